This design comes from an exercise in tuning for small area, a short achievable clock period and few clock cycles per item on the open sky130 flow, not from production work. RTL that was checked went through simulation tests only; none was proved equivalent to the original. Order is by start time. A run may have started before the one above it ended, and the first run may already hold edits. Some runs may be left out. An edit can pass the tests and still lose a function that they never use. For runs 4 to 8, 12 to 20 and 27, only the layout was checked, not whether the RTL still works. No activity file was given, so power comes from the tool's default toggle rates.

==> flow/design.v <==
module qsearch_mb (
    input  wire        clk,
    input  wire        rst,         
    input  wire        in_valid,
    output wire        in_ready,
    input  wire [15:0] in_coef,     
    input  wire        in_mode,     
    output wire        out_valid,
    input  wire        out_ready,
    output wire [3:0]  out_qno,     
    output wire        out_fit,     
    output wire [11:0] out_cost,    
    output wire [11:0] out_cls      
);
    reg         stall;             
    reg         v0;
    reg  [15:0] c0;
    reg         m0;
    assign in_ready = !stall;
    always @(posedge clk) begin
        v0 <= in_valid && !stall && !rst;
        c0 <= in_coef;
        m0 <= in_mode;
    end
    reg  [5:0]  cnt;               
    reg  [2:0]  blk;
    reg         bmode;
    reg         g11, g23, g35;     
    reg  [2:0]  cat [0:5];         
    reg  [1:0]  zone1;
    reg         dc1;               
    reg         e1;                
    reg  [2:0]  blke;              
    reg         eob2;              
    wire [15:0] mag  = c0[15] ? (16'd0 - c0) : c0;
    wire        ac0  = v0 && (cnt != 6'd0);
    wire        md   = (cnt == 6'd0) ? m0 : bmode;
    wire [1:0]  zone = md ? cnt[1:0] : cnt[5:4];
    function [2:0] cat_of(input [15:0] m, input [2:0] s);
        reg [15:0] a;
        begin
            a = m >> s;
            if (a > 16'd255)     cat_of = 3'd5;
            else if (a > 16'd3)  cat_of = 3'd4;
            else                 cat_of = {1'b0, a[1:0]};
        end
    endfunction
    integer k;
    always @(posedge clk) begin
        if (rst) begin
            cnt  <= 6'd0;
            blk  <= 3'd0;
            e1   <= 1'b0;
            eob2 <= 1'b0;
        end else begin
            if (v0) begin
                cnt <= cnt + 6'd1;
                if (cnt == 6'd63) blk <= (blk == 3'd5) ? 3'd0 : blk + 3'd1;
            end
            e1   <= v0 && (cnt == 6'd63);
            eob2 <= e1;
        end
        if (v0 && cnt == 6'd0) bmode <= m0;
        if (v0 && cnt == 6'd1) begin
            g11 <= mag > 16'd11;
            g23 <= mag > 16'd23;
            g35 <= mag > 16'd35;
        end else if (ac0) begin
            g11 <= g11 | (mag > 16'd11);
            g23 <= g23 | (mag > 16'd23);
            g35 <= g35 | (mag > 16'd35);
        end
        if (v0 && cnt == 6'd63) blke <= blk;
        for (k = 0; k < 6; k = k + 1)
            cat[k] <= ac0 ? cat_of(mag, k[2:0]) : 3'd7;
        zone1 <= zone;
        dc1   <= v0 && (cnt == 6'd0);
    end
    localparam [16*13-1:0] ROWS = {
        16'h5544,    
        16'h5443,    
        16'h2111,    
        16'h1111,    
        16'h4433,    
        16'h4332,    
        16'h3322,    
        16'h3221,    
        16'h2211,    
        16'h2110,    
        16'h1100,    
        16'h1000,    
        16'h0000     
    };
    wire [6:0]  u_acc [0:12];
    wire        u_ovf [0:12];
    genvar u;
    generate
        for (u = 0; u < 13; u = u + 1) begin : unit
            localparam [15:0] ROW = ROWS[16*u +: 16];
            reg  [6:0] acc;
            reg  [1:0] run;        
            reg        ovf;        
            reg  [2:0] c;
            reg  [4:0] tok;
            reg  [1:0] run_n;
            reg        bad;
            wire [7:0] sum = {1'b0, acc} + {3'd0, tok};
            always @(*) begin
                c     = cat[ROW[4*zone1 +: 3]];
                tok   = 5'd0;
                run_n = 2'd0;
                bad   = 1'b0;
                case (c)
                    3'd0: run_n = (run == 2'd3) ? 2'd3 : run + 2'd1;
                    3'd1: case (run)
                              2'd0: tok = 5'd3;  2'd1: tok = 5'd5;
                              2'd2: tok = 5'd6;  default: tok = 5'd16;
                          endcase
                    3'd2: case (run)
                              2'd0: tok = 5'd4;  2'd1: tok = 5'd11;
                              default: tok = 5'd17;
                          endcase
                    3'd3: case (run)
                              2'd0: tok = 5'd5;  2'd1: tok = 5'd12;
                              default: tok = 5'd18;
                          endcase
                    3'd4: case (run)
                              2'd0: tok = 5'd16; 2'd1: tok = 5'd23;
                              default: tok = 5'd29;
                          endcase
                    3'd5: bad = 1'b1;
                    default: run_n = run;
                endcase
            end
            always @(posedge clk) begin
                if (dc1) begin
                    acc <= 7'd31;
                    run <= 2'd0;
                    ovf <= 1'b0;
                end else begin
                    acc <= sum[6:0];
                    run <= run_n;
                    ovf <= ovf | sum[7] | bad;
                end
            end
            assign u_acc[u] = acc;
            assign u_ovf[u] = ovf;
        end
    endgenerate
    localparam [4*9-1:0] CQ = {4'd1, 4'd3, 4'd5, 4'd7, 4'd9, 4'd11, 4'd13, 4'd14, 4'd15};
    localparam [4*9-1:0] CN = {4'd8, 4'd7, 4'd6, 4'd5, 4'd4, 4'd3, 4'd2, 4'd1, 4'd0};
    localparam [4*9-1:0] CC = {4'd12, 4'd11, 4'd8, 4'd7, 4'd6, 4'd5, 4'd4, 4'd10, 4'd9};
    reg  [9:0]  tot [0:8];
    reg  [8:0]  fit;
    reg  [11:0] cls;
    reg         pend;              
    wire [1:0]  bcls   = g35 ? 2'd3 : g23 ? 2'd2 : g11 ? 2'd1 : 2'd0;
    wire        chroma = blke[2];
    wire        first  = (blke == 3'd0);
    genvar n;
    generate
        for (n = 0; n < 9; n = n + 1) begin : cand
            wire [6:0] a  = g35 ? u_acc[CC[4*n +: 4]] : u_acc[CN[4*n +: 4]];
            wire       o  = g35 ? u_ovf[CC[4*n +: 4]] : u_ovf[CN[4*n +: 4]];
            wire       ok = !o && !(chroma && a[6] && a[5]);
            always @(posedge clk) begin
                if (eob2) begin
                    tot[n] <= (first ? 10'd862 : tot[n]) + {3'd0, a};
                    fit[n] <= (first || fit[n]) && ok;
                end
            end
        end
    endgenerate
    reg         ov;
    reg  [3:0]  r_qno;
    reg         r_fit;
    reg  [9:0]  r_cost;
    reg  [3:0]  s_qno;
    reg  [9:0]  s_cost;
    integer j;
    always @(*) begin
        s_qno  = 4'd0;
        s_cost = 10'd0;
        for (j = 8; j >= 0; j = j - 1)
            if (fit[j]) begin
                s_qno  = CQ[4*j +: 4];
                s_cost = tot[j];
            end
    end
    always @(posedge clk) begin
        if (eob2) cls[2*blke +: 2] <= bcls;
        if (pend && !ov) begin
            r_qno  <= s_qno;
            r_fit  <= |fit;
            r_cost <= s_cost;
        end
        if (rst) begin
            pend  <= 1'b0;
            ov    <= 1'b0;
            stall <= 1'b0;
        end else begin
            if (eob2 && blke == 3'd5) pend <= 1'b1;
            else if (!ov)             pend <= 1'b0;
            ov    <= ov ? !out_ready : pend;
            stall <= (pend || ov) && (blk == 3'd0) && (cnt[5:2] == 4'b1111);
        end
    end
    assign out_valid = ov;
    assign out_qno   = r_qno;
    assign out_fit   = r_fit;
    assign out_cost  = {2'd0, r_cost};
    assign out_cls   = cls;
endmodule
==> flow/run.sh <==
#!/bin/bash
# synth_recipe.tcl (not shown) runs the flow's synth.tcl, then flattens the netlist and writes it again
# the make line also repeats each setting of config.mk as NAME=value (left out here)
make -C /OpenROAD-flow-scripts/flow DESIGN_CONFIG=/design/flow/config.mk WORK_HOME=/design/flow/orfs CLKGATE_MAP_FILE= SYNTH_SCRIPT=/design/flow/synth_recipe.tcl finish
==> flow/config.mk <==
export PLATFORM = sky130hd
export DESIGN_NAME = qsearch_mb
export DESIGN_NICKNAME = qsearch_mb
export VERILOG_FILES = /design/flow/design.v
export SDC_FILE = /design/flow/constraint.sdc
export NUM_CORES = 4
export LEC_CHECK = 0
export CAP_MARGIN = 20
export CORE_MARGIN = 2
export CORE_UTILIZATION = 25
export SLEW_MARGIN = 20
export SYNTH_MEMORY_MAX_BITS = 8192
==> flow/constraint.sdc <==
create_clock -name core_clock -period 12.5 [get_ports {clk}]
set_input_delay 2.5000 -clock core_clock [delete_from_list [all_inputs] [get_ports {clk}]]
set_output_delay 2.5000 -clock core_clock [all_outputs]
set_load 0.01 [all_outputs]
==> summary.txt, run 1 <==
fin worst setup slack 7.64 ns; Startpoint Class flip-flop; Max Buffers Root-to-Sink 3; first-pass GRT wire length between 80000 and 90000 µm; worst-margin pin slew around 1 ns; GRT Resource Usage Total 12.0%; post-CTS setup buffers 0; R2R depth 18; worst path arrival time 5.27 ns; Post-Syn Area 21300 µm²; Most Frequent Cell on Critical Path nor2_1; WHS Path Cells 1; Final Routed Wirelength roughly 52000 µm; Worst path slowest cell ha_1; final setup fails 0; nets@finish 2606; Place WS 7.32 ns; routed via count 16300; io pins 52; pwr dens 118 nW/µm²; max-slew violation count 0; delay-heaviest family, CP adder cells; routability cong. 0.871; Seq/Total Area, Yosys 36.0%; Final TNS setup 0 ns; # DRC 0; GRT overflow 0; number of gates resized after cts 0; antenna violations before repair 0; fin crit period 4.86 ns; RSZ-0062 raised after global routing no; Reg2Reg Launch Point zone1[1]$_DFF_P_; Slew HR 31.9%; DR pass1 iterations 5; R2R Setup Slk 7.64 ns; DIE WIDTH 296 µm; worst path bufs/invs 1; Mapped Avg Cell Area 9.13 µm²; worst hold endpoint eob2$_SDFF_PP0_; Peak Freq 206 MHz; share of layout cells above drive strength 1 9.47%; Yosys cell types 78; ys flop type dfxtp_1; Ys Warns 3; peak supply drop 0.0000877 V; Final ANT Viol Nets 0; Post-Synthesis Cells 2327; EDFF count, synth 133; clock-pin slew on the worst setup and hold paths around 0.06 ns; number of synthesized register bits 316; Hold Startpoint e1$_SDFF_PP0_; Lkg Pwr 9.55 nW; drt via density about 4.7; clk sink count 316; WP data required 12.92 ns; critical-path cell list ha_1 -> nor2_1 -> nand2_1 -> nor2_1 -> a31oi_1 -> nor2b_1 -> o21a_1 -> a22o_1 -> ha_1 -> inv_1 -> fa_1 -> nor2b_1 -> o21ai_0 -> nand2_1 -> and2_1 -> o21ai_0 -> xor2_1 -> nor2_1; Worst Setup End Kind flip-flop; Inserted Clock Buffers 39; hold_buf cts 0; CTS tree done; DP HPWL 38700 µm; worst-path maximum fanout 29; ys async rst share 0%; antenna cells 0; DR WL/cell 14.9 µm; Clock Latency Late Sink 0.58 ns; CP max stage delay about 0.95 ns; H-Tree Depth 2; Core Region 84000 µm²; # fillers between 8000 and 9000; area grow syn2layout 13.8%; DR iter-0 viols 1082; final hold violations 0; final period utilization 38.8%; initial core utilization about a quarter; vias in the first global route approximately 16000; FP Rows 106; die area 87400 µm²; Root Driver clkbuf_16; total power between 2 and 3 mW; Setup Skew between 0.03 and 0.04 ns; reg-to-reg endpoint unit[11].acc[6]$_SDFF_PP0_; crit path kind reg -> reg; largest net degree at the start of global routing 98; count of input and output buffers slightly below 50; outcome complete, no violations; Max-cap violations 0; min-delay worst type reg -> reg; Die H roughly 300 µm
## how the worst max path moves through the flow
stage                     start                    endpoint  slack (ns)  depth (start not counted)
2_1_floorplan  zone1[1]$_DFF_P_  unit[11].acc[6]$_SDFF_PP0_        8.35                         21
3_3_place_gp   zone1[1]$_DFF_P_  unit[11].acc[6]$_SDFF_PP0_        7.42                         17
3_5_place_dp   zone1[1]$_DFF_P_  unit[11].acc[6]$_SDFF_PP0_        7.32                         18
4_1_cts        zone1[1]$_DFF_P_  unit[11].acc[6]$_SDFF_PP0_        7.31                         18
5_1_grt        zone1[1]$_DFF_P_  unit[11].acc[6]$_SDFF_PP0_        7.16                         18
6_report       zone1[1]$_DFF_P_  unit[11].acc[6]$_SDFF_PP0_        7.64                         18
## placed cells by master, fill, tap and decap left out, drive strengths merged, types with 19 or more instances in the layout
cell type	n
a22oi	30
xor2	46
o22ai	19
clkbuf	46
nor3	47
nor2	224
nand2	166
and2	20
clkdlybuf4s50	49
o31ai	23
fa	22
dfxtp	183
a21boi	23
o21ai	135
o21a	22
a21oi	146
xnor2	76
nor2b	64
nand3b	23
ha	218
nand3	21
or2	65
mux2i	26
a31oi	35
nand2b	39
edfxtp	133
mux2	65
o21bai	35
a21o	45
inv	153
## metal layers
metal | up-vias | part of all wire, % | track usage, %
met5 | - | 0 | 0
met4 | 0 | 2.2 | 3.50
li1 | 8296 | - | -
met3 | 74 | 3.4 | 1.47
met1 | 7706 | 45 | 14.8
met2 | 254 | 50 | 21.7
## flip-flops by register name, indices dropped and copies added (netlist names), 4 cells and up
register  flops
c0           16
cls          12
fit           9
unit.acc     91
r_qno         4
cat          18
tot          90
unit.ovf     13
r_cost       10
cnt           6
unit.run     26
## cell type report
class / count / area (µm²) / share of cell area (%)
clock inverters: 25 / 231 / 0.957
flip-flops and latches: 316 / 7670 / 31.7
multi-input cells: 1779 / 12700 / 52.6
repair buffers: 58 / 558 / 2.31
clock buffers: 46 / 1030 / 4.27
well taps: 1134 / 1420 / 5.87
inverters: 151 / 567 / 2.34
## logic make-up (layout without fill, tap and decap cells)
family          count (synthesis)  after routing  synth area share, %
mux                            91             91                 4.67
simple gates                  724            724                 16.9
other cells                     1              2               0.0176
flops                         316            316                 36.0
compound gates                600            600                 18.3
xor+xnor                      122            122                 5.03
buf+inv                       233            280                 4.20
fa+ha+maj                     240            240                 14.9
## synthesized netlist by cell type (all sizes together), types with 4 or more instances
cell	instances	area share [%]
a211o	5	0.21
a21boi	23	0.81
a21o	45	1.6
a21oi	146	3.4
a22o	13	0.54
a22oi	30	1.1
a2bb2oi	6	0.25
a31o	5	0.21
a31oi	35	1.0
a32o	7	0.33
and2	20	0.59
and3	4	0.12
and4	4	0.18
buf	6	0.19
clkbuf	76	1.3
dfxtp	183	17
edfxtp	133	19
fa	22	2.1
ha	218	13
inv	150	2.6
mux2	65	3.4
mux2i	26	1.2
nand2	166	2.9
nand2b	39	1.2
nand3	21	0.55
nand3b	23	0.81
nand4	10	0.32
nor2	224	4.0
nor2b	64	1.9
nor3	47	1.1
nor4	10	0.36
o211ai	11	0.39
o21a	22	0.78
o21ai	135	3.2
o21bai	35	1.2
o22ai	19	0.56
o31ai	23	0.84
o32ai	9	0.37
o41a	7	0.37
or2	65	1.9
or3	15	0.47
or4	5	0.19
xnor2	76	3.1
xor2	46	1.9
## through the flow
stage / util (%) / cells / cell area (µm²) / hold slack [ns]
2_1_floorplan: - / 2328 / 21300 / 0.395
3_3_place_gp: 27.3 / 3438 / 22900 / 0.429
3_5_place_dp: 27.3 / 3438 / 22900 / 0.426
4_1_cts: 28.8 / 3509 / 24200 / 0.442
5_1_grt: 28.8 / 3509 / 24200 / 0.453
6_report: 28.8 / 3509 / 24200 / 0.438
## where the power goes
part           leakage [nW]  internal [mW]  switching [mW]
combinational          6.25          0.232           0.266
sequential             2.68           1.16          0.0753
clock                 0.612          0.640           0.488
## worst reg2reg max path, cell delays in order, from the launching register on
cell	delay [ns]
dfxtp_2	0.75
ha_1	0.95
nor2_1	0.17
nand2_1	0.19
nor2_1	0.06
a31oi_1	0.48
nor2b_1	0.37
o21a_1	0.22
a22o_1	0.15
ha_1	0.17
inv_1	0.05
fa_1	0.36
nor2b_1	0.16
o21ai_0	0.09
nand2_1	0.08
and2_1	0.14
o21ai_0	0.09
xor2_1	0.17
nor2_1	0.05
Testbench counts, summed over its fixed seeds: cycles 49,192, mbs 128.
==> run 2: changes to the inputs <==
--- a/flow/config.mk
+++ b/flow/config.mk
@@ -5,6 +5,7 @@
 export SDC_FILE = /design/flow/constraint.sdc
 export NUM_CORES = 4
 export LEC_CHECK = 0
+export ABC_CLOCK_PERIOD_IN_PS = 3000
 export CAP_MARGIN = 20
 export CORE_MARGIN = 2
 export CORE_UTILIZATION = 25
==> run 2 against run 1 <==
  * Critical endpoint unchanged
  * Sequential power about the same
  * Highest routed layer unchanged
  * Area after synthesis is the same
  * Global-route usage is the same
  * Cell count did not move
  * Sequential cell count is the same
  * Clock power hardly changed
  * Die area stayed put
  * Clock skew unchanged
  * Routed wire length stayed put
  * Fmax stayed put
  * Still clean on timing, DRC and antenna
  * Via count stayed put
  * Sequential share of layout area did not move
==> summary.txt, run 2 <==
EDFF count, synth 133 (unchanged); final hold violations 0 (unchanged); share of layout cells above drive strength 1 9.47% (unchanged); io pins 52 (unchanged); RSZ-0062 raised after global routing no (unchanged); Fin Hold WS 0.438 ns (unchanged); Core Region 84000 µm² (unchanged); Seq/Total Area, Yosys 36.0% (unchanged); Startpoint Class flip-flop (unchanged); DR WL/cell 14.9 µm (unchanged); DR pass1 iterations 5 (unchanged); area grow syn2layout 13.8% (unchanged); R2R Setup Slk 7.64 ns (about the same); Hold Startpoint e1$_SDFF_PP0_ (unchanged); Max Buffers Root-to-Sink 3 (unchanged); register area 7670 µm² (unchanged); Post-Synthesis Cells 2327 (unchanged); R2R depth 18 (unchanged); min-delay worst type reg -> reg (unchanged); worst hold endpoint eob2$_SDFF_PP0_ (unchanged); final period utilization 38.8% (unchanged); number of gates resized after cts 0 (unchanged); post-CTS setup buffers 0 (unchanged); max-slew violation count 0 (unchanged); count of input and output buffers 49 (unchanged); Post-Syn Area 21300 µm² (unchanged); antenna cells 0 (unchanged); crit path kind reg -> reg (unchanged); DIE WIDTH 296 µm (unchanged); Slew HR 31.9% (unchanged); pwr dens 118 nW/µm² (unchanged); drt via density 4.65 (unchanged); DR iter-0 viols 1082 (unchanged); sequential share of power 43.1% (about the same); fin crit period 4.86 ns (unchanged); ys async rst share 0% (unchanged); vias in the first global route 16100 (unchanged); Reg2Reg Launch Point zone1[1]$_DFF_P_ (unchanged); hold_buf cts 0 (unchanged); Peak Freq 206 MHz (unchanged); DP HPWL 38700 µm (unchanged); number of synthesized register bits 316 (unchanged); antenna violations before repair 0 (unchanged); outcome complete, no violations (unchanged); switching power 0.829 mW (unchanged); Clk pwr share 39.5% (about the same); Max-cap violations 0 (unchanged); H-Tree Depth 2 (unchanged); clk sink count 316 (unchanged); clock-pin slew on the worst setup and hold paths 0.06 ns (about the same); ys flop type dfxtp_1 (unchanged); count leader, synth nor2_1 (unchanged); most frequent cells in the layout 224 x nor2_1, 217 x ha_1, 180 x dfxtp_1 (unchanged); Clock Latency Late Sink 0.58 ns (about the same); WP data required 12.92 ns (about the same); Setup Skew 0.0318 ns (unchanged); FP Rows 106 (unchanged); Final Routed Wirelength 52200 µm (unchanged); largest net degree at the start of global routing 98 (unchanged); routability cong. 0.871 (unchanged); # fillers 8836 (unchanged); max reg flops 91 (unchanged); Inserted Clock Buffers 39 (unchanged); WHS Path Cells 1 (unchanged); worst-path maximum fanout 29 (unchanged); Mapped Avg Cell Area 9.13 µm² (unchanged); nets@finish 2606 (unchanged); routed via count 16300 (unchanged); Final ANT Viol Nets 0 (unchanged); Final TNS setup 0 ns (unchanged); Worst Setup End Kind flip-flop (unchanged); Synth area leader edfxtp_1 (unchanged); initial core utilization 25.3% (unchanged); Root Driver clkbuf_16 (unchanged); # DRC 0 (unchanged); commonest non-fill, non-tap cell in the layout nor2_1 (unchanged); worst path arrival time 5.27 ns (about the same); Ys Warns 3 (unchanged); Yosys cell types 78 (unchanged); Switching Fraction 29.0% (unchanged); GRT overflow 0 (unchanged); Int Pwr 2.03 mW (unchanged); Lkg Pwr 9.55 nW (unchanged); peak supply drop 0.0000877 V (unchanged); area occupied by multi-input gates 12700 µm² (unchanged); Synth area leaders edfxtp_1 19%, dfxtp_1 17%, ha_1 13% (unchanged); final setup fails 0 (unchanged); Post-synth top cells 224 x nor2_1, 218 x ha_1, 183 x dfxtp_1 (unchanged); first-pass GRT wire length 84800 µm (unchanged); GRT Resource Usage Total 12.0% (unchanged); Largest Register unit.acc (unchanged); Die H 296 µm (unchanged); reg-to-reg endpoint unit[11].acc[6]$_SDFF_PP0_ (unchanged); CTS tree done (unchanged); die area 87400 µm² (unchanged); top cell type's share of synthesized area 18.8% (unchanged); biggest registers after layout unit.acc (91), tot (90), unit.run (26) (unchanged); power share of the combinational group 17.4% (about the same); worst-margin pin slew 1.02 ns (unchanged)
[run 2: power by group through the flow]
stage	logic, mW	registers, mW	clock network (mW)
after floorplan	0.401	1.22	0
after global placement	0.492	1.25	0
after detailed placement	0.500	1.25	0
after CTS	0.504	1.23	1.16
after global routing	0.573	1.24	1.20
final	0.498	1.23	1.13
[run 2: logic make-up (layout without fill, tap and decap cells)]
group,Yosys count,after routing,synth area share [%]
xor+xnor,122,122,5.03
flops,316,316,36.0
other cells,1,2,0.0176
buf+inv,233,280,4.20
compound gates,600,600,18.3
simple gates,724,724,16.9
fa+ha+maj,240,240,14.9
mux,91,91,4.67
[run 2: critical path, cell delays in order, from the launching register on]
cell,delay [ns]
dfxtp_2,0.75
ha_1,0.95
nor2_1,0.17
nand2_1,0.19
nor2_1,0.06
a31oi_1,0.48
nor2b_1,0.37
o21a_1,0.22
a22o_1,0.15
ha_1,0.17
inv_1,0.05
fa_1,0.36
nor2b_1,0.16
o21ai_0,0.09
nand2_1,0.08
and2_1,0.14
o21ai_0,0.09
xor2_1,0.17
nor2_1,0.05
[run 2: layer usage]
| layer | wire, µm | share of wire [%] | GRT usage (%) | up-vias |
|---|---|---|---|---|
| li1 | - | - | - | 8296 |
| met1 | 23400 | 45 | 14.8 | 7706 |
| met2 | 25900 | 50 | 21.7 | 254 |
| met3 | 1770 | 3.4 | 1.47 | 74 |
| met4 | 1170 | 2.2 | 3.50 | 0 |
| met5 | 0 | 0 | 0 | - |
[run 2: layout make-up]
type                            instances  area share (%)
Clock buffer                           46            4.27
Clock inverter                         25           0.957
Inverter                              151            2.34
Multi-Input combinational cell       1779            52.6
Sequential cell                       316            31.7
Tap cell                             1134            5.87
Timing Repair Buffer                   58            2.31
[run 2: worst max-delay path by stage]
stage | start | end | depth (start not counted)
2_1_floorplan | zone1[1]$_DFF_P_ | unit[11].acc[6]$_SDFF_PP0_ | 21
3_3_place_gp | zone1[1]$_DFF_P_ | unit[11].acc[6]$_SDFF_PP0_ | 17
3_5_place_dp | zone1[1]$_DFF_P_ | unit[11].acc[6]$_SDFF_PP0_ | 18
4_1_cts | zone1[1]$_DFF_P_ | unit[11].acc[6]$_SDFF_PP0_ | 18
5_1_grt | zone1[1]$_DFF_P_ | unit[11].acc[6]$_SDFF_PP0_ | 18
6_report | zone1[1]$_DFF_P_ | unit[11].acc[6]$_SDFF_PP0_ | 18
[run 2: through the flow]
stage          instances  setup slack [ns]  utilization, %  cell area (µm²)  power, mW
2_1_floorplan       2328              8.35               -            21300       1.62
3_3_place_gp        3438              7.42            27.3            22900       1.74
3_5_place_dp        3438              7.32            27.3            22900       1.75
4_1_cts             3509              7.31            28.8            24200       2.90
5_1_grt             3509              7.16            28.8            24200       3.01
6_report            3509              7.64            28.8            24200       2.86
==> run 3: changes to the inputs <==
==> flow/config.mk (replaced) <==
export PLATFORM = sky130hd
export DESIGN_NAME = qsearch_mb
export DESIGN_NICKNAME = qsearch_mb
export VERILOG_FILES = /design/flow/design.v
export SDC_FILE = /design/flow/constraint.sdc
export NUM_CORES = 4
export LEC_CHECK = 0
export CAP_MARGIN = 50
export CORE_MARGIN = 2
export CORE_UTILIZATION = 25
export SLEW_MARGIN = 70
export SYNTH_MEMORY_MAX_BITS = 8192
==> run 3 against run 2 <==
  * Clock skew down 0.013 ns
  * Worst hold slack worse by 0.00095 ns
  * Area after synthesis unchanged
  * Cell area up 2.7%
  * Sequential share of layout area down 0.74 points
  * Sequential power about the same
  * Count of clock-buffer cells in the layout up 6
  * Via count up 0.24%
  * Combinational power up 3%
  * Core utilization up 0.77 points
  * Power up 0.31%
  * Die area unchanged
  * Highest routed layer unchanged
==> summary.txt, run 3 <==
DR iter-0 viols 882 (was 1082); largest net degree at the start of global routing 68 (was 98); pwr dens 115 nW/µm² (was 118 nW/µm²); routed via count 16400 (was 16300); die area 87400 µm² (unchanged); Worst path slowest cell ha_2 (was ha_1); final instance area 24800 µm² (was 24200 µm²); Final ANT Viol Nets 0 (unchanged); max-slew violation count 0 (unchanged); Seq/Total Area, Yosys 36.0% (unchanged); antenna cells 0 (unchanged); post-CTS setup buffers 0 (unchanged); Placed Cells 3458 (was 3438); io pins 52 (unchanged); Mapped Avg Cell Area 9.13 µm² (unchanged); count leader, synth nor2_1 (unchanged); clock-pin slew on the worst setup and hold paths 0.06 ns (about the same); count of input and output buffers 49 (unchanged); Synth area leaders edfxtp_1 19%, dfxtp_1 17%, ha_1 13% (unchanged); adder-cell area share of the yosys netlist 14.9% (unchanged); clk sink count 316 (unchanged); combinational family with the most area after synthesis compound AO/OA/AOI/OAI gates (unchanged); Int Pwr 2.04 mW (was 2.03 mW); Post-synth top cells 224 x nor2_1, 218 x ha_1, 183 x dfxtp_1 (unchanged); min-delay worst type reg -> reg (unchanged); max reg flops 91 (unchanged); biggest registers after layout unit.acc (91), tot (90), unit.run (26) (unchanged); delay-heaviest family, CP adder cells (unchanged); RSZ-0062 raised after global routing no (unchanged); peak supply drop 0.0000852 V (was 0.0000877 V); number of gates resized after cts 0 (unchanged); hold_buf cts 0 (unchanged); FP Rows 106 (unchanged); Synth area leader edfxtp_1 (unchanged); Worst Setup End Kind flip-flop (unchanged); Ys Warns 3 (unchanged); Max-cap violations 0 (unchanged); CP max stage delay 0.62 ns (was 0.95 ns); initial core utilization 25.3% (unchanged); vias in the first global route 16100 (about the same); Switching Fraction 28.7% (was 29.0%); H-Tree Depth 2 (unchanged); Largest Register unit.acc (unchanged); GRT Resource Usage Total 12.1% (was 12.0%); Lkg Pwr 9.74 nW (was 9.55 nW); critical-path cell list inv_1 -> ha_2 -> a211o_1 -> nand2_1 -> a31oi_2 -> nor2b_1 -> o21a_1 -> a22o_1 -> ha_1 -> inv_1 -> fa_1 -> nor2b_1 -> o21ai_0 -> nand2_1 -> and2_1 -> o21ai_0 -> xor2_1 -> nor2_1 (was ha_1 -> nor2_1 -> nand2_1 -> nor2_1 -> a31oi_1 -> nor2b_1 -> o21a_1 -> a22o_1 -> ha_1 -> inv_1 -> fa_1 -> nor2b_1 -> o21ai_0 -> nand2_1 -> and2_1 -> o21ai_0 -> xor2_1 -> nor2_1); total power 2.87 mW (was 2.86 mW); Max Buffers Root-to-Sink 3 (unchanged); Post-Syn Area 21300 µm² (unchanged); EDFF count, synth 133 (unchanged); mux share of post-synthesis cell area 4.67% (unchanged); outcome complete, no violations (unchanged); power share of the combinational group 17.8% (was 17.4%); routability cong. 0.871 (unchanged); Peak Freq 240 MHz (was 206 MHz); Setup Skew 0.0185 ns (was 0.0318 ns); Root Driver clkbuf_16 (unchanged); ys async rst share 0% (unchanged); Core Region 84000 µm² (unchanged); area grow syn2layout 16.8% (was 13.8%); fin crit period 4.17 ns (was 4.86 ns); sequential share of power 43.0% (was 43.1%); most frequent cells in the layout 217 x nor2_1, 215 x ha_1, 170 x dfxtp_1 (was 224 x nor2_1, 217 x ha_1, 180 x dfxtp_1); drt via density 4.64 (was 4.65); Post-Synthesis Cells 2327 (unchanged); first-pass GRT wire length 85500 µm (was 84800 µm); worst path arrival time 4.66 ns (was 5.27 ns); Final TNS setup 0 ns (unchanged); DR pass1 iterations 5 (unchanged); commonest non-fill, non-tap cell in the layout nor2_1 (unchanged); Inserted Clock Buffers 38 (was 39); simple-gate area share of the yosys netlist 16.9% (unchanged); Clock Latency Late Sink 0.57 ns (was 0.58 ns); Clk pwr share 39.1% (was 39.5%); switching power 0.822 mW (was 0.829 mW); final hold violations 0 (unchanged); nets@finish 2629 (was 2606); Final Routed Wirelength 52600 µm (was 52200 µm); xor-xnor portion of the synthesized cell area 5.03% (unchanged); antenna violations before repair 0 (unchanged); WP data required 13.00 ns (was 12.92 ns); crit path kind reg -> reg (unchanged); worst-path maximum fanout 23 (was 29); GRT overflow 0 (unchanged); final period utilization 33.3% (was 38.8%); # DRC 0 (unchanged); ys flop type dfxtp_1 (unchanged); DIE WIDTH 296 µm (unchanged); number of synthesized register bits 316 (unchanged); top cell type's share of synthesized area 18.8% (unchanged); final non-filler cell total 3529 (was 3509); Yosys cell types 78 (unchanged); share of layout cells above drive strength 1 12.6% (was 9.47%); post-synthesis compound-gate area fraction 18.3% (unchanged); worst path bufs/invs 2 (was 1); CTS tree done (unchanged); # fillers 8740 (was 8836); placed cell area 23500 µm² (was 22900 µm²); Die H 296 µm (unchanged); Startpoint Class flip-flop (unchanged); DR WL/cell 14.9 µm (about the same); DP HPWL 39900 µm (was 38700 µm); final setup fails 0 (unchanged)
run 3: cell types whose count changed in the layout (fill, tap and decap cells not counted), moves of 6 or more:
cell / previous run / this run
buf_2: 0 / 12
clkbuf_1: 4 / 11
dfxtp_1: 180 / 170
dfxtp_2: 1 / 8
mux2i_1: 26 / 15
mux2i_4: 0 / 6
nor2_1: 224 / 217
nor2_2: 0 / 7
o21ai_0: 128 / 117
o21ai_2: 0 / 6
run 3: layout make-up:
cell class,instances,area (µm²),area share [%]
multi-input cells,1779,13100,52.6
flip-flops and latches,316,7690,31.0
well taps,1134,1420,5.71
clock buffers,52,1030,4.16
repair buffers,82,858,3.46
inverters,151,569,2.29
clock inverters,15,195,0.786
run 3: worst register-to-register path: cells and delay by family, from the launching register on:
kind | cells | cell delay [ns]
adder cells (fa/ha/maj) | 3 | 1.16
AO/OA/AOI/OAI | 6 | 1.14
AND/OR/NAND/NOR | 6 | 0.88
flip-flops | 1 | 0.53
buffers and inverters | 2 | 0.25
XOR/XNOR | 1 | 0.16
run 3: kinds of logic (layout without fill, tap and decap cells):
kind of cell             after synthesis  after routing
multiplexers                          91             91
other                                  1              2
XOR/XNOR                             122            122
flip-flops                           316            316
buffers and inverters                233            300
adder cells (fa/ha/maj)              240            240
AO/OA/AOI/OAI                        600            600
AND/OR/NAND/NOR                      724            724
run 3: worst paths after layout:
path	startpoint	end	slack (ns)	cells after the start
min reg2reg	e1$_SDFF_PP0_	eob2$_SDFF_PP0_	0.44	1
min	e1$_SDFF_PP0_	eob2$_SDFF_PP0_	0.44	1
max	zone1[1]$_DFF_P_	unit[11].acc[6]$_SDFF_PP0_	8.33	18
max reg2reg	zone1[1]$_DFF_P_	unit[11].acc[6]$_SDFF_PP0_	8.33	18
run 3: routing by layer:
layer	global-route usage (%)	vias up	share of wire (%)
li1	-	8334	-
met1	14.9	7720	45
met2	21.7	238	49
met3	1.50	77	3.3
met4	4.07	0	2.7
met5	0	-	0
run 3: through the flow:
| stage | setup WS [ns] | utilization [%] | hold WS [ns] |
|---|---|---|---|
| after floorplan | 8.35 | - | 0.395 |
| after global routing | 7.93 | 29.6 | 0.455 |
| after detailed placement | 8.47 | 27.9 | 0.433 |
| final | 8.33 | 29.6 | 0.437 |
| after global placement | 7.42 | 27.3 | 0.429 |
| after CTS | 8.42 | 29.4 | 0.443 |
run 3: power groups by stage:
| stage | Sequential, mW | Clock (mW) | Combinational [mW] |
|---|---|---|---|
| 2_1_floorplan | 1.22 | 0 | 0.401 |
| 3_3_place_gp | 1.25 | 0 | 0.492 |
| 3_5_place_dp | 1.25 | 0 | 0.509 |
| 4_1_cts | 1.23 | 1.15 | 0.513 |
| 5_1_grt | 1.24 | 1.19 | 0.583 |
| 6_report | 1.23 | 1.12 | 0.511 |
==> run 4: changes to the inputs <==
--- a/flow/design.v
+++ b/flow/design.v
@@ -26,56 +26,12 @@
     reg  [2:0]  blk;
     reg         bmode;
     reg         g11, g23, g35;     
-    reg  [2:0]  cat [0:5];         
-    reg  [1:0]  zone1;
+    reg  [2:0]  ucat [0:12];       
     reg         dc1;               
+    reg         f1;                
     reg         e1;                
     reg  [2:0]  blke;              
     reg         eob2;              
-    wire [15:0] mag  = c0[15] ? (16'd0 - c0) : c0;
-    wire        ac0  = v0 && (cnt != 6'd0);
-    wire        md   = (cnt == 6'd0) ? m0 : bmode;
-    wire [1:0]  zone = md ? cnt[1:0] : cnt[5:4];
-    function [2:0] cat_of(input [15:0] m, input [2:0] s);
-        reg [15:0] a;
-        begin
-            a = m >> s;
-            if (a > 16'd255)     cat_of = 3'd5;
-            else if (a > 16'd3)  cat_of = 3'd4;
-            else                 cat_of = {1'b0, a[1:0]};
-        end
-    endfunction
-    integer k;
-    always @(posedge clk) begin
-        if (rst) begin
-            cnt  <= 6'd0;
-            blk  <= 3'd0;
-            e1   <= 1'b0;
-            eob2 <= 1'b0;
-        end else begin
-            if (v0) begin
-                cnt <= cnt + 6'd1;
-                if (cnt == 6'd63) blk <= (blk == 3'd5) ? 3'd0 : blk + 3'd1;
-            end
-            e1   <= v0 && (cnt == 6'd63);
-            eob2 <= e1;
-        end
-        if (v0 && cnt == 6'd0) bmode <= m0;
-        if (v0 && cnt == 6'd1) begin
-            g11 <= mag > 16'd11;
-            g23 <= mag > 16'd23;
-            g35 <= mag > 16'd35;
-        end else if (ac0) begin
-            g11 <= g11 | (mag > 16'd11);
-            g23 <= g23 | (mag > 16'd23);
-            g35 <= g35 | (mag > 16'd35);
-        end
-        if (v0 && cnt == 6'd63) blke <= blk;
-        for (k = 0; k < 6; k = k + 1)
-            cat[k] <= ac0 ? cat_of(mag, k[2:0]) : 3'd7;
-        zone1 <= zone;
-        dc1   <= v0 && (cnt == 6'd0);
-    end
     localparam [16*13-1:0] ROWS = {
         16'h5544,    
         16'h5443,    
@@ -91,12 +47,62 @@
         16'h1000,    
         16'h0000     
     };
+    wire [15:0] mag  = c0[15] ? (16'd0 - c0) : c0;
+    wire        ac0  = v0 && (cnt != 6'd0);
+    wire        md   = (cnt == 6'd0) ? m0 : bmode;
+    wire [1:0]  zone = md ? cnt[1:0] : cnt[5:4];
+    function [2:0] cat_of(input [15:0] m, input [2:0] s);
+        reg [15:0] a;
+        begin
+            a = m >> s;
+            if (a > 16'd255)     cat_of = 3'd5;
+            else if (a > 16'd3)  cat_of = 3'd4;
+            else                 cat_of = {1'b0, a[1:0]};
+        end
+    endfunction
+    wire [2:0]  cat_s [0:5];
+    genvar sg;
+    generate
+        for (sg = 0; sg < 6; sg = sg + 1) begin : shs
+            assign cat_s[sg] = cat_of(mag, sg);
+        end
+    endgenerate
+    integer k;
+    always @(posedge clk) begin
+        if (rst) begin
+            cnt  <= 6'd0;
+            blk  <= 3'd0;
+            e1   <= 1'b0;
+            eob2 <= 1'b0;
+        end else begin
+            if (v0) begin
+                cnt <= cnt + 6'd1;
+                if (cnt == 6'd63) blk <= (blk == 3'd5) ? 3'd0 : blk + 3'd1;
+            end
+            e1   <= v0 && (cnt == 6'd63);
+            eob2 <= e1;
+        end
+        if (v0 && cnt == 6'd0) bmode <= m0;
+        if (v0 && cnt == 6'd1) begin
+            g11 <= mag > 16'd11;
+            g23 <= mag > 16'd23;
+            g35 <= mag > 16'd35;
+        end else if (ac0) begin
+            g11 <= g11 | (mag > 16'd11);
+            g23 <= g23 | (mag > 16'd23);
+            g35 <= g35 | (mag > 16'd35);
+        end
+        if (v0 && cnt == 6'd63) blke <= blk;
+        for (k = 0; k < 13; k = k + 1)
+            ucat[k] <= ac0 ? cat_s[ROWS[16*k + 4*zone +: 3]] : 3'd7;
+        dc1   <= v0 && (cnt == 6'd0);
+        f1    <= v0 && (cnt == 6'd1);
+    end
     wire [6:0]  u_acc [0:12];
     wire        u_ovf [0:12];
     genvar u;
     generate
         for (u = 0; u < 13; u = u + 1) begin : unit
-            localparam [15:0] ROW = ROWS[16*u +: 16];
             reg  [6:0] acc;
             reg  [1:0] run;        
             reg        ovf;        
@@ -104,9 +110,11 @@
             reg  [4:0] tok;
             reg  [1:0] run_n;
             reg        bad;
-            wire [7:0] sum = {1'b0, acc} + {3'd0, tok};
+            wire [6:0] base = f1 ? 7'd31 : acc;
+            wire       ovfb = !f1 && ovf;
+            wire [7:0] sum = {1'b0, base} + {3'd0, tok};
             always @(*) begin
-                c     = cat[ROW[4*zone1 +: 3]];
+                c     = ucat[u];
                 tok   = 5'd0;
                 run_n = 2'd0;
                 bad   = 1'b0;
@@ -133,15 +141,9 @@
                 endcase
             end
             always @(posedge clk) begin
-                if (dc1) begin
-                    acc <= 7'd31;
-                    run <= 2'd0;
-                    ovf <= 1'b0;
-                end else begin
-                    acc <= sum[6:0];
-                    run <= run_n;
-                    ovf <= ovf | sum[7] | bad;
-                end
+                acc <= sum[6:0];
+                run <= dc1 ? 2'd0 : run_n;
+                ovf <= ovfb | sum[7] | bad;
             end
             assign u_acc[u] = acc;
             assign u_ovf[u] = ovf;
==> run 4 against run 3 <==
  * Clock skew up 0.0066 ns
  * Power up 21%
  * Largest cell class unchanged
  * Worst hold slack worse by 0.0027 ns
==> summary.txt, run 4 <==
outcome complete, no violations (unchanged); Root Driver clkbuf_16 (unchanged); DR WL/cell 14.8 µm (was 14.9 µm); WP data required 10.00 ns (was 13.00 ns); nets@finish 2710 (was 2629); Mapped Avg Cell Area 9.15 µm² (was 9.13 µm²); Worst Setup End Kind output pin (was flip-flop); fin crit period 4.11 ns (was 4.17 ns); Max Buffers Root-to-Sink 3 (unchanged); Post-Syn Area 22000 µm² (was 21300 µm²); Synth area leader dfxtp_1 (was edfxtp_1); clock-pin slew on the worst setup and hold paths 0.06 ns (about the same); number of gates resized after cts 0 (unchanged); clk sink count 336 (was 316); max reg flops 91 (unchanged); # fillers 9107 (was 8740); H-Tree Depth 2 (unchanged); Largest Register unit.acc (unchanged); Stages on worst setup path 1 (was 18); number of synthesized register bits 336 (was 316); first-pass GRT wire length 86500 µm (was 85500 µm); RSZ-0062 raised after global routing no (unchanged); Inserted Clock Buffers 40 (was 38); hold_buf cts 0 (unchanged); post-CTS setup buffers 0 (unchanged); worst-path maximum fanout 5 (was 23); Ys Warns 3 (unchanged); final setup fails 0 (unchanged); count leader, synth ha_1 (was nor2_1); CP max stage delay 0.59 ns (was 0.62 ns); Post-synth top cells 223 x ha_1, 203 x dfxtp_1, 189 x nor2_1 (was 224 x nor2_1, 218 x ha_1, 183 x dfxtp_1); die area 90400 µm² (was 87400 µm²); worst path bufs/invs 1 (was 2); Peak Freq 243 MHz (was 240 MHz); routed via count 16800 (was 16400); sequential share of power 40.2% (was 43.0%); share of layout cells above drive strength 1 14.1% (was 12.6%); Die H 301 µm (was 296 µm); drt via density 4.62 (was 4.64); area occupied by multi-input gates 13200 µm² (was 13100 µm²); Seq/Total Area, Yosys 36.6% (was 36.0%); commonest non-fill, non-tap cell in the layout ha_1 (was nor2_1); R2R depth 15 (was 18); Core Region 87000 µm² (was 84000 µm²); Max-cap violations 0 (unchanged); Lkg Pwr 10.1 nW (was 9.74 nW); Startpoint Class flip-flop (unchanged); fin worst setup slack 8.39 ns (was 8.33 ns); DIE WIDTH 301 µm (was 296 µm); Final Routed Wirelength 53800 µm (was 52600 µm); Final TNS setup 0 ns (unchanged); ys flop type dfxtp_1 (unchanged); DP HPWL 40500 µm (was 39900 µm); Yosys cell types 75 (was 78); switching power 1.01 mW (was 0.822 mW); delay-heaviest family, CP buffers and inverters (was adder cells); largest net degree at the start of global routing 64 (was 68); power share of the combinational group 22.3% (was 17.8%); Clock Latency Late Sink 0.57 ns (about the same); peak supply drop 0.0000953 V (was 0.0000852 V); final hold violations 0 (unchanged); antenna violations before repair 0 (unchanged); Clk pwr share 37.5% (was 39.1%); Setup Skew 0.0252 ns (was 0.0185 ns); biggest registers after layout unit.acc (91), tot (90), ucat (39) (was unit.acc (91), tot (90), unit.run (26)); critical-path cell list clkdlybuf4s50_1 (was inv_1 -> ha_2 -> a211o_1 -> nand2_1 -> a31oi_2 -> nor2b_1 -> o21a_1 -> a22o_1 -> ha_1 -> inv_1 -> fa_1 -> nor2b_1 -> o21ai_0 -> nand2_1 -> and2_1 -> o21ai_0 -> xor2_1 -> nor2_1); GRT Resource Usage Total 11.8% (was 12.1%); GRT overflow 0 (unchanged); io pins 52 (unchanged); WHS Path Cells 1 (unchanged); ys async rst share 0% (unchanged); initial core utilization 25.3% (about the same); routability cong. 0.835 (was 0.871); Int Pwr 2.47 mW (was 2.04 mW); Synth area leaders dfxtp_1 18%, edfxtp_1 18%, ha_1 13% (was edfxtp_1 19%, dfxtp_1 17%, ha_1 13%); vias in the first global route 16100 (about the same); Worst path slowest cell clkdlybuf4s50_1 (was ha_2); top cell type's share of synthesized area 18.5% (was 18.8%); area grow syn2layout 16.7% (was 16.8%); DR pass1 iterations 5 (unchanged); min-delay worst type reg -> reg (unchanged); Post-Synthesis Cells 2405 (was 2327); crit path kind reg -> out (was reg -> reg); max-slew violation count 0 (unchanged); antenna cells 0 (unchanged); # DRC 0 (unchanged); FP Rows 108 (was 106); Final ANT Viol Nets 0 (unchanged); final period utilization 32.9% (was 33.3%); CTS tree done (unchanged); count of input and output buffers 49 (unchanged); most frequent cells in the layout 218 x ha_1, 195 x dfxtp_1, 183 x nor2_1 (was 217 x nor2_1, 215 x ha_1, 170 x dfxtp_1); DR iter-0 viols 1129 (was 882); worst path arrival time 1.61 ns (was 4.66 ns); pwr dens 136 nW/µm² (was 115 nW/µm²); EDFF count, synth 133 (unchanged); register area 8070 µm² (was 7690 µm²); Switching Fraction 29.0% (was 28.7%); Place WS 8.77 ns (was 8.47 ns)
## run 4: cell types whose count changed after synthesis, sizes merged, moves of 20 or more
cell,delta
dfxtp,+20
inv,+26
xnor2,+27
a21oi,+30
nand3,+20
nor2,-35
or2,+46
## run 4: logic make-up (layout without fill, tap and decap cells)
kind of cell | count (synthesis) | count (layout) | synth area share, %
xor+xnor | 150 | 150 | 5.97
buf+inv | 274 | 344 | 4.78
fa+ha+maj | 246 | 246 | 14.7
flops | 336 | 336 | 36.6
other cells | 1 | 2 | 0.0170
compound gates | 585 | 585 | 16.9
simple gates | 718 | 718 | 16.2
mux | 95 | 95 | 4.71
## run 4: metrics by stage
stage               utilization (%)  instance area [µm²]  hold slack [ns]  total power, mW  cells
floorplan                         -                22000            0.395             1.99   2406
global placement               27.2                23600            0.419             2.17   3523
detailed placement             27.7                24100            0.418             2.19   3555
CTS                            29.4                25600            0.437             3.51   3629
global route                   29.5                25700            0.461             3.67   3631
finish                         29.5                25700            0.434             3.48   3631
## run 4: power by group through the flow
| stage | Combinational, mW | Sequential (mW) | Clock [mW] |
|---|---|---|---|
| after global placement | 0.750 | 1.42 | 0 |
| after detailed placement | 0.776 | 1.42 | 0 |
| after CTS | 0.779 | 1.40 | 1.34 |
| final | 0.777 | 1.40 | 1.31 |
| after floorplan | 0.638 | 1.35 | 0 |
| after global routing | 0.890 | 1.41 | 1.37 |
## run 4: final cells by class
type	count	share of cell area (%)
Multi-Input combinational cell	1796	51.2
Tap cell	1155	5.63
Clock inverter	20	1.14
Timing Repair Buffer	93	3.34
Clock buffer	54	4.62
Inverter	177	2.59
Sequential cell	336	31.4
## run 4: worst paths after layout
kind | startpoint | slack (ns) | end
max | ov$_SDFF_PP0_ | 8.39 | out_valid
min reg2reg | stall$_SDFF_PP0_ | 0.43 | v0$_DFF_P_
min | stall$_SDFF_PP0_ | 0.43 | v0$_DFF_P_
max reg2reg | blke[0]$_DFFE_PP_ | 8.73 | tot[1][8]$_DFFE_PP_
## run 4: layer usage
metal | wire length (µm) | global-route usage (%)
met1 | 26300 | 16.8
met2 | 23500 | 18.4
met3 | 2720 | 1.79
met4 | 1310 | 3.67
met5 | 0 | 0
==> run 5: changes to the inputs <==
--- a/flow/config.mk
+++ b/flow/config.mk
@@ -5,8 +5,8 @@
 export SDC_FILE = /design/flow/constraint.sdc
 export NUM_CORES = 4
 export LEC_CHECK = 0
-export CAP_MARGIN = 50
+export CAP_MARGIN = 80
 export CORE_MARGIN = 2
 export CORE_UTILIZATION = 25
-export SLEW_MARGIN = 70
+export SLEW_MARGIN = 90
 export SYNTH_MEMORY_MAX_BITS = 8192
==> run 5 against run 4 <==
  * Fmax decreased by 65%
  * Still clean on timing, DRC and antenna
  * Worst setup slack worse by 7.8 ns
  * Highest routed layer is now met5
  * First-iteration DRC count rose by 47%
  * Sequential share of layout area fell by 11 points
  * Sequential power increased by 4%
  * Synthesized cell count unchanged
==> summary.txt, run 5 <==
DR iter-0 viols 1659 (was 1129); top cell type's share of synthesized area 18.5% (unchanged); vias in the first global route 23200 (was 16100); peak supply drop 0.000110 V (was 0.0000953 V); Worst Setup End Kind flip-flop (was output pin); Peak Freq 84.0 MHz (was 243 MHz); io pins 52 (unchanged); final setup fails 0 (unchanged); area grow syn2layout 90.7% (was 16.7%); WP data required 13.05 ns (was 10.00 ns); largest net degree at the start of global routing 19 (was 64); post-synthesis compound-gate area fraction 16.9% (unchanged); clk sink count 336 (unchanged); ys async rst share 0% (unchanged); DR WL/cell 21.3 µm (was 14.8 µm); RSZ-0062 raised after global routing no (unchanged); Max-cap violations 0 (unchanged); simple-gate area share of the yosys netlist 16.2% (unchanged); Setup Skew 0.0494 ns (was 0.0252 ns); Clock Latency Late Sink 0.63 ns (was 0.57 ns); first-pass GRT wire length 119000 µm (was 86500 µm); FP Rows 108 (unchanged); Largest Register unit.acc (unchanged); nets@finish 3801 (was 2710); DIE WIDTH 301 µm (unchanged); mux share of post-synthesis cell area 4.71% (unchanged); Startpoint Class flip-flop (unchanged); number of synthesized register bits 336 (unchanged); H-Tree Depth 2 (unchanged); pwr dens 104 nW/µm² (was 136 nW/µm²); hold_buf cts 0 (unchanged); crit path kind reg -> reg (was reg -> out); max reg flops 91 (unchanged); antenna violations before repair 3 (was 0); Final TNS setup 0 ns (unchanged); share of layout cells above drive strength 1 52.7% (was 14.1%); min-delay worst type reg -> reg (unchanged); Ys Warns 3 (unchanged); # fillers 6838 (was 9107); DR pass1 iterations 5 (unchanged); routed via count 24400 (was 16800); Root Driver clkbuf_16 (unchanged); # DRC 0 (unchanged); Lkg Pwr 15.9 nW (was 10.1 nW); biggest registers after layout unit.acc (91), tot (90), ucat (39) (unchanged); Inserted Clock Buffers 41 (was 40); Final ANT Viol Nets 0 (unchanged); clock-pin slew on the worst setup and hold paths 0.06 ns (about the same); max-slew violation count 0 (unchanged); adder-cell area share of the yosys netlist 14.7% (unchanged); ys flop type dfxtp_1 (unchanged); final period utilization 95.2% (was 32.9%); Seq/Total Area, Yosys 36.6% (unchanged); fin crit period 11.91 ns (was 4.11 ns); routability cong. 0.835 (unchanged); Synth area leader dfxtp_1 (unchanged); register area 8450 µm² (was 8070 µm²); Mapped Avg Cell Area 9.15 µm² (unchanged); Max Buffers Root-to-Sink 3 (unchanged); combinational family with the most area after synthesis compound AO/OA/AOI/OAI gates (unchanged); GRT Resource Usage Total 16.3% (was 11.8%); EDFF count, synth 133 (unchanged); final hold violations 0 (unchanged); CP max stage delay 0.53 ns (was 0.59 ns); Synth area leaders dfxtp_1 18%, edfxtp_1 18%, ha_1 13% (unchanged); Post-Synthesis Cells 2405 (unchanged); commonest non-fill, non-tap cell in the layout clkdlybuf4s50_1 (was ha_1); xor-xnor portion of the synthesized cell area 5.97% (unchanged); area occupied by multi-input gates 21000 µm² (was 13200 µm²); count of input and output buffers 49 (unchanged); die area 90400 µm² (unchanged); R2R Setup Slk 0.59 ns (was 8.73 ns); Most Frequent Cell on Critical Path clkdlybuf4s50_1; Worst path slowest cell clkdlybuf4s50_1 (unchanged); Core Region 87000 µm² (unchanged); Post-Syn Area 22000 µm² (unchanged); worst-path maximum fanout 5 (unchanged); DP HPWL 59400 µm (was 40500 µm); GRT overflow 0 (unchanged); Die H 301 µm (unchanged); CTS tree done (unchanged); Final Routed Wirelength 101000 µm (was 53800 µm); drt via density 5.17 (was 4.62); Post-synth top cells 223 x ha_1, 203 x dfxtp_1, 189 x nor2_1 (unchanged); total power 4.38 mW (was 3.48 mW); outcome complete, no violations (unchanged); initial core utilization 25.3% (unchanged); most frequent cells in the layout 462 x clkdlybuf4s50_1, 243 x clkbuf_2, 150 x buf_1 (was 218 x ha_1, 195 x dfxtp_1, 183 x nor2_1); count leader, synth ha_1 (unchanged); worst path arrival time 12.46 ns (was 1.61 ns); Yosys cell types 75 (unchanged)
-- run 5: cell types whose count changed in the layout (fill, tap and decap cells not counted), sizes merged --
| cell | before | now |
|---|---|---|
| clkinv | 11 | 15 |
| buf | 45 | 339 |
| clkdlybuf4s15 | 0 | 2 |
| bufinv | 7 | 2 |
| clkdlybuf4s50 | 48 | 462 |
| clkdlybuf4s25 | 0 | 29 |
| clkbuf | 54 | 377 |
| inv | 178 | 174 |
| dlymetal6s2s | 0 | 30 |
| diode | 0 | 1 |
| clkdlybuf4s18 | 0 | 5 |
-- run 5: kinds of logic after synthesis --
family / Yosys count
flops: 336
buf+inv: 274
xor+xnor: 150
other cells: 1
simple gates: 718
mux: 95
compound gates: 585
fa+ha+maj: 246
-- run 5: layout make-up --
cell class | instances | share of cell area, %
multi-input cells | 1796 | 50.1
repair buffers | 1183 | 21.3
flip-flops and latches | 336 | 20.1
well taps | 1155 | 3.44
clock buffers | 61 | 2.84
inverters | 177 | 1.71
clock inverters | 15 | 0.421
diodes | 1 | 0.00597
-- run 5: power by group --
part | switching, mW | leakage, nW | internal, mW | total, mW
Combinational | 0.854 | 12.4 | 0.829 | 1.68
Sequential | 0.159 | 2.88 | 1.29 | 1.45
Clock | 0.543 | 0.662 | 0.709 | 1.25
Total | 1.56 | 15.9 | 2.82 | 4.38
-- run 5: path summary, 6_finish.rpt --
kind                 startpoint                     to  cells after the start
setup reg to reg  c0[1]$_DFF_P_  ucat[0][1]$_SDFF_PN1_                     33
setup / recovery  c0[1]$_DFF_P_  ucat[0][1]$_SDFF_PN1_                     33
hold reg to reg   e1$_SDFF_PP0_        eob2$_SDFF_PP0_                      1
hold / removal    e1$_SDFF_PP0_        eob2$_SDFF_PP0_                      1
-- run 5: timing repair --
item	in CTS	in global routing
pin swaps	1	8
setup buffers	2	8
setup endpoints to repair	1	8
resized for setup	2	13
-- run 5: per-layer routing --
layer | wire [µm] | vias up | track usage, %
met5 | 27 | - | 0
met4 | 8810 | 4 | 8.09
met3 | 5560 | 592 | 2.14
met2 | 50200 | 1156 | 29.6
met1 | 36200 | 11900 | 18.7
li1 | - | 10700 | -
-- run 5: stage by stage --
stage               worst slack, ns  hold WS (ns)  std cells  utilization, %  instance area, µm²
floorplan                      9.01         0.395       2406               -               22000
detailed placement            -1.46         0.424       4385            41.0               35700
global placement               8.39         0.419       3523            27.2               23600
global route                  0.203         0.461       4723            48.2               41900
finish                        0.595         0.449       4724            48.2               41900
CTS                           0.202         0.443       4455            42.5               37000
-- run 5: critical path: cells and delay by family, from the launching register on --
family          cells  cell delay, ns
compound gates      3            0.52
buf+inv            26           10.32
simple gates        3            0.43
fa+ha+maj           1            0.17
flops               1            0.37
==> run 6: changes to the inputs <==
==> flow/flow/run.sh (new file) <==
#!/bin/bash
# Standard layout, with the port buffers made of plain buffers
# (sky130_fd_sc_hd__buf_2) instead of the delay buffers buffer_ports picks.
set -euo pipefail
echo 'export BUFFER_PORTS_ARGS = -buffer_cell sky130_fd_sc_hd__buf_2' >> "$FLOW_CONFIG"
bash standard.sh > standard.log 2>&1
==> flow/standard.sh (new file) <==
#!/bin/bash
# synth_recipe.tcl (not shown) runs the flow's synth.tcl, then flattens the netlist and writes it again
# the make line also repeats each setting of config.mk as NAME=value (left out here)
make -C /OpenROAD-flow-scripts/flow DESIGN_CONFIG=/design/flow/config.mk WORK_HOME=/design/flow/orfs CLKGATE_MAP_FILE= SYNTH_SCRIPT=/design/flow/synth_recipe.tcl "${@:-finish}"
--- a/flow/config.mk
+++ b/flow/config.mk
@@ -5,8 +5,9 @@
 export SDC_FILE = /design/flow/constraint.sdc
 export NUM_CORES = 4
 export LEC_CHECK = 0
-export CAP_MARGIN = 80
+export CAP_MARGIN = 50
 export CORE_MARGIN = 2
 export CORE_UTILIZATION = 25
-export SLEW_MARGIN = 90
+export SLEW_MARGIN = 70
 export SYNTH_MEMORY_MAX_BITS = 8192
+export BUFFER_PORTS_ARGS = -buffer_cell sky130_fd_sc_hd__buf_2
removed: flow/run.sh
==> run 6 against run 5 <==
  * Power shrank 21%
  * Register-to-register slack better by 8.2 ns
  * Worst hold slack got worse by 0.0077 ns
  * Sequential power shrank 3%
  * Critical path type unchanged
  * Clock power is essentially flat
==> summary.txt, run 6 <==
post-CTS setup buffers 0 (was 2); routed via count 17000 (was 24400); Post-Synthesis Cells 2405 (unchanged); Final TNS setup 0 ns (unchanged); Core Region 87000 µm² (unchanged); worst path arrival time 4.03 ns (was 12.46 ns); GRT Resource Usage Total 11.8% (was 16.3%); DR WL/cell 14.9 µm (was 21.3 µm); ys async rst share 0% (unchanged); WP data required 12.79 ns (was 13.05 ns); pwr dens 135 nW/µm² (was 104 nW/µm²); biggest registers after layout unit.acc (91), tot (90), ucat (39) (unchanged); worst path bufs/invs 3 (was 26); largest net degree at the start of global routing 71 (was 19); Place WS 8.81 ns (was -1.46 ns); most frequent cells in the layout 218 x ha_1, 197 x dfxtp_1, 186 x nor2_1 (was 462 x clkdlybuf4s50_1, 243 x clkbuf_2, 150 x buf_1); RSZ-0062 raised after global routing no (unchanged); Mapped Avg Cell Area 9.15 µm² (unchanged); Startpoint Class flip-flop (unchanged); GRT overflow 0 (unchanged); drt via density 4.67 (was 5.17); FP Rows 108 (unchanged); final period utilization 29.9% (was 95.2%); critical-path cell list inv_1 -> ha_1 -> ha_2 -> buf_8 -> buf_12 -> or2_2 -> fa_1 -> a21o_1 -> a21oi_1 -> o21bai_1 -> a21oi_1 -> nor2b_1 -> o21ai_0 -> xor2_1 -> nand2_1; top cell type's share of synthesized area 18.5% (unchanged); number of gates resized after cts 0 (was 2); CP max stage delay 0.52 ns (was 0.53 ns); hold_buf cts 0 (unchanged); Post-synth top cells 223 x ha_1, 203 x dfxtp_1, 189 x nor2_1 (unchanged); Yosys cell types 75 (unchanged); initial core utilization 25.3% (unchanged); Max-cap violations 0 (unchanged); clock-pin slew on the worst setup and hold paths 0.06 ns (about the same); final instance area 25500 µm² (was 41900 µm²); final non-filler cell total 3635 (was 4724); worst-path maximum fanout 46 (was 5); Fin Hold WS 0.442 ns (was 0.449 ns); min-delay worst type reg -> reg (unchanged); # DRC 0 (unchanged); final hold violations 0 (unchanged); Clock Latency Late Sink 0.59 ns (was 0.63 ns); Seq/Total Area, Yosys 36.6% (unchanged); DP HPWL 41100 µm (was 59400 µm); number of synthesized register bits 336 (unchanged); DR pass1 iterations 5 (unchanged); routability cong. 0.832 (was 0.835); Final Routed Wirelength 54000 µm (was 101000 µm); Max Buffers Root-to-Sink 3 (unchanged); Placed Cells 3560 (was 4385); count of input and output buffers 49 (unchanged); Final ANT Viol Nets 0 (unchanged); Inserted Clock Buffers 39 (was 41); max-slew violation count 0 (unchanged); first-pass GRT wire length 86700 µm (was 119000 µm); crit path kind reg -> reg (unchanged); peak supply drop 0.0000996 V (was 0.000110 V); EDFF count, synth 133 (unchanged); total power 3.45 mW (was 4.38 mW); ys flop type dfxtp_1 (unchanged); fin worst setup slack 8.77 ns (was 0.595 ns); Final Util 29.2% (was 48.2%); Setup Skew 0.0436 ns (was 0.0494 ns); Lkg Pwr 10.2 nW (was 15.9 nW); area grow syn2layout 15.7% (was 90.7%); placed cell area 23900 µm² (was 35700 µm²); Peak Freq 268 MHz (was 84.0 MHz); io pins 52 (unchanged); Root Driver clkbuf_16 (unchanged); CTS tree done (unchanged); fin crit period 3.73 ns (was 11.91 ns); nets@finish 2715 (was 3801); final setup fails 0 (unchanged); DIE WIDTH 301 µm (unchanged); outcome complete, no violations (unchanged); vias in the first global route 16200 (was 23200); delay-heaviest family, CP compound AO/OA/AOI/OAI gates (was buffers and inverters); Most Frequent Cell on Critical Path a21oi_1 (was clkdlybuf4s50_1); Largest Register unit.acc (unchanged); Die H 301 µm (unchanged); max reg flops 91 (unchanged); Worst path slowest cell edfxtp_1 (was clkdlybuf4s50_1); antenna violations before repair 1 (was 3); share of layout cells above drive strength 1 15.8% (was 52.7%); clk sink count 336 (unchanged); commonest non-fill, non-tap cell in the layout ha_1 (was clkdlybuf4s50_1); antenna cells 0 (was 1); Worst Setup End Kind flip-flop (unchanged); worst-margin pin slew 0.496 ns; Synth area leaders dfxtp_1 18%, edfxtp_1 18%, ha_1 13% (unchanged); count leader, synth ha_1 (unchanged); die area 90400 µm² (unchanged); DR iter-0 viols 1020 (was 1659); Synth area leader dfxtp_1 (unchanged); Ys Warns 3 (unchanged); Post-Syn Area 22000 µm² (unchanged); H-Tree Depth 2 (unchanged); Slew HR roughly 67%
[run 6: cell counts after synthesis]
Identical to the previous run, type by type.
[run 6: routing by layer]
| layer | track usage, % | wire [µm] | vias to the layer above |
|---|---|---|---|
| li1 | - | - | 8558 |
| met1 | 16.7 | 26600 | 7984 |
| met2 | 18.6 | 23600 | 346 |
| met4 | 3.19 | 1150 | 0 |
| met3 | 1.96 | 2660 | 75 |
| met5 | 0 | 0 | - |
[run 6: area by class of cell]
cell class,count,area [µm²]
fill,9142,61600
timing repair buffer,99,703
sequential,336,8070
clock buffer,47,1070
inverter,177,669
multi-input combinational,1796,13100
tap,1155,1450
clock inverter,25,369
[run 6: logic make-up after synthesis]
| family | count (synthesis) | synth area share [%] |
|---|---|---|
| compound gates | 585 | 16.9 |
| simple gates | 718 | 16.2 |
| other cells | 1 | 0.0170 |
| buf+inv | 274 | 4.78 |
| fa+ha+maj | 246 | 14.7 |
| flops | 336 | 36.6 |
| mux | 95 | 4.71 |
| xor+xnor | 150 | 5.97 |
[run 6: path summary, 6_finish.rpt]
check                        end               from  cells past startpoint  slack [ns]
min reg2reg      eob2$_SDFF_PP0_      e1$_SDFF_PP0_                      1        0.44
max reg2reg  tot[1][8]$_DFFE_PP_  blke[0]$_DFFE_PP_                     15        8.77
max          tot[1][8]$_DFFE_PP_  blke[0]$_DFFE_PP_                     15        8.77
min              eob2$_SDFF_PP0_      e1$_SDFF_PP0_                      1        0.44
[run 6: power breakdown]
| group | switching (mW) | internal (mW) |
|---|---|---|
| logic | 0.394 | 0.377 |
| clock network | 0.492 | 0.780 |
| registers | 0.126 | 1.28 |
| total | 1.01 | 2.44 |
==> run 7: changes to the inputs <==
--- a/flow/design.v
+++ b/flow/design.v
@@ -12,13 +12,13 @@
     output wire [11:0] out_cost,    
     output wire [11:0] out_cls      
 );
-    reg         stall;             
+    reg         rdy;               
     reg         v0;
     reg  [15:0] c0;
     reg         m0;
-    assign in_ready = !stall;
+    assign in_ready = rdy;
     always @(posedge clk) begin
-        v0 <= in_valid && !stall && !rst;
+        v0 <= in_valid && rdy && !rst;
         c0 <= in_coef;
         m0 <= in_mode;
     end
@@ -47,24 +47,29 @@
         16'h1000,    
         16'h0000     
     };
-    wire [15:0] mag  = c0[15] ? (16'd0 - c0) : c0;
+    wire        neg  = c0[15];
+    wire [15:0] y    = c0 ^ {16{neg}};
     wire        ac0  = v0 && (cnt != 6'd0);
     wire        md   = (cnt == 6'd0) ? m0 : bmode;
     wire [1:0]  zone = md ? cnt[1:0] : cnt[5:4];
-    function [2:0] cat_of(input [15:0] m, input [2:0] s);
-        reg [15:0] a;
+    function ge(input [15:0] yy, input nn, input [15:0] t);
+        ge = (yy >= t) || (nn && yy == t - 16'd1);
+    endfunction
+    function [2:0] cat_of(input [15:0] yy, input nn, input [2:0] s);
         begin
-            a = m >> s;
-            if (a > 16'd255)     cat_of = 3'd5;
-            else if (a > 16'd3)  cat_of = 3'd4;
-            else                 cat_of = {1'b0, a[1:0]};
+            if (ge(yy, nn, 16'd256 << s))     cat_of = 3'd5;
+            else if (ge(yy, nn, 16'd4 << s)) cat_of = 3'd4;
+            else if (ge(yy, nn, 16'd3 << s)) cat_of = 3'd3;
+            else if (ge(yy, nn, 16'd2 << s)) cat_of = 3'd2;
+            else if (ge(yy, nn, 16'd1 << s)) cat_of = 3'd1;
+            else                             cat_of = 3'd0;
         end
     endfunction
     wire [2:0]  cat_s [0:5];
     genvar sg;
     generate
         for (sg = 0; sg < 6; sg = sg + 1) begin : shs
-            assign cat_s[sg] = cat_of(mag, sg);
+            assign cat_s[sg] = cat_of(y, neg, sg);
         end
     endgenerate
     integer k;
@@ -84,13 +89,13 @@
         end
         if (v0 && cnt == 6'd0) bmode <= m0;
         if (v0 && cnt == 6'd1) begin
-            g11 <= mag > 16'd11;
-            g23 <= mag > 16'd23;
-            g35 <= mag > 16'd35;
+            g11 <= ge(y, neg, 16'd12);
+            g23 <= ge(y, neg, 16'd24);
+            g35 <= ge(y, neg, 16'd36);
         end else if (ac0) begin
-            g11 <= g11 | (mag > 16'd11);
-            g23 <= g23 | (mag > 16'd23);
-            g35 <= g35 | (mag > 16'd35);
+            g11 <= g11 | ge(y, neg, 16'd12);
+            g23 <= g23 | ge(y, neg, 16'd24);
+            g35 <= g35 | ge(y, neg, 16'd36);
         end
         if (v0 && cnt == 6'd63) blke <= blk;
         for (k = 0; k < 13; k = k + 1)
@@ -112,7 +117,16 @@
             reg        bad;
             wire [6:0] base = f1 ? 7'd31 : acc;
             wire       ovfb = !f1 && ovf;
-            wire [7:0] sum = {1'b0, base} + {3'd0, tok};
+            wire [7:0] sum;
+            wire [7:0] cy;
+            wire [6:0] tk = {2'd0, tok};
+            assign cy[0] = 1'b0;
+            genvar b;
+            for (b = 0; b < 7; b = b + 1) begin : rc
+                assign sum[b]  = base[b] ^ tk[b] ^ cy[b];
+                assign cy[b+1] = (base[b] & tk[b]) | (cy[b] & (base[b] ^ tk[b]));
+            end
+            assign sum[7] = cy[7];
             always @(*) begin
                 c     = ucat[u];
                 tok   = 5'd0;
@@ -158,17 +172,33 @@
     reg         pend;              
     wire [1:0]  bcls   = g35 ? 2'd3 : g23 ? 2'd2 : g11 ? 2'd1 : 2'd0;
     wire        chroma = blke[2];
-    wire        first  = (blke == 3'd0);
+    reg         r1;                
+    reg         ofree;             
+    wire        cap    = pend && ofree;    
+    wire        tinit  = cap || r1;        
     genvar n;
     generate
         for (n = 0; n < 9; n = n + 1) begin : cand
             wire [6:0] a  = g35 ? u_acc[CC[4*n +: 4]] : u_acc[CN[4*n +: 4]];
             wire       o  = g35 ? u_ovf[CC[4*n +: 4]] : u_ovf[CN[4*n +: 4]];
             wire       ok = !o && !(chroma && a[6] && a[5]);
+            wire [9:0] tb = tot[n];
+            wire [9:0] ta = {3'd0, a};
+            wire [9:0] ts;
+            wire [10:0] tc;
+            assign tc[0] = 1'b0;
+            genvar b;
+            for (b = 0; b < 10; b = b + 1) begin : rc
+                assign ts[b]   = tb[b] ^ ta[b] ^ tc[b];
+                assign tc[b+1] = (tb[b] & ta[b]) | (tc[b] & (tb[b] ^ ta[b]));
+            end
             always @(posedge clk) begin
-                if (eob2) begin
-                    tot[n] <= (first ? 10'd862 : tot[n]) + {3'd0, a};
-                    fit[n] <= (first || fit[n]) && ok;
+                if (tinit) begin
+                    tot[n] <= 10'd862;
+                    fit[n] <= 1'b1;
+                end else if (eob2) begin
+                    tot[n] <= ts;
+                    fit[n] <= fit[n] && ok;
                 end
             end
         end
@@ -191,7 +221,8 @@
     end
     always @(posedge clk) begin
         if (eob2) cls[2*blke +: 2] <= bcls;
-        if (pend && !ov) begin
+        r1 <= rst;
+        if (cap) begin
             r_qno  <= s_qno;
             r_fit  <= |fit;
             r_cost <= s_cost;
@@ -199,12 +230,14 @@
         if (rst) begin
             pend  <= 1'b0;
             ov    <= 1'b0;
-            stall <= 1'b0;
+            ofree <= 1'b1;
+            rdy   <= 1'b1;
         end else begin
             if (eob2 && blke == 3'd5) pend <= 1'b1;
-            else if (!ov)             pend <= 1'b0;
+            else if (ofree)           pend <= 1'b0;
             ov    <= ov ? !out_ready : pend;
-            stall <= (pend || ov) && (blk == 3'd0) && (cnt[5:2] == 4'b1111);
+            ofree <= ofree ? !pend : out_ready;
+            rdy   <= !((pend || !ofree) && (blk == 3'd0) && (cnt[5:2] == 4'b1111));
         end
     end
     assign out_valid = ov;
--- a/flow/config.mk
+++ b/flow/config.mk
@@ -7,7 +7,7 @@
 export LEC_CHECK = 0
 export CAP_MARGIN = 50
 export CORE_MARGIN = 2
-export CORE_UTILIZATION = 25
+export CORE_UTILIZATION = 50
 export SLEW_MARGIN = 70
 export SYNTH_MEMORY_MAX_BITS = 8192
 export BUFFER_PORTS_ARGS = -buffer_cell sky130_fd_sc_hd__buf_2
==> run 7 against run 6 <==
  * Still clean on timing, DRC and antenna
  * First-iteration DRC count fell by 7.4%
  * Critical path depth fell by 1
  * Clock power fell by 9%
  * Die area fell by 54%
  * Critical endpoint is now tot[6][8]$_SDFFE_PP1P_
==> summary.txt, run 7 <==
outcome complete, no violations (unchanged); final setup fails 0 (unchanged); Peak Freq 198 MHz (was 268 MHz); Most Frequent Cell on Critical Path fa_1 (was a21oi_1); hold_buf cts 0 (unchanged); first-pass GRT wire length 77900 µm (was 86700 µm); Setup Skew 0.00948 ns (was 0.0436 ns); DR iter-0 viols 945 (was 1020); fin crit period 5.04 ns (was 3.73 ns); routed length on met1 23700 µm (was 26600 µm); CTS tree done (unchanged); number of synthesized register bits 338 (was 336); Final Routed Wirelength 47600 µm (was 54000 µm); ys flop type dfxtp_1 (unchanged); Die H 205 µm (was 301 µm); routed via count 15000 (was 17000); worst path bufs/invs 2 (was 3); antenna cells 0 (unchanged); worst-path maximum fanout 48 (was 46); GRT Resource Usage Total 23.2% (was 11.8%); delay-heaviest family, CP adder cells (was compound AO/OA/AOI/OAI gates); area grow syn2layout 10.7% (was 15.7%); Post-Synthesis Cells 2167 (was 2405); CP max stage delay 0.45 ns (was 0.52 ns); Worst Setup SP g35$_DFFE_PP_ (was blke[0]$_DFFE_PP_); Post-synth top cells 304 x dfxtp_1, 222 x nand2_1, 212 x nor2_1 (was 223 x ha_1, 203 x dfxtp_1, 189 x nor2_1); io pins 52 (unchanged); total power 2.88 mW (was 3.45 mW); count of input and output buffers 49 (unchanged); met3 wire length 1740 µm (was 2660 µm); Ys Warns 3 (unchanged); initial core utilization 50.7% (was 25.3%); pwr dens 129 nW/µm² (was 135 nW/µm²); FP Rows 73 (was 108); Place WS 7.53 ns (was 8.81 ns); Yosys cell types 72 (was 75); Lkg Pwr 9.04 nW (was 10.2 nW); final hold violations 0 (unchanged); DP HPWL 34800 µm (was 41100 µm); count leader, synth dfxtp_1 (was ha_1); share of layout cells above drive strength 1 15.2% (was 15.8%); die area 42000 µm² (was 90400 µm²); max-slew violation count 0 (unchanged); DIE WIDTH 205 µm (was 301 µm); EDFF count, synth 34 (was 133); clock-pin slew on the worst setup and hold paths 0.06 ns (about the same); Final TNS setup 0 ns (unchanged); antenna violations before repair 0 (was 1); met2 WL 21100 µm (was 23600 µm); Max Buffers Root-to-Sink 3 (unchanged); largest net degree at the start of global routing 51 (was 71); RSZ-0062 raised after global routing no (unchanged); Reg2Reg Launch Point g35$_DFFE_PP_ (was blke[0]$_DFFE_PP_); Largest Register unit.acc (unchanged); DR pass1 iterations 5 (unchanged); Root Driver clkbuf_16 (unchanged); Mapped Avg Cell Area 9.32 µm² (was 9.15 µm²); H-Tree Depth 2 (unchanged); Core Region 39800 µm² (was 87000 µm²); final period utilization 40.3% (was 29.9%); Seq/Total Area, Yosys 35.2% (was 36.6%); Max-cap violations 0 (unchanged); max reg flops 91 (unchanged); Worst Setup End Kind flip-flop (unchanged); drt via density 5.55 (was 4.67); Clock Latency Late Sink 0.56 ns (was 0.59 ns); ys async rst share 0% (unchanged); commonest non-fill, non-tap cell in the layout dfxtp_1 (was ha_1); Worst path slowest cell edfxtp_1 (unchanged); Synth area leaders dfxtp_1 30%, fa_1 11%, ha_1 10% (was dfxtp_1 18%, edfxtp_1 18%, ha_1 13%); min-delay worst type reg -> reg (unchanged); uppermost layer routed met4 (unchanged); WP data required 12.94 ns (was 12.79 ns); peak supply drop 0.0000930 V (was 0.0000996 V); crit path kind reg -> reg (unchanged); DR WL/cell 17.6 µm (was 14.9 µm); Synth area leader dfxtp_1 (unchanged); worst path arrival time 5.48 ns (was 4.03 ns); Final Util 56.2% (was 29.2%); biggest registers after layout unit.acc (91), tot (90), ucat (39) (unchanged); Inserted Clock Buffers 39 (unchanged); clk sink count 338 (was 336); number of gates resized after cts 0 (unchanged); top cell type's share of synthesized area 30.1% (was 18.5%); Post-Syn Area 20200 µm² (was 22000 µm²); GRT overflow 0 (unchanged); Startpoint Class flip-flop (unchanged); most frequent cells in the layout 270 x dfxtp_1, 221 x nand2_1, 210 x nor2_1 (was 218 x ha_1, 197 x dfxtp_1, 186 x nor2_1); post-CTS setup buffers 0 (unchanged); nets@finish 2442 (was 2715); # fillers 3609 (was 9142); routability cong. 0.882 (was 0.832); vias in the first global route 14400 (was 16200); Hold Startpoint m0$_DFF_P_ (was e1$_SDFF_PP0_); fin worst setup slack 7.46 ns (was 8.77 ns); critical-path cell list buf_4 -> buf_8 -> mux2_2 -> ha_1 -> fa_1 -> fa_1 -> fa_1 -> fa_1 -> fa_1 -> fa_1 -> ha_1 -> ha_1 -> mux2i_1 -> nand2_1 (was inv_1 -> ha_1 -> ha_2 -> buf_8 -> buf_12 -> or2_2 -> fa_1 -> a21o_1 -> a21oi_1 -> o21bai_1 -> a21oi_1 -> nor2b_1 -> o21ai_0 -> xor2_1 -> nand2_1); Final ANT Viol Nets 0 (unchanged); # DRC 0 (unchanged)
-- run 7: cell types whose count changed in the layout (fill, tap and decap cells not counted), moves of 56 or more --
cell      previous run  this run
xnor2_1            100         3
dfxtp_1            197       270
nand2_1            165       221
a21oi_1            175       108
or2_2              111        53
edfxtp_1           133        34
fa_1                22       106
mux2i_1             26       104
inv_1              174        92
-- run 7: area by class of cell --
class	instances	area, µm²	share of cell area (%)
clock buffer	60	1240	5.54
clock inverter	10	81.3	0.364
inverter	96	360	1.61
multi-input combinational	1604	12400	55.4
sequential	338	7160	32.0
tap	525	657	2.94
timing repair buffer	71	490	2.19
-- run 7: worst paths after layout --
kind	endpoint	slack, ns	cells after the start
hold / removal	bmode$_DFFE_PP_	0.43	0
setup reg to reg	tot[6][8]$_SDFFE_PP1P_	7.46	14
setup / recovery	tot[6][8]$_SDFFE_PP1P_	7.46	14
hold reg to reg	bmode$_DFFE_PP_	0.43	0
-- run 7: per-layer routing --
metal | track usage [%] | up-vias
met5 | 0 | -
met2 | 35.7 | 276
met3 | 2.80 | 65
li1 | - | 7487
met4 | 6.91 | 0
met1 | 34.1 | 7170
-- run 7: worst reg2reg max path: stages, from the launching register on --
cell and delay, ns:
edfxtp_1 0.45, buf_4 0.39, buf_8 0.41, mux2_2 0.40, ha_1 0.19, fa_1 0.39, fa_1 0.42, fa_1 0.41
fa_1 0.41, fa_1 0.40, fa_1 0.38, ha_1 0.19, ha_1 0.27, mux2i_1 0.14, nand2_1 0.07
-- run 7: power breakdown --
group | switching [mW] | internal [mW] | total (mW)
Sequential | 0.105 | 1.20 | 1.30
Combinational | 0.215 | 0.198 | 0.413
Clock | 0.460 | 0.703 | 1.16
-- run 7: cell families (layout without fill, tap and decap cells) --
| kind of cell | Yosys count | after routing | share of synthesized area, % |
|---|---|---|---|
| other | 1 | 2 | 0.0186 |
| adders and majority gates | 271 | 271 | 20.7 |
| buffers and inverters | 226 | 237 | 4.29 |
| xor gates and xnor gates | 8 | 8 | 0.347 |
| AOI/OAI and AO/OA | 406 | 406 | 12.7 |
| and+or+nand+nor | 738 | 738 | 17.3 |
| DFF | 338 | 338 | 35.2 |
| muxes | 179 | 179 | 9.39 |
-- run 7: through the flow --
step	hold WS (ns)	cells	instance area [µm²]
after floorplan	0.408	2168	20200
after global placement	0.418	2620	20700
after detailed placement	0.420	2634	21000
after CTS	0.437	2704	22300
after global routing	0.459	2704	22400
final	0.431	2704	22400
==> run 8: changes to the inputs <==
--- a/flow/config.mk
+++ b/flow/config.mk
@@ -7,7 +7,7 @@
 export LEC_CHECK = 0
 export CAP_MARGIN = 50
 export CORE_MARGIN = 2
-export CORE_UTILIZATION = 50
+export CORE_UTILIZATION = 25
 export SLEW_MARGIN = 70
 export SYNTH_MEMORY_MAX_BITS = 8192
 export BUFFER_PORTS_ARGS = -buffer_cell sky130_fd_sc_hd__buf_2
==> run 8 against run 7 <==
  * Area after synthesis unchanged
  * Core utilization decreased by 27 points
  * Still clean
  * Die area increased by 98%
  * First-iteration DRC count decreased by 15%
==> summary.txt, run 8 <==
DP HPWL 34300 µm (was 34800 µm); routability cong. 0.799 (was 0.882); DIE WIDTH 288 µm (was 205 µm); Post-Synthesis Cells 2167 (unchanged); ys async rst share 0% (unchanged); reg-to-reg endpoint tot[5][8]$_SDFFE_PP1P_ (was tot[6][8]$_SDFFE_PP1P_); # DRC 0 (unchanged); Synth area leaders dfxtp_1 30%, fa_1 11%, ha_1 10% (unchanged); FP Rows 104 (was 73); Post-synth top cells 304 x dfxtp_1, 222 x nand2_1, 212 x nor2_1 (unchanged); R2R depth 14 (unchanged); io pins 52 (unchanged); Max-cap violations 0 (unchanged); Mapped Avg Cell Area 9.32 µm² (unchanged); Largest Register unit.acc (unchanged); Yosys cell types 72 (unchanged); routed via count 14900 (was 15000); Seq/Total Area, Yosys 35.2% (unchanged); biggest registers after layout unit.acc (91), tot (90), ucat (39) (unchanged); nets@finish 2445 (was 2442); DR pass1 iterations 5 (unchanged); pwr dens 127 nW/µm² (was 129 nW/µm²); R2R Setup Slk 7.90 ns (was 7.46 ns); antenna violations before repair 0 (unchanged); GRT overflow 0 (unchanged); number of synthesized register bits 338 (unchanged); final period utilization 36.8% (was 40.3%); DR iter-0 viols 804 (was 945); vias in the first global route 14000 (was 14400); total power 2.95 mW (was 2.88 mW); Clock Latency Late Sink 0.57 ns (was 0.56 ns); final hold violations 0 (unchanged); RSZ-0062 raised after global routing no (unchanged); initial core utilization 25.2% (was 50.7%); most frequent cells in the layout 266 x dfxtp_1, 222 x nand2_1, 210 x nor2_1 (was 270 x dfxtp_1, 221 x nand2_1, 210 x nor2_1); die area 83100 µm² (was 42000 µm²); Startpoint Class flip-flop (unchanged); count leader, synth dfxtp_1 (unchanged); first-pass GRT wire length 76300 µm (was 77900 µm); min-delay worst type reg -> reg (unchanged); clk sink count 338 (unchanged); ys flop type dfxtp_1 (unchanged); Inserted Clock Buffers 42 (was 39); outcome complete, no violations (unchanged); final setup fails 0 (unchanged); max reg flops 91 (unchanged); Peak Freq 217 MHz (was 198 MHz); Place WS 7.96 ns (was 7.53 ns); Core Region 80300 µm² (was 39800 µm²); Worst Setup EP tot[5][8]$_SDFFE_PP1P_ (was tot[6][8]$_SDFFE_PP1P_); Root Driver clkbuf_16 (unchanged); fin crit period 4.60 ns (was 5.04 ns); WP data required 12.96 ns (was 12.94 ns); Die H 288 µm (was 205 µm); H-Tree Depth 2 (unchanged); fin worst setup slack 7.90 ns (was 7.46 ns); EDFF count, synth 34 (unchanged); count of input and output buffers 49 (unchanged); worst-path maximum fanout 40 (was 48); Synth area leader dfxtp_1 (unchanged); Final TNS setup 0 ns (unchanged); Post-Syn Area 20200 µm² (unchanged); number of gates resized after cts 0 (unchanged); Reg2Reg Launch Point g35$_DFFE_PP_ (unchanged); GRT Resource Usage Total 11.3% (was 23.2%); area grow syn2layout 15.1% (was 10.7%); share of layout cells above drive strength 1 15.6% (was 15.2%); CTS tree done (unchanged); Worst Setup End Kind flip-flop (unchanged); antenna cells 0 (unchanged); largest net degree at the start of global routing 69 (was 51); Lkg Pwr 9.11 nW (was 9.04 nW); hold_buf cts 0 (unchanged); max-slew violation count 0 (unchanged); commonest non-fill, non-tap cell in the layout dfxtp_1 (unchanged); top cell type's share of synthesized area 30.1% (unchanged); DR WL/cell 14.5 µm (was 17.6 µm); Worst Setup SP g35$_DFFE_PP_ (unchanged); Max Buffers Root-to-Sink 3 (unchanged); peak supply drop 0.0000953 V (was 0.0000930 V); crit path kind reg -> reg (unchanged); Setup Skew 0.0288 ns (was 0.00948 ns); post-CTS setup buffers 0 (unchanged); Ys Warns 3 (unchanged); drt via density 4.59 (was 5.55); Final Routed Wirelength 47000 µm (was 47600 µm); clock-pin slew on the worst setup and hold paths 0.06 ns (about the same); Final ANT Viol Nets 0 (unchanged); worst path arrival time 5.06 ns (was 5.48 ns)
==> run 8: cell counts after synthesis <==
No cell type changed its count.
==> run 8: worst min path at each step <==
stage                  startpoint         endpoint  slack, ns  depth (start not counted)
floorplan              m0$_DFF_P_  bmode$_DFFE_PP_       0.41                          0
global placement    e1$_SDFF_PP0_  eob2$_SDFF_PP0_       0.42                          1
detailed placement  e1$_SDFF_PP0_  eob2$_SDFF_PP0_       0.43                          1
CTS                 e1$_SDFF_PP0_  eob2$_SDFF_PP0_       0.45                          1
global route        e1$_SDFF_PP0_  eob2$_SDFF_PP0_       0.48                          1
finish              e1$_SDFF_PP0_  eob2$_SDFF_PP0_       0.44                          1
==> run 8: cells by family (layout without fill, tap and decap cells) <==
kind of cell             after synthesis  after routing  share of synthesized area [%]
multiplexers                         179            179                           9.39
adder cells (fa/ha/maj)              271            271                           20.7
other                                  1              2                         0.0186
flip-flops                           338            338                           35.2
XOR/XNOR                               8              8                          0.347
buffers and inverters                226            244                           4.29
AO/OA/AOI/OAI                        406            406                           12.7
AND/OR/NAND/NOR                      738            738                           17.3
==> run 8: stage by stage <==
step	hold WS [ns]	cells	instance area, µm²	util (%)
after floorplan	0.408	2168	20200	-
after global placement	0.419	3154	21300	26.6
after detailed placement	0.427	3166	21700	27.0
after CTS	0.447	3243	23100	28.8
after global routing	0.478	3246	23200	28.9
final	0.442	3246	23200	28.9
==> run 8: layout make-up <==
cell class / instances / area, µm²
sequential: 338 / 7170
multi-input combinational: 1604 / 12400
clock inverter: 24 / 269
timing repair buffer: 71 / 554
inverter: 96 / 360
tap: 1060 / 1330
clock buffer: 53 / 1170
fill: 8378 / 57000
==> run 8: metal layers <==
| layer | GRT usage [%] | part of all wire (%) |
|---|---|---|
| met5 | 0 | 0 |
| met2 | 17.3 | 44 |
| met4 | 2.89 | 2.1 |
| met3 | 1.53 | 3.9 |
| met1 | 16.5 | 50 |
==> run 8: critical path, cell delays in order (launching register included) <==
cell      delay, ns
edfxtp_1       0.38
buf_8          0.21
buf_12         0.26
mux2_2         0.36
ha_1           0.20
fa_1           0.38
fa_1           0.43
fa_1           0.41
fa_1           0.42
fa_1           0.40
fa_1           0.40
ha_1           0.19
ha_1           0.27
mux2i_1        0.13
nand2_1        0.06
==> run 8: report_power, final <==
part           switching [mW]  total, mW  internal (mW)
sequential             0.0954       1.29           1.20
combinational           0.214      0.411          0.196
clock                   0.496       1.25          0.755
total                   0.806       2.95           2.15
==> run 9: changes to the inputs <==
--- a/flow/design.v
+++ b/flow/design.v
@@ -118,15 +118,15 @@
             wire [6:0] base = f1 ? 7'd31 : acc;
             wire       ovfb = !f1 && ovf;
             wire [7:0] sum;
-            wire [7:0] cy;
-            wire [6:0] tk = {2'd0, tok};
+            wire [5:0] cy;
             assign cy[0] = 1'b0;
             genvar b;
-            for (b = 0; b < 7; b = b + 1) begin : rc
-                assign sum[b]  = base[b] ^ tk[b] ^ cy[b];
-                assign cy[b+1] = (base[b] & tk[b]) | (cy[b] & (base[b] ^ tk[b]));
-            end
-            assign sum[7] = cy[7];
+            for (b = 0; b < 5; b = b + 1) begin : rc
+                assign sum[b]  = base[b] ^ tok[b] ^ cy[b];
+                assign cy[b+1] = (base[b] & tok[b]) | (cy[b] & (base[b] ^ tok[b]));
+            end
+            wire [2:0] hi1 = {1'b0, base[6:5]} + 3'd1;
+            assign sum[7:5] = cy[5] ? hi1 : {1'b0, base[6:5]};
             always @(*) begin
                 c     = ucat[u];
                 tok   = 5'd0;
@@ -170,6 +170,8 @@
     reg  [8:0]  fit;
     reg  [11:0] cls;
     reg         pend;              
+    reg         eob3;              
+    reg         sel35;             
     wire [1:0]  bcls   = g35 ? 2'd3 : g23 ? 2'd2 : g11 ? 2'd1 : 2'd0;
     wire        chroma = blke[2];
     reg         r1;                
@@ -179,26 +181,36 @@
     genvar n;
     generate
         for (n = 0; n < 9; n = n + 1) begin : cand
-            wire [6:0] a  = g35 ? u_acc[CC[4*n +: 4]] : u_acc[CN[4*n +: 4]];
-            wire       o  = g35 ? u_ovf[CC[4*n +: 4]] : u_ovf[CN[4*n +: 4]];
-            wire       ok = !o && !(chroma && a[6] && a[5]);
-            wire [9:0] tb = tot[n];
-            wire [9:0] ta = {3'd0, a};
-            wire [9:0] ts;
-            wire [10:0] tc;
-            assign tc[0] = 1'b0;
+            wire [4:0] alo = g35 ? u_acc[CC[4*n +: 4]][4:0] : u_acc[CN[4*n +: 4]][4:0];
+            wire [1:0] ahi = sel35 ? u_acc[CC[4*n +: 4]][6:5] : u_acc[CN[4*n +: 4]][6:5];
+            wire       o   = sel35 ? u_ovf[CC[4*n +: 4]] : u_ovf[CN[4*n +: 4]];
+            wire       ok  = !o && !(chroma && ahi[1] && ahi[0]);
+            reg        cs;
+            wire [4:0] slo, shi;
+            wire [5:0] cl, ch;
+            wire [4:0] bhi = {3'd0, ahi};
+            assign cl[0] = 1'b0;
+            assign ch[0] = cs;
             genvar b;
-            for (b = 0; b < 10; b = b + 1) begin : rc
-                assign ts[b]   = tb[b] ^ ta[b] ^ tc[b];
-                assign tc[b+1] = (tb[b] & ta[b]) | (tc[b] & (tb[b] ^ ta[b]));
+            for (b = 0; b < 5; b = b + 1) begin : rc
+                assign slo[b]   = tot[n][b] ^ alo[b] ^ cl[b];
+                assign cl[b+1]  = (tot[n][b] & alo[b]) | (cl[b] & (tot[n][b] ^ alo[b]));
+                assign shi[b]   = tot[n][5+b] ^ bhi[b] ^ ch[b];
+                assign ch[b+1]  = (tot[n][5+b] & bhi[b]) | (ch[b] & (tot[n][5+b] ^ bhi[b]));
             end
             always @(posedge clk) begin
                 if (tinit) begin
                     tot[n] <= 10'd862;
                     fit[n] <= 1'b1;
-                end else if (eob2) begin
-                    tot[n] <= ts;
-                    fit[n] <= fit[n] && ok;
+                end else begin
+                    if (eob2) begin
+                        tot[n][4:0] <= slo;
+                        cs          <= cl[5];
+                    end
+                    if (eob3) begin
+                        tot[n][9:5] <= shi;
+                        fit[n]      <= fit[n] && ok;
+                    end
                 end
             end
         end
@@ -222,6 +234,8 @@
     always @(posedge clk) begin
         if (eob2) cls[2*blke +: 2] <= bcls;
         r1 <= rst;
+        eob3 <= eob2 && !rst;
+        if (eob2) sel35 <= g35;
         if (cap) begin
             r_qno  <= s_qno;
             r_fit  <= |fit;
@@ -233,7 +247,7 @@
             ofree <= 1'b1;
             rdy   <= 1'b1;
         end else begin
-            if (eob2 && blke == 3'd5) pend <= 1'b1;
+            if (eob3 && blke == 3'd5) pend <= 1'b1;
             else if (ofree)           pend <= 1'b0;
             ov    <= ov ? !out_ready : pend;
             ofree <= ofree ? !pend : out_ready;
==> run 9 against run 8 <==
  * Worst hold slack worse by 0.0027 ns
  * Synthesized cell count up 6.2%
  * Combinational power rose by 18%
  * First-iteration DRC count is 16% higher
  * Critical path type is now reg -> out
==> summary.txt, run 9 <==
outcome complete, no violations (unchanged); final period utilization 29.4% (was 36.8%); die area 85900 µm² (was 83100 µm²); Final Util 28.7% (was 28.9%); Post-Synthesis Cells 2301 (was 2167); area grow syn2layout 14.3% (was 15.1%); reg-to-reg endpoint unit[8].acc[6]$_DFF_P_ (was tot[5][8]$_SDFFE_PP1P_); clock-pin slew on the worst setup and hold paths 0.06 ns (about the same); Die H 293 µm (was 288 µm); worst path arrival time 1.17 ns (was 5.06 ns); register area 7480 µm² (was 7170 µm²); routed via count 15400 (was 14900); EDFF count, synth 44 (was 34); RSZ-0062 raised after global routing no (unchanged); io pins 52 (unchanged); Core Region 83200 µm² (was 80300 µm²); xor-xnor portion of the synthesized cell area 1.13% (was 0.347%); Placed Cells 3320 (was 3166); initial core utilization 25.1% (was 25.2%); post-CTS setup buffers 0 (unchanged); combinational family with the most area after synthesis adder cells (unchanged); final hold violations 0 (unchanged); hold_buf cts 0 (unchanged); Mapped Avg Cell Area 9.08 µm² (was 9.32 µm²); uppermost layer routed met4 (unchanged); fin crit period 3.67 ns (was 4.60 ns); min-delay worst type reg -> reg (unchanged); Seq/Total Area, Yosys 35.5% (was 35.2%); FP Rows 106 (was 104); Post-synth top cells 305 x dfxtp_1, 229 x inv_1, 225 x nor2_1 (was 304 x dfxtp_1, 222 x nand2_1, 212 x nor2_1); Reg2Reg Launch Point unit[8].run[1]$_SDFFE_PP0P_ (was g35$_DFFE_PP_); met2 WL 21400 µm (was 20700 µm); commonest non-fill, non-tap cell in the layout dfxtp_1 (unchanged); Peak Freq 273 MHz (was 217 MHz); worst hold endpoint eob2$_SDFF_PP0_ (unchanged); Max-cap violations 0 (unchanged); critical-path cell list buf_2 (was buf_8 -> buf_12 -> mux2_2 -> ha_1 -> fa_1 -> fa_1 -> fa_1 -> fa_1 -> fa_1 -> fa_1 -> ha_1 -> ha_1 -> mux2i_1 -> nand2_1); routed length on met1 24600 µm (was 23500 µm); peak supply drop 0.0000970 V (was 0.0000953 V); Inserted Clock Buffers 42 (unchanged); WP data required 10.00 ns (was 12.96 ns); vias in the first global route 14500 (was 14000); adder-cell area share of the yosys netlist 19.2% (was 20.7%); H-Tree Depth 2 (unchanged); Worst Setup End Kind output pin (was flip-flop); worst-path maximum fanout 2 (was 40); # fillers 8659 (was 8378); fin worst setup slack 8.83 ns (was 7.90 ns); DR pass1 iterations 6 (was 5); Fin Hold WS 0.440 ns (was 0.442 ns); antenna violations before repair 0 (unchanged); most frequent cells in the layout 275 x dfxtp_1, 229 x inv_1, 222 x nor2_1 (was 266 x dfxtp_1, 222 x nand2_1, 210 x nor2_1); clk sink count 349 (was 338); ys flop type dfxtp_1 (unchanged); # DRC 0 (unchanged); Hold Startpoint e1$_SDFF_PP0_ (unchanged); DIE WIDTH 293 µm (was 288 µm); number of synthesized register bits 349 (was 338); placed cell area 22400 µm² (was 21700 µm²); simple-gate area share of the yosys netlist 15.3% (was 17.3%); largest net degree at the start of global routing 65 (was 69); R2R depth 13 (was 14); Setup Skew 0.0359 ns (was 0.0288 ns); Stages on worst setup path 1 (was 14); Synth area leaders dfxtp_1 29%, fa_1 10%, ha_1 9.1% (was dfxtp_1 30%, fa_1 11%, ha_1 10%); DR WL/cell 14.4 µm (was 14.5 µm); number of gates resized after cts 0 (unchanged); total power 3.06 mW (was 2.95 mW); Largest Register unit.acc (unchanged); Place WS 9.12 ns (was 7.96 ns); Ys Warns 3 (unchanged); ys async rst share 0% (unchanged); GRT Resource Usage Total 11.4% (was 11.3%); delay-heaviest family, CP flip-flops (was adder cells); DR iter-0 viols 929 (was 804); Post-Syn Area 20900 µm² (was 20200 µm²); pwr dens 128 nW/µm² (was 127 nW/µm²); area occupied by multi-input gates 12200 µm² (was 12400 µm²); Worst path slowest cell dfxtp_1 (was fa_1); GRT overflow 0 (unchanged); count of input and output buffers 49 (unchanged); Root Driver clkbuf_16 (unchanged); Clock Latency Late Sink 0.59 ns (was 0.57 ns); Startpoint Class flip-flop (unchanged); nets@finish 2566 (was 2445); final non-filler cell total 3398 (was 3246); R2R Setup Slk 9.23 ns (was 7.90 ns); Lkg Pwr 9.62 nW (was 9.11 nW); CTS tree done (unchanged); Yosys cell types 72 (unchanged); DP HPWL 36200 µm (was 34300 µm); max reg flops 91 (unchanged); drt via density 4.53 (was 4.59); Final TNS setup 0 ns (unchanged); Synth area leader dfxtp_1 (unchanged); CP max stage delay 0.43 ns (about the same); met3 wire length 2030 µm (was 1830 µm); mux share of post-synthesis cell area 7.28% (was 9.39%); crit path kind reg -> out (was reg -> reg); top cell type's share of synthesized area 29.2% (was 30.1%); max-slew violation count 0 (unchanged); Final Routed Wirelength 49000 µm (was 47000 µm); count leader, synth dfxtp_1 (unchanged); final instance area 23900 µm² (was 23200 µm²); worst path bufs/invs 1 (was 2); antenna cells 0 (unchanged); biggest registers after layout unit.acc (91), tot (90), ucat (39) (unchanged); Final ANT Viol Nets 0 (unchanged); share of layout cells above drive strength 1 13.3% (was 15.6%); Max Buffers Root-to-Sink 3 (unchanged); first-pass GRT wire length 79600 µm (was 76300 µm); post-synthesis compound-gate area fraction 14.9% (was 12.7%); final setup fails 0 (unchanged); WHS Path Cells 1 (unchanged); routability cong. 0.814 (was 0.799)
run 9: changes by cell type in the layout (fill, tap and decap cells not counted), moves of 18 or more:
cell     delta
mux2_2     -18
inv_1     +136
nand2_1    -18
nand3_1    -33
a21oi_1    +22
run 9: power by group:
group | switching [mW] | internal [mW]
clock | 0.510 | 0.714
combinational | 0.265 | 0.219
sequential | 0.102 | 1.25
total | 0.877 | 2.18
run 9: cell type report:
| type | count | area share (%) |
|---|---|---|
| inverters | 230 | 3.61 |
| flip-flops and latches | 349 | 31.3 |
| multi-input cells | 1591 | 51.2 |
| clock inverters | 18 | 0.906 |
| well taps | 1080 | 5.66 |
| clock buffers | 57 | 4.94 |
| repair buffers | 73 | 2.35 |
run 9: logic make-up after synthesis:
logic type      Yosys count
xor+xnor                 27
other cells               1
buf+inv                 362
mux                     145
flops                   349
compound gates          479
simple gates            680
fa+ha+maj               258
run 9: worst max path at each step:
stage | slack (ns) | end | startpoint
after floorplan | 9.24 | tot[5][4]$_SDFFE_PP1P_ | g35$_DFFE_PP_
after global placement | 8.99 | ofree$_SDFF_PP1_ | rst
after detailed placement | 9.12 | ucat[11][1]$_SDFF_PN1_ | cnt[5]$_SDFFE_PP0P_
after CTS | 8.79 | in_ready | rdy$_SDFF_PP1_
after global routing | 8.77 | in_ready | rdy$_SDFF_PP1_
final | 8.83 | in_ready | rdy$_SDFF_PP1_
run 9: per-layer routing:
layer	vias to the layer above	global-route usage [%]
li1	7841	-
met1	7225	16.5
met2	278	17.4
met3	60	1.82
met4	0	2.89
met5	-	0
Testbench counts for the RTL of run 9, summed over its fixed seeds: cycles 49,200, mbs 128.
==> run 10: changes to the inputs <==
--- a/flow/config.mk
+++ b/flow/config.mk
@@ -7,7 +7,7 @@
 export LEC_CHECK = 0
 export CAP_MARGIN = 50
 export CORE_MARGIN = 2
-export CORE_UTILIZATION = 25
+export CORE_UTILIZATION = 40
 export SLEW_MARGIN = 70
 export SYNTH_MEMORY_MAX_BITS = 8192
 export BUFFER_PORTS_ARGS = -buffer_cell sky130_fd_sc_hd__buf_2
==> run 10 against run 9 <==
  * Sequential share of layout area increased by 0.63 points
  * Sequential power barely moved
  * Sequential cell count unchanged
  * Synthesized cell count unchanged
  * Critical path type unchanged
  * Largest power group unchanged
==> summary.txt, run 10 <==
outcome complete, no violations (unchanged); Seq/Total Area, Yosys 35.5% (unchanged); min-delay worst type reg -> reg (unchanged); GRT Resource Usage Total 18.6% (was 11.4%); reg-to-reg endpoint tot[4][4]$_SDFFE_PP1P_ (was unit[8].acc[6]$_DFF_P_); R2R depth 14 (was 13); total power 3.08 mW (was 3.06 mW); most frequent cells in the layout 275 x dfxtp_1, 229 x inv_1, 222 x nor2_1 (unchanged); DR pass1 iterations 5 (was 6); power share of the combinational group 16.0% (was 15.8%); delay-heaviest family, CP flip-flops (unchanged); Worst Setup SP cls[4]$_DFFE_PP_ (was rdy$_SDFF_PP1_); worst path bufs/invs 1 (unchanged); top cell type's share of synthesized area 29.2% (unchanged); Post-synth top cells 305 x dfxtp_1, 229 x inv_1, 225 x nor2_1 (unchanged); placed cell area 21900 µm² (was 22400 µm²); biggest registers after layout unit.acc (91), tot (90), ucat (39) (unchanged); number of gates resized after cts 0 (unchanged); FP Rows 83 (was 106); critical-path cell list buf_2 (unchanged); vias in the first global route 15200 (was 14500); Max-cap violations 0 (unchanged); Yosys cell types 72 (unchanged); Peak Freq 275 MHz (was 273 MHz); CTS tree done (unchanged); ys async rst share 0% (unchanged); R2R Setup Slk 9.22 ns (was 9.23 ns); Startpoint Class flip-flop (unchanged); clk sink count 349 (unchanged); fin worst setup slack 8.86 ns (was 8.83 ns); worst-path maximum fanout 2 (unchanged); Final TNS setup 0 ns (unchanged); Mapped Avg Cell Area 9.08 µm² (unchanged); crit path kind reg -> out (unchanged); Worst path slowest cell edfxtp_1 (was dfxtp_1); max reg flops 91 (unchanged); EDFF count, synth 44 (unchanged); Inserted Clock Buffers 40 (was 42); GRT overflow 0 (unchanged); final period utilization 29.1% (was 29.4%); drt via density 5.22 (was 4.53); Final ANT Viol Nets 0 (unchanged); fin crit period 3.64 ns (was 3.67 ns); clock-pin slew on the worst setup and hold paths 0.06 ns (about the same); final hold violations 0 (unchanged); pwr dens 131 nW/µm² (was 128 nW/µm²); final instance area 23400 µm² (was 23900 µm²); DP HPWL 36500 µm (was 36200 µm); Ys Warns 3 (unchanged); H-Tree Depth 2 (unchanged); commonest non-fill, non-tap cell in the layout dfxtp_1 (unchanged); Int Pwr 2.21 mW (was 2.18 mW); sequential share of power 43.8% (was 44.1%); CP max stage delay 0.42 ns (was 0.43 ns); Root Driver clkbuf_16 (unchanged); Largest Register unit.acc (unchanged); Setup Skew 0.0218 ns (was 0.0359 ns); initial core utilization 40.6% (was 25.1%); number of synthesized register bits 349 (unchanged); Max Buffers Root-to-Sink 3 (unchanged); Die H 233 µm (was 293 µm); antenna cells 0 (unchanged); Place WS 9.15 ns (was 9.12 ns); share of layout cells above drive strength 1 13.3% (about the same); WP data required 10.00 ns (about the same); Clock Latency Late Sink 0.57 ns (was 0.59 ns); DIE WIDTH 233 µm (was 293 µm); max-slew violation count 0 (unchanged); count of input and output buffers 49 (unchanged); nets@finish 2566 (unchanged); Switching Fraction 28.1% (was 28.7%); Synth area leaders dfxtp_1 29%, fa_1 10%, ha_1 9.1% (unchanged); area grow syn2layout 12.1% (was 14.3%); routed via count 15700 (was 15400); die area 54100 µm² (was 85900 µm²); WHS Path Cells 2 (was 1); Core Region 51500 µm² (was 83200 µm²); switching power 0.866 mW (was 0.877 mW); first-pass GRT wire length 81100 µm (was 79600 µm); final setup fails 0 (unchanged); final non-filler cell total 2999 (was 3398); Placed Cells 2922 (was 3320); largest net degree at the start of global routing 57 (was 65); worst path arrival time 1.14 ns (was 1.17 ns); # fillers 4924 (was 8659); Synth area leader dfxtp_1 (unchanged); Final Routed Wirelength 49500 µm (was 49000 µm); Worst Setup End Kind output pin (unchanged); post-CTS setup buffers 0 (unchanged); RSZ-0062 raised after global routing no (unchanged); Lkg Pwr 9.64 nW (was 9.62 nW); # DRC 0 (unchanged); Reg2Reg Launch Point g35$_DFFE_PP_ (was unit[8].run[1]$_SDFFE_PP0P_); count leader, synth dfxtp_1 (unchanged); Post-Synthesis Cells 2301 (unchanged); peak supply drop 0.0000996 V (was 0.0000970 V); DR WL/cell 16.5 µm (was 14.4 µm); hold_buf cts 0 (unchanged); ys flop type dfxtp_1 (unchanged); routability cong. 0.832 (was 0.814); Clk pwr share 40.2% (was 40.1%); DR iter-0 viols 923 (was 929); io pins 52 (unchanged); Post-Syn Area 20900 µm² (unchanged); Worst Setup EP out_cls[4] (was in_ready); antenna violations before repair 0 (unchanged); Stages on worst setup path 1 (unchanged)
==> run 10: area by class of cell <==
class / count / area (µm²) / area share [%]
clock buffer: 54 / 1210 / 5.15
clock inverter: 20 / 201 / 0.860
inverter: 230 / 863 / 3.69
multi-input combinational: 1591 / 12200 / 52.2
sequential: 349 / 7480 / 31.9
tap: 680 / 851 / 3.63
timing repair buffer: 75 / 586 / 2.50
==> run 10: through the flow <==
stage / utilization, % / hold slack [ns]
6_report: 45.5 / 0.439
5_1_grt: 45.5 / 0.452
4_1_cts: 45.2 / 0.446
3_5_place_dp: 42.4 / 0.435
3_3_place_gp: 41.9 / 0.422
2_1_floorplan: - / 0.408
==> run 10: power by group through the flow <==
stage	logic, mW	registers, mW	clock network (mW)
global route	0.571	1.36	1.31
detailed placement	0.490	1.37	0
CTS	0.492	1.35	1.27
finish	0.493	1.35	1.24
floorplan	0.392	1.32	0
global placement	0.463	1.37	0
==> run 10: worst min path at each step <==
stage                    from              end  slack [ns]
6_report       rdy$_SDFF_PP1_       v0$_DFF_P_        0.44
4_1_cts         e1$_SDFF_PP0_  eob2$_SDFF_PP0_        0.45
3_5_place_dp   rdy$_SDFF_PP1_       v0$_DFF_P_        0.43
5_1_grt         e1$_SDFF_PP0_  eob2$_SDFF_PP0_        0.45
3_3_place_gp    e1$_SDFF_PP0_  eob2$_SDFF_PP0_        0.42
2_1_floorplan      m0$_DFF_P_  bmode$_DFFE_PP_        0.41
==> run 10: per-layer routing <==
metal / vias up / part of all wire (%) / track usage, % / routed length [µm]
li1: 7831 / - / - / -
met5: - / 0 / 0 / 0
met1: 7479 / 49 / 26.1 / 24000
met3: 59 / 3.8 / 2.82 / 1900
met4: 0 / 1.9 / 4.74 / 919
met2: 288 / 46 / 29.8 / 22700
==> run 10: logic make-up (layout without fill, tap and decap cells) <==
family / Yosys count / in the layout / share of synthesized area (%)
mux: 145 / 145 / 7.28
fa+ha+maj: 258 / 258 / 19.2
compound gates: 479 / 479 / 14.9
flops: 349 / 349 / 35.5
xor+xnor: 27 / 27 / 1.13
simple gates: 680 / 680 / 15.3
buf+inv: 362 / 379 / 6.60
other cells: 1 / 2 / 0.0179
==> run 11: changes to the inputs <==
--- a/flow/config.mk
+++ b/flow/config.mk
@@ -8,6 +8,8 @@
 export CAP_MARGIN = 50
 export CORE_MARGIN = 2
 export CORE_UTILIZATION = 40
+export CTS_CLUSTER_DIAMETER = 120
+export CTS_CLUSTER_SIZE = 24
 export SLEW_MARGIN = 70
 export SYNTH_MEMORY_MAX_BITS = 8192
 export BUFFER_PORTS_ARGS = -buffer_cell sky130_fd_sc_hd__buf_2
==> run 11 against run 10 <==
  * Still clean on timing, DRC and antenna
  * Core utilization down 1.7 points
  * Non-clock buffer count unchanged
  * First-iteration DRC count fell by 1.1%
  * Worst hold slack worse by 0.0062 ns
  * Critical path depth unchanged
  * Sequential cell count did not move
  * Sequential power about the same
==> summary.txt, run 11 <==
Setup Skew 0.0236 ns (was 0.0218 ns); Switching Fraction 30.0% (was 28.1%); worst-path maximum fanout 2 (unchanged); antenna cells 0 (unchanged); Inserted Clock Buffers 18 (was 40); WHS Path Cells 2 (unchanged); Yosys cell types 72 (unchanged); Max-cap violations 0 (unchanged); Ys Warns 3 (unchanged); fin crit period 3.61 ns (was 3.64 ns); Post-Synthesis Cells 2301 (unchanged); Final TNS setup 0 ns (unchanged); CP max stage delay 0.43 ns (was 0.42 ns); final period utilization 28.9% (was 29.1%); DR iter-0 viols 913 (was 923); Clk pwr share 26.6% (was 40.2%); count leader, synth dfxtp_1 (unchanged); initial core utilization 40.6% (unchanged); routability cong. 0.832 (unchanged); Place WS 9.15 ns (unchanged); critical-path cell list buf_2 (unchanged); io pins 52 (unchanged); biggest registers after layout unit.acc (91), tot (90), ucat (39) (unchanged); most frequent cells in the layout 275 x dfxtp_1, 229 x inv_1, 222 x nor2_1 (unchanged); pwr dens 111 nW/µm² (was 131 nW/µm²); final setup fails 0 (unchanged); nets@finish 2544 (was 2566); clock-pin slew on the worst setup and hold paths 0.09 ns (was 0.06 ns); Die H 233 µm (unchanged); worst path arrival time 1.11 ns (was 1.14 ns); Post-Syn Area 20900 µm² (unchanged); Core Region 51500 µm² (unchanged); outcome complete, no violations (unchanged); largest net degree at the start of global routing 57 (unchanged); max reg flops 91 (unchanged); first-pass GRT wire length 79900 µm (was 81100 µm); Placed Cells 2922 (unchanged); FP Rows 83 (unchanged); peak supply drop 0.0000834 V (was 0.0000996 V); DR pass1 iterations 5 (unchanged); Final Routed Wirelength 48800 µm (was 49500 µm); # DRC 0 (unchanged); vias in the first global route 15000 (was 15200); count of input and output buffers 49 (unchanged); Stages on worst setup path 1 (unchanged); commonest non-fill, non-tap cell in the layout dfxtp_1 (unchanged); GRT Resource Usage Total 18.2% (was 18.6%); H-Tree Depth 1 (was 2); Largest Register unit.acc (unchanged); area occupied by multi-input gates 12200 µm² (unchanged); DP HPWL 36500 µm (unchanged); clk sink count 349 (unchanged); top cell type's share of synthesized area 29.2% (unchanged); Synth area leader dfxtp_1 (unchanged); CTS tree done (unchanged); Worst Setup End Kind output pin (unchanged); ys async rst share 0% (unchanged); routed via count 15500 (was 15700); antenna violations before repair 0 (unchanged); die area 54100 µm² (unchanged); delay-heaviest family, CP flip-flops (unchanged); DR WL/cell 16.5 µm (about the same); final hold violations 0 (unchanged); Final Util 43.8% (was 45.5%); Root Driver clkbuf_16 (unchanged); Final ANT Viol Nets 0 (unchanged); WP data required 10.00 ns (about the same); Seq/Total Area, Yosys 35.5% (unchanged); R2R depth 14 (unchanged); met2 WL 22500 µm (was 22700 µm); number of synthesized register bits 349 (unchanged); final non-filler cell total 2955 (was 2999); fin worst setup slack 8.89 ns (was 8.86 ns); Synth area leaders dfxtp_1 29%, fa_1 10%, ha_1 9.1% (unchanged); max-slew violation count 0 (unchanged); crit path kind reg -> out (unchanged); DIE WIDTH 233 µm (unchanged); Int Pwr 1.75 mW (was 2.21 mW); min-delay worst type reg -> reg (unchanged); GRT overflow 0 (unchanged); Worst path slowest cell edfxtp_1 (unchanged); RSZ-0062 raised after global routing no (unchanged); register area 7480 µm² (unchanged); post-CTS setup buffers 0 (unchanged); share of layout cells above drive strength 1 11.5% (was 13.3%); worst path bufs/invs 1 (unchanged); switching power 0.751 mW (was 0.866 mW); power share of the combinational group 19.6% (was 16.0%); Startpoint Class flip-flop (unchanged); number of gates resized after cts 0 (unchanged); drt via density 5.25 (was 5.22); Mapped Avg Cell Area 9.08 µm² (unchanged); Lkg Pwr 9.20 nW (was 9.64 nW); ys flop type dfxtp_1 (unchanged); Post-synth top cells 305 x dfxtp_1, 229 x inv_1, 225 x nor2_1 (unchanged); EDFF count, synth 44 (unchanged); routed length on met1 23800 µm (was 24000 µm); # fillers 5023 (was 4924); met3 wire length 1730 µm (was 1900 µm); Clock Latency Late Sink 0.54 ns (was 0.57 ns); sequential share of power 53.7% (was 43.8%); Peak Freq 277 MHz (was 275 MHz); Max Buffers Root-to-Sink 3 (unchanged); hold_buf cts 0 (unchanged); area grow syn2layout 7.83% (was 12.1%); uppermost layer routed met4 (unchanged)
-- run 11: cell counts after synthesis --
No cell type changed its count.
-- run 11: area by class of cell --
| cell class | instances | area share (%) |
|---|---|---|
| multi-input combinational | 1591 | 54.3 |
| sequential | 349 | 33.2 |
| inverter | 230 | 3.83 |
| tap | 680 | 3.77 |
| timing repair buffer | 75 | 2.60 |
| clock buffer | 29 | 2.28 |
| clock inverter | 1 | 0.0500 |
-- run 11: final timing paths --
kind / startpoint / to / slack, ns
hold reg to reg: rdy$_SDFF_PP1_ / v0$_DFF_P_ / 0.43
hold / removal: rdy$_SDFF_PP1_ / v0$_DFF_P_ / 0.43
setup reg to reg: g35$_DFFE_PP_ / tot[4][4]$_SDFFE_PP1P_ / 9.20
setup / recovery: cls[4]$_DFFE_PP_ / out_cls[4] / 8.89
-- run 11: metal layers --
layer | global-route usage [%] | vias up
met5 | 0 | -
met1 | 26.1 | 7446
met3 | 1.72 | 46
met4 | 3.84 | 0
met2 | 29.6 | 250
li1 | - | 7774
-- run 11: stage by stage --
| stage | power (mW) | hold WS [ns] | area [µm²] |
|---|---|---|---|
| after global routing | 2.66 | 0.464 | 22500 |
| after detailed placement | 1.86 | 0.435 | 21900 |
| after floorplan | 1.71 | 0.408 | 20900 |
| final | 2.50 | 0.433 | 22500 |
| after global placement | 1.83 | 0.422 | 21600 |
| after CTS | 2.53 | 0.436 | 22400 |
-- run 11: cells by family (layout without fill, tap and decap cells) --
| kind of cell | Yosys count | after routing | synth area share [%] |
|---|---|---|---|
| simple gates | 680 | 680 | 15.3 |
| flops | 349 | 349 | 35.5 |
| compound gates | 479 | 479 | 14.9 |
| fa+ha+maj | 258 | 258 | 19.2 |
| other cells | 1 | 2 | 0.0179 |
| buf+inv | 362 | 335 | 6.60 |
| xor+xnor | 27 | 27 | 1.13 |
| mux | 145 | 145 | 7.28 |
-- run 11: power by group through the flow --
stage                     combinational [mW]  sequential (mW)  clock, mW
after detailed placement               0.490             1.37          0
final                                  0.491             1.35      0.667
after global routing                   0.571             1.36      0.730
after CTS                              0.491             1.35      0.694
after global placement                 0.463             1.37          0
after floorplan                        0.392             1.32          0
==> run 12: changes to the inputs <==
--- a/flow/design.v
+++ b/flow/design.v
@@ -55,14 +55,16 @@
     function ge(input [15:0] yy, input nn, input [15:0] t);
         ge = (yy >= t) || (nn && yy == t - 16'd1);
     endfunction
+    localparam [2:0] C_Z = 3'd0, C_A1 = 3'd1, C_A2 = 3'd3, C_A3 = 3'd2,
+                     C_A4 = 3'd6, C_BAD = 3'd7, C_NOP = 3'd4;
     function [2:0] cat_of(input [15:0] yy, input nn, input [2:0] s);
         begin
-            if (ge(yy, nn, 16'd256 << s))     cat_of = 3'd5;
-            else if (ge(yy, nn, 16'd4 << s)) cat_of = 3'd4;
-            else if (ge(yy, nn, 16'd3 << s)) cat_of = 3'd3;
-            else if (ge(yy, nn, 16'd2 << s)) cat_of = 3'd2;
-            else if (ge(yy, nn, 16'd1 << s)) cat_of = 3'd1;
-            else                             cat_of = 3'd0;
+            if (ge(yy, nn, 16'd256 << s))     cat_of = C_BAD;
+            else if (ge(yy, nn, 16'd4 << s)) cat_of = C_A4;
+            else if (ge(yy, nn, 16'd3 << s)) cat_of = C_A3;
+            else if (ge(yy, nn, 16'd2 << s)) cat_of = C_A2;
+            else if (ge(yy, nn, 16'd1 << s)) cat_of = C_A1;
+            else                             cat_of = C_Z;
         end
     endfunction
     wire [2:0]  cat_s [0:5];
@@ -99,7 +101,7 @@
         end
         if (v0 && cnt == 6'd63) blke <= blk;
         for (k = 0; k < 13; k = k + 1)
-            ucat[k] <= ac0 ? cat_s[ROWS[16*k + 4*zone +: 3]] : 3'd7;
+            ucat[k] <= ac0 ? cat_s[ROWS[16*k + 4*zone +: 3]] : C_NOP;
         dc1   <= v0 && (cnt == 6'd0);
         f1    <= v0 && (cnt == 6'd1);
     end
@@ -133,24 +135,24 @@
                 run_n = 2'd0;
                 bad   = 1'b0;
                 case (c)
-                    3'd0: run_n = (run == 2'd3) ? 2'd3 : run + 2'd1;
-                    3'd1: case (run)
+                    C_Z: run_n = (run == 2'd3) ? 2'd3 : run + 2'd1;
+                    C_A1: case (run)
                               2'd0: tok = 5'd3;  2'd1: tok = 5'd5;
                               2'd2: tok = 5'd6;  default: tok = 5'd16;
                           endcase
-                    3'd2: case (run)
+                    C_A2: case (run)
                               2'd0: tok = 5'd4;  2'd1: tok = 5'd11;
                               default: tok = 5'd17;
                           endcase
-                    3'd3: case (run)
+                    C_A3: case (run)
                               2'd0: tok = 5'd5;  2'd1: tok = 5'd12;
                               default: tok = 5'd18;
                           endcase
-                    3'd4: case (run)
+                    C_A4: case (run)
                               2'd0: tok = 5'd16; 2'd1: tok = 5'd23;
                               default: tok = 5'd29;
                           endcase
-                    3'd5: bad = 1'b1;
+                    C_BAD: bad = 1'b1;
                     default: run_n = run;
                 endcase
             end
==> run 12 against run 11 <==
  * First-iteration DRC count up 1.2%
  * Largest power group unchanged
  * Cell count down 2.0%
  * Register-to-register slack worse by 0.09 ns
  * Clock skew up 0.016 ns
  * Via count down 2.4%
  * Sequential share of layout area up 0.23 points
  * Critical path type unchanged
  * Sequential cell count unchanged
  * Core utilization down 0.16 points
  * Worst setup slack worse by 0.022 ns
  * Count of clock-buffer cells in the layout down 1
  * Still clean on timing, DRC and antenna
  * Synthesized cell count down 2.5%
  * Combinational power up 4.7%
==> summary.txt, run 12 <==
area grow syn2layout 7.59% (was 7.83%); GRT Resource Usage Total 17.5% (was 18.2%); DR WL/cell 16.2 µm (was 16.5 µm); worst path bufs/invs 1 (unchanged); final period utilization 29.1% (was 28.9%); critical-path cell list buf_2 (unchanged); min-delay worst type reg -> reg (unchanged); final hold violations 0 (unchanged); die area 53800 µm² (was 54100 µm²); Inserted Clock Buffers 18 (unchanged); Post-synth top cells 305 x dfxtp_1, 224 x nand2_1, 209 x inv_1 (was 305 x dfxtp_1, 229 x inv_1, 225 x nor2_1); DIE WIDTH 232 µm (was 233 µm); Peak Freq 275 MHz (was 277 MHz); first-pass GRT wire length 76900 µm (was 79900 µm); largest net degree at the start of global routing 76 (was 57); Mapped Avg Cell Area 9.26 µm² (was 9.08 µm²); DP HPWL 35200 µm (was 36500 µm); RSZ-0062 raised after global routing no (unchanged); commonest non-fill, non-tap cell in the layout dfxtp_1 (unchanged); number of gates resized after cts 0 (unchanged); io pins 52 (unchanged); ys async rst share 0% (unchanged); GRT overflow 0 (unchanged); fin crit period 3.63 ns (was 3.61 ns); H-Tree Depth 1 (unchanged); Synth area leader dfxtp_1 (unchanged); biggest registers after layout unit.acc (91), tot (90), ucat (39) (unchanged); max-slew violation count 0 (unchanged); crit path kind reg -> out (unchanged); Max-cap violations 0 (unchanged); Switching Fraction 29.7% (was 30.0%); Ys Warns 3 (unchanged); sequential share of power 53.8% (was 53.7%); power share of the combinational group 20.1% (was 19.6%); final setup fails 0 (unchanged); EDFF count, synth 44 (unchanged); Max Buffers Root-to-Sink 3 (unchanged); Final ANT Viol Nets 0 (unchanged); top cell type's share of synthesized area 29.4% (was 29.2%); drt via density 5.23 (was 5.25); Setup Skew 0.0398 ns (was 0.0236 ns); clk sink count 349 (unchanged); switching power 0.759 mW (was 0.751 mW); Worst Setup End Kind output pin (unchanged); Final TNS setup 0 ns (unchanged); # DRC 0 (unchanged); CP max stage delay 0.42 ns (was 0.43 ns); Clock Latency Late Sink 0.55 ns (was 0.54 ns); routed via count 15100 (was 15500); antenna cells 0 (unchanged); Lkg Pwr 8.91 nW (was 9.20 nW); routability cong. 0.848 (was 0.832); Startpoint Class flip-flop (unchanged); final instance area 22400 µm² (was 22500 µm²); WP data required 10.00 ns (about the same); Largest Register unit.acc (unchanged); Synth area leaders dfxtp_1 29%, fa_1 10%, ha_1 8.4% (was dfxtp_1 29%, fa_1 10%, ha_1 9.1%); Clk pwr share 26.1% (was 26.6%); worst-path maximum fanout 2 (unchanged); share of layout cells above drive strength 1 12.6% (was 11.5%); Final Routed Wirelength 46900 µm (was 48800 µm); delay-heaviest family, CP flip-flops (unchanged); CTS tree done (unchanged); vias in the first global route 14500 (was 15000); Seq/Total Area, Yosys 35.7% (was 35.5%); Post-Synthesis Cells 2244 (was 2301); nets@finish 2472 (was 2544); clock-pin slew on the worst setup and hold paths 0.10 ns (was 0.09 ns); DR iter-0 viols 924 (was 913); Core Region 51300 µm² (was 51500 µm²); count leader, synth dfxtp_1 (unchanged); initial core utilization 40.5% (was 40.6%); DR pass1 iterations 5 (unchanged); Post-Syn Area 20800 µm² (was 20900 µm²); most frequent cells in the layout 275 x dfxtp_1, 223 x nand2_1, 208 x inv_1 (was 275 x dfxtp_1, 229 x inv_1, 222 x nor2_1); Yosys cell types 89 (was 72); Worst path slowest cell edfxtp_1 (unchanged); count of input and output buffers 49 (unchanged); Int Pwr 1.80 mW (was 1.75 mW); outcome complete, no violations (unchanged); ys flop type dfxtp_1 (unchanged); post-CTS setup buffers 0 (unchanged); FP Rows 83 (unchanged); peak supply drop 0.000114 V (was 0.0000834 V); antenna violations before repair 0 (unchanged); worst path arrival time 1.13 ns (was 1.11 ns); placed cell area 21700 µm² (was 21900 µm²); hold_buf cts 0 (unchanged); pwr dens 114 nW/µm² (was 111 nW/µm²); number of synthesized register bits 349 (unchanged); Die H 232 µm (was 233 µm); max reg flops 91 (unchanged); Root Driver clkbuf_16 (unchanged)
run 12: through the flow:
stage	utilization [%]	setup slack, ns	instances	total power [mW]	hold WS [ns]
global placement	41.8	9.18	2851	1.89	0.426
global route	43.6	8.82	2897	2.73	0.460
floorplan	-	9.24	2245	1.75	0.408
CTS	43.3	8.84	2893	2.59	0.450
detailed placement	42.2	9.13	2862	1.92	0.429
finish	43.6	8.87	2897	2.56	0.433
run 12: final timing paths:
path                                     from                     end  slack [ns]  cells after the start
setup / recovery             cls[6]$_DFFE_PP_              out_cls[6]        8.87                      1
hold / removal                     m0$_DFF_P_         bmode$_DFFE_PP_        0.43                      0
setup reg to reg  unit[2].run[0]$_SDFFE_PP0P_  unit[2].acc[6]$_DFF_P_        9.11                     12
hold reg to reg                    m0$_DFF_P_         bmode$_DFFE_PP_        0.43                      0
run 12: kinds of logic (layout without fill, tap and decap cells):
group                    Yosys count  count (layout)  share of synthesized area, %
adder cells (fa/ha/maj)          245             245                          18.6
AO/OA/AOI/OAI                    398             398                          12.6
other                              1               2                        0.0180
multiplexers                     174             174                          8.78
buffers and inverters            344             316                          6.45
AND/OR/NAND/NOR                  702             702                          16.5
flip-flops                       349             349                          35.7
XOR/XNOR                          31              31                          1.31
run 12: power groups by stage:
stage               clock network (mW)  logic [mW]  registers [mW]
floorplan                            0       0.415            1.34
global placement                     0       0.487            1.40
detailed placement                   0       0.516            1.40
CTS                              0.698       0.517            1.38
global route                     0.734       0.598            1.39
finish                           0.669       0.514            1.38
run 12: metal layers:
layer	part of all wire (%)	vias to the layer above	GRT usage [%]
met5	0	-	0
met4	2.0	0	3.71
met3	3.4	57	1.93
met2	45	305	28.3
met1	49	7207	25.0
li1	-	7570	-
run 12: layout make-up:
cell class / count / area, µm²
tap: 680 / 851
fill: 4989 / 28900
inverter: 212 / 796
sequential: 349 / 7470
multi-input combinational: 1552 / 12200
clock buffer: 28 / 488
clock inverter: 3 / 55.1
timing repair buffer: 73 / 529
run 12: worst register-to-register path: stages, from the launching register on:
cell	delay, ns
dfxtp_1	0.42
inv_1	0.11
ha_1	0.27
or3_1	0.43
nor2_1	0.11
a21oi_1	0.05
o21ai_0	0.33
fa_1	0.26
fa_1	0.17
inv_1	0.05
fa_1	0.37
fa_1	0.43
mux2_2	0.29
==> run 13: changes to the inputs <==
--- a/flow/design.v
+++ b/flow/design.v
@@ -26,7 +26,8 @@
     reg  [2:0]  blk;
     reg         bmode;
     reg         g11, g23, g35;     
-    reg  [2:0]  ucat [0:12];       
+    reg  [2:0]  catr [0:5];        
+    reg  [1:0]  zone1;             
     reg         dc1;               
     reg         f1;                
     reg         e1;                
@@ -100,8 +101,9 @@
             g35 <= g35 | ge(y, neg, 16'd36);
         end
         if (v0 && cnt == 6'd63) blke <= blk;
-        for (k = 0; k < 13; k = k + 1)
-            ucat[k] <= ac0 ? cat_s[ROWS[16*k + 4*zone +: 3]] : C_NOP;
+        for (k = 0; k < 6; k = k + 1)
+            catr[k] <= ac0 ? cat_s[k] : C_NOP;
+        zone1 <= zone;
         dc1   <= v0 && (cnt == 6'd0);
         f1    <= v0 && (cnt == 6'd1);
     end
@@ -130,7 +132,12 @@
             wire [2:0] hi1 = {1'b0, base[6:5]} + 3'd1;
             assign sum[7:5] = cy[5] ? hi1 : {1'b0, base[6:5]};
             always @(*) begin
-                c     = ucat[u];
+                case (zone1)
+                    2'd0:    c = catr[ROWS[16*u +: 3]];
+                    2'd1:    c = catr[ROWS[16*u + 4 +: 3]];
+                    2'd2:    c = catr[ROWS[16*u + 8 +: 3]];
+                    default: c = catr[ROWS[16*u + 12 +: 3]];
+                endcase
                 tok   = 5'd0;
                 run_n = 2'd0;
                 bad   = 1'b0;
==> run 13 against run 12 <==
  * Still clean
  * Count of clock-buffer cells in the layout down 3
  * Critical endpoint is now unit[12].ovf$_DFF_P_
  * Clock skew down 0.0070 ns
  * Cell count down 3.8%
  * Combinational power up 31%
  * Die area down 4.4%
  * Cell area down 3.6%
  * Sequential power down 4%
  * Largest power group unchanged
==> summary.txt, run 13 <==
Post-Syn Area 19900 µm² (was 20800 µm²); final setup fails 0 (unchanged); Max-cap violations 0 (unchanged); # DRC 0 (unchanged); clock-pin slew on the worst setup and hold paths 0.10 ns (about the same); WP data required 12.92 ns (was 10.00 ns); R2R depth 15 (was 12); worst-margin pin slew 0.465 ns; FP Rows 81 (was 83); largest net degree at the start of global routing 50 (was 76); combinational family with the most area after synthesis adder cells (unchanged); Largest Register unit.acc (unchanged); drt via density 5.32 (was 5.23); routed via count 14800 (was 15100); nets@finish 2377 (was 2472); Seq/Total Area, Yosys 35.5% (was 35.7%); R2R Setup Slk 7.87 ns (was 9.11 ns); EDFF count, synth 44 (unchanged); Lkg Pwr 8.61 nW (was 8.91 nW); fin crit period 4.63 ns (was 3.63 ns); final instance area 21600 µm² (was 22400 µm²); Final Util 44.0% (was 43.6%); Final Routed Wirelength 47400 µm (was 46900 µm); H-Tree Depth 1 (unchanged); io pins 52 (unchanged); Synth area leader dfxtp_1 (unchanged); Final TNS setup 0 ns (unchanged); DP HPWL 35400 µm (was 35200 µm); Inserted Clock Buffers 17 (was 18); GRT overflow 0 (unchanged); Final ANT Viol Nets 0 (unchanged); share of layout cells above drive strength 1 13.9% (was 12.6%); number of synthesized register bits 330 (was 349); ys flop type dfxtp_1 (unchanged); adder-cell area share of the yosys netlist 19.1% (was 18.6%); pwr dens 121 nW/µm² (was 114 nW/µm²); RSZ-0062 raised after global routing no (unchanged); Peak Freq 216 MHz (was 275 MHz); DIE WIDTH 227 µm (was 232 µm); GRT Resource Usage Total 18.6% (was 17.5%); biggest registers after layout unit.acc (91), tot (90), unit.run (26) (was unit.acc (91), tot (90), ucat (39)); top cell type's share of synthesized area 28.8% (was 29.4%); outcome complete, no violations (unchanged); Reg2Reg Launch Point zone1[0]$_DFF_P_ (was unit[2].run[0]$_SDFFE_PP0P_); antenna violations before repair 0 (unchanged); DR pass1 iterations 7 (was 5); area grow syn2layout 8.52% (was 7.59%); xor-xnor portion of the synthesized cell area 1.23% (was 1.31%); antenna cells 0 (unchanged); max-slew violation count 0 (unchanged); count of input and output buffers 49 (unchanged); worst-path maximum fanout 30 (was 2); count leader, synth dfxtp_1 (unchanged); commonest non-fill, non-tap cell in the layout dfxtp_1 (unchanged); # fillers 4704 (was 4989); min-delay worst type reg -> reg (unchanged); first-pass GRT wire length 76400 µm (was 76900 µm); number of gates resized after cts 0 (unchanged); mux share of post-synthesis cell area 9.60% (was 8.78%); Setup Skew 0.0328 ns (was 0.0398 ns); Die H 227 µm (was 232 µm); Root Driver clkbuf_16 (unchanged); post-synthesis compound-gate area fraction 13.8% (was 12.6%); reg-to-reg endpoint unit[12].ovf$_DFF_P_ (was unit[2].acc[6]$_DFF_P_); post-CTS setup buffers 0 (unchanged); final hold violations 0 (unchanged); peak supply drop 0.0000820 V (was 0.000114 V); WHS Path Cells 2 (was 0); Startpoint Class flip-flop (unchanged); Fin Hold WS 0.427 ns (was 0.433 ns); worst hold endpoint v0$_DFF_P_ (was bmode$_DFFE_PP_); Post-Synthesis Cells 2134 (was 2244); placed cell area 21000 µm² (was 21700 µm²); final period utilization 37.0% (was 29.1%); Core Region 49000 µm² (was 51300 µm²); Mapped Avg Cell Area 9.31 µm² (was 9.26 µm²); initial core utilization 40.6% (was 40.5%); clk sink count 330 (was 349); DR WL/cell 17.0 µm (was 16.2 µm); routability cong. 0.847 (was 0.848); Slew HR 68.1%; crit path kind reg -> reg (was reg -> out); Max Buffers Root-to-Sink 3 (unchanged); Hold Startpoint rdy$_SDFF_PP1_ (was m0$_DFF_P_); worst path arrival time 5.05 ns (was 1.13 ns); ys async rst share 0% (unchanged); simple-gate area share of the yosys netlist 15.6% (was 16.5%); die area 51500 µm² (was 53800 µm²); Post-synth top cells 286 x dfxtp_1, 239 x nand2_1, 158 x inv_1, 158 x nor2_1, 134 x ha_1 (was 305 x dfxtp_1, 224 x nand2_1, 209 x inv_1); Ys Warns 3 (unchanged); most frequent cells in the layout 270 x dfxtp_1, 238 x nand2_1, 157 x inv_1 (was 275 x dfxtp_1, 223 x nand2_1, 208 x inv_1); Worst Setup End Kind flip-flop (was output pin); vias in the first global route 14400 (was 14500); DR iter-0 viols 922 (was 924); CTS tree done (unchanged); Clock Latency Late Sink 0.54 ns (was 0.55 ns); Synth area leaders dfxtp_1 29%, fa_1 11%, ha_1 8.4% (was dfxtp_1 29%, fa_1 10%, ha_1 8.4%); Yosys cell types 65 (was 89); max reg flops 91 (unchanged); hold_buf cts 0 (unchanged)
[run 13: cell types whose count changed in the layout (fill, tap and decap cells not counted), sizes merged, moves of 14 or more]
cell / before / now
a22oi: 19 / 48
dfxtp: 305 / 286
inv: 210 / 159
nand2: 225 / 239
nor2: 175 / 158
nor3: 84 / 60
or2: 47 / 66
[run 13: per-layer routing]
metal  track usage, %  vias up  wire length (µm)
li1                 -     7335                 -
met1             26.3     7105             22700
met2             30.3      336             21800
met3             1.79       57              1890
met4             4.80        0               942
met5                0        -                 0
[run 13: how the worst max path moves through the flow]
stage | slack [ns] | endpoint | cells past startpoint | from
2_1_floorplan | 8.18 | unit[12].ovf$_DFF_P_ | 15 | zone1[0]$_DFF_P_
3_3_place_gp | 7.76 | unit[12].ovf$_DFF_P_ | 15 | zone1[0]$_DFF_P_
3_5_place_dp | 7.76 | unit[12].ovf$_DFF_P_ | 15 | zone1[0]$_DFF_P_
4_1_cts | 7.72 | unit[12].ovf$_DFF_P_ | 15 | zone1[0]$_DFF_P_
5_1_grt | 7.63 | unit[12].ovf$_DFF_P_ | 15 | zone1[0]$_DFF_P_
6_report | 7.87 | unit[12].ovf$_DFF_P_ | 15 | zone1[0]$_DFF_P_
[run 13: where the power goes]
part | leakage [nW] | switching (mW) | internal, mW | total [mW]
Clock | 0.228 | 0.358 | 0.258 | 0.617
Sequential | 2.72 | 0.118 | 1.21 | 1.33
Combinational | 5.66 | 0.367 | 0.304 | 0.671
Total | 8.61 | 0.843 | 1.78 | 2.62
[run 13: cell type report]
type	instances	area [µm²]	area share, %
Timing Repair Buffer	73	517	2.40
Clock inverter	2	17.5	0.0813
Sequential cell	330	7080	32.9
Inverter	158	593	2.75
Multi-Input combinational cell	1536	12100	55.9
Tap cell	664	831	3.85
Clock buffer	25	455	2.11
[run 13: worst max-delay path, stage by stage, from the launching register on]
cell and delay, ns:
dfxtp_1 0.38, inv_1 0.06, ha_2 0.26, nor2_2 0.12
buf_6 0.35, mux2i_1 0.38, nor2_1 0.15, o21ai_0 0.22
o21ai_0 0.11, a21o_1 0.20, ha_1 0.19, fa_1 0.39
fa_1 0.43, fa_1 0.46, fa_1 0.49, a221o_1 0.30
[run 13: logic make-up (layout without fill, tap and decap cells)]
logic type                 Yosys count  in the layout
AOI/OAI and AO/OA                  419            419
xor gates and xnor gates            28             28
adders and majority gates          240            240
buffers and inverters              269            258
DFF                                330            330
muxes                              182            182
other                                1              2
and+or+nand+nor                    665            665
[run 13: metrics by stage]
stage               total power, mW  setup WS [ns]  instances
floorplan                      1.80           8.18       2135
global placement               1.97           7.76       2752
detailed placement             2.02           7.76       2760
CTS                            2.64           7.72       2787
global route                   2.79           7.63       2788
finish                         2.62           7.87       2788
==> run 14: changes to the inputs <==
--- a/flow/design.v
+++ b/flow/design.v
@@ -26,8 +26,7 @@
     reg  [2:0]  blk;
     reg         bmode;
     reg         g11, g23, g35;     
-    reg  [2:0]  catr [0:5];        
-    reg  [1:0]  zone1;             
+    reg  [2:0]  ucat [0:12];       
     reg         dc1;               
     reg         f1;                
     reg         e1;                
@@ -101,9 +100,8 @@
             g35 <= g35 | ge(y, neg, 16'd36);
         end
         if (v0 && cnt == 6'd63) blke <= blk;
-        for (k = 0; k < 6; k = k + 1)
-            catr[k] <= ac0 ? cat_s[k] : C_NOP;
-        zone1 <= zone;
+        for (k = 0; k < 13; k = k + 1)
+            ucat[k] <= ac0 ? cat_s[ROWS[16*k + 4*zone +: 3]] : C_NOP;
         dc1   <= v0 && (cnt == 6'd0);
         f1    <= v0 && (cnt == 6'd1);
     end
@@ -132,12 +130,7 @@
             wire [2:0] hi1 = {1'b0, base[6:5]} + 3'd1;
             assign sum[7:5] = cy[5] ? hi1 : {1'b0, base[6:5]};
             always @(*) begin
-                case (zone1)
-                    2'd0:    c = catr[ROWS[16*u +: 3]];
-                    2'd1:    c = catr[ROWS[16*u + 4 +: 3]];
-                    2'd2:    c = catr[ROWS[16*u + 8 +: 3]];
-                    default: c = catr[ROWS[16*u + 12 +: 3]];
-                endcase
+                c     = ucat[u];
                 tok   = 5'd0;
                 run_n = 2'd0;
                 bad   = 1'b0;
--- a/flow/config.mk
+++ b/flow/config.mk
@@ -8,8 +8,8 @@
 export CAP_MARGIN = 50
 export CORE_MARGIN = 2
 export CORE_UTILIZATION = 40
-export CTS_CLUSTER_DIAMETER = 120
-export CTS_CLUSTER_SIZE = 24
+export CTS_CLUSTER_DIAMETER = 80
+export CTS_CLUSTER_SIZE = 20
 export SLEW_MARGIN = 70
 export SYNTH_MEMORY_MAX_BITS = 8192
 export BUFFER_PORTS_ARGS = -buffer_cell sky130_fd_sc_hd__buf_2
==> run 14 against run 13 <==
  * Routed wire length about the same
  * Combinational power is 23% lower
  * Sequential cell count grew 19
  * Sequential power is 4% higher
  * Critical path depth is 14 lower
  * Fmax up 27%
  * Clock skew is 0.0029 ns lower
  * Clock power increased by 48%
  * Critical endpoint is now out_cls[3]
  * Largest power group unchanged
==> summary.txt, run 14 <==
Placed Cells 2862 (was 2760); # fillers 4937 (was 4704); final non-filler cell total 2915 (was 2788); FP Rows 83 (was 81); top cell type's share of synthesized area 29.4% (was 28.8%); Ys Warns 3 (unchanged); ys flop type dfxtp_1 (unchanged); clk sink count 349 (was 330); Startpoint Class flip-flop (unchanged); Post-Synthesis Cells 2244 (was 2134); nets@finish 2481 (was 2377); worst path bufs/invs 1 (was 2); simple-gate area share of the yosys netlist 16.5% (was 15.6%); Reg2Reg Launch Point unit[2].run[0]$_SDFFE_PP0P_ (was zone1[0]$_DFF_P_); GRT Resource Usage Total 17.6% (was 18.6%); routed via count 15200 (was 14800); Setup Skew 0.0300 ns (was 0.0328 ns); Die H 232 µm (was 227 µm); area occupied by multi-input gates 12200 µm² (was 12100 µm²); Hold Startpoint m0$_DFF_P_ (was rdy$_SDFF_PP1_); worst-path maximum fanout 2 (was 30); count of input and output buffers 49 (unchanged); Final Util 44.3% (was 44.0%); DIE WIDTH 232 µm (was 227 µm); Mapped Avg Cell Area 9.26 µm² (was 9.31 µm²); routability cong. 0.848 (was 0.847); Synth area leader dfxtp_1 (unchanged); biggest registers after layout unit.acc (91), tot (90), ucat (39) (was unit.acc (91), tot (90), unit.run (26)); final setup fails 0 (unchanged); peak supply drop 0.0000984 V (was 0.0000820 V); die area 53800 µm² (was 51500 µm²); Yosys cell types 89 (was 65); reg-to-reg endpoint unit[2].acc[6]$_DFF_P_ (was unit[12].ovf$_DFF_P_); count leader, synth dfxtp_1 (unchanged); antenna cells 0 (unchanged); DR iter-0 viols 1056 (was 922); drt via density 5.21 (was 5.32); number of synthesized register bits 349 (was 330); H-Tree Depth 1 (unchanged); Lkg Pwr 9.09 nW (was 8.61 nW); antenna violations before repair 0 (unchanged); critical-path cell list buf_2 (was inv_1 -> ha_2 -> nor2_2 -> buf_6 -> mux2i_1 -> nor2_1 -> o21ai_0 -> o21ai_0 -> a21o_1 -> ha_1 -> fa_1 -> fa_1 -> fa_1 -> fa_1 -> a221o_1); final hold violations 0 (unchanged); max-slew violation count 0 (unchanged); max reg flops 91 (unchanged); post-synthesis compound-gate area fraction 12.6% (was 13.8%); register area 7470 µm² (was 7080 µm²); Final Routed Wirelength 47400 µm (about the same); worst hold endpoint bmode$_DFFE_PP_ (was v0$_DFF_P_); Seq/Total Area, Yosys 35.7% (was 35.5%); Peak Freq 274 MHz (was 216 MHz); share of layout cells above drive strength 1 13.5% (was 13.9%); delay-heaviest family, CP flip-flops (was adder cells); Max-cap violations 0 (unchanged); Max Buffers Root-to-Sink 3 (unchanged); # DRC 0 (unchanged); mux share of post-synthesis cell area 8.78% (was 9.60%); adder-cell area share of the yosys netlist 18.6% (was 19.1%); R2R depth 12 (was 15); Synth area leaders dfxtp_1 29%, fa_1 10%, ha_1 8.4% (was dfxtp_1 29%, fa_1 11%, ha_1 8.4%); WP data required 10.00 ns (was 12.92 ns); most frequent cells in the layout 275 x dfxtp_1, 223 x nand2_1, 208 x inv_1 (was 270 x dfxtp_1, 238 x nand2_1, 157 x inv_1); commonest non-fill, non-tap cell in the layout dfxtp_1 (unchanged); Root Driver clkbuf_16 (unchanged); DP HPWL 35200 µm (was 35400 µm); Core Region 51300 µm² (was 49000 µm²); Inserted Clock Buffers 27 (was 17); largest net degree at the start of global routing 76 (was 50); CTS tree done (unchanged); GRT overflow 0 (unchanged); outcome complete, no violations (unchanged); WHS Path Cells 0 (was 2); post-CTS setup buffers 0 (unchanged); Post-Syn Area 20800 µm² (was 19900 µm²); uppermost layer routed met4 (unchanged); Worst path slowest cell edfxtp_1 (was fa_1); number of gates resized after cts 0 (unchanged); Clock Latency Late Sink 0.58 ns (was 0.54 ns); combinational family with the most area after synthesis adder cells (unchanged); RSZ-0062 raised after global routing no (unchanged); met2 WL 21300 µm (was 21800 µm); Largest Register unit.acc (unchanged); area grow syn2layout 9.38% (was 8.52%); final period utilization 29.2% (was 37.0%); fin crit period 3.65 ns (was 4.63 ns); vias in the first global route 14700 (was 14400); Final TNS setup 0 ns (unchanged); Worst Setup End Kind output pin (was flip-flop); R2R Setup Slk 9.13 ns (was 7.87 ns); pwr dens 123 nW/µm² (was 121 nW/µm²); ys async rst share 0% (unchanged); Worst Setup SP cls[3]$_DFFE_PP_ (was zone1[0]$_DFF_P_); DR pass1 iterations 8 (was 7); worst path arrival time 1.15 ns (was 5.05 ns); min-delay worst type reg -> reg (unchanged); first-pass GRT wire length 77500 µm (was 76400 µm); crit path kind reg -> out (was reg -> reg); Final ANT Viol Nets 0 (unchanged); xor-xnor portion of the synthesized cell area 1.31% (was 1.23%); CP max stage delay 0.42 ns (was 0.49 ns); Post-synth top cells 305 x dfxtp_1, 224 x nand2_1, 209 x inv_1 (was 286 x dfxtp_1, 239 x nand2_1, 158 x inv_1, 158 x nor2_1, 134 x ha_1); io pins 52 (unchanged); initial core utilization 40.5% (was 40.6%); clock-pin slew on the worst setup and hold paths 0.08 ns (was 0.10 ns); DR WL/cell 16.2 µm (was 17.0 µm); EDFF count, synth 44 (unchanged); met3 wire length 1660 µm (was 1890 µm); routed length on met1 23300 µm (was 22700 µm); hold_buf cts 0 (unchanged)
## run 14: metrics by stage
| stage | cell area [µm²] | worst slack (ns) | power [mW] | hold slack (ns) |
|---|---|---|---|---|
| floorplan | 20800 | 9.24 | 1.75 | 0.408 |
| finish | 22700 | 8.85 | 2.81 | 0.440 |
| global route | 22700 | 8.81 | 2.97 | 0.455 |
| detailed placement | 21700 | 9.13 | 1.92 | 0.429 |
| global placement | 21400 | 9.18 | 1.89 | 0.426 |
| CTS | 22600 | 8.82 | 2.84 | 0.446 |
## run 14: final cells by class
class | count | area share [%]
tap | 680 | 3.74
clock inverter | 16 | 0.952
sequential | 349 | 32.9
inverter | 212 | 3.50
clock buffer | 33 | 3.07
timing repair buffer | 73 | 2.33
multi-input combinational | 1552 | 53.5
## run 14: cell families after synthesis
family / count (synthesis)
AOI/OAI and AO/OA: 398
xor gates and xnor gates: 31
adders and majority gates: 245
buffers and inverters: 344
DFF: 349
muxes: 174
other: 1
and+or+nand+nor: 702
## run 14: routing by layer
metal / vias up / global-route usage (%)
met5: - / 0
met4: 0 / 4.49
met3: 68 / 1.92
met2: 297 / 28.4
met1: 7216 / 25.0
li1: 7613 / -
## run 14: power breakdown
group          leakage [nW]  total [mW]  internal (mW)  switching, mW
sequential             2.88        1.38           1.26          0.115
combinational          5.77       0.516          0.242          0.274
clock                 0.439       0.912          0.460          0.451
## run 14: worst max path at each step
| stage | slack [ns] | to | cells after the start |
|---|---|---|---|
| 2_1_floorplan | 9.24 | tot[2][4]$_SDFFE_PP1P_ | 14 |
| 3_3_place_gp | 9.18 | unit[9].acc[6]$_DFF_P_ | 9 |
| 3_5_place_dp | 9.13 | unit[2].acc[6]$_DFF_P_ | 12 |
| 4_1_cts | 8.82 | out_cls[6] | 1 |
| 5_1_grt | 8.81 | out_cls[7] | 1 |
| 6_report | 8.85 | out_cls[3] | 1 |
==> run 15: changes to the inputs <==
--- a/flow/config.mk
+++ b/flow/config.mk
@@ -7,9 +7,9 @@
 export LEC_CHECK = 0
 export CAP_MARGIN = 50
 export CORE_MARGIN = 2
-export CORE_UTILIZATION = 40
-export CTS_CLUSTER_DIAMETER = 80
-export CTS_CLUSTER_SIZE = 20
+export CORE_UTILIZATION = 60
+export CTS_CLUSTER_DIAMETER = 120
+export CTS_CLUSTER_SIZE = 24
 export SLEW_MARGIN = 70
 export SYNTH_MEMORY_MAX_BITS = 8192
 export BUFFER_PORTS_ARGS = -buffer_cell sky130_fd_sc_hd__buf_2
==> run 15 against run 14 <==
  * Register-to-register slack improved by 0.05 ns
  * Worst setup slack improved by 0.030 ns
  * Clock skew increased by 0.013 ns
  * First-iteration DRC count decreased by 19%
  * Routed wire length decreased by 3.0%
  * Synthesized cell count unchanged
  * Area after synthesis unchanged
  * Sequential power about the same
  * Largest power group unchanged
==> summary.txt, run 15 <==
biggest registers after layout unit.acc (91), tot (90), ucat (39) (unchanged); vias in the first global route 14400 (was 14700); Max-cap violations 0 (unchanged); power share of the combinational group 20.1% (was 18.4%); die area 36200 µm² (was 53800 µm²); Worst Setup End Kind output pin (unchanged); Hold Startpoint e1$_SDFF_PP0_ (was m0$_DFF_P_); nets@finish 2466 (was 2481); EDFF count, synth 44 (unchanged); Switching Fraction 30.2% (was 30.0%); worst path arrival time 1.12 ns (was 1.15 ns); DIE WIDTH 190 µm (was 232 µm); Post-synth top cells 305 x dfxtp_1, 224 x nand2_1, 209 x inv_1 (unchanged); Peak Freq 276 MHz (was 274 MHz); Post-Syn Area 20800 µm² (unchanged); WHS Path Cells 1 (was 0); R2R Setup Slk 9.18 ns (was 9.13 ns); GRT overflow 0 (unchanged); Placed Cells 2634 (was 2862); Worst path slowest cell edfxtp_1 (unchanged); Inserted Clock Buffers 18 (was 27); sequential share of power 54.3% (was 49.1%); Fin Hold WS 0.412 ns (was 0.440 ns); number of gates resized after cts 0 (unchanged); Root Driver clkbuf_16 (unchanged); Post-Synthesis Cells 2244 (unchanged); first-pass GRT wire length 75400 µm (was 77500 µm); RSZ-0062 raised after global routing no (unchanged); adder-cell area share of the yosys netlist 18.6% (unchanged); Seq/Total Area, Yosys 35.7% (unchanged); routed via count 15100 (was 15200); largest net degree at the start of global routing 73 (was 76); post-synthesis compound-gate area fraction 12.6% (unchanged); combinational family with the most area after synthesis adder cells (unchanged); top cell type's share of synthesized area 29.4% (unchanged); # DRC 0 (unchanged); CTS tree done (unchanged); Max Buffers Root-to-Sink 3 (unchanged); min-delay worst type reg -> reg (unchanged); delay-heaviest family, CP flip-flops (unchanged); switching power 0.768 mW (was 0.841 mW); most frequent cells in the layout 273 x dfxtp_1, 223 x nand2_1, 207 x inv_1 (was 275 x dfxtp_1, 223 x nand2_1, 208 x inv_1); DR pass1 iterations 5 (was 8); Yosys cell types 89 (unchanged); Synth area leader dfxtp_1 (unchanged); worst path bufs/invs 1 (unchanged); post-CTS setup buffers 0 (unchanged); hold_buf cts 0 (unchanged); initial core utilization 60.6% (was 40.5%); Clk pwr share 25.6% (was 32.5%); Core Region 34300 µm² (was 51300 µm²); io pins 52 (unchanged); commonest non-fill, non-tap cell in the layout dfxtp_1 (unchanged); count of input and output buffers 49 (unchanged); CP max stage delay 0.42 ns (about the same); Final ANT Viol Nets 0 (unchanged); worst-path maximum fanout 2 (unchanged); ys async rst share 0% (unchanged); Largest Register unit.acc (unchanged); Lkg Pwr 8.82 nW (was 9.09 nW); simple-gate area share of the yosys netlist 16.5% (unchanged); area grow syn2layout 5.69% (was 9.38%); share of layout cells above drive strength 1 12.6% (was 13.5%); final non-filler cell total 2664 (was 2915); clk sink count 349 (unchanged); crit path kind reg -> out (unchanged); peak supply drop 0.000132 V (was 0.0000984 V); drt via density 5.66 (was 5.21); final setup fails 0 (unchanged); FP Rows 68 (was 83); outcome complete, no violations (unchanged); number of synthesized register bits 349 (unchanged); Reg2Reg Launch Point unit[9].run[0]$_SDFFE_PP0P_ (was unit[2].run[0]$_SDFFE_PP0P_); pwr dens 116 nW/µm² (was 123 nW/µm²); Final Routed Wirelength 45900 µm (was 47400 µm); antenna violations before repair 1 (was 0); worst hold endpoint eob2$_SDFF_PP0_ (was bmode$_DFFE_PP_); GRT Resource Usage Total 25.8% (was 17.6%); critical-path cell list buf_2 (unchanged); mux share of post-synthesis cell area 8.78% (unchanged); Synth area leaders dfxtp_1 29%, fa_1 10%, ha_1 8.4% (unchanged); ys flop type dfxtp_1 (unchanged); fin crit period 3.62 ns (was 3.65 ns); Mapped Avg Cell Area 9.26 µm² (unchanged); H-Tree Depth 1 (unchanged); max reg flops 91 (unchanged); R2R depth 12 (unchanged); reg-to-reg endpoint unit[9].acc[6]$_DFF_P_ (was unit[2].acc[6]$_DFF_P_); Final TNS setup 0 ns (unchanged); Setup Skew 0.0429 ns (was 0.0300 ns); xor-xnor portion of the synthesized cell area 1.31% (unchanged); Startpoint Class flip-flop (unchanged); DP HPWL 34000 µm (was 35200 µm); antenna cells 0 (unchanged); final period utilization 29.0% (was 29.2%); final hold violations 0 (unchanged); Die H 190 µm (was 232 µm); Clock Latency Late Sink 0.55 ns (was 0.58 ns); max-slew violation count 0 (unchanged); total power 2.54 mW (was 2.81 mW); Int Pwr 1.78 mW (was 1.96 mW); DR WL/cell 17.2 µm (was 16.2 µm); count leader, synth dfxtp_1 (unchanged); WP data required 10.00 ns (about the same); routability cong. 0.845 (was 0.848); clock-pin slew on the worst setup and hold paths 0.10 ns (was 0.08 ns); DR iter-0 viols 858 (was 1056); Ys Warns 3 (unchanged)
-- run 15: cell count changes in the layout (fill, tap and decap cells not counted), sizes merged --
| cell | change |
|---|---|
| clkbuf | -6 |
| clkdlybuf4s15 | +1 |
| clkinv | -4 |
| clkinvlp | -1 |
| inv | -7 |
| buf | -7 |
| bufinv | -2 |
-- run 15: cells by family after synthesis --
logic type	after synthesis
AND/OR/NAND/NOR	702
AO/OA/AOI/OAI	398
flip-flops	349
buffers and inverters	344
adder cells (fa/ha/maj)	245
multiplexers	174
XOR/XNOR	31
other	1
-- run 15: worst max path at each step --
stage,start,to,slack [ns],cells past startpoint
after floorplan,g35$_DFFE_PP_,tot[2][4]$_SDFFE_PP1P_,9.24,14
after global placement,cnt[5]$_SDFFE_PP0P_,ucat[7][2]$_SDFF_PN1_,9.12,11
after detailed placement,unit[4].run[1]$_SDFFE_PP0P_,unit[4].acc[6]$_DFF_P_,9.16,12
after CTS,cls[0]$_DFFE_PP_,out_cls[0],8.86,1
after global routing,cls[0]$_DFFE_PP_,out_cls[0],8.84,1
final,cls[0]$_DFFE_PP_,out_cls[0],8.88,1
-- run 15: power groups by stage --
stage	sequential [mW]	combinational [mW]	clock, mW
floorplan	1.34	0.415	0
global placement	1.40	0.486	0
detailed placement	1.40	0.514	0
CTS	1.38	0.515	0.664
global route	1.40	0.597	0.705
finish	1.38	0.513	0.651
-- run 15: per-layer routing --
layer,vias to the layer above,share of wire (%),GRT usage (%)
li1,7546,-,-
met1,7156,49,37.6
met2,298,45,41.0
met3,65,4.1,2.58
met4,0,2.8,7.19
met5,-,0,0
-- run 15: layout make-up --
type	instances	area, µm²
Inverter	212	796
Tap cell	455	569
Timing Repair Buffer	67	438
Multi-Input combinational cell	1552	12200
Clock inverter	2	32.5
Fill cell	2889	12300
Clock buffer	27	484
Sequential cell	349	7480
-- run 15: through the flow --
stage | instance area [µm²] | utilization, % | worst slack, ns
detailed placement | 21400 | 62.3 | 9.16
floorplan | 20800 | - | 9.24
CTS | 21900 | 63.8 | 8.86
global route | 22000 | 64.1 | 8.84
finish | 22000 | 64.1 | 8.88
global placement | 21100 | 61.7 | 9.12
==> run 16: changes to the inputs <==
--- a/flow/config.mk
+++ b/flow/config.mk
@@ -5,11 +5,11 @@
 export SDC_FILE = /design/flow/constraint.sdc
 export NUM_CORES = 4
 export LEC_CHECK = 0
-export CAP_MARGIN = 50
+export CAP_MARGIN = 30
 export CORE_MARGIN = 2
 export CORE_UTILIZATION = 60
 export CTS_CLUSTER_DIAMETER = 120
 export CTS_CLUSTER_SIZE = 24
-export SLEW_MARGIN = 70
+export SLEW_MARGIN = 50
 export SYNTH_MEMORY_MAX_BITS = 8192
 export BUFFER_PORTS_ARGS = -buffer_cell sky130_fd_sc_hd__buf_2
==> run 16 against run 15 <==
  * Count of clock-buffer cells in the layout decreased by 1
  * Sequential cell count unchanged
  * Clock power about the same
  * Combinational power about the same
  * Critical endpoint is now out_cls[8]
==> summary.txt, run 16 <==
final setup fails 0 (unchanged); Worst path slowest cell edfxtp_1 (unchanged); Reg2Reg Launch Point cnt[5]$_SDFFE_PP0P_ (was unit[9].run[0]$_SDFFE_PP0P_); die area 36200 µm² (unchanged); Max-cap violations 0 (unchanged); hold_buf cts 0 (unchanged); FP Rows 68 (unchanged); share of layout cells above drive strength 1 10.1% (was 12.6%); WP data required 10.00 ns (about the same); worst-path maximum fanout 2 (unchanged); Largest Register unit.acc (unchanged); clock-pin slew on the worst setup and hold paths 0.10 ns (about the same); Final Routed Wirelength 45900 µm (about the same); Inserted Clock Buffers 18 (unchanged); Ys Warns 3 (unchanged); worst path bufs/invs 1 (unchanged); Slew HR 54.4%; DIE WIDTH 190 µm (unchanged); Final Util 63.5% (was 64.1%); routed via count 15100 (about the same); DR pass1 iterations 5 (unchanged); R2R Setup Slk 9.02 ns (was 9.18 ns); final hold violations 0 (unchanged); Mapped Avg Cell Area 9.26 µm² (unchanged); H-Tree Depth 1 (unchanged); Synth area leader dfxtp_1 (unchanged); worst hold endpoint eob2$_SDFF_PP0_ (unchanged); post-synthesis compound-gate area fraction 12.6% (unchanged); post-CTS setup buffers 0 (unchanged); WHS Path Cells 1 (unchanged); Synth area leaders dfxtp_1 29%, fa_1 10%, ha_1 8.4% (unchanged); pwr dens 117 nW/µm² (was 116 nW/µm²); worst path arrival time 1.11 ns (was 1.12 ns); Final ANT Viol Nets 0 (unchanged); Clock Latency Late Sink 0.55 ns (about the same); area grow syn2layout 4.67% (was 5.69%); Post-synth top cells 305 x dfxtp_1, 224 x nand2_1, 209 x inv_1 (unchanged); CTS tree done (unchanged); Yosys cell types 89 (unchanged); final period utilization 28.9% (was 29.0%); delay-heaviest family, CP flip-flops (unchanged); Worst Setup End Kind output pin (unchanged); Startpoint Class flip-flop (unchanged); CP max stage delay 0.41 ns (was 0.42 ns); Post-Syn Area 20800 µm² (unchanged); fin crit period 3.61 ns (was 3.62 ns); min-delay worst type reg -> reg (unchanged); mux share of post-synthesis cell area 8.78% (unchanged); number of synthesized register bits 349 (unchanged); first-pass GRT wire length 75600 µm (was 75400 µm); antenna cells 0 (unchanged); DP HPWL 33900 µm (was 34000 µm); antenna violations before repair 0 (was 1); simple-gate area share of the yosys netlist 16.5% (unchanged); max reg flops 91 (unchanged); largest net degree at the start of global routing 74 (was 73); Seq/Total Area, Yosys 35.7% (unchanged); adder-cell area share of the yosys netlist 18.6% (unchanged); Max Buffers Root-to-Sink 3 (unchanged); routability cong. 0.845 (unchanged); Die H 190 µm (unchanged); Root Driver clkbuf_16 (unchanged); peak supply drop 0.000124 V (was 0.000132 V); Hold Startpoint e1$_SDFF_PP0_ (unchanged); ys async rst share 0% (unchanged); EDFF count, synth 44 (unchanged); GRT overflow 0 (unchanged); outcome complete, no violations (unchanged); initial core utilization 60.6% (unchanged); DR iter-0 viols 870 (was 858); top cell type's share of synthesized area 29.4% (unchanged); # DRC 0 (unchanged); ys flop type dfxtp_1 (unchanged); clk sink count 349 (unchanged); most frequent cells in the layout 300 x dfxtp_1, 223 x nand2_1, 209 x inv_1 (was 273 x dfxtp_1, 223 x nand2_1, 207 x inv_1); reg-to-reg endpoint ucat[7][2]$_SDFF_PN1_ (was unit[9].acc[6]$_DFF_P_); count of input and output buffers 49 (unchanged); R2R depth 11 (was 12); combinational family with the most area after synthesis adder cells (unchanged); commonest non-fill, non-tap cell in the layout dfxtp_1 (unchanged); count leader, synth dfxtp_1 (unchanged); Core Region 34300 µm² (unchanged); Final TNS setup 0 ns (unchanged); drt via density 5.69 (was 5.66); nets@finish 2461 (was 2466); critical-path cell list buf_2 (unchanged); vias in the first global route 14500 (was 14400); number of gates resized after cts 0 (unchanged); Post-Synthesis Cells 2244 (unchanged); RSZ-0062 raised after global routing no (unchanged); Lkg Pwr 8.81 nW (was 8.82 nW); max-slew violation count 0 (unchanged); DR WL/cell 17.3 µm (was 17.2 µm); io pins 52 (unchanged); Peak Freq 277 MHz (was 276 MHz); biggest registers after layout unit.acc (91), tot (90), ucat (39) (unchanged); xor-xnor portion of the synthesized cell area 1.31% (unchanged); crit path kind reg -> out (unchanged); Setup Skew 0.0303 ns (was 0.0429 ns); GRT Resource Usage Total 25.8% (about the same); worst-margin pin slew 0.682 ns
-- run 16: how the worst max path moves through the flow --
| stage | start | endpoint | slack [ns] | cells past startpoint |
|---|---|---|---|---|
| after floorplan | g35$_DFFE_PP_ | tot[2][4]$_SDFFE_PP1P_ | 9.24 | 14 |
| after CTS | cls[0]$_DFFE_PP_ | out_cls[0] | 8.85 | 1 |
| after global placement | cnt[5]$_SDFFE_PP0P_ | ucat[7][2]$_SDFF_PN1_ | 9.12 | 11 |
| after global routing | cnt[5]$_SDFFE_PP0P_ | ucat[7][2]$_SDFF_PN1_ | 8.75 | 11 |
| final | cls[8]$_DFFE_PP_ | out_cls[8] | 8.89 | 1 |
| after detailed placement | f1$_DFF_P_ | unit[8].acc[6]$_DFF_P_ | 9.06 | 9 |
-- run 16: metal layers --
metal	wire length, µm	share of wire (%)	track usage, %	vias to the layer above
li1	-	-	-	7552
met1	22200	48	37.5	7241
met2	21000	46	42.1	294
met3	1780	3.9	2.29	50
met4	924	2.0	5.37	0
met5	0	0	0	-
-- run 16: cell type report --
type / count / area, µm²
flip-flops and latches: 349 / 7440
clock inverters: 2 / 32.5
clock buffers: 26 / 480
fillers: 2899 / 12500
repair buffers: 62 / 399
inverters: 212 / 796
well taps: 455 / 569
multi-input cells: 1552 / 12000
-- run 16: worst register-to-register path: cells and delay by family (launching register included) --
family                   cells  cell delay [ns]
multiplexers                 2             0.45
AND/OR/NAND/NOR              2             0.57
flip-flops                   1             0.37
buffers and inverters        3             0.83
AO/OA/AOI/OAI                3             0.59
adder cells (fa/ha/maj)      1             0.54
-- run 16: power breakdown --
part / switching, mW / internal [mW]
sequential: 0.115 / 1.26
clock: 0.373 / 0.274
combinational: 0.277 / 0.237
total: 0.765 / 1.77
-- run 16: cells by family (layout without fill, tap and decap cells) --
| logic type | Yosys count | count (layout) |
|---|---|---|
| flip-flops | 349 | 349 |
| buffers and inverters | 344 | 302 |
| AND/OR/NAND/NOR | 702 | 702 |
| adder cells (fa/ha/maj) | 245 | 245 |
| AO/OA/AOI/OAI | 398 | 398 |
| XOR/XNOR | 31 | 31 |
| multiplexers | 174 | 174 |
| other | 1 | 2 |
-- run 16: stage by stage --
stage	std cells	setup slack [ns]	hold WS [ns]	power (mW)	instance area, µm²
6_report	2658	8.89	0.428	2.54	21800
3_5_place_dp	2628	9.06	0.432	1.92	21200
3_3_place_gp	2627	9.12	0.424	1.89	21100
5_1_grt	2658	8.75	0.447	2.70	21800
4_1_cts	2656	8.85	0.421	2.56	21700
2_1_floorplan	2245	9.24	0.408	1.75	20800
==> run 17: changes to the inputs <==
--- a/flow/config.mk
+++ b/flow/config.mk
@@ -5,11 +5,11 @@
 export SDC_FILE = /design/flow/constraint.sdc
 export NUM_CORES = 4
 export LEC_CHECK = 0
-export CAP_MARGIN = 30
+export CAP_MARGIN = 20
 export CORE_MARGIN = 2
 export CORE_UTILIZATION = 60
 export CTS_CLUSTER_DIAMETER = 120
 export CTS_CLUSTER_SIZE = 24
-export SLEW_MARGIN = 50
+export SLEW_MARGIN = 30
 export SYNTH_MEMORY_MAX_BITS = 8192
 export BUFFER_PORTS_ARGS = -buffer_cell sky130_fd_sc_hd__buf_2
==> run 17 against run 16 <==
  * Critical path depth is the same
  * Cell area shrank 0.44%
  * Count of clock-buffer cells in the layout is 1 higher
  * Sequential power is essentially flat
  * Non-clock buffer count shrank 3
  * Still clean on timing, DRC and antenna
==> summary.txt, run 17 <==
FP Rows 68 (unchanged); peak supply drop 0.000109 V (was 0.000124 V); final period utilization 29.0% (was 28.9%); area grow syn2layout 4.21% (was 4.67%); count leader, synth dfxtp_1 (unchanged); reg-to-reg endpoint unit[8].acc[6]$_DFF_P_ (was ucat[7][2]$_SDFF_PN1_); Reg2Reg Launch Point f1$_DFF_P_ (was cnt[5]$_SDFFE_PP0P_); biggest registers after layout unit.acc (91), tot (90), ucat (39) (unchanged); DR WL/cell 17.3 µm (about the same); Startpoint Class flip-flop (unchanged); top cell type's share of synthesized area 29.4% (unchanged); WP data required 10.00 ns (about the same); io pins 52 (unchanged); first-pass GRT wire length 75700 µm (was 75600 µm); number of synthesized register bits 349 (unchanged); Core Region 34300 µm² (unchanged); Final TNS setup 0 ns (unchanged); fin crit period 3.62 ns (was 3.61 ns); routed via count 15100 (about the same); R2R Setup Slk 9.00 ns (was 9.02 ns); Yosys cell types 89 (unchanged); drt via density 5.68 (was 5.69); Setup Skew 0.0327 ns (was 0.0303 ns); delay-heaviest family, CP flip-flops (unchanged); DP HPWL 33800 µm (was 33900 µm); final hold violations 0 (unchanged); Ys Warns 3 (unchanged); # DRC 0 (unchanged); clock-pin slew on the worst setup and hold paths 0.10 ns (about the same); Lkg Pwr 8.78 nW (was 8.81 nW); EDFF count, synth 44 (unchanged); final non-filler cell total 2656 (was 2658); Die H 190 µm (unchanged); min-delay worst type reg -> reg (unchanged); GR Util met1 37.7% (was 37.5%); RSZ-0062 raised after global routing no (unchanged); outcome complete, no violations (unchanged); hold_buf cts 0 (unchanged); met2 GRT Util 41.5% (was 42.1%); Final Util 63.2% (was 63.5%); Worst path slowest cell edfxtp_1 (unchanged); M3 GR Usage 2.20% (was 2.29%); Placed Cells 2627 (was 2628); number of gates resized after cts 0 (unchanged); pwr dens 117 nW/µm² (about the same); Largest Register unit.acc (unchanged); GRT overflow 0 (unchanged); antenna violations before repair 0 (unchanged); count of input and output buffers 49 (unchanged); Seq/Total Area, Yosys 35.7% (unchanged); Root Driver clkbuf_16 (unchanged); vias in the first global route 14500 (about the same); share of layout cells above drive strength 1 9.68% (was 10.1%); CTS tree done (unchanged); Final ANT Viol Nets 0 (unchanged); global route hottest layer met2 (unchanged); R2R depth 9 (was 11); Synth area leader dfxtp_1 (unchanged); Worst Setup SP cls[0]$_DFFE_PP_ (was cls[8]$_DFFE_PP_); commonest non-fill, non-tap cell in the layout dfxtp_1 (unchanged); Peak Freq 276 MHz (was 277 MHz); Inserted Clock Buffers 18 (unchanged); Clock Latency Late Sink 0.55 ns (about the same); ys async rst share 0% (unchanged); nets@finish 2458 (was 2461); most frequent cells in the layout 302 x dfxtp_1, 224 x nand2_1, 209 x inv_1 (was 300 x dfxtp_1, 223 x nand2_1, 209 x inv_1); Stages on worst setup path 1 (unchanged); worst-path maximum fanout 2 (unchanged); crit path kind reg -> out (unchanged); routability cong. 0.845 (unchanged); Worst Setup EP out_cls[0] (was out_cls[8]); Post-synth top cells 305 x dfxtp_1, 224 x nand2_1, 209 x inv_1 (unchanged); worst-margin pin slew 0.963 ns (was 0.682 ns); antenna cells 0 (unchanged); Final Routed Wirelength 46100 µm (was 45900 µm); die area 36200 µm² (unchanged); ys flop type dfxtp_1 (unchanged); CP max stage delay 0.42 ns (was 0.41 ns); GRT Resource Usage Total 25.8% (about the same); DR pass1 iterations 8 (was 5); DIE WIDTH 190 µm (unchanged); final setup fails 0 (unchanged); Synth area leaders dfxtp_1 29%, fa_1 10%, ha_1 8.4% (unchanged); Post-Synthesis Cells 2244 (unchanged); H-Tree Depth 1 (unchanged); initial core utilization 60.6% (unchanged); worst path arrival time 1.12 ns (was 1.11 ns); # fillers 2897 (was 2899); largest net degree at the start of global routing 74 (unchanged); clk sink count 349 (unchanged); DR iter-0 viols 898 (was 870); Max Buffers Root-to-Sink 3 (unchanged); max-slew violation count 0 (unchanged); Max-cap violations 0 (unchanged); Post-Syn Area 20800 µm² (unchanged); Worst Setup End Kind output pin (unchanged); worst path bufs/invs 1 (unchanged); Slew HR 35.3% (was 54.4%); Mapped Avg Cell Area 9.26 µm² (unchanged); max reg flops 91 (unchanged); critical-path cell list buf_2 (unchanged); post-CTS setup buffers 0 (unchanged)
[run 17: worst min path at each step]
stage / start / to / slack [ns] / cells after the start
CTS: e1$_SDFF_PP0_ / eob2$_SDFF_PP0_ / 0.43 / 1
floorplan: m0$_DFF_P_ / bmode$_DFFE_PP_ / 0.41 / 0
finish: e1$_SDFF_PP0_ / eob2$_SDFF_PP0_ / 0.43 / 1
detailed placement: e1$_SDFF_PP0_ / eob2$_SDFF_PP0_ / 0.43 / 1
global placement: m0$_DFF_P_ / bmode$_DFFE_PP_ / 0.42 / 0
global route: e1$_SDFF_PP0_ / eob2$_SDFF_PP0_ / 0.44 / 1
[run 17: report_power, final]
| part | internal, mW | switching (mW) |
|---|---|---|
| logic | 0.235 | 0.276 |
| registers | 1.26 | 0.115 |
| clock network | 0.275 | 0.381 |
[run 17: cell type report]
cell class                 instances  area (µm²)  share of cell area, %
clock inverter                     2        27.5                  0.127
tap                              455         569                   2.63
sequential                       349        7430                   34.3
timing repair buffer              59         320                   1.48
inverter                         212         796                   3.67
clock buffer                      27         484                   2.24
multi-input combinational       1552       12000                   55.5
[run 17: layer usage]
layer	routed length (µm)	vias up
met5	0	-
met1	22600	7175
li1	-	7542
met4	1080	0
met2	20800	314
met3	1580	62
[run 17: kinds of logic after synthesis]
family / synth area share (%)
buffers and inverters: 6.45
AO/OA/AOI/OAI: 12.6
AND/OR/NAND/NOR: 16.5
XOR/XNOR: 1.31
other: 0.0180
flip-flops: 35.7
multiplexers: 8.78
adder cells (fa/ha/maj): 18.6
[run 17: worst register-to-register path, delay by kind of cell (launching register included)]
family	cells	cell delay, ns
buf+inv	2	0.72
flops	1	0.72
fa+ha+maj	5	1.39
simple gates	1	0.27
mux	1	0.31
[run 17: metrics by stage]
step	area [µm²]	hold slack (ns)	setup slack [ns]	power (mW)
detailed placement	21200	0.430	9.04	1.91
global placement	21100	0.424	9.12	1.89
global route	21700	0.440	8.78	2.70
floorplan	20800	0.408	9.24	1.75
CTS	21700	0.429	8.85	2.57
finish	21700	0.427	8.88	2.54
==> run 18: changes to the inputs <==
==> flow/config.mk (replaced) <==
export PLATFORM = sky130hd
export DESIGN_NAME = qsearch_mb
export DESIGN_NICKNAME = qsearch_mb
export VERILOG_FILES = /design/flow/design.v
export SDC_FILE = /design/flow/constraint.sdc
export NUM_CORES = 4
export LEC_CHECK = 0
export CAP_MARGIN = 30
export CORE_MARGIN = 2
export CORE_UTILIZATION = 75
export CTS_CLUSTER_DIAMETER = 120
export CTS_CLUSTER_SIZE = 24
export SLEW_MARGIN = 50
export SYNTH_MEMORY_MAX_BITS = 8192
export BUFFER_PORTS_ARGS = -buffer_cell sky130_fd_sc_hd__buf_2
==> run 18 against run 17 <==
  * Sequential share of layout area up 0.089 points
  * Via count rose by 2.6%
  * Clock power decreased by 2%
  * Cell count fell by 3.1%
  * Sequential cell count stayed put
  * Core utilization grew 17 points
  * Sequential power is essentially flat
  * Largest cell class unchanged
==> summary.txt, run 18 <==
Post-Syn Area 20800 µm² (unchanged); critical-path cell list buf_2 (unchanged); FP Rows 60 (was 68); # DRC 0 (unchanged); Yosys cell types 89 (unchanged); DR pass1 iterations 5 (was 8); initial core utilization 76.7% (was 60.6%); DP HPWL 33000 µm (was 33800 µm); delay-heaviest family, CP flip-flops (unchanged); Setup Skew 0.0354 ns (was 0.0327 ns); Fin Hold WS 0.444 ns (was 0.427 ns); Final ANT Viol Nets 0 (unchanged); Final TNS setup 0 ns (unchanged); Post-Synthesis Cells 2244 (unchanged); Synth area leader dfxtp_1 (unchanged); hold_buf cts 0 (unchanged); Lkg Pwr 8.79 nW (was 8.78 nW); routability cong. 0.934 (was 0.845); most frequent cells in the layout 300 x dfxtp_1, 223 x nand2_1, 209 x inv_1 (was 302 x dfxtp_1, 224 x nand2_1, 209 x inv_1); drt via density 6.02 (was 5.68); largest net degree at the start of global routing 103 (was 74); final period utilization 28.9% (was 29.0%); worst-path maximum fanout 2 (unchanged); final non-filler cell total 2573 (was 2656); Mapped Avg Cell Area 9.26 µm² (unchanged); vias in the first global route 14900 (was 14500); count of input and output buffers 49 (unchanged); Placed Cells 2544 (was 2627); number of synthesized register bits 349 (unchanged); Root Driver clkbuf_16 (unchanged); clock-pin slew on the worst setup and hold paths 0.09 ns (was 0.10 ns); worst path arrival time 1.11 ns (was 1.12 ns); peak supply drop 0.000148 V (was 0.000109 V); first-pass GRT wire length 74700 µm (was 75700 µm); antenna cells 0 (unchanged); RSZ-0062 raised after global routing no (unchanged); Slew HR 54.2% (was 35.3%); count leader, synth dfxtp_1 (unchanged); min-delay worst type reg -> reg (unchanged); Max Buffers Root-to-Sink 3 (unchanged); H-Tree Depth 1 (unchanged); share of layout cells above drive strength 1 9.95% (was 9.68%); GRT overflow 0 (unchanged); nets@finish 2459 (was 2458); clk sink count 349 (unchanged); Worst path slowest cell edfxtp_1 (unchanged); DR WL/cell 17.5 µm (was 17.3 µm); io pins 52 (unchanged); Post-synth top cells 305 x dfxtp_1, 224 x nand2_1, 209 x inv_1 (unchanged); final setup fails 0 (unchanged); GRT Resource Usage Total 31.7% (was 25.8%); Seq/Total Area, Yosys 35.7% (unchanged); Core Region 27100 µm² (was 34300 µm²); Clock Latency Late Sink 0.54 ns (was 0.55 ns); Peak Freq 277 MHz (was 276 MHz); max reg flops 91 (unchanged); Startpoint Class flip-flop (unchanged); total power 2.54 mW (about the same); final hold violations 0 (unchanged); max-slew violation count 0 (unchanged); post-CTS setup buffers 0 (unchanged); commonest non-fill, non-tap cell in the layout dfxtp_1 (unchanged); DIE WIDTH 170 µm (was 190 µm); top cell type's share of synthesized area 29.4% (unchanged); biggest registers after layout unit.acc (91), tot (90), ucat (39) (unchanged); Inserted Clock Buffers 18 (unchanged); DR iter-0 viols 1213 (was 898); area grow syn2layout 3.94% (was 4.21%); Synth area leaders dfxtp_1 29%, fa_1 10%, ha_1 8.4% (unchanged); EDFF count, synth 44 (unchanged); die area 29100 µm² (was 36200 µm²); routed via count 15500 (was 15100); Max-cap violations 0 (unchanged); Largest Register unit.acc (unchanged); crit path kind reg -> out (unchanged); pwr dens 118 nW/µm² (was 117 nW/µm²); Die H 170 µm (was 190 µm); ys flop type dfxtp_1 (unchanged); number of gates resized after cts 0 (unchanged); CTS tree done (unchanged); worst-margin pin slew 0.687 ns (was 0.963 ns); worst path bufs/invs 1 (unchanged); Final Routed Wirelength 44900 µm (was 46100 µm); antenna violations before repair 0 (unchanged); placed cell area 21100 µm² (was 21200 µm²); Ys Warns 3 (unchanged); WP data required 10.00 ns (about the same); outcome complete, no violations (unchanged); CP max stage delay 0.42 ns (about the same); fin crit period 3.61 ns (was 3.62 ns); final instance area 21600 µm² (was 21700 µm²); ys async rst share 0% (unchanged); Worst Setup End Kind output pin (unchanged)
## run 18: cells by family (layout without fill, tap and decap cells)
kind of cell | count (synthesis) | after routing | share of synthesized area, %
flops | 349 | 349 | 35.7
mux | 174 | 174 | 8.78
other cells | 1 | 2 | 0.0180
fa+ha+maj | 245 | 245 | 18.6
xor+xnor | 31 | 31 | 1.31
compound gates | 398 | 398 | 12.6
buf+inv | 344 | 300 | 6.45
simple gates | 702 | 702 | 16.5
## run 18: layout make-up
type / instances / area (µm²)
Multi-Input combinational cell: 1552 / 12000
Clock buffer: 26 / 480
Timing Repair Buffer: 60 / 354
Sequential cell: 349 / 7430
Inverter: 212 / 796
Clock inverter: 2 / 32.5
Fill cell: 1804 / 5500
Tap cell: 372 / 465
## run 18: metrics by stage
stage	setup slack [ns]	utilization, %
2_1_floorplan	9.24	-
3_3_place_gp	9.22	77.6
3_5_place_dp	9.05	77.8
4_1_cts	8.88	79.7
5_1_grt	8.85	79.7
6_report	8.89	79.7
## run 18: per-layer routing
metal / global-route usage, % / wire length, µm / vias to the layer above
li1: - / - / 7542
met3: 4.07 / 2300 / 92
met1: 44.2 / 20400 / 7433
met5: 0 / 0 / -
met2: 52.1 / 20900 / 422
met4: 9.55 / 1330 / 0
## run 18: worst paths after layout
check                                   start                endpoint  depth (start not counted)  slack [ns]
setup / recovery             cls[7]$_DFFE_PP_              out_cls[7]                          1        8.89
hold / removal                  e1$_SDFF_PP0_         eob2$_SDFF_PP0_                          1        0.44
setup reg to reg  unit[5].run[0]$_SDFFE_PP0P_  unit[5].acc[6]$_DFF_P_                         12        9.13
hold reg to reg                 e1$_SDFF_PP0_         eob2$_SDFF_PP0_                          1        0.44
## run 18: power by group
| part | switching [mW] | leakage (nW) | total (mW) | internal, mW |
|---|---|---|---|---|
| clock network | 0.368 | 0.245 | 0.642 | 0.274 |
| logic | 0.283 | 5.67 | 0.523 | 0.239 |
| registers | 0.117 | 2.87 | 1.38 | 1.26 |
| total | 0.768 | 8.79 | 2.54 | 1.78 |
==> run 19: changes to the inputs <==
--- a/flow/design.v
+++ b/flow/design.v
@@ -173,7 +173,8 @@
     reg  [11:0] cls;
     reg         pend;              
     reg         eob3;              
-    reg         sel35;             
+    reg         sel_cl, sel_nl;    
+    reg         sel_ch, sel_nh;    
     wire [1:0]  bcls   = g35 ? 2'd3 : g23 ? 2'd2 : g11 ? 2'd1 : 2'd0;
     wire        chroma = blke[2];
     reg         r1;                
@@ -183,10 +184,12 @@
     genvar n;
     generate
         for (n = 0; n < 9; n = n + 1) begin : cand
-            wire [4:0] alo = g35 ? u_acc[CC[4*n +: 4]][4:0] : u_acc[CN[4*n +: 4]][4:0];
-            wire [1:0] ahi = sel35 ? u_acc[CC[4*n +: 4]][6:5] : u_acc[CN[4*n +: 4]][6:5];
-            wire       o   = sel35 ? u_ovf[CC[4*n +: 4]] : u_ovf[CN[4*n +: 4]];
-            wire       ok  = !o && !(chroma && ahi[1] && ahi[0]);
+            wire [6:0] an  = u_acc[CN[4*n +: 4]];
+            wire [6:0] ac  = u_acc[CC[4*n +: 4]];
+            wire [4:0] alo = ({5{sel_cl}} & ac[4:0]) | ({5{sel_nl}} & an[4:0]);
+            wire [1:0] ahi = ({2{sel_ch}} & ac[6:5]) | ({2{sel_nh}} & an[6:5]);
+            wire       bad = (sel_ch && (u_ovf[CC[4*n +: 4]] || (chroma && ac[6] && ac[5]))) ||
+                             (sel_nh && (u_ovf[CN[4*n +: 4]] || (chroma && an[6] && an[5])));
             reg        cs;
             wire [4:0] slo, shi;
             wire [5:0] cl, ch;
@@ -201,18 +204,13 @@
                 assign ch[b+1]  = (tot[n][5+b] & bhi[b]) | (ch[b] & (tot[n][5+b] ^ bhi[b]));
             end
             always @(posedge clk) begin
+                cs <= cl[5];
                 if (tinit) begin
                     tot[n] <= 10'd862;
                     fit[n] <= 1'b1;
                 end else begin
-                    if (eob2) begin
-                        tot[n][4:0] <= slo;
-                        cs          <= cl[5];
-                    end
-                    if (eob3) begin
-                        tot[n][9:5] <= shi;
-                        fit[n]      <= fit[n] && ok;
-                    end
+                    tot[n] <= {shi, slo};
+                    fit[n] <= fit[n] && !bad;
                 end
             end
         end
@@ -237,7 +235,10 @@
         if (eob2) cls[2*blke +: 2] <= bcls;
         r1 <= rst;
         eob3 <= eob2 && !rst;
-        if (eob2) sel35 <= g35;
+        sel_cl <= e1 && g35 && !rst;
+        sel_nl <= e1 && !g35 && !rst;
+        sel_ch <= sel_cl && !rst;
+        sel_nh <= sel_nl && !rst;
         if (cap) begin
             r_qno  <= s_qno;
             r_fit  <= |fit;
==> flow/config.mk (replaced) <==
export PLATFORM = sky130hd
export DESIGN_NAME = qsearch_mb
export DESIGN_NICKNAME = qsearch_mb
export VERILOG_FILES = /design/flow/design.v
export SDC_FILE = /design/flow/constraint.sdc
export NUM_CORES = 4
export LEC_CHECK = 0
export CAP_MARGIN = 20
export CORE_MARGIN = 2
export CORE_UTILIZATION = 60
export CTS_CLUSTER_DIAMETER = 120
export CTS_CLUSTER_SIZE = 24
export SLEW_MARGIN = 30
export SYNTH_MEMORY_MAX_BITS = 8192
export BUFFER_PORTS_ARGS = -buffer_cell sky130_fd_sc_hd__buf_2
==> run 19 against run 18 <==
  * Non-clock buffer count decreased by 1
  * Count of clock-buffer cells in the layout shrank 2
  * Worst setup slack is essentially flat
  * Sequential power barely moved
  * Routed wire length shrank 5.1%
  * Sequential cell count up 3
  * Register-to-register slack gained 0.03 ns
  * Power decreased by 8.9%
  * Global-route usage is 6.2 points lower
  * Via count fell by 9.5%
  * Sequential share of layout area increased by 1.5 points
  * Clock power about the same
  * Largest cell class unchanged
==> summary.txt, run 19 <==
outcome complete, no violations (unchanged); R2R Setup Slk 9.16 ns (was 9.13 ns); first-pass GRT wire length 70300 µm (was 74700 µm); RSZ-0062 raised after global routing no (unchanged); Final TNS setup 0 ns (unchanged); Peak Freq 277 MHz (about the same); Post-Syn Area 19700 µm² (was 20800 µm²); critical-path cell list buf_2 (unchanged); count leader, synth dfxtp_1 (unchanged); Yosys cell types 89 (unchanged); nets@finish 2294 (was 2459); Worst path slowest cell edfxtp_1 (unchanged); met2 GRT Util 42.6% (was 52.1%); DIE WIDTH 185 µm (was 170 µm); share of layout cells above drive strength 1 8.70% (was 9.95%); routability cong. 0.842 (was 0.934); Startpoint Class flip-flop (unchanged); vias in the first global route 13700 (was 14900); number of synthesized register bits 352 (was 349); CP max stage delay 0.42 ns (about the same); Post-synth top cells 318 x dfxtp_1, 194 x inv_1, 152 x nand2_1 (was 305 x dfxtp_1, 224 x nand2_1, 209 x inv_1); hold_buf cts 0 (unchanged); max-slew violation count 0 (unchanged); GRT Resource Usage Total 25.6% (was 31.7%); DP HPWL 31100 µm (was 33000 µm); Core Region 32500 µm² (was 27100 µm²); commonest non-fill, non-tap cell in the layout dfxtp_1 (unchanged); Final ANT Viol Nets 0 (unchanged); DR WL/cell 17.2 µm (was 17.5 µm); WP data required 10.00 ns (about the same); register area 7390 µm² (was 7430 µm²); crit path kind reg -> out (unchanged); Setup Skew 0.0166 ns (was 0.0354 ns); FP Rows 66 (was 60); ys async rst share 0% (unchanged); worst-path maximum fanout 2 (unchanged); DR iter-0 viols 853 (was 1213); initial core utilization 60.7% (was 76.7%); max reg flops 91 (unchanged); Ys Warns 3 (unchanged); Root Driver clkbuf_16 (unchanged); pwr dens 113 nW/µm² (was 118 nW/µm²); top cell type's share of synthesized area 32.3% (was 29.4%); Clock Latency Late Sink 0.53 ns (was 0.54 ns); worst-margin pin slew 0.955 ns (was 0.687 ns); Inserted Clock Buffers 18 (unchanged); antenna violations before repair 2 (was 0); delay-heaviest family, CP flip-flops (unchanged); count of input and output buffers 49 (unchanged); # DRC 0 (unchanged); largest net degree at the start of global routing 89 (was 103); final setup fails 0 (unchanged); Synth area leaders dfxtp_1 32%, fa_1 11%, ha_1 8.8% (was dfxtp_1 29%, fa_1 10%, ha_1 8.4%); Final Routed Wirelength 42700 µm (was 44900 µm); M3 GR Usage 2.75% (was 4.07%); biggest registers after layout unit.acc (91), tot (90), ucat (39) (unchanged); GRT overflow 0 (unchanged); worst path arrival time 1.11 ns (about the same); number of gates resized after cts 0 (unchanged); die area 34300 µm² (was 29100 µm²); min-delay worst type reg -> reg (unchanged); Slew HR 36.4% (was 54.2%); total power 2.32 mW (was 2.54 mW); Final Util 63.4% (was 79.7%); area grow syn2layout 4.51% (was 3.94%); # fillers 2795 (was 1804); Largest Register unit.acc (unchanged); Synth area leader dfxtp_1 (unchanged); global route hottest layer met2 (unchanged); peak supply drop 0.000103 V (was 0.000148 V); Worst Setup End Kind output pin (unchanged); ys flop type dfxtp_1 (unchanged); Seq/Total Area, Yosys 37.5% (was 35.7%); drt via density 5.66 (was 6.02); R2R depth 14 (was 12); routed via count 14000 (was 15500); Lkg Pwr 8.52 nW (was 8.79 nW); EDFF count, synth 34 (was 44); worst path bufs/invs 1 (unchanged); most frequent cells in the layout 317 x dfxtp_1, 194 x inv_1, 151 x nand2_1 (was 300 x dfxtp_1, 223 x nand2_1, 209 x inv_1); final period utilization 28.9% (about the same); Stages on worst setup path 1 (unchanged); Die H 185 µm (was 170 µm); clk sink count 352 (was 349); io pins 52 (unchanged); Worst Setup EP out_cls[4] (was out_cls[7]); Max-cap violations 0 (unchanged); clock-pin slew on the worst setup and hold paths 0.10 ns (was 0.09 ns); fin crit period 3.61 ns (about the same); CTS tree done (unchanged); final hold violations 0 (unchanged); DR pass1 iterations 5 (unchanged); GR Util met1 35.9% (was 44.2%); Worst Setup SP cls[4]$_DFFE_PP_ (was cls[7]$_DFFE_PP_); H-Tree Depth 1 (unchanged); Max Buffers Root-to-Sink 3 (unchanged); Post-Synthesis Cells 2072 (was 2244); reg-to-reg endpoint unit[1].acc[6]$_DFF_P_ (was unit[5].acc[6]$_DFF_P_); area occupied by multi-input gates 11100 µm² (was 12000 µm²); Reg2Reg Launch Point unit[1].run[0]$_SDFFE_PP0P_ (was unit[5].run[0]$_SDFFE_PP0P_); Mapped Avg Cell Area 9.51 µm² (was 9.26 µm²); post-CTS setup buffers 0 (unchanged)
## run 19: worst min-delay path by stage
stage	start	endpoint	depth (start not counted)
after detailed placement	rdy$_SDFF_PP1_	v0$_DFF_P_	2
after global routing	m0$_DFF_P_	bmode$_DFFE_PP_	0
after CTS	rdy$_SDFF_PP1_	v0$_DFF_P_	2
after floorplan	m0$_DFF_P_	bmode$_DFFE_PP_	0
final	rdy$_SDFF_PP1_	v0$_DFF_P_	2
after global placement	rdy$_SDFF_PP1_	v0$_DFF_P_	2
## run 19: final cells by class
class	instances	area share [%]
antenna	1	0.0122
multi-input combinational	1403	53.9
clock buffer	24	2.40
sequential	352	35.9
tap	442	2.69
clock inverter	1	0.0425
inverter	195	3.56
timing repair buffer	59	1.56
## run 19: metal layers
| layer | vias up | part of all wire, % |
|---|---|---|
| met5 | - | 0 |
| met4 | 0 | 1.9 |
| met3 | 56 | 3.9 |
| met2 | 276 | 47 |
| met1 | 6675 | 47 |
| li1 | 7010 | - |
## run 19: power breakdown
part / switching (mW) / total (mW) / internal [mW]
clock: 0.361 / 0.642 / 0.280
combinational: 0.158 / 0.299 / 0.141
sequential: 0.111 / 1.38 / 1.27
## run 19: stage by stage
| stage | hold slack [ns] | instances | worst slack (ns) | instance area, µm² |
|---|---|---|---|---|
| after floorplan | 0.408 | 2073 | 9.28 | 19700 |
| after global placement | 0.421 | 2451 | 9.26 | 20100 |
| after detailed placement | 0.423 | 2451 | 9.18 | 20100 |
| after CTS | 0.439 | 2476 | 8.86 | 20600 |
| after global routing | 0.468 | 2476 | 8.84 | 20600 |
| final | 0.437 | 2477 | 8.89 | 20600 |
## run 19: worst register-to-register path: stages (launching register included)
cell and delay, ns:
dfxtp_1 0.41, inv_1 0.11, ha_1 0.24, or2_2 0.31
nand2_1 0.07, nor2_1 0.04, a21oi_1 0.13, o32ai_1 0.10
ha_1 0.22, fa_1 0.38, fa_1 0.37, inv_1 0.08
fa_1 0.18, fa_1 0.24, mux2_2 0.35
## run 19: kinds of logic (layout without fill, tap and decap cells)
group / after synthesis / count (layout) / synth area share, %
compound gates: 408 / 408 / 15.0
xor+xnor: 37 / 37 / 1.65
fa+ha+maj: 244 / 244 / 19.5
buf+inv: 318 / 279 / 6.29
flops: 352 / 352 / 37.5
mux: 52 / 52 / 2.78
other cells: 1 / 3 / 0.0190
simple gates: 660 / 660 / 17.2
==> run 20: changes to the inputs <==
--- a/flow/config.mk
+++ b/flow/config.mk
@@ -5,11 +5,11 @@
 export SDC_FILE = /design/flow/constraint.sdc
 export NUM_CORES = 4
 export LEC_CHECK = 0
-export CAP_MARGIN = 20
+export CAP_MARGIN = 30
 export CORE_MARGIN = 2
 export CORE_UTILIZATION = 60
 export CTS_CLUSTER_DIAMETER = 120
 export CTS_CLUSTER_SIZE = 24
-export SLEW_MARGIN = 30
+export SLEW_MARGIN = 50
 export SYNTH_MEMORY_MAX_BITS = 8192
 export BUFFER_PORTS_ARGS = -buffer_cell sky130_fd_sc_hd__buf_2
==> run 20 against run 19 <==
  * Via count is essentially flat
  * First-iteration DRC count shrank 0.35%
  * Sequential share of layout area is essentially flat
  * Routed wire length is essentially flat
  * Sequential power is essentially flat
  * Critical path type unchanged
  * Count of clock-buffer cells in the layout is the same
  * Synthesized cell count is the same
  * Non-clock buffer count grew 2
  * Sequential cell count is the same
  * Clock skew is essentially flat
==> summary.txt, run 20 <==
outcome complete, no violations (unchanged); number of synthesized register bits 352 (unchanged); GRT Resource Usage Total 25.6% (about the same); WP data required 10.00 ns (about the same); # fillers 2818 (was 2795); Max-cap violations 0 (unchanged); Setup Skew 0.0166 ns (about the same); DIE WIDTH 185 µm (unchanged); number of gates resized after cts 0 (unchanged); Slew HR 52.5% (was 36.4%); Worst path slowest cell edfxtp_1 (unchanged); Post-synth top cells 318 x dfxtp_1, 194 x inv_1, 152 x nand2_1 (unchanged); initial core utilization 60.7% (unchanged); Post-Synthesis Cells 2072 (unchanged); ys async rst share 0% (unchanged); commonest non-fill, non-tap cell in the layout dfxtp_1 (unchanged); Yosys cell types 89 (unchanged); Largest Register unit.acc (unchanged); Ys Warns 3 (unchanged); Mapped Avg Cell Area 9.51 µm² (unchanged); max reg flops 91 (unchanged); fin crit period 3.60 ns (was 3.61 ns); nets@finish 2296 (was 2294); final setup fails 0 (unchanged); count of input and output buffers 49 (unchanged); Synth area leader dfxtp_1 (unchanged); worst-path maximum fanout 2 (unchanged); final hold violations 0 (unchanged); Max Buffers Root-to-Sink 3 (unchanged); Worst Setup End Kind output pin (unchanged); DP HPWL 31200 µm (was 31100 µm); post-CTS setup buffers 0 (unchanged); Final ANT Viol Nets 0 (unchanged); delay-heaviest family, CP flip-flops (unchanged); count leader, synth dfxtp_1 (unchanged); worst path arrival time 1.10 ns (was 1.11 ns); Final TNS setup 0 ns (unchanged); routed via count 14000 (about the same); Peak Freq 277 MHz (about the same); Final Routed Wirelength 42700 µm (about the same); final period utilization 28.8% (was 28.9%); drt via density 5.66 (about the same); Clock Latency Late Sink 0.53 ns (about the same); first-pass GRT wire length 70400 µm (was 70300 µm); Seq/Total Area, Yosys 37.5% (unchanged); vias in the first global route 13600 (was 13700); antenna cells 0 (was 1); H-Tree Depth 1 (unchanged); ys flop type dfxtp_1 (unchanged); Synth area leaders dfxtp_1 32%, fa_1 11%, ha_1 8.8% (unchanged); # DRC 0 (unchanged); hold_buf cts 0 (unchanged); Core Region 32500 µm² (unchanged); pwr dens 112 nW/µm² (was 113 nW/µm²); DR pass1 iterations 5 (unchanged); Post-Syn Area 19700 µm² (unchanged); DR WL/cell 17.2 µm (about the same); CP max stage delay 0.42 ns (about the same); max-slew violation count 0 (unchanged); share of layout cells above drive strength 1 9.14% (was 8.70%); Place WS 9.17 ns (was 9.18 ns); biggest registers after layout unit.acc (91), tot (90), ucat (39) (unchanged); area grow syn2layout 4.67% (was 4.51%); worst path bufs/invs 1 (unchanged); DR iter-0 viols 850 (was 853); Die H 185 µm (unchanged); Inserted Clock Buffers 18 (unchanged); peak supply drop 0.000106 V (was 0.000103 V); RSZ-0062 raised after global routing no (unchanged); most frequent cells in the layout 312 x dfxtp_1, 194 x inv_1, 151 x nand2_1 (was 317 x dfxtp_1, 194 x inv_1, 151 x nand2_1); CTS tree done (unchanged); Startpoint Class flip-flop (unchanged); GRT overflow 0 (unchanged); clk sink count 352 (unchanged); io pins 52 (unchanged); die area 34300 µm² (unchanged); top cell type's share of synthesized area 32.3% (unchanged); critical-path cell list buf_2 (unchanged); Root Driver clkbuf_16 (unchanged); Lkg Pwr 8.53 nW (was 8.52 nW); clock-pin slew on the worst setup and hold paths 0.10 ns (about the same); fin worst setup slack 8.90 ns (was 8.89 ns); worst-margin pin slew 0.709 ns (was 0.955 ns); EDFF count, synth 34 (unchanged); largest net degree at the start of global routing 89 (unchanged); antenna violations before repair 0 (was 2); crit path kind reg -> out (unchanged); min-delay worst type reg -> reg (unchanged); routability cong. 0.842 (unchanged); FP Rows 66 (unchanged)
==> run 20: cell counts after synthesis <==
No cell type changed its count.
==> run 20: final timing paths <==
| kind | from | end | slack (ns) | depth (start not counted) |
|---|---|---|---|---|
| worst max register to register | unit[1].run[0]$_SDFFE_PP0P_ | unit[1].acc[6]$_DFF_P_ | 9.16 | 14 |
| worst max-delay path | cls[5]$_DFFE_PP_ | out_cls[5] | 8.90 | 1 |
| worst min register to register | rdy$_SDFF_PP1_ | v0$_DFF_P_ | 0.43 | 2 |
| worst min-delay path | rdy$_SDFF_PP1_ | v0$_DFF_P_ | 0.43 | 2 |
==> run 20: cell families (layout without fill, tap and decap cells) <==
kind of cell / count (synthesis) / count (layout) / synth area share, %
AO/OA/AOI/OAI: 408 / 408 / 15.0
AND/OR/NAND/NOR: 660 / 660 / 17.2
multiplexers: 52 / 52 / 2.78
other: 1 / 2 / 0.0190
adder cells (fa/ha/maj): 244 / 244 / 19.5
buffers and inverters: 318 / 281 / 6.29
flip-flops: 352 / 352 / 37.5
XOR/XNOR: 37 / 37 / 1.65
==> run 20: report_power, final <==
part           switching [mW]  internal (mW)
registers               0.111           1.27
clock network           0.358          0.280
logic                   0.160          0.141
total                   0.628           1.69
==> run 20: final cells by class <==
| cell class | count | area [µm²] | area share (%) |
|---|---|---|---|
| Clock buffer | 24 | 494 | 2.40 |
| Multi-Input combinational cell | 1403 | 11100 | 53.8 |
| Sequential cell | 352 | 7390 | 35.9 |
| Tap cell | 442 | 553 | 2.68 |
| Timing Repair Buffer | 61 | 343 | 1.66 |
| Clock inverter | 1 | 8.76 | 0.0425 |
| Inverter | 195 | 732 | 3.55 |
==> run 20: per-layer routing <==
layer  GRT usage (%)  up-vias  share of wire [%]
li1                -     7025                  -
met1            36.2     6701                 48
met2            42.9      248                 47
met3            2.50       51                3.2
met4            5.30        0                1.9
met5               0        -                  0
==> run 20: metrics by stage <==
stage                     cell area (µm²)  instances  hold slack (ns)  power [mW]  util (%)
after floorplan                     19700       2073            0.408        1.61         -
after global placement              20100       2451            0.421        1.69      61.9
after detailed placement            20100       2453            0.420        1.71      62.0
after CTS                           20600       2478            0.436        2.35      63.5
after global routing                20600       2478            0.465        2.45      63.5
final                               20600       2478            0.434        2.32      63.5
==> run 21: changes to the inputs <==
--- a/flow/design.v
+++ b/flow/design.v
@@ -179,8 +179,8 @@
     wire        chroma = blke[2];
     reg         r1;                
     reg         ofree;             
-    wire        cap    = pend && ofree;    
-    wire        tinit  = cap || r1;        
+    reg         taken;             
+    wire        tinit  = taken || r1;      
     genvar n;
     generate
         for (n = 0; n < 9; n = n + 1) begin : cand
@@ -239,11 +239,10 @@
         sel_nl <= e1 && !g35 && !rst;
         sel_ch <= sel_cl && !rst;
         sel_nh <= sel_nl && !rst;
-        if (cap) begin
-            r_qno  <= s_qno;
-            r_fit  <= |fit;
-            r_cost <= s_cost;
-        end
+        r_qno  <= s_qno;
+        r_fit  <= |fit;
+        r_cost <= s_cost;
+        taken  <= ov && out_ready && !rst;
         if (rst) begin
             pend  <= 1'b0;
             ov    <= 1'b0;
--- a/flow/config.mk
+++ b/flow/config.mk
@@ -5,11 +5,11 @@
 export SDC_FILE = /design/flow/constraint.sdc
 export NUM_CORES = 4
 export LEC_CHECK = 0
-export CAP_MARGIN = 30
+export CAP_MARGIN = 20
 export CORE_MARGIN = 2
 export CORE_UTILIZATION = 60
 export CTS_CLUSTER_DIAMETER = 120
 export CTS_CLUSTER_SIZE = 24
-export SLEW_MARGIN = 50
+export SLEW_MARGIN = 20
 export SYNTH_MEMORY_MAX_BITS = 8192
 export BUFFER_PORTS_ARGS = -buffer_cell sky130_fd_sc_hd__buf_2
==> run 21 against run 20 <==
  * Cell area down 1.0%
  * Synthesized cell count up 2.6%
  * Still clean on timing, DRC and antenna
  * Die area down 0.85%
  * Critical endpoint is now out_cls[2]
  * Critical path type unchanged
  * Cell count up 1.8%
  * Worst hold slack better by 0.0018 ns
  * Sequential share of layout area down 0.31 points
==> summary.txt, run 21 <==
Yosys cell types 78 (was 89); worst-path maximum fanout 2 (unchanged); Post-synth top cells 334 x dfxtp_1, 192 x inv_1, 190 x nand2_1 (was 318 x dfxtp_1, 194 x inv_1, 152 x nand2_1); share of layout cells above drive strength 1 7.55% (was 9.14%); Max-cap violations 0 (unchanged); pwr dens 113 nW/µm² (was 112 nW/µm²); ys async rst share 0% (unchanged); Lkg Pwr 8.66 nW (was 8.53 nW); count leader, synth dfxtp_1 (unchanged); clk sink count 353 (was 352); max reg flops 91 (unchanged); final period utilization 28.9% (was 28.8%); Ys Warns 3 (unchanged); Mapped Avg Cell Area 9.19 µm² (was 9.51 µm²); Max Buffers Root-to-Sink 3 (unchanged); outcome complete, no violations (unchanged); initial core utilization 60.5% (was 60.7%); DR WL/cell 17.2 µm (about the same); DR pass1 iterations 5 (unchanged); Post-Syn Area 19500 µm² (was 19700 µm²); Worst Setup SP cls[2]$_DFFE_PP_ (was cls[5]$_DFFE_PP_); DR iter-0 viols 961 (was 850); commonest non-fill, non-tap cell in the layout dfxtp_1 (unchanged); Stages on worst setup path 1 (unchanged); EDFF count, synth 19 (was 34); largest net degree at the start of global routing 65 (was 89); Setup Skew 0.0197 ns (was 0.0166 ns); Final ANT Viol Nets 0 (unchanged); biggest registers after layout unit.acc (91), tot (90), ucat (39) (unchanged); worst path bufs/invs 1 (unchanged); Die H 184 µm (was 185 µm); Inserted Clock Buffers 18 (unchanged); antenna cells 0 (unchanged); WP data required 10.00 ns (about the same); R2R depth 9 (was 14); routed via count 14300 (was 14000); max-slew violation count 0 (unchanged); Startpoint Class flip-flop (unchanged); # DRC 0 (unchanged); number of synthesized register bits 353 (was 352); Worst Setup End Kind output pin (unchanged); nets@finish 2342 (was 2296); RSZ-0062 raised after global routing no (unchanged); GRT Resource Usage Total 26.0% (was 25.6%); Synth area leaders dfxtp_1 34%, fa_1 11%, ha_1 8.8% (was dfxtp_1 32%, fa_1 11%, ha_1 8.8%); fin worst setup slack 8.88 ns (was 8.90 ns); final setup fails 0 (unchanged); Worst Setup EP out_cls[2] (was out_cls[5]); post-CTS setup buffers 0 (unchanged); final non-filler cell total 2522 (was 2478); Peak Freq 276 MHz (was 277 MHz); Largest Register unit.acc (unchanged); Placed Cells 2499 (was 2453); DIE WIDTH 184 µm (was 185 µm); peak supply drop 0.000102 V (was 0.000106 V); CP max stage delay 0.43 ns (was 0.42 ns); Core Region 32300 µm² (was 32500 µm²); most frequent cells in the layout 333 x dfxtp_1, 192 x inv_1, 190 x nand2_1 (was 312 x dfxtp_1, 194 x inv_1, 151 x nand2_1); final hold violations 0 (unchanged); antenna violations before repair 0 (unchanged); io pins 52 (unchanged); CTS tree done (unchanged); Clock Latency Late Sink 0.52 ns (was 0.53 ns); R2R Setup Slk 8.94 ns (was 9.16 ns); worst path arrival time 1.12 ns (was 1.10 ns); Seq/Total Area, Yosys 37.2% (was 37.5%); Slew HR 27.2% (was 52.5%); FP Rows 66 (unchanged); die area 34000 µm² (was 34300 µm²); fin crit period 3.62 ns (was 3.60 ns); Synth area leader dfxtp_1 (unchanged); Reg2Reg Launch Point f1$_DFF_P_ (was unit[1].run[0]$_SDFFE_PP0P_); area grow syn2layout 4.53% (was 4.67%); critical-path cell list buf_2 (unchanged); routability cong. 0.922 (was 0.842); reg-to-reg endpoint unit[10].acc[6]$_DFF_P_ (was unit[1].acc[6]$_DFF_P_); crit path kind reg -> out (unchanged); hold_buf cts 0 (unchanged); Root Driver clkbuf_16 (unchanged); Final Routed Wirelength 43400 µm (was 42700 µm); first-pass GRT wire length 70700 µm (was 70400 µm); Place WS 9.00 ns (was 9.17 ns); Post-Synthesis Cells 2125 (was 2072); clock-pin slew on the worst setup and hold paths 0.10 ns (about the same); drt via density 5.68 (was 5.66); vias in the first global route 13600 (about the same); worst-margin pin slew 1.09 ns (was 0.709 ns); H-Tree Depth 1 (unchanged); Hold Startpoint rdy$_SDFF_PP1_ (unchanged); Worst path slowest cell edfxtp_1 (unchanged); top cell type's share of synthesized area 34.2% (was 32.3%); number of gates resized after cts 0 (unchanged); Final TNS setup 0 ns (unchanged); DP HPWL 31700 µm (was 31200 µm); GRT overflow 0 (unchanged); count of input and output buffers 49 (unchanged); ys flop type dfxtp_1 (unchanged); min-delay worst type reg -> reg (unchanged); delay-heaviest family, CP flip-flops (unchanged)
## run 21: logic make-up after synthesis
logic type / share of synthesized area, %
simple gates: 17.8
flops: 37.2
buf+inv: 6.31
xor+xnor: 1.61
other cells: 0.0192
fa+ha+maj: 19.7
mux: 2.68
compound gates: 14.7
## run 21: final cells by class
type	count	area (µm²)
multi-input combinational	1451	11000
clock inverter	1	8.76
inverter	192	721
clock buffer	22	487
sequential	353	7260
tap	442	553
fill	2838	11900
timing repair buffer	61	335
## run 21: per-stage QoR
stage | hold WS, ns | power (mW) | util [%] | area [µm²]
4_1_cts | 0.439 | 2.34 | 63.2 | 20400
5_1_grt | 0.464 | 2.44 | 63.2 | 20400
3_5_place_dp | 0.418 | 1.70 | 61.7 | 19900
2_1_floorplan | 0.408 | 1.60 | - | 19500
3_3_place_gp | 0.423 | 1.68 | 61.7 | 19900
6_report | 0.436 | 2.31 | 63.2 | 20400
## run 21: power by group
part,switching [mW],internal [mW]
clock network,0.364,0.278
registers,0.109,1.26
logic,0.158,0.139
total,0.631,1.68
## run 21: worst min path at each step
stage	to	slack [ns]	cells after the start
final	v0$_DFF_P_	0.44	2
after global routing	v0$_DFF_P_	0.46	2
after CTS	v0$_DFF_P_	0.44	2
after detailed placement	v0$_DFF_P_	0.42	2
after global placement	bmode$_DFFE_PP_	0.42	0
after floorplan	bmode$_DFFE_PP_	0.41	0
## run 21: layer usage
metal  part of all wire, %  vias up  routed length [µm]  global-route usage, %
met4                   2.6        0                1120                   6.72
met2                    47      275               20300                   42.9
met1                    47     6847               20300                   36.6
li1                      -     7127                   -                      -
met3                   3.7       68                1620                   2.53
met5                     0        -                   0                      0
Testbench counts for the RTL of run 21, summed over its fixed seeds: cycles 49,200, mbs 128.
==> run 22: changes to the inputs <==
--- a/flow/config.mk
+++ b/flow/config.mk
@@ -10,6 +10,6 @@
 export CORE_UTILIZATION = 60
 export CTS_CLUSTER_DIAMETER = 120
 export CTS_CLUSTER_SIZE = 24
-export SLEW_MARGIN = 20
+export SLEW_MARGIN = 30
 export SYNTH_MEMORY_MAX_BITS = 8192
 export BUFFER_PORTS_ARGS = -buffer_cell sky130_fd_sc_hd__buf_2
==> run 22 against run 21 <==
  * Largest cell class unchanged
  * Clock skew down 0.0048 ns
  * Combinational power about the same
  * Critical path type unchanged
  * Cell count about the same
  * Cell area about the same
  * Worst setup slack better by 0.0051 ns
==> summary.txt, run 22 <==
outcome complete, no violations (unchanged); Peak Freq 277 MHz (was 276 MHz); simple-gate area share of the yosys netlist 17.8% (unchanged); Max Buffers Root-to-Sink 3 (unchanged); number of gates resized after cts 0 (unchanged); die area 34000 µm² (unchanged); number of synthesized register bits 353 (unchanged); adder-cell area share of the yosys netlist 19.7% (unchanged); Post-synth top cells 334 x dfxtp_1, 192 x inv_1, 190 x nand2_1 (unchanged); routed via count 14300 (about the same); area grow syn2layout 4.59% (was 4.53%); biggest registers after layout unit.acc (91), tot (90), ucat (39) (unchanged); routability cong. 0.922 (unchanged); critical-path cell list buf_2 (unchanged); post-CTS setup buffers 0 (unchanged); final hold violations 0 (unchanged); DP HPWL 31800 µm (was 31700 µm); share of layout cells above drive strength 1 7.64% (was 7.55%); Worst Setup End Kind output pin (unchanged); hold_buf cts 0 (unchanged); count leader, synth dfxtp_1 (unchanged); Setup Skew 0.0149 ns (was 0.0197 ns); GRT Resource Usage Total 25.9% (was 26.0%); final period utilization 28.9% (about the same); Core Region 32300 µm² (unchanged); Final Util 63.3% (was 63.2%); Max-cap violations 0 (unchanged); worst path bufs/invs 1 (unchanged); xor-xnor portion of the synthesized cell area 1.61% (unchanged); CTS tree done (unchanged); top cell type's share of synthesized area 34.2% (unchanged); clock-pin slew on the worst setup and hold paths 0.10 ns (about the same); io pins 52 (unchanged); vias in the first global route 13700 (was 13600); Inserted Clock Buffers 18 (unchanged); worst-path maximum fanout 2 (unchanged); Ys Warns 3 (unchanged); Post-Synthesis Cells 2125 (unchanged); Final TNS setup 0 ns (unchanged); mux share of post-synthesis cell area 2.68% (unchanged); nets@finish 2343 (was 2342); clk sink count 353 (unchanged); antenna violations before repair 0 (unchanged); drt via density 5.69 (was 5.68); Synth area leader dfxtp_1 (unchanged); fin crit period 3.61 ns (was 3.62 ns); final instance area 20400 µm² (about the same); Seq/Total Area, Yosys 37.2% (unchanged); worst path arrival time 1.11 ns (was 1.12 ns); Yosys cell types 78 (unchanged); H-Tree Depth 1 (unchanged); WP data required 10.00 ns (about the same); # DRC 0 (unchanged); DR WL/cell 17.2 µm (about the same); most frequent cells in the layout 333 x dfxtp_1, 192 x inv_1, 190 x nand2_1 (unchanged); Synth area leaders dfxtp_1 34%, fa_1 11%, ha_1 8.8% (unchanged); Worst Setup SP cls[3]$_DFFE_PP_ (was cls[2]$_DFFE_PP_); Final Routed Wirelength 43400 µm (about the same); Place WS 8.98 ns (was 9.00 ns); Largest Register unit.acc (unchanged); Mapped Avg Cell Area 9.19 µm² (unchanged); final setup fails 0 (unchanged); RSZ-0062 raised after global routing no (unchanged); initial core utilization 60.5% (unchanged); fin worst setup slack 8.89 ns (was 8.88 ns); ys async rst share 0% (unchanged); peak supply drop 0.000130 V (was 0.000102 V); Final ANT Viol Nets 0 (unchanged); commonest non-fill, non-tap cell in the layout dfxtp_1 (unchanged); largest net degree at the start of global routing 65 (unchanged); antenna cells 0 (unchanged); DR iter-0 viols 997 (was 961); placed cell area 19900 µm² (about the same); ys flop type dfxtp_1 (unchanged); Worst path slowest cell edfxtp_1 (unchanged); Hold Startpoint rdy$_SDFF_PP1_ (unchanged); Startpoint Class flip-flop (unchanged); max-slew violation count 0 (unchanged); count of input and output buffers 49 (unchanged); DR pass1 iterations 5 (unchanged); first-pass GRT wire length 70700 µm (about the same); min-delay worst type reg -> reg (unchanged); delay-heaviest family, CP flip-flops (unchanged); Post-Syn Area 19500 µm² (unchanged); FP Rows 66 (unchanged); max reg flops 91 (unchanged); combinational family with the most area after synthesis adder cells (unchanged); Slew HR 35.4% (was 27.2%); # fillers 2793 (was 2838); EDFF count, synth 19 (unchanged); Root Driver clkbuf_16 (unchanged); Lkg Pwr 8.66 nW (about the same); CP max stage delay 0.43 ns (about the same); Reg2Reg Launch Point f1$_DFF_P_ (unchanged); Clock Latency Late Sink 0.52 ns (about the same); Die H 184 µm (unchanged); post-synthesis compound-gate area fraction 14.7% (unchanged); DIE WIDTH 184 µm (unchanged); worst-margin pin slew 0.969 ns (was 1.09 ns); GRT overflow 0 (unchanged); pwr dens 113 nW/µm² (about the same); crit path kind reg -> out (unchanged)
-- run 22: cell types whose count changed in the layout (fill, tap and decap cells not counted), sizes merged --
cell,delta
buf,+1
-- run 22: tightest hold or removal path: stages (launching register included) --
cell	delay (ns)
dfxtp_1	0.32
nand2_1	0.05
nor2_1	0.03
-- run 22: routing by layer --
layer / part of all wire [%] / wire [µm] / GRT usage (%) / up-vias
met5: 0 / 0 / 0 / -
met4: 2.7 / 1150 / 7.10 / 0
met3: 4.2 / 1810 / 2.61 / 62
met2: 47 / 20300 / 43.2 / 302
met1: 46 / 20100 / 36.0 / 6857
li1: - / - / - / 7123
-- run 22: kinds of logic (layout without fill, tap and decap cells) --
family | after synthesis | after routing
simple gates | 700 | 700
mux | 50 | 50
flops | 353 | 353
compound gates | 419 | 419
buf+inv | 322 | 277
xor+xnor | 36 | 36
fa+ha+maj | 244 | 244
other cells | 1 | 2
-- run 22: cell type report --
cell class                      instances  area [µm²]  share of cell area (%)
Timing Repair Buffer                   62         340                    1.67
Clock buffer                           22         487                    2.38
Tap cell                              442         553                    2.71
Clock inverter                          1        8.76                  0.0429
Sequential cell                       353        7260                    35.5
Inverter                              192         721                    3.53
Multi-Input combinational cell       1451       11100                    54.1
-- run 22: stage by stage --
stage | std cells | hold WS [ns] | power (mW)
2_1_floorplan | 2126 | 0.408 | 1.60
3_3_place_gp | 2499 | 0.423 | 1.68
3_5_place_dp | 2500 | 0.419 | 1.70
4_1_cts | 2523 | 0.442 | 2.34
5_1_grt | 2523 | 0.464 | 2.44
6_report | 2523 | 0.437 | 2.31
-- run 22: report_power, final --
group	internal, mW	switching, mW	total, mW
logic	0.140	0.159	0.299
clock network	0.278	0.365	0.643
registers	1.26	0.107	1.37
-- run 22: path summary, 6_finish.rpt --
kind | end | slack [ns] | cells after the start
max reg2reg | unit[10].acc[6]$_DFF_P_ | 8.96 | 9
max | out_cls[3] | 8.89 | 1
min | v0$_DFF_P_ | 0.44 | 2
min reg2reg | v0$_DFF_P_ | 0.44 | 2
==> run 23: changes to the inputs <==
--- a/flow/config.mk
+++ b/flow/config.mk
@@ -8,8 +8,8 @@
 export CAP_MARGIN = 20
 export CORE_MARGIN = 2
 export CORE_UTILIZATION = 60
-export CTS_CLUSTER_DIAMETER = 120
-export CTS_CLUSTER_SIZE = 24
+export CTS_CLUSTER_DIAMETER = 150
+export CTS_CLUSTER_SIZE = 28
 export SLEW_MARGIN = 30
 export SYNTH_MEMORY_MAX_BITS = 8192
 export BUFFER_PORTS_ARGS = -buffer_cell sky130_fd_sc_hd__buf_2
==> run 23 against run 22 <==
  * Synthesized cell count did not move
  * Highest routed layer unchanged
  * Area after synthesis did not move
  * Worst hold slack improved by 0.00092 ns
  * Count of clock-buffer cells in the layout down 3
  * Sequential cell count did not move
==> summary.txt, run 23 <==
hold_buf cts 0 (unchanged); Seq/Total Area, Yosys 37.2% (unchanged); worst-margin pin slew 0.928 ns (was 0.969 ns); DR WL/cell 17.2 µm (about the same); number of gates resized after cts 0 (unchanged); largest net degree at the start of global routing 65 (unchanged); FP Rows 66 (unchanged); final instance area 20400 µm² (about the same); Max Buffers Root-to-Sink 3 (unchanged); Post-Syn Area 19500 µm² (unchanged); clk sink count 353 (unchanged); Die H 184 µm (unchanged); final hold violations 0 (unchanged); Fin Hold WS 0.438 ns (was 0.437 ns); post-CTS setup buffers 0 (unchanged); worst path bufs/invs 1 (unchanged); GRT Resource Usage Total 25.8% (was 25.9%); max-slew violation count 0 (unchanged); Startpoint Class flip-flop (unchanged); max reg flops 91 (unchanged); Ys Warns 3 (unchanged); Worst Setup End Kind output pin (unchanged); biggest registers after layout unit.acc (91), tot (90), ucat (39) (unchanged); worst path arrival time 1.09 ns (was 1.11 ns); WP data required 10.00 ns (about the same); clock-pin slew on the worst setup and hold paths 0.10 ns (about the same); DP HPWL 31800 µm (unchanged); GRT overflow 0 (unchanged); Yosys cell types 78 (unchanged); EDFF count, synth 19 (unchanged); outcome complete, no violations (unchanged); top cell type's share of synthesized area 34.2% (unchanged); pwr dens 112 nW/µm² (was 113 nW/µm²); delay-heaviest family, CP flip-flops (unchanged); antenna cells 0 (unchanged); crit path kind reg -> out (unchanged); min-delay worst type reg -> reg (unchanged); Final ANT Viol Nets 0 (unchanged); most frequent cells in the layout 333 x dfxtp_1, 192 x inv_1, 190 x nand2_1 (unchanged); antenna violations before repair 0 (unchanged); final setup fails 0 (unchanged); DR iter-0 viols 1015 (was 997); Worst path slowest cell edfxtp_1 (unchanged); Max-cap violations 0 (unchanged); Synth area leaders dfxtp_1 34%, fa_1 11%, ha_1 8.8% (unchanged); peak supply drop 0.0000899 V (was 0.000130 V); Mapped Avg Cell Area 9.19 µm² (unchanged); Post-Synthesis Cells 2125 (unchanged); H-Tree Depth 1 (unchanged); Final TNS setup 0 ns (unchanged); ys flop type dfxtp_1 (unchanged); DR pass1 iterations 5 (unchanged); DIE WIDTH 184 µm (unchanged); Clock Latency Late Sink 0.53 ns (was 0.52 ns); vias in the first global route 13600 (was 13700); nets@finish 2341 (was 2343); final period utilization 28.8% (was 28.9%); Post-synth top cells 334 x dfxtp_1, 192 x inv_1, 190 x nand2_1 (unchanged); initial core utilization 60.5% (unchanged); Peak Freq 278 MHz (was 277 MHz); Largest Register unit.acc (unchanged); total power 2.28 mW (was 2.31 mW); Setup Skew 0.0208 ns (was 0.0149 ns); ys async rst share 0% (unchanged); Lkg Pwr 8.64 nW (was 8.66 nW); Final Routed Wirelength 43300 µm (was 43400 µm); Root Driver clkbuf_16 (unchanged); placed cell area 19900 µm² (unchanged); count leader, synth dfxtp_1 (unchanged); first-pass GRT wire length 70400 µm (was 70700 µm); routed via count 14300 (about the same); Inserted Clock Buffers 16 (was 18); area grow syn2layout 4.36% (was 4.59%); drt via density 5.68 (was 5.69); number of synthesized register bits 353 (unchanged); CP max stage delay 0.42 ns (was 0.43 ns); commonest non-fill, non-tap cell in the layout dfxtp_1 (unchanged); routability cong. 0.922 (unchanged); Slew HR 38.1% (was 35.4%); Synth area leader dfxtp_1 (unchanged); count of input and output buffers 49 (unchanged); RSZ-0062 raised after global routing no (unchanged); worst-path maximum fanout 2 (unchanged); fin crit period 3.59 ns (was 3.61 ns); die area 34000 µm² (unchanged); CTS tree done (unchanged); # DRC 0 (unchanged); share of layout cells above drive strength 1 7.56% (was 7.64%); Core Region 32300 µm² (unchanged); io pins 52 (unchanged); critical-path cell list buf_2 (unchanged)
==> run 23: kinds of logic (layout without fill, tap and decap cells) <==
group	Yosys count	count (layout)	synth area share (%)
XOR/XNOR	36	36	1.61
multiplexers	50	50	2.68
adder cells (fa/ha/maj)	244	244	19.7
AO/OA/AOI/OAI	419	419	14.7
flip-flops	353	353	37.2
other	1	2	0.0192
AND/OR/NAND/NOR	700	700	17.8
buffers and inverters	322	274	6.31
==> run 23: worst paths after layout <==
| kind | cells past startpoint | to | slack, ns | startpoint |
|---|---|---|---|---|
| worst max-delay path | 1 | out_cls[3] | 8.91 | cls[3]$_DFFE_PP_ |
| worst min-delay path | 2 | v0$_DFF_P_ | 0.44 | rdy$_SDFF_PP1_ |
| worst max register to register | 9 | unit[10].acc[6]$_DFF_P_ | 8.95 | f1$_DFF_P_ |
| worst min register to register | 2 | v0$_DFF_P_ | 0.44 | rdy$_SDFF_PP1_ |
==> run 23: final cells by class <==
| type | count | area [µm²] |
|---|---|---|
| multi-input cells | 1451 | 11100 |
| flip-flops and latches | 353 | 7260 |
| fillers | 2815 | 11900 |
| inverters | 192 | 721 |
| clock buffers | 19 | 433 |
| well taps | 442 | 553 |
| clock inverters | 1 | 16.3 |
| repair buffers | 62 | 340 |
==> run 23: per-layer routing <==
metal / vias to the layer above / track usage (%) / part of all wire, %
met5: - / 0 / 0
met4: 0 / 6.91 / 2.5
met3: 66 / 2.49 / 4.2
met2: 324 / 43.1 / 47
met1: 6792 / 36.0 / 46
li1: 7125 / - / -
==> run 23: stage by stage <==
step | worst slack [ns] | cells | util (%)
floorplan | 9.26 | 2126 | -
global placement | 9.10 | 2499 | 61.7
detailed placement | 8.98 | 2500 | 61.7
CTS | 8.87 | 2520 | 63.1
global route | 8.72 | 2520 | 63.1
finish | 8.91 | 2520 | 63.1
==> run 23: where the power goes <==
| group | total [mW] | switching [mW] | internal (mW) |
|---|---|---|---|
| clock network | 0.608 | 0.357 | 0.251 |
| registers | 1.37 | 0.108 | 1.26 |
| logic | 0.298 | 0.159 | 0.139 |
==> run 23: worst reg2reg max path, delay by kind of cell (launching register included) <==
family / cells / cell delay, ns
adders and majority gates: 5 / 1.37
buffers and inverters: 2 / 0.70
DFF: 1 / 0.80
muxes: 1 / 0.30
and+or+nand+nor: 1 / 0.27
==> run 24: changes to the inputs <==
--- a/flow/design.v
+++ b/flow/design.v
@@ -117,7 +117,7 @@
             reg  [4:0] tok;
             reg  [1:0] run_n;
             reg        bad;
-            wire [6:0] base = f1 ? 7'd31 : acc;
+            wire [6:0] base = {acc[6:5] & {2{!f1}}, acc[4:0]};
             wire       ovfb = !f1 && ovf;
             wire [7:0] sum;
             wire [5:0] cy;
@@ -157,7 +157,7 @@
                 endcase
             end
             always @(posedge clk) begin
-                acc <= sum[6:0];
+                acc <= {sum[6:5], sum[4:0] | {5{dc1}}};
                 run <= dc1 ? 2'd0 : run_n;
                 ovf <= ovfb | sum[7] | bad;
             end
@@ -171,6 +171,7 @@
     reg  [9:0]  tot [0:8];
     reg  [8:0]  fit;
     reg  [11:0] cls;
+    reg  [11:0] cls_o;             
     reg         pend;              
     reg         eob3;              
     reg         sel_cl, sel_nl;    
@@ -239,6 +240,7 @@
         sel_nl <= e1 && !g35 && !rst;
         sel_ch <= sel_cl && !rst;
         sel_nh <= sel_nl && !rst;
+        cls_o  <= cls;
         r_qno  <= s_qno;
         r_fit  <= |fit;
         r_cost <= s_cost;
@@ -260,5 +262,5 @@
     assign out_qno   = r_qno;
     assign out_fit   = r_fit;
     assign out_cost  = {2'd0, r_cost};
-    assign out_cls   = cls;
+    assign out_cls   = cls_o;
 endmodule
==> flow/config.mk (replaced) <==
export PLATFORM = sky130hd
export DESIGN_NAME = qsearch_mb
export DESIGN_NICKNAME = qsearch_mb
export VERILOG_FILES = /design/flow/design.v
export SDC_FILE = /design/flow/constraint.sdc
export NUM_CORES = 4
export LEC_CHECK = 0
export CAP_MARGIN = 30
export CORE_MARGIN = 2
export CORE_UTILIZATION = 60
export CTS_CLUSTER_DIAMETER = 120
export CTS_CLUSTER_SIZE = 24
export SLEW_MARGIN = 50
export SYNTH_MEMORY_MAX_BITS = 8192
export BUFFER_PORTS_ARGS = -buffer_cell sky130_fd_sc_hd__buf_2
==> run 24 against run 23 <==
  * Still clean
  * Via count increased by 1.6%
  * Global-route usage increased by 0.31 points
  * Die area increased by 1.9%
  * Core utilization increased by 0.84 points
  * Power decreased by 3.3%
  * Clock skew increased by 0.0029 ns
  * Sequential cell count increased by 12
  * Worst setup slack improved by 0.070 ns
  * Clock power increased by 9.4%
  * Combinational power decreased by 29%
  * Sequential share of layout area increased by 0.36 points
  * Critical path type unchanged
  * Largest power group unchanged
==> summary.txt, run 24 <==
clock-pin slew on the worst setup and hold paths 0.09 ns (was 0.10 ns); Switching Fraction 25.8% (was 27.4%); Max Buffers Root-to-Sink 3 (unchanged); GRT overflow 0 (unchanged); EDFF count, synth 19 (unchanged); Clock Latency Late Sink 0.53 ns (about the same); antenna violations before repair 0 (unchanged); WP data required 10.00 ns (about the same); initial core utilization 61.0% (was 60.5%); delay-heaviest family, CP flip-flops (unchanged); DR WL/cell 17.5 µm (was 17.2 µm); Seq/Total Area, Yosys 37.7% (was 37.2%); post-CTS setup buffers 0 (unchanged); Inserted Clock Buffers 19 (was 16); Clk pwr share 30.2% (was 26.7%); routed via count 14500 (was 14300); io pins 52 (unchanged); worst path bufs/invs 1 (unchanged); commonest non-fill, non-tap cell in the layout dfxtp_1 (unchanged); Startpoint Class flip-flop (unchanged); count leader, synth dfxtp_1 (unchanged); worst-margin pin slew 0.668 ns (was 0.928 ns); final hold violations 0 (unchanged); die area 34600 µm² (was 34000 µm²); DR pass1 iterations 5 (unchanged); crit path kind reg -> out (unchanged); CTS tree done (unchanged); critical-path cell list buf_2 (unchanged); Setup Skew 0.0238 ns (was 0.0208 ns); drt via density 5.72 (was 5.68); Yosys cell types 81 (was 78); Worst Setup End Kind output pin (unchanged); max-slew violation count 0 (unchanged); number of gates resized after cts 0 (unchanged); area occupied by multi-input gates 11300 µm² (was 11100 µm²); Post-Synthesis Cells 2134 (was 2125); routability cong. 0.862 (was 0.922); final instance area 20900 µm² (was 20400 µm²); Final TNS setup 0 ns (unchanged); worst path arrival time 1.02 ns (was 1.09 ns); Core Region 32600 µm² (was 32300 µm²); Synth area leaders dfxtp_1 35%, fa_1 11%, ha_1 9.0% (was dfxtp_1 34%, fa_1 11%, ha_1 8.8%); biggest registers after layout unit.acc (91), tot (90), ucat (39) (unchanged); largest net degree at the start of global routing 92 (was 65); vias in the first global route 14000 (was 13600); Largest Register unit.acc (unchanged); max reg flops 91 (unchanged); first-pass GRT wire length 71800 µm (was 70400 µm); Post-Syn Area 19900 µm² (was 19500 µm²); Peak Freq 284 MHz (was 278 MHz); Post-synth top cells 346 x dfxtp_1, 177 x inv_1, 177 x nand2_1 (was 334 x dfxtp_1, 192 x inv_1, 190 x nand2_1); fin crit period 3.52 ns (was 3.59 ns); switching power 0.569 mW (was 0.624 mW); Worst path slowest cell dfxtp_1 (was edfxtp_1); Slew HR 55.5% (was 38.1%); register area 7500 µm² (was 7260 µm²); CP max stage delay 0.36 ns (was 0.42 ns); DR iter-0 viols 1203 (was 1015); Final Routed Wirelength 44500 µm (was 43300 µm); # fillers 2834 (was 2815); top cell type's share of synthesized area 34.8% (was 34.2%); hold_buf cts 0 (unchanged); area grow syn2layout 4.82% (was 4.36%); power share of the combinational group 9.7% (was 13.1%); Lkg Pwr 9.16 nW (was 8.64 nW); placed cell area 20300 µm² (was 19900 µm²); sequential share of power 60.1% (was 60.2%); pwr dens 106 nW/µm² (was 112 nW/µm²); ys flop type dfxtp_1 (unchanged); H-Tree Depth 1 (unchanged); final setup fails 0 (unchanged); DIE WIDTH 186 µm (was 184 µm); number of synthesized register bits 365 (was 353); Ys Warns 3 (unchanged); most frequent cells in the layout 340 x dfxtp_1, 176 x nand2_1, 176 x inv_1 (was 333 x dfxtp_1, 192 x inv_1, 190 x nand2_1); nets@finish 2365 (was 2341); ys async rst share 0% (unchanged); peak supply drop 0.0000933 V (was 0.0000899 V); outcome complete, no violations (unchanged); RSZ-0062 raised after global routing no (unchanged); GRT Resource Usage Total 26.1% (was 25.8%); Root Driver clkbuf_16 (unchanged); Mapped Avg Cell Area 9.33 µm² (was 9.19 µm²); final period utilization 28.2% (was 28.8%); DP HPWL 32200 µm (was 31800 µm); Synth area leader dfxtp_1 (unchanged); Int Pwr 1.63 mW (was 1.65 mW); # DRC 0 (unchanged); share of layout cells above drive strength 1 8.24% (was 7.56%); clk sink count 365 (was 353); Die H 186 µm (was 184 µm); FP Rows 66 (unchanged); Final ANT Viol Nets 0 (unchanged); count of input and output buffers 49 (unchanged); Max-cap violations 0 (unchanged); worst-path maximum fanout 3 (was 2); min-delay worst type reg -> reg (unchanged)
-- run 24: cell types whose count changed in the layout (fill, tap and decap cells not counted), sizes merged, moves of 13 or more --
cell / delta
a21oi: +21
o21ai: -17
o221ai: -15
inv: -14
xnor2: -15
a31oi: +20
nand2b: +22
nor2b: +13
a211oi: +13
-- run 24: final timing paths --
kind / start / to / slack (ns) / cells after the start
min reg2reg: cls[6]$_DFFE_PP_ / cls_o[6]$_DFF_P_ / 0.38 / 0
min: cls[6]$_DFFE_PP_ / cls_o[6]$_DFF_P_ / 0.38 / 0
max: ov$_SDFF_PP0_ / out_valid / 8.98 / 1
max reg2reg: cnt[2]$_SDFFE_PP0P_ / ucat[11][2]$_SDFF_PN1_ / 9.12 / 12
-- run 24: worst register-to-register path, stage by stage (launching register included) --
cell	delay [ns]
dfxtp_1	0.36
nor4_1	0.43
nand2_1	0.19
mux2i_1	0.28
mux2i_1	0.26
buf_4	0.25
clkinv_1	0.25
ha_1	0.46
nor2_1	0.17
nand2_1	0.15
nand2_1	0.12
a221oi_1	0.06
a21oi_1	0.30
-- run 24: logic make-up (layout without fill, tap and decap cells) --
kind of cell	count (synthesis)	after routing	share of synthesized area, %
and+or+nand+nor	694	694	17.6
AOI/OAI and AO/OA	446	446	15.4
DFF	365	365	37.7
buffers and inverters	302	266	5.87
adders and majority gates	249	249	19.7
muxes	46	46	2.48
xor gates and xnor gates	31	31	1.36
other	1	4	0.0188
-- run 24: power by group through the flow --
stage,Clock (mW),Combinational (mW),Sequential (mW)
floorplan,0,0.181,1.31
detailed placement,0,0.212,1.35
global placement,0,0.201,1.35
finish,0.665,0.213,1.32
global route,0.718,0.245,1.34
CTS,0.685,0.214,1.32
-- run 24: routing by layer --
| metal | routed length, µm | track usage [%] | up-vias |
|---|---|---|---|
| met5 | 0 | 0 | - |
| met4 | 1350 | 7.62 | 0 |
| met3 | 1460 | 2.27 | 75 |
| met2 | 20500 | 43.0 | 292 |
| met1 | 21200 | 36.8 | 6972 |
| li1 | - | - | 7196 |
-- run 24: layout make-up --
class | count | area share (%)
Inverter | 179 | 3.22
Antenna cell | 2 | 0.0240
Tap cell | 442 | 2.65
Clock buffer | 24 | 2.37
Clock inverter | 1 | 0.0960
Multi-Input combinational cell | 1468 | 54.0
Sequential cell | 365 | 36.0
Timing Repair Buffer | 62 | 1.70
-- run 24: stage by stage --
stage | hold slack, ns | setup WS (ns) | std cells | util, % | total power [mW]
detailed placement | 0.360 | 9.16 | 2516 | 62.3 | 1.56
global route | 0.396 | 8.84 | 2541 | 63.9 | 2.30
floorplan | 0.348 | 9.26 | 2135 | - | 1.49
global placement | 0.355 | 9.22 | 2514 | 62.2 | 1.55
CTS | 0.382 | 8.95 | 2541 | 63.9 | 2.22
finish | 0.380 | 8.98 | 2543 | 64.0 | 2.20
Testbench counts for the RTL of run 24, summed over its fixed seeds: cycles 49,200, mbs 128.
==> run 25: changes to the inputs <==
--- a/flow/config.mk
+++ b/flow/config.mk
@@ -5,11 +5,11 @@
 export SDC_FILE = /design/flow/constraint.sdc
 export NUM_CORES = 4
 export LEC_CHECK = 0
-export CAP_MARGIN = 30
+export CAP_MARGIN = 20
 export CORE_MARGIN = 2
 export CORE_UTILIZATION = 60
 export CTS_CLUSTER_DIAMETER = 120
 export CTS_CLUSTER_SIZE = 24
-export SLEW_MARGIN = 50
+export SLEW_MARGIN = 30
 export SYNTH_MEMORY_MAX_BITS = 8192
 export BUFFER_PORTS_ARGS = -buffer_cell sky130_fd_sc_hd__buf_2
==> run 25 against run 24 <==
  * Highest routed layer unchanged
  * Combinational power is essentially flat
  * Die area is the same
  * Area after synthesis is the same
  * Routed wire length grew 0.95%
  * Cell area shrank 0.19%
  * Power is essentially flat
  * Sequential share of layout area is essentially flat
  * Worst hold slack gained 0.00058 ns
  * Still clean
  * Fmax grew 0.22%
  * Count of clock-buffer cells in the layout is the same
  * Sequential cell count is the same
  * Sequential power is essentially flat
==> summary.txt, run 25 <==
outcome complete, no violations (unchanged); commonest non-fill, non-tap cell in the layout dfxtp_1 (unchanged); Worst Setup End Kind output pin (unchanged); drt via density 5.77 (was 5.72); share of layout cells above drive strength 1 7.87% (was 8.24%); # DRC 0 (unchanged); number of gates resized after cts 0 (unchanged); post-CTS setup buffers 0 (unchanged); final non-filler cell total 2539 (was 2543); mux share of post-synthesis cell area 2.48% (unchanged); Fin Hold WS 0.381 ns (was 0.380 ns); Max Buffers Root-to-Sink 3 (unchanged); final period utilization 28.1% (was 28.2%); EDFF count, synth 19 (unchanged); initial core utilization 61.0% (unchanged); first-pass GRT wire length 73500 µm (was 71800 µm); simple-gate area share of the yosys netlist 17.6% (unchanged); DR pass1 iterations 5 (unchanged); Mapped Avg Cell Area 9.33 µm² (unchanged); CTS tree done (unchanged); total power 2.20 mW (about the same); H-Tree Depth 1 (unchanged); Startpoint Class flip-flop (unchanged); switching power 0.570 mW (was 0.569 mW); count leader, synth dfxtp_1 (unchanged); sequential share of power 60.2% (was 60.1%); combinational family with the most area after synthesis adder cells (unchanged); Root Driver clkbuf_16 (unchanged); routability cong. 0.862 (unchanged); FP Rows 66 (unchanged); Core Region 32600 µm² (unchanged); area occupied by multi-input gates 11300 µm² (about the same); Int Pwr 1.63 mW (about the same); antenna violations before repair 0 (unchanged); top cell type's share of synthesized area 34.8% (unchanged); GRT overflow 0 (unchanged); Post-synth top cells 346 x dfxtp_1, 177 x inv_1, 177 x nand2_1 (unchanged); Seq/Total Area, Yosys 37.7% (unchanged); WP data required 10.00 ns (about the same); post-synthesis compound-gate area fraction 15.4% (unchanged); Peak Freq 284 MHz (about the same); CP max stage delay 0.36 ns (about the same); placed cell area 20300 µm² (about the same); clock-pin slew on the worst setup and hold paths 0.09 ns (about the same); Post-Syn Area 19900 µm² (unchanged); Ys Warns 3 (unchanged); Synth area leaders dfxtp_1 35%, fa_1 11%, ha_1 9.0% (unchanged); Largest Register unit.acc (unchanged); area grow syn2layout 4.62% (was 4.82%); vias in the first global route 14100 (was 14000); Final TNS setup 0 ns (unchanged); max reg flops 91 (unchanged); DP HPWL 32000 µm (was 32200 µm); worst-margin pin slew 0.918 ns (was 0.668 ns); worst path bufs/invs 1 (unchanged); final instance area 20800 µm² (was 20900 µm²); # fillers 2811 (was 2834); Slew HR 38.8% (was 55.5%); Post-Synthesis Cells 2134 (unchanged); Inserted Clock Buffers 19 (unchanged); biggest registers after layout unit.acc (91), tot (90), ucat (39) (unchanged); fin crit period 3.52 ns (about the same); clk sink count 365 (unchanged); RSZ-0062 raised after global routing no (unchanged); nets@finish 2363 (was 2365); count of input and output buffers 49 (unchanged); Placed Cells 2514 (was 2516); register area 7500 µm² (about the same); peak supply drop 0.000121 V (was 0.0000933 V); min-delay worst type reg -> reg (unchanged); die area 34600 µm² (unchanged); adder-cell area share of the yosys netlist 19.7% (unchanged); crit path kind reg -> out (unchanged); Clock Latency Late Sink 0.54 ns (was 0.53 ns); most frequent cells in the layout 344 x dfxtp_1, 177 x nand2_1, 177 x inv_1 (was 340 x dfxtp_1, 176 x nand2_1, 176 x inv_1); Clk pwr share 30.2% (about the same); DIE WIDTH 186 µm (unchanged); Final Routed Wirelength 44900 µm (was 44500 µm); DR iter-0 viols 1103 (was 1203); Lkg Pwr 9.14 nW (was 9.16 nW); io pins 52 (unchanged); routed via count 14600 (was 14500); final setup fails 0 (unchanged); Final Util 63.8% (was 64.0%); hold_buf cts 0 (unchanged); Synth area leader dfxtp_1 (unchanged); GRT Resource Usage Total 26.7% (was 26.1%); worst-path maximum fanout 3 (unchanged); ys async rst share 0% (unchanged); Max-cap violations 0 (unchanged); number of synthesized register bits 365 (unchanged); Final ANT Viol Nets 0 (unchanged); Die H 186 µm (unchanged); largest net degree at the start of global routing 92 (unchanged); DR WL/cell 17.7 µm (was 17.5 µm); xor-xnor portion of the synthesized cell area 1.36% (unchanged); max-slew violation count 0 (unchanged); worst path arrival time 1.02 ns (about the same); fin worst setup slack 8.98 ns (about the same); delay-heaviest family, CP flip-flops (unchanged); Yosys cell types 81 (unchanged); critical-path cell list buf_2 (unchanged); Place WS 9.17 ns (was 9.16 ns); pwr dens 106 nW/µm² (about the same); Setup Skew 0.0346 ns (was 0.0238 ns); antenna cells 0 (was 2); ys flop type dfxtp_1 (unchanged); Worst path slowest cell dfxtp_1 (unchanged); Switching Fraction 25.9% (was 25.8%); power share of the combinational group 9.7% (about the same); final hold violations 0 (unchanged)
[run 25: changes by cell type in the layout (fill, tap and decap cells not counted)]
cell	change
nand2_1	+1
buf_6	-3
diode_2	-2
inv_2	-1
buf_4	+1
dfxtp_2	-4
nand2_2	-1
dfxtp_1	+4
inv_1	+1
[run 25: cell type report]
class / count / share of cell area, %
inverters: 179 / 3.23
flip-flops and latches: 365 / 36.0
multi-input cells: 1468 / 54.1
repair buffers: 60 / 1.57
clock inverters: 1 / 0.0961
clock buffers: 24 / 2.37
well taps: 442 / 2.66
[run 25: worst paths after layout]
check	start	endpoint	slack [ns]	depth (start not counted)
max reg2reg	unit[7].run[1]$_SDFFE_PP0P_	unit[7].ovf$_DFF_P_	9.10	15
min reg2reg	cls[6]$_DFFE_PP_	cls_o[6]$_DFF_P_	0.38	0
min	cls[6]$_DFFE_PP_	cls_o[6]$_DFF_P_	0.38	0
max	ov$_SDFF_PP0_	out_valid	8.98	1
[run 25: logic make-up after synthesis]
kind of cell,count (synthesis)
compound gates,446
xor+xnor,31
fa+ha+maj,249
buf+inv,302
flops,365
mux,46
other cells,1
simple gates,694
[run 25: routing by layer]
layer  up-vias  part of all wire [%]  global-route usage, %
met2       356                    46                   43.5
met4         0                   2.8                   7.15
met5         -                     0                      0
met1      7020                    47                   38.3
met3        76                   3.9                   2.19
li1       7188                     -                      -
[run 25: power by group through the flow]
stage | Sequential (mW) | Clock, mW | Combinational [mW]
2_1_floorplan | 1.31 | 0 | 0.181
3_3_place_gp | 1.35 | 0 | 0.201
3_5_place_dp | 1.35 | 0 | 0.212
4_1_cts | 1.33 | 0.688 | 0.213
5_1_grt | 1.34 | 0.724 | 0.244
6_report | 1.33 | 0.665 | 0.214
==> run 26: changes to the inputs <==
--- a/flow/config.mk
+++ b/flow/config.mk
@@ -10,6 +10,7 @@
 export CORE_UTILIZATION = 60
 export CTS_CLUSTER_DIAMETER = 120
 export CTS_CLUSTER_SIZE = 24
+export GPL_TIMING_DRIVEN = 0
 export SLEW_MARGIN = 30
 export SYNTH_MEMORY_MAX_BITS = 8192
 export BUFFER_PORTS_ARGS = -buffer_cell sky130_fd_sc_hd__buf_2
==> run 26 against run 25 <==
  * Still clean
  * Clock power about the same
  * First-iteration DRC count down 6.3%
  * Fmax down 9.7%
  * Critical path type is now reg -> reg
  * Largest cell class unchanged
==> summary.txt, run 26 <==
outcome complete, no violations (unchanged); DIE WIDTH 186 µm (unchanged); max-slew violation count 0 (unchanged); io pins 52 (unchanged); biggest registers after layout unit.acc (91), tot (90), ucat (39) (unchanged); ys flop type dfxtp_1 (unchanged); ys async rst share 0% (unchanged); GR Util met1 38.4% (was 38.3%); M3 GR Usage 2.47% (was 2.19%); worst-margin pin slew 0.989 ns (was 0.918 ns); Hold Startpoint cls[4]$_DFFE_PP_ (was cls[6]$_DFFE_PP_); RSZ-0062 raised after global routing no (unchanged); WP data required 12.92 ns (was 10.00 ns); R2R Setup Slk 8.61 ns (was 9.10 ns); number of gates resized after cts 0 (unchanged); hold_buf cts 0 (unchanged); Slew HR 33.0% (was 38.8%); most frequent cells in the layout 346 x dfxtp_1, 177 x nand2_1, 177 x inv_1 (was 344 x dfxtp_1, 177 x nand2_1, 177 x inv_1); R2R depth 10 (was 15); GRT Resource Usage Total 28.7% (was 26.7%); adder-cell area share of the yosys netlist 19.7% (unchanged); final period utilization 31.2% (was 28.1%); drt via density 5.68 (was 5.77); max reg flops 91 (unchanged); top cell type's share of synthesized area 34.8% (unchanged); Ys Warns 3 (unchanged); Synth area leader dfxtp_1 (unchanged); Reg2Reg Launch Point cnt[2]$_SDFFE_PP0P_ (was unit[7].run[1]$_SDFFE_PP0P_); global route hottest layer met2 (unchanged); initial core utilization 61.0% (unchanged); Max Buffers Root-to-Sink 3 (unchanged); Clock Latency Late Sink 0.54 ns (about the same); pwr dens 104 nW/µm² (was 106 nW/µm²); routability cong. 0.942 (was 0.862); antenna violations before repair 0 (unchanged); Root Driver clkbuf_16 (unchanged); worst path arrival time 4.31 ns (was 1.02 ns); nets@finish 2475 (was 2363); GRT overflow 0 (unchanged); Yosys cell types 81 (unchanged); min-delay worst type reg -> reg (unchanged); DR WL/cell 18.4 µm (was 17.7 µm); DR iter-0 viols 1034 (was 1103); first-pass GRT wire length 77100 µm (was 73500 µm); xor-xnor portion of the synthesized cell area 1.36% (unchanged); WHS Path Cells 0 (unchanged); number of synthesized register bits 365 (unchanged); Final Routed Wirelength 48700 µm (was 44900 µm); fin worst setup slack 8.61 ns (was 8.98 ns); peak supply drop 0.000105 V (was 0.000121 V); Startpoint Class flip-flop (unchanged); crit path kind reg -> reg (was reg -> out); DP HPWL 38000 µm (was 32000 µm); Final ANT Viol Nets 0 (unchanged); Lkg Pwr 9.27 nW (was 9.14 nW); Post-synth top cells 346 x dfxtp_1, 177 x inv_1, 177 x nand2_1 (unchanged); Synth area leaders dfxtp_1 35%, fa_1 11%, ha_1 9.0% (unchanged); DR pass1 iterations 5 (unchanged); Die H 186 µm (unchanged); largest net degree at the start of global routing 26 (was 92); Largest Register unit.acc (unchanged); Post-Syn Area 19900 µm² (unchanged); H-Tree Depth 1 (unchanged); Max-cap violations 0 (unchanged); Peak Freq 257 MHz (was 284 MHz); reg-to-reg endpoint ucat[11][2]$_SDFF_PN1_ (was unit[7].ovf$_DFF_P_); Place WS 8.70 ns (was 9.17 ns); vias in the first global route 14500 (was 14100); Final TNS setup 0 ns (unchanged); share of layout cells above drive strength 1 7.34% (was 7.87%); # DRC 0 (unchanged); die area 34600 µm² (unchanged); count leader, synth dfxtp_1 (unchanged); routed via count 15100 (was 14600); met2 GRT Util 49.7% (was 43.5%); post-CTS setup buffers 0 (unchanged); Worst Setup End Kind flip-flop (was output pin); antenna cells 0 (unchanged); EDFF count, synth 19 (unchanged); clk sink count 365 (unchanged); CTS tree done (unchanged); # fillers 2828 (was 2811); FP Rows 66 (unchanged); final setup fails 0 (unchanged); Mapped Avg Cell Area 9.33 µm² (unchanged); final hold violations 0 (unchanged); mux share of post-synthesis cell area 2.48% (unchanged); Seq/Total Area, Yosys 37.7% (unchanged); worst-path maximum fanout 10 (was 3); combinational family with the most area after synthesis adder cells (unchanged); area grow syn2layout 6.62% (was 4.62%); Inserted Clock Buffers 19 (unchanged); post-synthesis compound-gate area fraction 15.4% (unchanged); worst hold endpoint cls_o[4]$_DFF_P_ (was cls_o[6]$_DFF_P_); Setup Skew 0.0358 ns (was 0.0346 ns); commonest non-fill, non-tap cell in the layout dfxtp_1 (unchanged); fin crit period 3.89 ns (was 3.52 ns); clock-pin slew on the worst setup and hold paths 0.09 ns (about the same); simple-gate area share of the yosys netlist 17.6% (unchanged); Post-Synthesis Cells 2134 (unchanged); Core Region 32600 µm² (unchanged); count of input and output buffers 49 (unchanged)
-- run 26: cell counts after synthesis --
Identical to the previous run, type by type.
-- run 26: per-layer routing --
layer  part of all wire [%]  wire length (µm)
met3                    3.6              1780
met2                     48             23600
met4                    2.9              1420
met5                      0                 0
met1                     45             22000
-- run 26: cells by family (layout without fill, tap and decap cells) --
group	after synthesis	count (layout)
adders and majority gates	249	249
AOI/OAI and AO/OA	446	446
buffers and inverters	302	375
other	1	2
muxes	46	46
xor gates and xnor gates	31	31
DFF	365	365
and+or+nand+nor	694	694
-- run 26: layout make-up --
type	count	area, µm²	share of cell area [%]
plain buffers	123	495	2.34
clock buffers	22	487	2.29
clock inverters	2	28.8	0.136
inverters	179	672	3.17
multi-input cells	1468	11200	53.0
flip-flops and latches	365	7500	35.3
well taps	442	553	2.61
repair buffers	49	245	1.16
-- run 26: worst max-delay path by stage --
stage                             endpoint  cells after the start                 from  slack (ns)
floorplan              blk[0]$_SDFFE_PP0P_                      3                  rst        9.26
global placement    ucat[11][2]$_SDFF_PN1_                     10  cnt[2]$_SDFFE_PP0P_        8.69
detailed placement           taken$_DFF_P_                      4                  rst        8.70
CTS                 ucat[11][2]$_SDFF_PN1_                     10  cnt[5]$_SDFFE_PP0P_        8.69
global route        ucat[11][2]$_SDFF_PN1_                     10  cnt[2]$_SDFFE_PP0P_        8.37
finish              ucat[11][2]$_SDFF_PN1_                     10  cnt[2]$_SDFFE_PP0P_        8.61
-- run 26: per-stage QoR --
stage | cells | hold slack, ns | power, mW | cell area, µm² | util [%]
2_1_floorplan | 2135 | 0.348 | 1.49 | 19900 | -
3_3_place_gp | 2626 | 0.353 | 1.56 | 20700 | 63.5
3_5_place_dp | 2626 | 0.362 | 1.57 | 20700 | 63.5
4_1_cts | 2650 | 0.385 | 2.23 | 21200 | 65.1
5_1_grt | 2650 | 0.404 | 2.31 | 21200 | 65.1
6_report | 2650 | 0.382 | 2.21 | 21200 | 65.1
-- run 26: critical path: stages, from the launching register on --
cell      delay (ns)
dfxtp_1         0.36
nor4_1          0.42
nand2_1         0.17
mux2i_1         0.25
mux2i_1         0.72
clkinv_1        0.46
ha_1            0.46
clkbuf_1        0.39
a221o_1         0.24
nand2_1         0.05
a21oi_1         0.27
-- run 26: report_power, final --
group          internal, mW  leakage [nW]  switching [mW]
clock network         0.283         0.252           0.379
registers              1.25          2.98          0.0684
logic                 0.108          6.04           0.128
total                  1.64          9.27           0.576
==> run 27: changes to the inputs <==
--- a/flow/design.v
+++ b/flow/design.v
@@ -13,12 +13,13 @@
     output wire [11:0] out_cls      
 );
     reg         rdy;               
+    reg         stl;               
     reg         v0;
     reg  [15:0] c0;
     reg         m0;
     assign in_ready = rdy;
     always @(posedge clk) begin
-        v0 <= in_valid && rdy && !rst;
+        v0 <= in_valid && !stl && !rst;
         c0 <= in_coef;
         m0 <= in_mode;
     end
@@ -244,18 +245,20 @@
         r_qno  <= s_qno;
         r_fit  <= |fit;
         r_cost <= s_cost;
-        taken  <= ov && out_ready && !rst;
+        taken  <= !ofree && out_ready && !rst;
         if (rst) begin
             pend  <= 1'b0;
             ov    <= 1'b0;
             ofree <= 1'b1;
             rdy   <= 1'b1;
+            stl   <= 1'b0;
         end else begin
             if (eob3 && blke == 3'd5) pend <= 1'b1;
             else if (ofree)           pend <= 1'b0;
-            ov    <= ov ? !out_ready : pend;
+            ov    <= ofree ? pend : !out_ready;
             ofree <= ofree ? !pend : out_ready;
             rdy   <= !((pend || !ofree) && (blk == 3'd0) && (cnt[5:2] == 4'b1111));
+            stl   <= (pend || !ofree) && (blk == 3'd0) && (cnt[5:2] == 4'b1111);
         end
     end
     assign out_valid = ov;
--- a/flow/config.mk
+++ b/flow/config.mk
@@ -10,7 +10,6 @@
 export CORE_UTILIZATION = 60
 export CTS_CLUSTER_DIAMETER = 120
 export CTS_CLUSTER_SIZE = 24
-export GPL_TIMING_DRIVEN = 0
 export SLEW_MARGIN = 30
 export SYNTH_MEMORY_MAX_BITS = 8192
 export BUFFER_PORTS_ARGS = -buffer_cell sky130_fd_sc_hd__buf_2
==> run 27 against run 26 <==
  * Largest power group unchanged
  * Non-clock buffer count is 114 lower
  * Power up 0.98%
  * Fmax increased by 12%
  * First-iteration DRC count decreased by 3.9%
  * Synthesized cell count grew 0.47%
  * Highest routed layer unchanged
  * Combinational power decreased by 2%
  * Area after synthesis is 1.8% higher
  * Cell area decreased by 0.50%
==> summary.txt, run 27 <==
final non-filler cell total 2543 (was 2650); Inserted Clock Buffers 19 (unchanged); worst-path maximum fanout 1 (was 10); Core Region 33400 µm² (was 32600 µm²); Peak Freq 288 MHz (was 257 MHz); Die H 188 µm (was 186 µm); count leader, synth dfxtp_1 (unchanged); Setup Skew 0.0250 ns (was 0.0358 ns); Placed Cells 2519 (was 2626); # DRC 0 (unchanged); antenna violations before repair 0 (unchanged); DR WL/cell 17.7 µm (was 18.4 µm); biggest registers after layout unit.acc (91), tot (90), ucat (39) (unchanged); clock-pin slew on the worst setup and hold paths 0.09 ns (about the same); number of gates resized after cts 0 (unchanged); GRT overflow 0 (unchanged); Final ANT Viol Nets 0 (unchanged); drt via density 5.73 (was 5.68); largest net degree at the start of global routing 92 (was 26); Synth area leader dfxtp_1 (unchanged); # fillers 2948 (was 2828); routed via count 14600 (was 15100); max-slew violation count 0 (unchanged); Lkg Pwr 9.03 nW (was 9.27 nW); Slew HR 39.1% (was 33.0%); Place WS 9.20 ns (was 8.70 ns); Int Pwr 1.65 mW (was 1.64 mW); sequential share of power 59.9% (was 59.4%); share of layout cells above drive strength 1 8.59% (was 7.34%); total power 2.23 mW (was 2.21 mW); R2R depth 13 (was 10); final instance area 21100 µm² (was 21200 µm²); clk sink count 366 (was 365); Largest Register unit.acc (unchanged); GRT Resource Usage Total 25.6% (was 28.7%); number of synthesized register bits 366 (was 365); DP HPWL 33200 µm (was 38000 µm); EDFF count, synth 19 (unchanged); critical-path cell list buf_2 (was nor4_1 -> nand2_1 -> mux2i_1 -> mux2i_1 -> clkinv_1 -> ha_1 -> clkbuf_1 -> a221o_1 -> nand2_1 -> a21oi_1); power share of the combinational group 10.3% (was 10.6%); RSZ-0062 raised after global routing no (unchanged); post-CTS setup buffers 0 (unchanged); ys flop type dfxtp_1 (unchanged); FP Rows 67 (was 66); Post-Synthesis Cells 2144 (was 2134); Max-cap violations 0 (unchanged); first-pass GRT wire length 73100 µm (was 77100 µm); vias in the first global route 14000 (was 14500); WHS Path Cells 0 (unchanged); min-delay worst type reg -> reg (unchanged); die area 35300 µm² (was 34600 µm²); Max Buffers Root-to-Sink 3 (unchanged); final hold violations 0 (unchanged); CTS tree done (unchanged); Mapped Avg Cell Area 9.45 µm² (was 9.33 µm²); worst-margin pin slew 0.912 ns (was 0.989 ns); Startpoint Class flip-flop (unchanged); Ys Warns 3 (unchanged); delay-heaviest family, CP flip-flops (was multiplexers); count of input and output buffers 49 (unchanged); fin worst setup slack 9.02 ns (was 8.61 ns); initial core utilization 60.7% (was 61.0%); Worst path slowest cell dfxtp_1 (was mux2i_1); Switching Fraction 26.1% (was 26.0%); outcome complete, no violations (unchanged); CP max stage delay 0.32 ns (was 0.72 ns); Synth area leaders dfxtp_1 34%, fa_1 10%, ha_1 8.8% (was dfxtp_1 35%, fa_1 11%, ha_1 9.0%); area grow syn2layout 4.22% (was 6.62%); ys async rst share 0% (unchanged); area occupied by multi-input gates 11500 µm² (was 11200 µm²); worst path bufs/invs 1 (was 2); DR pass1 iterations 5 (unchanged); WP data required 10.00 ns (was 12.92 ns); DIE WIDTH 188 µm (was 186 µm); register area 7520 µm² (was 7500 µm²); top cell type's share of synthesized area 34.3% (was 34.8%); Stages on worst setup path 1 (was 10); commonest non-fill, non-tap cell in the layout dfxtp_1 (unchanged); DR iter-0 viols 994 (was 1034); fin crit period 3.48 ns (was 3.89 ns); io pins 52 (unchanged); Final Routed Wirelength 45000 µm (was 48700 µm); nets@finish 2362 (was 2475); max reg flops 91 (unchanged); Final TNS setup 0 ns (unchanged); final setup fails 0 (unchanged); crit path kind reg -> out (was reg -> reg); worst path arrival time 0.98 ns (was 4.31 ns); routability cong. 0.854 (was 0.942); hold_buf cts 0 (unchanged); H-Tree Depth 1 (unchanged); final period utilization 27.8% (was 31.2%); most frequent cells in the layout 345 x dfxtp_1, 179 x inv_1, 158 x nand2_1 (was 346 x dfxtp_1, 177 x nand2_1, 177 x inv_1); antenna cells 0 (unchanged); pwr dens 106 nW/µm² (was 104 nW/µm²); placed cell area 20600 µm² (was 20700 µm²); Worst Setup End Kind output pin (was flip-flop); Post-Syn Area 20300 µm² (was 19900 µm²); peak supply drop 0.000103 V (was 0.000105 V); Clk pwr share 29.7% (was 30.0%); Post-synth top cells 347 x dfxtp_1, 179 x inv_1, 158 x nand2_1 (was 346 x dfxtp_1, 177 x inv_1, 177 x nand2_1); Seq/Total Area, Yosys 37.1% (was 37.7%); Clock Latency Late Sink 0.54 ns (about the same); Root Driver clkbuf_16 (unchanged); Yosys cell types 94 (was 81); switching power 0.583 mW (was 0.576 mW)
[run 27: final cells by class]
| type | count | share of cell area [%] |
|---|---|---|
| Tap cell | 448 | 2.65 |
| Timing Repair Buffer | 58 | 1.48 |
| Multi-Input combinational cell | 1467 | 54.6 |
| Clock inverter | 2 | 0.136 |
| Clock buffer | 22 | 2.31 |
| Sequential cell | 366 | 35.6 |
| Inverter | 180 | 3.22 |
[run 27: logic make-up (layout without fill, tap and decap cells)]
family / after synthesis / in the layout / share of synthesized area (%)
AO/OA/AOI/OAI: 434 / 434 / 15.4
XOR/XNOR: 36 / 36 / 1.56
adder cells (fa/ha/maj): 249 / 249 / 19.3
buffers and inverters: 312 / 262 / 6.06
flip-flops: 366 / 366 / 37.1
multiplexers: 45 / 45 / 2.45
other: 1 / 2 / 0.0185
AND/OR/NAND/NOR: 701 / 701 / 18.1
[run 27: routing by layer]
metal / vias to the layer above / track usage (%) / share of wire [%]
met1: 6957 / 35.7 / 47
met3: 78 / 3.03 / 4.0
li1: 7221 / - / -
met2: 322 / 41.6 / 46
met4: 0 / 8.48 / 3.3
met5: - / 0 / 0
[run 27: worst paths after layout]
| path | start | end | slack [ns] |
|---|---|---|---|
| worst max-delay path | r_cost[7]$_DFF_P_ | out_cost[7] | 9.02 |
| worst min-delay path | cls[5]$_DFFE_PP_ | cls_o[5]$_DFF_P_ | 0.38 |
| worst max register to register | unit[7].run[0]$_SDFFE_PP0P_ | unit[7].acc[4]$_DFF_P_ | 9.16 |
| worst min register to register | cls[5]$_DFFE_PP_ | cls_o[5]$_DFF_P_ | 0.38 |
[run 27: power groups by stage]
stage / combinational [mW] / clock, mW / sequential, mW
5_1_grt: 0.260 / 0.727 / 1.35
4_1_cts: 0.231 / 0.684 / 1.34
3_3_place_gp: 0.216 / 0 / 1.36
2_1_floorplan: 0.199 / 0 / 1.32
3_5_place_dp: 0.228 / 0 / 1.36
6_report: 0.231 / 0.664 / 1.34
[run 27: per-stage QoR]
stage          hold slack, ns  util (%)
2_1_floorplan           0.348         -
3_3_place_gp            0.357      61.7
3_5_place_dp            0.363      61.7
4_1_cts                 0.383      63.3
5_1_grt                 0.398      63.3
6_report                0.380      63.3

## re-timing with driven ports
The results above use ideal ports. As a check the final layouts listed here were re-extracted and re-timed, cells and wires unchanged. Step 1 (the two cells are an assumption about what drives the block):
set clk [get_ports {clk}]
set_driving_cell -lib_cell sky130_fd_sc_hd__clkbuf_16 $clk
set_driving_cell -lib_cell sky130_fd_sc_hd__buf_2 [delete_from_list [all_inputs] $clk]
Step 2 moves the port delays by t, midway between the first and last clock arrival at a register: inputs arrive t later, outputs are due t later. That takes back most of the time a late clock gives input paths. a / b / c = ideal / step 1 / step 2; a / b = the first two.
| run | t, ns | setup slack, ns | clock arrival spread, ns | worst slew at a driven data input, ns | cell pins on the clock port's net |
|---|---|---|---|---|---|
| run 1 | 0.621 | 7.645 / 7.645 / 7.645 | 0.032 / 0.032 | 0.05 | 1 |
| run 2 | 0.621 | 7.645 / 7.645 / 7.645 | 0.032 / 0.032 | 0.05 | 1 |
| run 3 | 0.626 | 8.332 / 8.332 / 8.332 | 0.018 / 0.018 | 0.04 | 1 |
| run 4 | 0.621 | 8.392 / 8.329 / 8.731 | 0.025 / 0.025 | 0.04 | 1 |
| run 5 | 0.665 | 0.595 / 0.595 / 0.595 | 0.050 / 0.050 | 0.04 | 1 |
| run 6 | 0.626 | 8.768 / 8.733 / 8.768 | 0.044 / 0.044 | 0.04 | 1 |
| run 7 | 0.605 | 7.459 / 7.459 / 7.459 | 0.013 / 0.013 | 0.07 | 1 |
| run 8 | 0.611 | 7.897 / 7.897 / 7.897 | 0.032 / 0.031 | 0.05 | 1 |
| run 9 | 0.627 | 8.831 / 8.777 / 9.196 | 0.037 / 0.037 | 0.03 | 1 |
| run 10 | 0.613 | 8.860 / 8.803 / 9.221 | 0.028 / 0.027 | 0.04 | 1 |
| run 11 | 0.586 | 8.891 / 8.832 / 9.202 | 0.024 / 0.024 | 0.04 | 1 |
| run 12 | 0.592 | 8.868 / 8.811 / 9.112 | 0.040 / 0.040 | 0.03 | 1 |
| run 13 | 0.583 | 7.872 / 7.872 / 7.872 | 0.033 / 0.033 | 0.03 | 1 |
| run 14 | 0.619 | 8.848 / 8.791 / 9.135 | 0.036 / 0.036 | 0.03 | 1 |
| run 15 | 0.582 | 8.878 / 8.824 / 9.184 | 0.053 / 0.054 | 0.03 | 1 |
| run 16 | 0.583 | 8.890 / 8.835 / 9.016 | 0.033 / 0.033 | 0.03 | 1 |
| run 17 | 0.587 | 8.878 / 8.823 / 8.997 | 0.039 / 0.039 | 0.03 | 1 |
| run 18 | 0.576 | 8.888 / 8.836 / 9.134 | 0.037 / 0.037 | 0.03 | 1 |
| run 19 | 0.574 | 8.888 / 8.836 / 9.156 | 0.017 / 0.018 | 0.04 | 1 |
| run 20 | 0.570 | 8.895 / 8.843 / 9.157 | 0.017 / 0.017 | 0.04 | 1 |
| run 21 | 0.567 | 8.882 / 8.830 / 8.943 | 0.020 / 0.020 | 0.03 | 1 |
| run 22 | 0.570 | 8.887 / 8.836 / 8.962 | 0.018 / 0.017 | 0.03 | 1 |
| run 23 | 0.567 | 8.906 / 8.854 / 8.952 | 0.021 / 0.021 | 0.03 | 1 |
| run 24 | 0.577 | 8.976 / 8.920 / 9.118 | 0.024 / 0.024 | 0.03 | 1 |
| run 25 | 0.573 | 8.983 / 8.931 / 9.101 | 0.035 / 0.036 | 0.03 | 1 |
| run 26 | 0.571 | 8.605 / 8.605 / 8.605 | 0.037 / 0.038 | 0.03 | 1 |
| run 27 | 0.575 | 9.023 / 8.970 / 9.156 | 0.039 / 0.039 | 0.04 | 1 |
After both steps setup and hold are still met in every run listed.
